This design comes from an exercise in tuning for small area on the open sky130 flow, not from production work. Where RTL was checked, it was by simulation tests only, not by an equivalence proof against the original. The runs stand in the order in which they began. Some may have run side by side, so a run need not build on the results above it, and the first need not be the original design. Not every run is shown, and edits may drop behaviour that the tests do not exercise. The RTL of runs 1 and 18 was laid out without a check of its function.

`flow/config.mk`:
```
export PLATFORM = sky130hd
export DESIGN_NAME = tkb_core
export DESIGN_NICKNAME = tkb_core
export VERILOG_FILES = /design/flow/design.v
export SDC_FILE = /design/flow/constraint.sdc
export NUM_CORES = 4
export LEC_CHECK = 0
export CAP_MARGIN = 20
export CORE_MARGIN = 2
export CORE_UTILIZATION = 40
export PLACE_DENSITY = 0.6
export SLEW_MARGIN = 20
```
`flow/constraint.sdc`:
```
create_clock -name core_clock -period 80.0 [get_ports {clk}]
set_input_delay 16.0000 -clock core_clock [delete_from_list [all_inputs] [get_ports {clk}]]
set_output_delay 16.0000 -clock core_clock [all_outputs]
set_load 0.01 [all_outputs]
```
`flow/design.v`:
```
module tkb_mapper (
    input  wire [7:0]  b,
    input  wire [15:0] pw_rev,
    input  wire [15:0] pw_neutral,
    input  wire [15:0] pw_fwd,
    output wire [15:0] width
);
    wire        neg  = b[7];
    wire [7:0]  negb = 8'd0 - b;
    wire [6:0]  mag  = !neg ? b[6:0] : ((b == 8'h80) ? 7'd127 : negb[6:0]);
    wire [15:0] span = neg ? (pw_neutral - pw_rev) : (pw_fwd - pw_neutral);
    wire [22:0] prod = span * mag;
    wire [22:0] quo  = prod / 23'd127;
    assign width = neg ? (pw_neutral - quo[15:0]) : (pw_neutral + quo[15:0]);
endmodule
module tkb_core (
    input  wire         clk,
    input  wire         rst,
    input  wire [31:0]  now,
    input  wire         rx_valid,
    output wire         rx_ready,
    input  wire [31:0]  rx_id,
    input  wire [3:0]   rx_len,
    input  wire [63:0]  rx_data,
    input  wire         hall_valid,
    output wire         hall_ready,
    input  wire [2:0]   hall_raw,
    input  wire         wd_tick_valid,
    output wire         wd_tick_ready,
    input  wire         st_tick_valid,
    output wire         st_tick_ready,
    output wire         tx_valid,
    input  wire         tx_ready,
    output wire [31:0]  tx_id,
    output wire [3:0]   tx_len,
    output wire [63:0]  tx_data,
    input  wire         tx_ok,
    output wire         pwm_set_valid,
    input  wire         pwm_set_ready,
    output wire [2:0]   pwm_set_ch,
    output wire [15:0]  pwm_set_width,
    input  wire         pwm_set_ok,
    output wire [127:0] pw_out,
    output reg          pwm_en,
    output reg          thr_pwr,
    output reg          main_pwr,
    output wire [1:0]   ks_out,
    output wire [2:0]   hall_level,
    output reg  [7:0]   diag_cr,
    output reg  [7:0]   diag_hs,
    output reg  [7:0]   diag_ua,
    output reg          last_ok,
    output wire         busy,
    input  wire [63:0]  cfg_pw_rev,
    input  wire [63:0]  cfg_pw_neutral,
    input  wire [63:0]  cfg_pw_fwd,
    input  wire [2:0]   cfg_act_low,
    input  wire [31:0]  cfg_wd_timeout,
    input  wire [31:0]  cfg_hk_delay,
    input  wire [31:0]  cfg_cmd_id,
    input  wire [31:0]  cfg_status_id
);
    localparam [1:0] KS_HARD = 2'b00, KS_SOFT = 2'b01, KS_RUN = 2'b10;
    localparam [1:0] SRC_HALL = 2'd0, SRC_RX = 2'd1, SRC_WD = 2'd2, SRC_ST = 2'd3;
    localparam [2:0] S_IDLE     = 3'd0,
                     S_DISPATCH = 3'd1,
                     S_STOP     = 3'd2,
                     S_TX       = 3'd3,
                     S_DELAY    = 3'd4,
                     S_THRUST   = 3'd5;
    localparam [1:0] SEQ_HK = 2'd0, SEQ_SK = 2'd1, SEQ_HU = 2'd2;
    localparam [1:0] TX_KRSA = 2'd0, TX_KRHA = 2'd1, TX_KRSU = 2'd2;
    reg  [1:0]  ks;
    reg  [15:0] pw [0:7];
    reg  [2:0]  hall_last;        
    reg  [31:0] wd_last;
    reg  [1:0]  q0, q1, q2, q3;
    reg  [2:0]  q_cnt;
    reg  [3:0]  queued;
    reg  [31:0] t_rx, t_wd;
    reg         busy_r;
    wire [3:0]  src_valid = {st_tick_valid, wd_tick_valid, rx_valid, hall_valid};
    wire        take      = !busy_r && (q_cnt != 3'd0);
    wire [3:0]  ready_v   = take ? (4'b0001 << q0) : 4'b0000;
    wire        accept    = |(ready_v & src_valid);
    assign hall_ready    = ready_v[SRC_HALL];
    assign rx_ready      = ready_v[SRC_RX];
    assign wd_tick_ready = ready_v[SRC_WD];
    assign st_tick_ready = ready_v[SRC_ST];
    assign busy          = busy_r;
    reg  [1:0]  nq [0:3];
    reg  [2:0]  n_cnt;
    reg  [3:0]  n_queued;
    reg  [31:0] n_t_rx, n_t_wd;
    integer     i;
    always @(*) begin
        nq[0]    = q0;
        nq[1]    = q1;
        nq[2]    = q2;
        nq[3]    = q3;
        n_cnt    = q_cnt;
        n_queued = queued;
        n_t_rx   = t_rx;
        n_t_wd   = t_wd;
        if (accept) begin
            nq[0] = q1;
            nq[1] = q2;
            nq[2] = q3;
            nq[3] = 2'd0;
            n_cnt = q_cnt - 3'd1;
            n_queued[q0] = 1'b0;
        end
        for (i = 0; i < 4; i = i + 1) begin
            if (src_valid[i] && !queued[i]) begin
                nq[n_cnt[1:0]] = i[1:0];
                n_cnt          = n_cnt + 3'd1;
                n_queued[i]    = 1'b1;
                if (i == 1) n_t_rx = now;
                if (i == 2) n_t_wd = now;
            end
        end
    end
    always @(posedge clk) begin
        if (rst) begin
            q0     <= 2'd0;
            q1     <= 2'd0;
            q2     <= 2'd0;
            q3     <= 2'd0;
            q_cnt  <= 3'd0;
            queued <= 4'd0;
            t_rx   <= 32'd0;
            t_wd   <= 32'd0;
        end else begin
            q0     <= nq[0];
            q1     <= nq[1];
            q2     <= nq[2];
            q3     <= nq[3];
            q_cnt  <= n_cnt;
            queued <= n_queued;
            t_rx   <= n_t_rx;
            t_wd   <= n_t_wd;
        end
    end
    localparam [39:0] LIT_KCHA = 40'h00_41_48_43_4B;
    localparam [39:0] LIT_KCSA = 40'h00_41_53_43_4B;
    localparam [39:0] LIT_KCHU = 40'h00_55_48_43_4B;
    localparam [39:0] LIT_KCSU = 40'h00_55_53_43_4B;
    wire        rx_id_ok = (rx_id == cfg_cmd_id);
    wire        rx_len5  = (rx_len == 4'd5);
    wire        rx_kcha  = rx_id_ok && rx_len5 && (rx_data[39:0] == LIT_KCHA);
    wire        rx_kcsa  = rx_id_ok && rx_len5 && (rx_data[39:0] == LIT_KCSA);
    wire        rx_kchu  = rx_id_ok && rx_len5 && (rx_data[39:0] == LIT_KCHU);
    wire        rx_kcsu  = rx_id_ok && rx_len5 && (rx_data[39:0] == LIT_KCSU);
    wire        rx_thr_h = rx_id_ok && (rx_len == 4'd8) && (rx_data[7:0] == 8'h48);
    wire        rx_thr_v = rx_id_ok && (rx_len == 4'd8) && (rx_data[7:0] == 8'h56);
    wire        rx_thr   = rx_thr_h || rx_thr_v;
    wire        rx_cmd   = rx_kcha || rx_kcsa || rx_kchu || rx_kcsu || rx_thr;
    wire [2:0]  hall_cur     = hall_raw ^ cfg_act_low;
    wire        hall_removed = hall_last[2] && !hall_cur[2];
    wire [31:0] wd_elapsed = t_wd - wd_last;
    wire        wd_timeout = wd_elapsed > cfg_wd_timeout;
    reg  [31:0] speed;           
    reg         fmt_v;           
    wire [15:0] lane_w [0:7];
    genvar g;
    generate
        for (g = 0; g < 8; g = g + 1) begin : lane
            localparam integer GEN = g / 2;
            localparam integer SEL = (g / 4) * 2 + (g % 2);
            tkb_mapper u_map (
                .b          (speed[8*SEL +: 8]),
                .pw_rev     (cfg_pw_rev[16*GEN +: 16]),
                .pw_neutral (cfg_pw_neutral[16*GEN +: 16]),
                .pw_fwd     (cfg_pw_fwd[16*GEN +: 16]),
                .width      (lane_w[g])
            );
        end
    endgenerate
    reg  [2:0]  st;
    reg  [1:0]  seq;
    reg  [1:0]  tx_sel;
    reg  [2:0]  ch;
    reg  [1:0]  idx;
    reg  [31:0] t_start;
    reg         ok_acc;
    reg         p_hk, p_sk1, p_sk2, p_hu, p_su, p_thr;
    wire [2:0]  thr_ch = {idx[1], fmt_v, idx[0]};
    assign pwm_set_valid = (st == S_STOP) || (st == S_THRUST);
    assign pwm_set_ch    = (st == S_THRUST) ? thr_ch : ch;
    assign pwm_set_width = (st == S_THRUST) ? lane_w[thr_ch]
                                            : cfg_pw_neutral[16*ch[2:1] +: 16];
    wire   pwm_xfer      = pwm_set_valid && pwm_set_ready;
    assign tx_valid = (st == S_TX);
    assign tx_id    = cfg_status_id;
    assign tx_len   = 4'd5;
    assign tx_data  = (tx_sel == TX_KRHA) ? 64'h00000000_4148524B :
                      (tx_sel == TX_KRSU) ? 64'h00000000_5553524B :
                                            64'h00000000_4153524B;
    wire   tx_xfer  = tx_valid && tx_ready;
    always @(posedge clk) begin
        if (rst) begin
            ks        <= KS_HARD;
            pw[0]     <= cfg_pw_neutral[15:0];
            pw[1]     <= cfg_pw_neutral[15:0];
            pw[2]     <= cfg_pw_neutral[31:16];
            pw[3]     <= cfg_pw_neutral[31:16];
            pw[4]     <= cfg_pw_neutral[47:32];
            pw[5]     <= cfg_pw_neutral[47:32];
            pw[6]     <= cfg_pw_neutral[63:48];
            pw[7]     <= cfg_pw_neutral[63:48];
            pwm_en    <= 1'b0;
            thr_pwr   <= 1'b0;
            main_pwr  <= 1'b0;
            last_ok   <= 1'b1;
            hall_last <= 3'b000;
            wd_last   <= 32'd0;
            diag_cr   <= 8'd0;
            diag_hs   <= 8'd0;
            diag_ua   <= 8'd0;
            busy_r    <= 1'b0;
            st        <= S_IDLE;
            seq       <= SEQ_HK;
            tx_sel    <= TX_KRSA;
            ch        <= 3'd0;
            idx       <= 2'd0;
            t_start   <= 32'd0;
            ok_acc    <= 1'b1;
            speed     <= 32'd0;
            fmt_v     <= 1'b0;
            p_hk      <= 1'b0;
            p_sk1     <= 1'b0;
            p_sk2     <= 1'b0;
            p_hu      <= 1'b0;
            p_su      <= 1'b0;
            p_thr     <= 1'b0;
        end else begin
            case (st)
                S_IDLE: begin
                    if (accept) begin
                        busy_r <= 1'b1;
                        ok_acc <= 1'b1;
                        st     <= S_DISPATCH;
                        case (q0)
                            SRC_HALL: begin
                                hall_last <= hall_cur;
                                p_hk      <= hall_removed;
                                p_sk1     <= hall_cur[0];
                                p_sk2     <= !hall_cur[1];
                            end
                            SRC_RX: begin
                                if (rx_cmd) wd_last <= t_rx;
                                if (rx_thr) begin
                                    diag_cr <= rx_data[47:40];
                                    diag_hs <= rx_data[55:48];
                                    diag_ua <= rx_data[63:56];
                                    speed   <= rx_data[39:8];
                                    fmt_v   <= rx_thr_v;
                                end
                                p_hk  <= rx_kcha;
                                p_sk1 <= rx_kcsa;
                                p_hu  <= rx_kchu;
                                p_su  <= rx_kcsu;
                                p_thr <= rx_thr;
                            end
                            SRC_WD: begin
                                p_sk1 <= wd_timeout;
                            end
                            default: ;    
                        endcase
                    end
                end
                S_DISPATCH: begin
                    if (p_hk) begin
                        p_hk <= 1'b0;
                        seq  <= SEQ_HK;
                        ch   <= 3'd0;
                        st   <= S_STOP;
                    end else if (p_sk1) begin
                        p_sk1 <= 1'b0;
                        if (ks == KS_RUN) begin
                            seq <= SEQ_SK;
                            ch  <= 3'd0;
                            st  <= S_STOP;
                        end
                    end else if (p_sk2) begin
                        p_sk2 <= 1'b0;
                        if (ks == KS_RUN) begin
                            seq <= SEQ_SK;
                            ch  <= 3'd0;
                            st  <= S_STOP;
                        end
                    end else if (p_hu) begin
                        p_hu <= 1'b0;
                        if (ks == KS_HARD) begin
                            main_pwr <= 1'b1;
                            thr_pwr  <= 1'b1;
                            seq      <= SEQ_HU;
                            ch       <= 3'd0;
                            st       <= S_STOP;
                        end
                    end else if (p_su) begin
                        p_su <= 1'b0;
                        if (ks == KS_SOFT && hall_last[1] && hall_last[2]) begin
                            pwm_en <= 1'b1;
                            tx_sel <= TX_KRSU;
                            st     <= S_TX;
                        end
                    end else if (p_thr) begin
                        p_thr <= 1'b0;
                        if (ks == KS_RUN) begin
                            idx <= 2'd0;
                            st  <= S_THRUST;
                        end
                    end else begin
                        last_ok <= ok_acc;
                        busy_r  <= 1'b0;
                        st      <= S_IDLE;
                    end
                end
                S_STOP: begin
                    if (pwm_xfer) begin
                        pw[ch] <= pwm_set_width;
                        ok_acc <= ok_acc && pwm_set_ok;
                        if (ch == 3'd7) begin
                            if (seq == SEQ_HU) begin
                                pwm_en <= 1'b1;
                                ks     <= KS_RUN;
                                st     <= S_DISPATCH;
                            end else begin
                                pwm_en  <= 1'b0;
                                thr_pwr <= 1'b0;
                                tx_sel  <= TX_KRSA;
                                st      <= S_TX;
                            end
                        end else begin
                            ch <= ch + 3'd1;
                        end
                    end
                end
                S_TX: begin
                    if (tx_xfer) begin
                        ok_acc <= ok_acc && tx_ok;
                        case (tx_sel)
                            TX_KRSA: begin
                                if (seq == SEQ_HK) begin
                                    t_start <= now;
                                    st      <= S_DELAY;
                                end else begin
                                    ks <= KS_SOFT;
                                    st <= S_DISPATCH;
                                end
                            end
                            TX_KRHA: begin
                                ks <= KS_HARD;
                                st <= S_DISPATCH;
                            end
                            default: begin
                                ks <= KS_RUN;
                                st <= S_DISPATCH;
                            end
                        endcase
                    end
                end
                S_DELAY: begin
                    if ((now - t_start) >= cfg_hk_delay) begin
                        main_pwr <= 1'b0;
                        tx_sel   <= TX_KRHA;
                        st       <= S_TX;
                    end
                end
                S_THRUST: begin
                    if (pwm_xfer) begin
                        pw[thr_ch] <= pwm_set_width;
                        ok_acc     <= ok_acc && pwm_set_ok;
                        if (idx == 2'd3) st <= S_DISPATCH;
                        else             idx <= idx + 2'd1;
                    end
                end
                default: st <= S_IDLE;
            endcase
        end
    end
    assign pw_out     = {pw[7], pw[6], pw[5], pw[4], pw[3], pw[2], pw[1], pw[0]};
    assign ks_out     = ks;
    assign hall_level = hall_last;
endmodule
```
`flow/run.sh`:
```
#!/bin/bash
# synth_recipe.tcl (not shown) runs the flow's synth.tcl, then flattens the netlist and writes it again
# the make line also repeats each setting of config.mk as NAME=value (left out here)
make -C /OpenROAD-flow-scripts/flow DESIGN_CONFIG=/design/flow/config.mk WORK_HOME=/design/flow/orfs CLKGATE_MAP_FILE= SYNTH_SCRIPT=/design/flow/synth_recipe.tcl finish
```
==> impl_results.md, run 1 <==
- Commonest non-fill, non-tap cells in the layout: nor2_1 (1516), nand2_1 (1122), a21oi_1 (975)
- Via count: 96720
- DR pass1 iterations: 6
- Postcts setup bufs: 0
- CP most frequent cell: a21o_1
- CP max FO: 14
- Final period util: 0.7426
- Core ar.: 229700 µm²
- Grt total ovfl: 0
- Post-Route WL: 376200 µm
- Max Root-Sink Buffers: 3
- Mapped Cells: 12421
- Post-synth EDFFs: 128
- Min cycle time layout: 59.41 ns
- DRC Markers: 0
- Starting Density: 0.4015
- Top Family by Delay on Critical Path: compound AO/OA/AOI/OAI gates
- Root Driver: clkbuf_16
- Crit start category: input pin
- Total global-route track usage: 0.3083
- Area delta synth->final: 11.39%
- Starting DRT DRC Count: 8041
- DIE AREA: 234400 µm²
- Crit path kind: in -> out
- WP data required: 64.00 ns
- #FFs+latches synth: 357
- Placer Congestion: 0.9870
- WP data arrival: 43.41 ns
- Max Fclk: 16.83 MHz
- Standard-cell rows: 176
- # setup viols final: 0
- Synthesized area per cell: 7.424 µm²
- Slew headroom: 0.2011
- Dpl hpwl: 312400 µm
- Routed len/inst: 23.79 µm
- Crit path max-delay cell type: nor4_2
- Status: complete, no violations
- CTS tree: built
- Die Height: 484.1 µm
- Layout fillers: 23137
- Synth Flop Type: dfxtp_1
- Buffers & Inverters on Critical Path: 6
- Share of layout cells above drive strength 1: 0.06436
- # Max-Cap Violations: 0
- First-pass GRT wire length: 569300 µm
- Vias per cell: 6.117
- DRT antenna net count: 0
- Synth Warn #: 3
- Sequential area share after synthesis: 0.09140
- Slew Limit Fails: 0
- Synth Cell Area: 92210 µm²
- Fin Setup TNS: 0 ns
- Nets: 14448
- Later-pin clock latency in the skew report: 0.72 ns
- Initial antenna violation count: 18
- CP endpoint kind: output port
- H-tree depth: 2
- Hold-fix buffers, CTS: 0
- # clock sinks: 357
- Unrepaired setup endpoints after global routing: no
- Hold WC Path Type: reg -> reg
- Asr flop ratio synth: 0
- Hold Vio Cnt, Final: 0
- Commonest non-fill, non-tap cell in the layout: nor2_1
- Largest net degree at the start of global routing: 85
- Vias in the first global route: 93574
- Slowest cell delay on critical path: 0.82 ns
- Clock skew: 0.08100 ns
- Ports: 755
- Number of buffers created by CTS: 47
- CTS resizes: 0
- Die width: 484.1 µm
- Slew @ Worst Pin: 1.189 ns
- Clock slew at reported path FFs: 0.06 ns
- Cell variety after synth: 149
- I/O Buffers: 628
[layout make-up]
cell class                      count  area (µm²)  area share
Inverter                          886        3326     0.03238
Multi-Input combinational cell  10695       78310      0.7624
Clock inverter                     27       310.3    0.003021
Sequential cell                   357        8443     0.08220
Antenna cell                       15       37.54   0.0003655
Clock buffer                       60        1296     0.01262
Timing Repair Buffer              746        7203     0.07013
Tap cell                         3026        3786     0.03686
[layer usage]
layer / global-route usage / routed length (µm)
met2: 0.4996 / 169500
met3: 0.04560 / 24550
met4: 0.2050 / 29070
met1: 0.3797 / 152900
met5: 0 / 99
[worst reg2reg max path, delay by kind of cell (launching register included)]
kind,cells,cell delay [ns]
compound gates,33,9.67
xor+xnor,5,0.96
fa+ha+maj,8,3.29
buf+inv,7,1.55
flops,1,0.66
mux,1,0.47
simple gates,34,8.82
[flip-flops by register name (all words and copies together) (netlist names), 2 cells and up]
signal     count
wd_last       32
diag_cr        8
ks             2
t_start       32
q3             2
idx            2
q1             2
t_rx          32
seq            2
q2             2
t_wd          32
diag_hs        8
pw           128
st             3
queued         4
tx_sel         2
diag_ua        8
q_cnt          3
q0             2
ch             3
speed         32
hall_last      3
[synth_stat cells, drive strengths merged (160+ instances only)]
cell type	n	area share
a211oi	160	0.014
a21o	268	0.022
a21oi	988	0.054
and2	220	0.015
buf	213	0.014
clkbuf	330	0.013
dfxtp	229	0.050
fa	566	0.12
ha	681	0.092
inv	885	0.036
mux2i	225	0.025
nand2	1125	0.046
nand2b	188	0.013
nand3	302	0.016
nor2	1523	0.062
nor3	338	0.020
o211ai	160	0.014
o21ai	637	0.035
or2	245	0.017
xnor2	401	0.038
xor2	341	0.033
[logic make-up after synthesis]
group	synth area share
simple gates	0.2535
compound gates	0.2629
buf+inv	0.06356
fa+ha+maj	0.2165
xor+xnor	0.07289
flops	0.09140
mux	0.03920
other cells	0.00008144
[final timing paths]
check / endpoint / depth (start not counted) / slack, ns / start
worst min register to register: diag_cr[4]$_SDFFE_PP0P_ / 2 / 0.45 / diag_cr[4]$_SDFFE_PP0P_
worst max register to register: pw[1][15]$_DFFE_PP_ / 88 / 54.32 / speed[15]$_SDFFE_PP0P_
worst min-delay path: diag_cr[4]$_SDFFE_PP0P_ / 2 / 0.45 / diag_cr[4]$_SDFFE_PP0P_
worst max-delay path: pwm_set_width[15] / 107 / 20.59 / cfg_pw_neutral[33]
[through the flow]
stage	setup slack, ns	cells	cell area (µm²)	hold slack [ns]	utilization
6_report	20.59	15812	102700	0.4527	0.4472
5_1_grt	18.46	15801	102700	0.4653	0.4471
2_1_floorplan	26.18	12481	92440	0.4360	-
4_1_cts	21.06	15795	102600	0.4536	0.4468
3_5_place_dp	21.12	15708	101000	0.4461	0.4398
3_3_place_gp	20.95	15708	101000	0.4415	0.4398
Power of run 1 is not shown: the default activity estimate is doubtful for this run.
==> inputs of run 2 (changes only) <==
==> flow/design.v (replaced) <==
module tkb_mapper (
    input  wire [6:0] q,       
    input  wire       n_bit,   
    input  wire       x_bit,   
    input  wire [6:0] rem,     
    output wire [1:0] digit,
    output wire [6:0] rem_nx
);
    wire [6:0] term = n_bit ? (x_bit ? 7'd127 : ~q) : (x_bit ? q : 7'd0);
    wire [8:0] t    = {1'b0, rem, 1'b0} + {2'b00, term};       
    wire [7:0] s    = {6'd0, t[8:7]} + {1'b0, t[6:0]};         
    wire       ge   = (s >= 8'd127);
    assign digit  = t[8:7] + {1'b0, ge};
    assign rem_nx = ge ? (s[6:0] + 7'd1) : s[6:0];
endmodule
module tkb_core (
    input  wire         clk,
    input  wire         rst,
    input  wire [31:0]  now,
    input  wire         rx_valid,
    output wire         rx_ready,
    input  wire [31:0]  rx_id,
    input  wire [3:0]   rx_len,
    input  wire [63:0]  rx_data,
    input  wire         hall_valid,
    output wire         hall_ready,
    input  wire [2:0]   hall_raw,
    input  wire         wd_tick_valid,
    output wire         wd_tick_ready,
    input  wire         st_tick_valid,
    output wire         st_tick_ready,
    output wire         tx_valid,
    input  wire         tx_ready,
    output wire [31:0]  tx_id,
    output wire [3:0]   tx_len,
    output wire [63:0]  tx_data,
    input  wire         tx_ok,
    output wire         pwm_set_valid,
    input  wire         pwm_set_ready,
    output wire [2:0]   pwm_set_ch,
    output wire [15:0]  pwm_set_width,
    input  wire         pwm_set_ok,
    output wire [127:0] pw_out,
    output reg          pwm_en,
    output reg          thr_pwr,
    output reg          main_pwr,
    output wire [1:0]   ks_out,
    output wire [2:0]   hall_level,
    output reg  [7:0]   diag_cr,
    output reg  [7:0]   diag_hs,
    output reg  [7:0]   diag_ua,
    output reg          last_ok,
    output wire         busy,
    input  wire [63:0]  cfg_pw_rev,
    input  wire [63:0]  cfg_pw_neutral,
    input  wire [63:0]  cfg_pw_fwd,
    input  wire [2:0]   cfg_act_low,
    input  wire [31:0]  cfg_wd_timeout,
    input  wire [31:0]  cfg_hk_delay,
    input  wire [31:0]  cfg_cmd_id,
    input  wire [31:0]  cfg_status_id
);
    localparam [1:0] KS_HARD = 2'b00, KS_SOFT = 2'b01, KS_RUN = 2'b10;
    localparam [2:0] S_IDLE = 3'd0,
                     S_COMP = 3'd1,    
                     S_PWM  = 3'd2,    
                     S_TXA  = 3'd3,    
                     S_DLY  = 3'd4,    
                     S_TXH  = 3'd5,    
                     S_TXU  = 3'd6;    
    localparam [1:0] K_HK = 2'd0, K_SK = 2'd1, K_HU = 2'd2, K_THR = 2'd3;
    reg  [1:0]  ks;
    reg  [15:0] pw [0:7];
    reg  [2:0]  hall_last;        
    reg  [31:0] wd_last;
    reg  [2:0]  st;
    reg  [1:0]  kind;
    reg  [2:0]  ch;
    reg  [3:0]  k;
    reg  [6:0]  rem;
    reg  [15:0] acc;
    reg  [31:0] spd;              
    reg  [3:0]  pend;
    reg         yng01, yng02, yng03, yng12, yng13, yng23;
    reg         wd_late;          
    wire [3:0]  src_valid = {st_tick_valid, wd_tick_valid, rx_valid, hall_valid};
    wire [3:0]  arrive    = src_valid & ~pend;
    wire        idle      = (st == S_IDLE);
    wire        head0 = pend[0] & ~(pend[1] & yng01) & ~(pend[2] & yng02) & ~(pend[3] & yng03);
    wire        head1 = pend[1] & ~(pend[0] & ~yng01) & ~(pend[2] & yng12) & ~(pend[3] & yng13);
    wire        head2 = pend[2] & ~(pend[0] & ~yng02) & ~(pend[1] & ~yng12) & ~(pend[3] & yng23);
    wire        head3 = pend[3] & ~(pend[0] & ~yng03) & ~(pend[1] & ~yng13) & ~(pend[2] & ~yng23);
    wire [3:0]  ready_v = {4{idle}} & {head3, head2, head1, head0};
    wire [3:0]  take_v  = ready_v & src_valid;
    assign hall_ready    = ready_v[0];
    assign rx_ready      = ready_v[1];
    assign wd_tick_ready = ready_v[2];
    assign st_tick_ready = ready_v[3];
    assign busy          = !idle;
    wire        rx_id_ok = (rx_id == cfg_cmd_id);
    wire        rx_kc    = rx_id_ok && (rx_len == 4'd5) && (rx_data[15:0] == 16'h434B) &&
                           (rx_data[39:32] == 8'h00);
    wire        rx_b2h   = (rx_data[23:16] == 8'h48);
    wire        rx_b2s   = (rx_data[23:16] == 8'h53);
    wire        rx_b3a   = (rx_data[31:24] == 8'h41);
    wire        rx_b3u   = (rx_data[31:24] == 8'h55);
    wire        rx_kcha  = rx_kc && rx_b2h && rx_b3a;
    wire        rx_kcsa  = rx_kc && rx_b2s && rx_b3a;
    wire        rx_kchu  = rx_kc && rx_b2h && rx_b3u;
    wire        rx_kcsu  = rx_kc && rx_b2s && rx_b3u;
    wire        rx_len8  = rx_id_ok && (rx_len == 4'd8);
    wire        rx_thr_h = rx_len8 && (rx_data[7:0] == 8'h48);
    wire        rx_thr_v = rx_len8 && (rx_data[7:0] == 8'h56);
    wire        rx_thr   = rx_thr_h || rx_thr_v;
    wire        rx_cmd   = (rx_kc && (rx_b2h || rx_b2s) && (rx_b3a || rx_b3u)) || rx_thr;
    wire [2:0]  hall_cur     = hall_raw ^ cfg_act_low;
    wire        hall_removed = hall_last[2] && !hall_cur[2];
    wire [31:0] wd_elapsed = now - wd_last;
    wire        wd_timeout = (wd_elapsed > cfg_wd_timeout) && !(arrive[1] && rx_cmd);
    wire        thr_mode = (kind == K_THR);
    wire [7:0]  sb       = spd[8*{ch[2], ch[0]} +: 8];
    wire        neg      = thr_mode && sb[7];
    wire [6:0]  negmag   = ~sb[6:0] + 7'd1;
    wire [6:0]  q        = !thr_mode ? 7'd0 :
                           !sb[7]    ? sb[6:0] :
                           (sb[6:0] == 7'd0) ? 7'd127 : negmag;
    wire [5:0]  bsel     = {ch[2:1], k};
    wire        n_bit    = cfg_pw_neutral[bsel] ^ neg;
    wire        x_bit    = neg ? ~cfg_pw_rev[bsel] : cfg_pw_fwd[bsel];
    wire [1:0]  digit;
    wire [6:0]  rem_nx;
    tkb_mapper u_map (
        .q      (q),
        .n_bit  (n_bit),
        .x_bit  (x_bit),
        .rem    (rem),
        .digit  (digit),
        .rem_nx (rem_nx)
    );
    wire [15:0] width = acc ^ {16{neg}};
    assign pwm_set_valid = (st == S_PWM);
    assign pwm_set_ch    = ch;
    assign pwm_set_width = width;
    wire   pwm_xfer      = pwm_set_valid && pwm_set_ready;
    wire   last_ch       = ch[2] && ch[0] && (thr_mode || ch[1]);
    wire   tx_h          = (st == S_TXH);
    wire   tx_u          = (st == S_TXU);
    assign tx_valid = (st == S_TXA) || tx_h || tx_u;
    assign tx_id    = cfg_status_id;
    assign tx_len   = 4'd5;
    assign tx_data  = {32'd0, (tx_u ? 8'h55 : 8'h41), (tx_h ? 8'h48 : 8'h53), 16'h524B};
    wire   tx_xfer  = tx_valid && tx_ready;
    wire   dly_done = ((now - spd) >= cfg_hk_delay);
    always @(posedge clk) begin
        if (rst) begin
            pend    <= 4'd0;
            wd_last <= 32'd0;
        end else begin
            pend <= (pend | src_valid) & ~take_v;
            if (arrive[1] && rx_cmd) wd_last <= now;
        end
        if (arrive[2]) wd_late <= wd_timeout;
        if (arrive[0]) begin
            yng01 <= pend[1];
            yng02 <= pend[2];
            yng03 <= pend[3];
        end
        if (arrive[1]) begin
            yng01 <= 1'b0;
            yng12 <= pend[2];
            yng13 <= pend[3];
        end
        if (arrive[2]) begin
            yng02 <= 1'b0;
            yng12 <= 1'b0;
            yng23 <= pend[3];
        end
        if (arrive[3]) begin
            yng03 <= 1'b0;
            yng13 <= 1'b0;
            yng23 <= 1'b0;
        end
    end
    reg        go;
    reg  [1:0] go_kind;
    reg        go_su;
    always @(*) begin
        go      = 1'b0;
        go_kind = K_HK;
        go_su   = 1'b0;
        if (take_v[0]) begin
            if (hall_removed) begin
                go = 1'b1;
            end else if (ks == KS_RUN && (hall_cur[0] || !hall_cur[1])) begin
                go      = 1'b1;
                go_kind = K_SK;
            end
        end else if (take_v[1]) begin
            if (rx_kcha) begin
                go = 1'b1;
            end else if (rx_kcsa) begin
                go      = (ks == KS_RUN);
                go_kind = K_SK;
            end else if (rx_kchu) begin
                go      = (ks == KS_HARD);
                go_kind = K_HU;
            end else if (rx_kcsu) begin
                go_su   = (ks == KS_SOFT) && hall_last[1] && hall_last[2];
            end else if (rx_thr) begin
                go      = (ks == KS_RUN);
                go_kind = K_THR;
            end
        end else if (take_v[2]) begin
            go      = wd_late && (ks == KS_RUN);
            go_kind = K_SK;
        end
    end
    always @(posedge clk) begin
        if (rst) begin
            ks        <= KS_HARD;
            pwm_en    <= 1'b0;
            thr_pwr   <= 1'b0;
            main_pwr  <= 1'b0;
            last_ok   <= 1'b1;
            hall_last <= 3'b000;
            diag_cr   <= 8'd0;
            diag_hs   <= 8'd0;
            diag_ua   <= 8'd0;
            st        <= S_IDLE;
        end else begin
            case (st)
                S_IDLE: begin
                    if (|take_v) last_ok <= 1'b1;
                    if (take_v[0]) hall_last <= hall_cur;
                    if (take_v[1] && rx_thr) begin
                        diag_cr <= rx_data[47:40];
                        diag_hs <= rx_data[55:48];
                        diag_ua <= rx_data[63:56];
                    end
                    if (go) begin
                        st <= S_COMP;
                        case (go_kind)
                            K_HK: ks <= KS_HARD;
                            K_SK: ks <= KS_SOFT;
                            K_HU: begin
                                ks       <= KS_RUN;
                                main_pwr <= 1'b1;
                                thr_pwr  <= 1'b1;
                            end
                            default: ;
                        endcase
                    end else if (go_su) begin
                        ks     <= KS_RUN;
                        pwm_en <= 1'b1;
                        st     <= S_TXU;
                    end
                end
                S_COMP: begin
                    if (k == 4'd0) st <= S_PWM;
                end
                S_PWM: begin
                    if (pwm_xfer) begin
                        last_ok <= last_ok && pwm_set_ok;
                        if (last_ch) begin
                            case (kind)
                                K_HU: begin
                                    pwm_en <= 1'b1;
                                    st     <= S_IDLE;
                                end
                                K_THR: st <= S_IDLE;
                                default: begin
                                    pwm_en  <= 1'b0;
                                    thr_pwr <= 1'b0;
                                    st      <= S_TXA;
                                end
                            endcase
                        end else begin
                            st <= S_COMP;
                        end
                    end
                end
                S_TXA: begin
                    if (tx_xfer) begin
                        last_ok <= last_ok && tx_ok;
                        st      <= (kind == K_HK) ? S_DLY : S_IDLE;
                    end
                end
                S_DLY: begin
                    if (dly_done) begin
                        main_pwr <= 1'b0;
                        st       <= S_TXH;
                    end
                end
                default: begin    
                    if (tx_xfer) begin
                        last_ok <= last_ok && tx_ok;
                        st      <= S_IDLE;
                    end
                end
            endcase
        end
    end
    always @(posedge clk) begin
        if (idle) begin
            kind <= go_kind;
            ch   <= {1'b0, go_kind == K_THR && rx_thr_v, 1'b0};
            k    <= 4'd15;
            rem  <= 7'd0;
            if (take_v[1]) spd <= rx_data[39:8];
        end
        if (st == S_COMP) begin
            k   <= k - 4'd1;
            rem <= rem_nx;
            acc <= {acc[14:0], 1'b0} + {14'd0, digit};
        end
        if (pwm_xfer) begin
            ch  <= ch + ((thr_mode && ch[0]) ? 3'd3 : 3'd1);
            k   <= 4'd15;
            rem <= 7'd0;
        end
        if (st == S_TXA && tx_xfer) spd <= now;
    end
    genvar c;
    generate
        for (c = 0; c < 8; c = c + 1) begin : pwr
            always @(posedge clk) begin
                if (rst)
                    pw[c] <= cfg_pw_neutral[16*(c/2) +: 16];
                else if (pwm_xfer && ch == c)
                    pw[c] <= width;
            end
        end
    endgenerate
    assign pw_out     = {pw[7], pw[6], pw[5], pw[4], pw[3], pw[2], pw[1], pw[0]};
    assign ks_out     = ks;
    assign hall_level = hall_last;
endmodule
==> run 2 against run 1 <==
  * Critical path depth down 107
  * Count of clock-buffer cells in the layout shrank 26
  * Global-route usage fell by 2.2 points
  * Utilization rose by 12 points
  * Die area down 79%
  * Register-to-register slack improved by 17 ns
==> impl_results.md, run 2 <==
- Crit start category: input pin
- Ports: 755
- Later-pin clock latency in the skew report: 0.60 ns
- Placer Congestion: 0.9239
- Largest net degree at the start of global routing: 70
- WP data required: 64.00 ns
- Crit path kind: in -> out
- FF-to-FF Start: k[0]$_SDFFE_PP1P_
- CP endpoint kind: output port
- Multi-input logic area: 10220 µm²
- H-tree depth: 1
- Post-synthesis compound-gate area fraction: 0.1248
- CTS resizes: 0
- Root Driver: clkbuf_16
- Vias per cell: 5.283
- WHS Endpoint: diag_hs[0]$_SDFFE_PP0P_
- Core ar.: 46750 µm²
- Synth area leader: edfxtp_1
- Xor and xnor area share after synthesis: 0.06561
- Pre-CTS setup slack: 48.00 ns
- Final setup margin: 48.00 ns
- Asr flop ratio synth: 0
- # Max-Cap Violations: 0
- Initial antenna violation count: 8
- Number of buffers created by CTS: 31
- Worst r2r path cells: 27
- Max Root-Sink Buffers: 3
- CTS tree: built
- Starting Density: 0.4075
- First-pass GRT wire length: 106300 µm
- Top Registers: pw x128, spd x32, wd_last x32
- Commonest non-fill, non-tap cells in the layout: clkdlybuf4s50_1 (627), inv_1 (224), edfxtp_1 (182)
- Standard-cell rows: 79
- #FFs+latches synth: 271
- DIE AREA: 49390 µm²
- Grt total ovfl: 0
- Unrepaired setup endpoints after global routing: no
- Cell variety after synth: 72
- Worst min-delay path startpoint: diag_hs[0]$_SDFFE_PP0P_
- Slew @ Worst Pin: 1.102 ns
- # setup viols final: 0
- Synth Flop Type: edfxtp_1
- DRC Markers: 0
- Mapped Cells: 1916
- Min cycle time layout: 32.00 ns
- Starting DRT DRC Count: 1136
- Hold-fix buffers, CTS: 0
- R2R Path End: acc[15]$_DFFE_PP_
- Routed len/inst: 23.38 µm
- Dpl hpwl: 60160 µm
- Adder-Cell Fraction of Synth Area: 0.09720
- R2r setup slk: 71.73 ns
- Area share of the largest cell type after synthesis: 0.2869
- WP data arrival: 16.00 ns
- DR pass1 iterations: 5
- Total global-route track usage: 0.2865
- Share of layout cells above drive strength 1: 0.07965
- Post-synthesis simple-gate area fraction: 0.1081
- Post-Route WL: 73010 µm
- Die Height: 222.2 µm
- # clock sinks: 271
- Clock skew: 0.02153 ns
- Slew headroom: 0.2654
- Largest family of logic cells by synthesized area: multiplexers
- Top cells by count, synth: inv_1 (224), edfxtp_1 (182), a21oi_1 (180), ha_1 (140), nor2_1 (135)
- Synth Warn #: 2
- Status: complete, no violations
- Max reg flops: 128
- Main area contributors after synthesis: edfxtp_1 (29%), dfxtp_1 (9.4%), ha_1 (9.2%), mux4_2 (8.4%), a21oi_1 (4.7%)
- Max Fclk: 31.25 MHz
- Reg with most FFs: pw
- Final instance area: 26620 µm²
- Postcts setup bufs: 0
- I/O Buffers: 628
- Via count: 16499
- Vias in the first global route: 16312
- Hold Vio Cnt, Final: 0
- Die width: 222.2 µm
- Hold_ws: 0.4512 ns
- Nets: 3099
- Synthesized area per cell: 9.944 µm²
- Multiplexer share of the synthesized area: 0.1249
- Area delta synth->final: 39.75%
- Commonest non-fill, non-tap cell in the layout: clkdlybuf4s50_1
- CP max FO: 1
- Hold Crit Depth: 2
- Fin Setup TNS: 0 ns
- Sequential area share after synthesis: 0.3804
- Layout fillers: 4131
- Synth Cell Area: 19050 µm²
- Slew Limit Fails: 0
- Top-count cell post-synth: inv_1
- DRT antenna net count: 0
- Placed Area: 25470 µm²
- Final period util: 0.4000
- Hold WC Path Type: reg -> reg
- Reg area: 7252 µm²
- Clock slew at reported path FFs: 0.06 ns
- Post-synth EDFFs: 182
run 2: final cells by class:
type / instances / area share
Inverter: 225 / 0.03172
Multi-Input combinational cell: 1314 / 0.3839
Clock inverter: 24 / 0.01325
Tap cell: 607 / 0.02853
Timing Repair Buffer: 643 / 0.2402
Clock buffer: 34 / 0.02956
Antenna cell: 5 / 0.0004699
Sequential cell: 271 / 0.2724
run 2: worst max-delay path by stage:
| stage | from | cells past startpoint | to | slack [ns] |
|---|---|---|---|---|
| after floorplan | cfg_status_id[0] | 1 | tx_id[0] | 47.88 |
| after global placement | cfg_status_id[25] | 0 | tx_id[25] | 48.00 |
| after detailed placement | cfg_status_id[25] | 0 | tx_id[25] | 48.00 |
| after CTS | cfg_status_id[25] | 0 | tx_id[25] | 48.00 |
| after global routing | cfg_status_id[20] | 0 | tx_id[20] | 48.00 |
| final | cfg_status_id[20] | 0 | tx_id[20] | 48.00 |
run 2: metrics by stage:
| stage | util | instances |
|---|---|---|
| after floorplan | - | 1976 |
| after global placement | 0.5442 | 3060 |
| after detailed placement | 0.5447 | 3060 |
| after CTS | 0.5691 | 3118 |
| after global routing | 0.5695 | 3123 |
| final | 0.5695 | 3123 |
run 2: metal layers:
metal  global-route usage  share of wire
met3              0.04774          0.061
met2               0.5155           0.51
met5                    0        0.00037
met4              0.09983          0.037
met1               0.3450           0.39
run 2: kinds of logic (layout without fill, tap and decap cells):
group                    count (synthesis)  in the layout
other                                    2             67
XOR/XNOR                               141            141
multiplexers                           145            145
AND/OR/NAND/NOR                        434            434
adder cells (fa/ha/maj)                145            145
AO/OA/AOI/OAI                          387            387
buffers and inverters                  391            926
flip-flops                             271            271
Power of run 2 is not shown: the default activity estimate is doubtful for this run.
==> inputs of run 3 (changes only) <==
--- a/flow/design.v
+++ b/flow/design.v
@@ -3,15 +3,33 @@
     input  wire       n_bit,   
     input  wire       x_bit,   
     input  wire [6:0] rem,     
-    output wire [1:0] digit,
+    input  wire       last,    
+    output wire [1:0] digit,   
     output wire [6:0] rem_nx
 );
     wire [6:0] term = n_bit ? (x_bit ? 7'd127 : ~q) : (x_bit ? q : 7'd0);
-    wire [8:0] t    = {1'b0, rem, 1'b0} + {2'b00, term};       
-    wire [7:0] s    = {6'd0, t[8:7]} + {1'b0, t[6:0]};         
-    wire       ge   = (s >= 8'd127);
-    assign digit  = t[8:7] + {1'b0, ge};
-    assign rem_nx = ge ? (s[6:0] + 7'd1) : s[6:0];
+    wire [6:0] u    = {rem[5:0], rem[6]};
+    wire [7:0] c;
+    wire [6:0] s;
+    assign c[0] = 1'b0;
+    genvar i;
+    generate
+        for (i = 0; i < 7; i = i + 1) begin : add
+            assign s[i]   = u[i] ^ term[i] ^ c[i];
+            assign c[i+1] = (u[i] & term[i]) | (c[i] & (u[i] ^ term[i]));
+        end
+    endgenerate
+    wire co = c[7];
+    wire [7:0] h;
+    assign h[0] = co;
+    generate
+        for (i = 0; i < 7; i = i + 1) begin : inc
+            assign rem_nx[i] = s[i] ^ h[i];
+            assign h[i+1]    = s[i] & h[i];
+        end
+    endgenerate
+    wire full = last && (&rem_nx);
+    assign digit = {(rem[6] & co) | ((rem[6] ^ co) & full), rem[6] ^ co ^ full};
 endmodule
 module tkb_core (
     input  wire         clk,
@@ -115,18 +133,50 @@
     wire        rx_cmd   = (rx_kc && (rx_b2h || rx_b2s) && (rx_b3a || rx_b3u)) || rx_thr;
     wire [2:0]  hall_cur     = hall_raw ^ cfg_act_low;
     wire        hall_removed = hall_last[2] && !hall_cur[2];
-    wire [31:0] wd_elapsed = now - wd_last;
-    wire        wd_timeout = (wd_elapsed > cfg_wd_timeout) && !(arrive[1] && rx_cmd);
+    wire        dly_sel = (st == S_DLY) && !arrive[2];
+    wire [31:0] cmp_ref = dly_sel ? spd : wd_last;
+    wire [31:0] cmp_lim = dly_sel ? cfg_hk_delay : cfg_wd_timeout;
+    wire [32:0] cb, cc;
+    wire [31:0] el;
+    assign cb[0] = 1'b1;
+    assign cc[0] = dly_sel;
+    genvar b;
+    generate
+        for (b = 0; b < 32; b = b + 1) begin : cmp
+            assign el[b]   = now[b] ^ ~cmp_ref[b] ^ cb[b];
+            assign cb[b+1] = (now[b] & ~cmp_ref[b]) | (cb[b] & (now[b] ^ ~cmp_ref[b]));
+            assign cc[b+1] = (el[b] & ~cmp_lim[b]) | (cc[b] & (el[b] | ~cmp_lim[b]));
+        end
+    endgenerate
+    wire        cmp_hit    = cc[32];
+    wire        wd_timeout = cmp_hit && !(arrive[1] && rx_cmd);
+    wire        dly_done   = dly_sel && cmp_hit;
     wire        thr_mode = (kind == K_THR);
     wire [7:0]  sb       = spd[8*{ch[2], ch[0]} +: 8];
     wire        neg      = thr_mode && sb[7];
-    wire [6:0]  negmag   = ~sb[6:0] + 7'd1;
+    wire [7:0]  nh;
+    wire [6:0]  negmag;
+    assign nh[0] = 1'b1;
+    generate
+        for (b = 0; b < 7; b = b + 1) begin : neg_inc
+            assign negmag[b] = ~sb[b] ^ nh[b];
+            assign nh[b+1]   = ~sb[b] & nh[b];
+        end
+    endgenerate
     wire [6:0]  q        = !thr_mode ? 7'd0 :
                            !sb[7]    ? sb[6:0] :
-                           (sb[6:0] == 7'd0) ? 7'd127 : negmag;
-    wire [5:0]  bsel     = {ch[2:1], k};
-    wire        n_bit    = cfg_pw_neutral[bsel] ^ neg;
-    wire        x_bit    = neg ? ~cfg_pw_rev[bsel] : cfg_pw_fwd[bsel];
+                           nh[7]     ? 7'd127 : negmag;
+    wire [15:0] ksel = 16'd1 << k;
+    wire [3:0]  n_g, f_g, r_g;
+    generate
+        for (b = 0; b < 4; b = b + 1) begin : gsel
+            assign n_g[b] = |(cfg_pw_neutral[16*b +: 16] & ksel);
+            assign f_g[b] = |(cfg_pw_fwd[16*b +: 16] & ksel);
+            assign r_g[b] = |(cfg_pw_rev[16*b +: 16] & ksel);
+        end
+    endgenerate
+    wire        n_bit    = n_g[ch[2:1]] ^ neg;
+    wire        x_bit    = neg ? ~r_g[ch[2:1]] : f_g[ch[2:1]];
     wire [1:0]  digit;
     wire [6:0]  rem_nx;
     tkb_mapper u_map (
@@ -134,9 +184,19 @@
         .n_bit  (n_bit),
         .x_bit  (x_bit),
         .rem    (rem),
+        .last   (k == 4'd0),
         .digit  (digit),
         .rem_nx (rem_nx)
     );
+    wire [15:0] ah;
+    wire [14:0] acc_inc;
+    assign ah[0] = digit[1];
+    generate
+        for (b = 0; b < 15; b = b + 1) begin : acc_add
+            assign acc_inc[b] = acc[b] ^ ah[b];
+            assign ah[b+1]    = acc[b] & ah[b];
+        end
+    endgenerate
     wire [15:0] width = acc ^ {16{neg}};
     assign pwm_set_valid = (st == S_PWM);
     assign pwm_set_ch    = ch;
@@ -150,7 +210,6 @@
     assign tx_len   = 4'd5;
     assign tx_data  = {32'd0, (tx_u ? 8'h55 : 8'h41), (tx_h ? 8'h48 : 8'h53), 16'h524B};
     wire   tx_xfer  = tx_valid && tx_ready;
-    wire   dly_done = ((now - spd) >= cfg_hk_delay);
     always @(posedge clk) begin
         if (rst) begin
             pend    <= 4'd0;
@@ -311,7 +370,7 @@
         if (st == S_COMP) begin
             k   <= k - 4'd1;
             rem <= rem_nx;
-            acc <= {acc[14:0], 1'b0} + {14'd0, digit};
+            acc <= {acc_inc, digit[0]};
         end
         if (pwm_xfer) begin
             ch  <= ch + ((thr_mode && ch[0]) ? 3'd3 : 3'd1);
==> run 3 against run 2 <==
  * The flow now stops in I/O pin placement (3_2_place_iop)
  * Synthesized cell count fell by 20%
  * Area after synthesis fell by 14%
==> impl_results.md, run 3 <==
- Status: stopped before the end
- Stop stage: I/O pin placement (3_2_place_iop)
- First error: [ERROR PPL-0024] Number of IO pins (755) exceeds maximum number of available positions (740). Increase the die perimeter from 823.48um to 1026.80um.
- Asr flop ratio synth: 0
- Post-synth EDFFs: 182
- Top-count cell post-synth: edfxtp_1
- Top cells by count, synth: edfxtp_1 (182), nor2_1 (130), mux2i_1 (107), inv_1 (106), buf_4 (99)
- Starting Density: 0.4075
- Die Height: 205.9 µm
- Synth Cell Area: 16300 µm²
- Synth area leader: edfxtp_1
- Synthesized area per cell: 10.57 µm²
- Mapped Cells: 1542
- Synth Flop Type: edfxtp_1
- Main area contributors after synthesis: edfxtp_1 (34%), dfxtp_1 (11%), mux2i_1 (6.6%), fa_1 (4.7%), buf_4 (4.6%)
- Sequential area share after synthesis: 0.4446
- Standard-cell rows: 73
- Area share of the largest cell type after synthesis: 0.3353
- Cell variety after synth: 83
- Die width: 205.9 µm
- #FFs+latches synth: 271
- Synth Warn #: 2
==> run 3: cells by family after synthesis <==
logic type                 after synthesis  synth area share
xor gates and xnor gates                61           0.03278
AOI/OAI and AO/OA                      327            0.1393
DFF                                    271            0.4446
buffers and inverters                  275           0.08819
other                                    2         0.0004607
adders and majority gates               80           0.07753
muxes                                  148            0.1005
and+or+nand+nor                        378            0.1167
==> inputs of run 4 (changes only) <==
--- a/flow/config.mk
+++ b/flow/config.mk
@@ -8,5 +8,6 @@
 export CAP_MARGIN = 20
 export CORE_MARGIN = 2
 export CORE_UTILIZATION = 40
+export CTS_BUF_LIST = sky130_fd_sc_hd__clkbuf_4
 export PLACE_DENSITY = 0.6
 export SLEW_MARGIN = 20
==> run 4 against run 3 <==
  * The flow again stops in I/O pin placement (3_2_place_iop)
  * Synthesized cell count stayed put
  * Area after synthesis stayed put
==> impl_results.md, run 4 <==
- Synthesized area per cell: 10.57 µm²
- Status: stopped before the end
- Top-count cell post-synth: edfxtp_1
- Starting Density: 0.4075
- Main area contributors after synthesis: edfxtp_1 (34%), dfxtp_1 (11%), mux2i_1 (6.6%), fa_1 (4.7%), buf_4 (4.6%)
- Post-synth EDFFs: 182
- Die width: 205.9 µm
- Sequential area share after synthesis: 0.4446
- Synth area leader: edfxtp_1
- Synth Warn #: 2
- Mapped Cells: 1542
- Asr flop ratio synth: 0
- Top cells by count, synth: edfxtp_1 (182), nor2_1 (130), mux2i_1 (107), inv_1 (106), buf_4 (99)
- #FFs+latches synth: 271
- Standard-cell rows: 73
- Synth Cell Area: 16300 µm²
- Cell variety after synth: 83
- Area share of the largest cell type after synthesis: 0.3353
- Synth Flop Type: edfxtp_1
- Stop stage: I/O pin placement (3_2_place_iop)
- First error: [ERROR PPL-0024] Number of IO pins (755) exceeds maximum number of available positions (740). Increase the die perimeter from 823.48um to 1026.80um.
- Die Height: 205.9 µm
-- run 4: cell counts after synthesis --
Identical to the previous run, type by type.
-- run 4: logic make-up after synthesis --
logic type                 after synthesis  synth area share
other                                    2         0.0004607
DFF                                    271            0.4446
and+or+nand+nor                        378            0.1167
AOI/OAI and AO/OA                      327            0.1393
xor gates and xnor gates                61           0.03278
muxes                                  148            0.1005
adders and majority gates               80           0.07753
buffers and inverters                  275           0.08819
==> inputs of run 5 (changes only) <==
--- a/flow/config.mk
+++ b/flow/config.mk
@@ -6,8 +6,7 @@
 export NUM_CORES = 4
 export LEC_CHECK = 0
 export CAP_MARGIN = 20
-export CORE_MARGIN = 2
-export CORE_UTILIZATION = 40
-export CTS_BUF_LIST = sky130_fd_sc_hd__clkbuf_4
+export CORE_AREA = 4 4 266 266
+export DIE_AREA = 0 0 270 270
 export PLACE_DENSITY = 0.6
 export SLEW_MARGIN = 20
==> run 5 against run 4 <==
  * The run now finishes clean
  * Synthesized cell count unchanged
  * Area after synthesis unchanged
==> impl_results.md, run 5 <==
- Slew Limit Fails: 0
- CP endpoint kind: register
- Slew @ Worst Pin: 1.153 ns
- Clock skew: 0.02136 ns
- # setup viols final: 0
- Die width: 270 µm
- R2R Path End: st[0]$_SDFFE_PP0P_
- Grt total ovfl: 0
- Cell variety after synth: 83
- Slew headroom: 0.2287
- Top-count cell post-synth: edfxtp_1
- Initial antenna violation count: 9
- Post-Route WL: 83820 µm
- I/O Buffers: 628
- # Max-Cap Violations: 0
- Hold Vio Cnt, Final: 0
- Starting Density: 0.2410
- Hold Crit Depth: 1
- Worst r2r path cells: 44
- Ports: 755
- Area share of the largest cell type after synthesis: 0.3353
- Status: complete, no violations
- Crit path kind: in -> reg
- Crit path max-delay cell type: nand2b_1
- Worst min-delay path startpoint: pwm_en$_SDFFE_PP0P_
- DRT antenna net count: 0
- Starting DRT DRC Count: 1185
- Synthesized area per cell: 10.57 µm²
- Main area contributors after synthesis: edfxtp_1 (34%), dfxtp_1 (11%), mux2i_1 (6.6%), fa_1 (4.7%), buf_4 (4.6%)
- # clock sinks: 271
- CTS tree: built
- Later-pin clock latency in the skew report: 0.53 ns
- Commonest non-fill, non-tap cell in the layout: clkdlybuf4s50_1
- DRC Markers: 0
- Slowest cell delay on critical path: 0.58 ns
- Crit path from: wd_tick_valid
- Hold WC Path Type: reg -> reg
- CP most frequent cell: fa_1
- Highest Signal Layer: met5
- Commonest non-fill, non-tap cells in the layout: clkdlybuf4s50_1 (627), edfxtp_1 (182), nor2_1 (128)
- First-pass GRT wire length: 116300 µm
- DR pass1 iterations: 6
- Die Height: 270 µm
- M1 WL: 30260 µm
- Standard-cell rows: 95
- Hold-fix buffers, CTS: 0
- Top Registers: pw x128, spd x32, wd_last x32
- CP max FO: 17
- Top cells by count, synth: edfxtp_1 (182), nor2_1 (130), mux2i_1 (107), inv_1 (106), buf_4 (99)
- #FFs+latches synth: 271
- Core ar.: 67630 µm²
- Synth Flop Type: edfxtp_1
- Clock slew at reported path FFs: 0.06 ns
- Dpl hpwl: 68750 µm
- Vias per cell: 4.943
- CTS resizes: 0
- Number of buffers created by CTS: 34
- Crit start category: input pin
- R2r setup slk: 63.24 ns
- Vias in the first global route: 15743
- Reg with most FFs: pw
- Max Fclk: 30.99 MHz
- Share of layout cells above drive strength 1: 0.07189
- Nets: 2669
- Met3 wire length: 6322 µm
- Largest net degree at the start of global routing: 66
- DIE AREA: 72900 µm²
- Asr flop ratio synth: 0
- Area delta synth->final: 49.69%
- Placer Congestion: 0.9957
- Min cycle time layout: 32.27 ns
- Max Root-Sink Buffers: 3
- Postcts setup bufs: 0
- Routed len/inst: 27.65 µm
- Total global-route track usage: 0.2182
- WP data required: 80.43 ns
- Mapped Cells: 1542
- WP data arrival: 32.71 ns
- Unrepaired setup endpoints after global routing: no
- Root Driver: clkbuf_16
- Synth Warn #: 2
- WHS Endpoint: pwm_en$_SDFFE_PP0P_
- Sequential area share after synthesis: 0.4446
- Final period util: 0.4034
- H-tree depth: 2
- Via count: 14983
- Routed length on met2: 43160 µm
- Synth Cell Area: 16300 µm²
- Max reg flops: 128
- Synth area leader: edfxtp_1
- Post-synth EDFFs: 182
- Fin Setup TNS: 0 ns
-- run 5: metrics by stage --
stage | area [µm²] | setup slack (ns) | cells | hold WS, ns | util
2_1_floorplan | 16530 | 47.88 | 1602 | 0.4543 | -
3_5_place_dp | 23160 | 47.18 | 2968 | 0.4688 | 0.3425
4_1_cts | 24390 | 47.71 | 3029 | 0.4810 | 0.3606
6_report | 24400 | 47.73 | 3031 | 0.4726 | 0.3608
3_3_place_gp | 23160 | 47.52 | 2968 | 0.4611 | 0.3425
5_1_grt | 24400 | 47.11 | 3029 | 0.5029 | 0.3607
-- run 5: kinds of logic after synthesis --
kind of cell               count (synthesis)  share of synthesized area
and+or+nand+nor                          378                     0.1167
muxes                                    148                     0.1005
xor gates and xnor gates                  61                    0.03278
buffers and inverters                    275                    0.08819
other                                      2                  0.0004607
AOI/OAI and AO/OA                        327                     0.1393
DFF                                      271                     0.4446
adders and majority gates                 80                    0.07753
-- run 5: final cells by class --
type	instances	area, µm²
Tap cell	873	1092
Clock buffer	47	1015
Antenna cell	2	5.005
Sequential cell	271	7247
Clock inverter	14	207.7
Inverter	106	397.9
Fill cell	6706	43230
Multi-Input combinational cell	1056	7898
Timing Repair Buffer	662	6539
-- run 5: worst max-delay path: cells and delay by family --
| family | cells | cell delay [ns] |
|---|---|---|
| buffers and inverters | 4 | 1.16 |
| AOI/OAI and AO/OA | 5 | 1.56 |
| adders and majority gates | 31 | 12.77 |
| and+or+nand+nor | 5 | 1.21 |
-- run 5: worst max-delay path by stage --
stage,to,slack (ns),cells past startpoint
after floorplan,tx_id[0],47.88,1
after global placement,st[0]$_SDFFE_PP0P_,47.52,45
after detailed placement,st[0]$_SDFFE_PP0P_,47.18,45
after CTS,st[0]$_SDFFE_PP0P_,47.71,45
after global routing,st[0]$_SDFFE_PP0P_,47.11,45
final,st[0]$_SDFFE_PP0P_,47.73,45
-- run 5: layer usage --
layer  up-vias  track usage
met5         -            0
met2       790       0.4016
li1       6681            -
met4        12      0.09598
met3       158      0.05685
met1      7342       0.2347
Power of run 5 is not shown: the default activity estimate is doubtful for this run.
==> inputs of run 6 (changes only) <==
--- a/flow/config.mk
+++ b/flow/config.mk
@@ -7,6 +7,7 @@
 export LEC_CHECK = 0
 export CAP_MARGIN = 20
 export CORE_AREA = 4 4 266 266
+export CTS_BUF_LIST = sky130_fd_sc_hd__clkbuf_4
 export DIE_AREA = 0 0 270 270
 export PLACE_DENSITY = 0.6
 export SLEW_MARGIN = 20
==> run 6 against run 5 <==
  * Still clean on timing, DRC and antenna
  * Final area shrank 1.1%
  * Flip-flop and latch count is the same
  * Sequential share of layout area grew 0.32 points
  * Worst hold slack gained 0.0068 ns
  * Routed wire length grew 0.56%
  * Via count grew 2.5%
  * Die area is the same
  * Cell count grew 2.4%
  * Critical path depth is the same
  * Maximum frequency grew 0.80%
==> impl_results.md, run 6 <==
- Status: complete, no violations
- Synthesized area per cell: 10.57 µm²
- # clock sinks: 271
- First-pass GRT wire length: 117200 µm
- Area share of the largest cell type after synthesis: 0.3353
- DR pass1 iterations: 8
- CP most frequent cell: fa_1
- Area delta synth->final: 48.07%
- Root Driver: clkbuf_4
- Starting Density: 0.2410
- Vias in the first global route: 16153
- Main area contributors after synthesis: edfxtp_1 (34%), dfxtp_1 (11%), mux2i_1 (6.6%), fa_1 (4.7%), buf_4 (4.6%)
- Number of buffers created by CTS: 79
- Vias per cell: 4.950
- CP endpoint kind: register
- Standard-cell rows: 95
- Slew headroom: 0.2734
- Die width: 270 µm
- Top Registers: pw x128, spd x32, wd_last x32
- Synth Warn #: 2
- Die Height: 270 µm
- Grt total ovfl: 0
- CTS resizes: 0
- DIE AREA: 72900 µm²
- #FFs+latches synth: 271
- Clock skew: 0.05982 ns
- Total global-route track usage: 0.2202
- Ports: 755
- Min cycle time layout: 32.01 ns
- Starting DRT DRC Count: 1102
- Commonest non-fill, non-tap cell in the layout: clkdlybuf4s50_1
- # setup viols final: 0
- Placer Congestion: 0.9957
- Slew @ Worst Pin: 1.086 ns
- Share of layout cells above drive strength 1: 0.09699
- Largest net degree at the start of global routing: 66
- Reg with most FFs: pw
- Via count: 15361
- Max Root-Sink Buffers: 3
- Top cells by count, synth: edfxtp_1 (182), nor2_1 (130), mux2i_1 (107), inv_1 (106), buf_4 (99)
- Hold Vio Cnt, Final: 0
- Later-pin clock latency in the skew report: 0.79 ns
- Synth area leader: edfxtp_1
- Unrepaired setup endpoints after global routing: no
- Nets: 2714
- Post-synth EDFFs: 182
- Commonest non-fill, non-tap cells in the layout: clkdlybuf4s50_1 (627), edfxtp_1 (182), nor2_1 (128)
- Max Fclk: 31.24 MHz
- DRT antenna net count: 0
- Clock slew at reported path FFs: 0.06 ns
- WP data required: 80.70 ns
- Cell variety after synth: 83
- Synth Flop Type: edfxtp_1
- Sequential area share after synthesis: 0.4446
- Crit start category: input pin
- Routed len/inst: 27.16 µm
- # Max-Cap Violations: 0
- Post-Route WL: 84290 µm
- CP max FO: 17
- Hold WC Path Type: reg -> reg
- Initial antenna violation count: 8
- Top-count cell post-synth: edfxtp_1
- Mapped Cells: 1542
- DRC Markers: 0
- Dpl hpwl: 68750 µm
- Max reg flops: 128
- Synth Cell Area: 16300 µm²
- Slowest cell delay on critical path: 0.58 ns
- Asr flop ratio synth: 0
- Postcts setup bufs: 0
- CTS tree: built
- Crit path max-delay cell type: nand2b_1
- Layout fillers: 6778
- Fin Setup TNS: 0 ns
- WP data arrival: 32.72 ns
- Core ar.: 67630 µm²
- Crit path kind: in -> reg
- H-tree depth: 3
- I/O Buffers: 628
- Slew Limit Fails: 0
- Hold-fix buffers, CTS: 0
- Final period util: 0.4002
run 6: cell counts after synthesis:
No cell type changed its count.
run 6: critical path, delay by kind of cell:
family	cells	cell delay (ns)
fa+ha+maj	31	12.79
compound gates	5	1.56
simple gates	5	1.21
buf+inv	4	1.16
run 6: path summary, 6_finish.rpt:
kind | startpoint | endpoint | slack (ns) | depth (start not counted)
max | wd_tick_valid | st[0]$_SDFFE_PP0P_ | 47.99 | 45
min | pwm_en$_SDFFE_PP0P_ | pwm_en$_SDFFE_PP0P_ | 0.48 | 1
max reg2reg | register | st[0]$_SDFFE_PP0P_ | 63.23 | 44
min reg2reg | pwm_en$_SDFFE_PP0P_ | pwm_en$_SDFFE_PP0P_ | 0.48 | 1
run 6: per-layer routing:
layer	wire, µm	track usage
met3	6583	0.05605
met4	3743	0.09694
met5	53	0
met2	43740	0.4088
met1	30170	0.2348
run 6: final cells by class:
cell class,instances,area [µm²],share of cell area
Clock inverter,31,197.7,0.008190
Inverter,106,397.9,0.01648
Antenna cell,3,7.507,0.0003110
Multi-Input combinational cell,1056,7898,0.3272
Tap cell,873,1092,0.04525
Sequential cell,271,7247,0.3002
Timing Repair Buffer,662,6539,0.2709
Clock buffer,101,758.2,0.03141
run 6: metrics by stage:
stage | hold slack, ns | setup slack (ns) | cell area (µm²) | cells | util
floorplan | 0.4543 | 47.88 | 16530 | 1602 | -
global placement | 0.4611 | 47.52 | 23160 | 2968 | 0.3425
detailed placement | 0.4688 | 47.18 | 23160 | 2968 | 0.3425
CTS | 0.4838 | 48.00 | 24120 | 3100 | 0.3566
global route | 0.5033 | 47.41 | 24130 | 3101 | 0.3568
finish | 0.4795 | 47.99 | 24140 | 3103 | 0.3569
run 6: logic make-up (layout without fill, tap and decap cells):
logic type      count (synthesis)  count (layout)  synth area share
mux                           148             148            0.1005
fa+ha+maj                      80              80           0.07753
simple gates                  378             378            0.1167
xor+xnor                       61              61           0.03278
flops                         271             271            0.4446
buf+inv                       275             900           0.08819
compound gates                327             327            0.1393
other cells                     2              65         0.0004607
Power of run 6 is not shown: the default activity estimate is doubtful for this run.
==> inputs of run 7 (changes only) <==
--- a/flow/config.mk
+++ b/flow/config.mk
@@ -8,6 +8,8 @@
 export CAP_MARGIN = 20
 export CORE_AREA = 4 4 266 266
 export CTS_BUF_LIST = sky130_fd_sc_hd__clkbuf_4
+export CTS_CLUSTER_DIAMETER = 50
+export CTS_CLUSTER_SIZE = 8
 export DIE_AREA = 0 0 270 270
 export PLACE_DENSITY = 0.6
 export SLEW_MARGIN = 20
==> run 7 against run 6 <==
  * Count of clock-buffer cells in the layout decreased by 37
  * Worst hold slack improved by 0.0037 ns
  * Critical endpoint unchanged
  * Still clean on timing, DRC and antenna
  * Routed wire length decreased by 0.68%
  * Utilization decreased by 0.42 points
  * Critical path type unchanged
  * Sequential share of layout area increased by 0.35 points
  * Final area decreased by 1.2%
==> impl_results.md, run 7 <==
- R2r setup slk: 63.22 ns
- Die Height: 270 µm
- Area delta synth->final: 46.35%
- Top-count cell post-synth: edfxtp_1
- Largest net degree at the start of global routing: 66
- GR Layer Usage met1: 0.2316
- WP data arrival: 32.73 ns
- Cell variety after synth: 83
- Worst min-delay path startpoint: pwm_en$_SDFFE_PP0P_
- Buffers & Inverters on Critical Path: 4
- Starting Density: 0.2410
- Synthesized area per cell: 10.57 µm²
- Asr flop ratio synth: 0
- Placed Area: 23160 µm²
- Max reg flops: 128
- Hold Vio Cnt, Final: 0
- Synth area leader: edfxtp_1
- Clock slew at reported path FFs: 0.10 ns
- Root Driver: clkbuf_4
- Met2 Use GR: 0.4045
- Routed len/inst: 27.39 µm
- CTS tree: built
- Crit path max-delay cell type: nand2b_1
- Post-synth EDFFs: 182
- Hold-fix buffers, CTS: 0
- Synth Warn #: 2
- Nets: 2683
- WHS Endpoint: pwm_en$_SDFFE_PP0P_
- Max Fclk: 31.18 MHz
- Fin util: 0.3527
- Worst r2r path cells: 44
- DIE AREA: 72900 µm²
- Final period util: 0.4009
- DRT antenna net count: 0
- Initial antenna violation count: 12
- I/O Buffers: 628
- Unrepaired setup endpoints after global routing: no
- Share of layout cells above drive strength 1: 0.08264
- Slew headroom: 0.2452
- DRC Markers: 0
- H-tree depth: 2
- CP max FO: 17
- WP data required: 80.65 ns
- Via count: 15118
- Status: complete, no violations
- Mapped Cells: 1542
- Vias per cell: 4.947
- Top Registers: pw x128, spd x32, wd_last x32
- #FFs+latches synth: 271
- Die width: 270 µm
- Dpl hpwl: 68750 µm
- Met3 Resource Use GR: 0.06085
- Synth Flop Type: edfxtp_1
- R2R Path End: st[0]$_SDFFE_PP0P_
- Total global-route track usage: 0.2181
- Sequential area share after synthesis: 0.4446
- Core ar.: 67630 µm²
- Top Family by Delay on Critical Path: adder cells
- Grt total ovfl: 0
- Placer Congestion: 0.9957
- Later-pin clock latency in the skew report: 0.78 ns
- Top cells by count, synth: edfxtp_1 (182), nor2_1 (130), mux2i_1 (107), inv_1 (106), buf_4 (99)
- Hold_ws: 0.4832 ns
- Area share of the largest cell type after synthesis: 0.3353
- Min cycle time layout: 32.07 ns
- Crit start category: input pin
- Clock skew: 0.07745 ns
- Standard-cell rows: 95
- Slew @ Worst Pin: 1.128 ns
- CP most frequent cell: fa_1
- Starting DRT DRC Count: 1146
- Reg with most FFs: pw
- GRT Max-Usage Layer: met2
- Crit path kind: in -> reg
- Number of buffers created by CTS: 48
- Ports: 755
- Post-Route WL: 83710 µm
- # Max-Cap Violations: 0
- Synth Cell Area: 16300 µm²
- Slowest cell delay on critical path: 0.58 ns
- # clock sinks: 271
- DR pass1 iterations: 5
- # setup viols final: 0
- Postcts setup bufs: 0
- Slew Limit Fails: 0
- CP endpoint kind: register
- CTS resizes: 0
- Hold Crit Depth: 1
- Vias in the first global route: 15862
- Final instance area: 23860 µm²
- Main area contributors after synthesis: edfxtp_1 (34%), dfxtp_1 (11%), mux2i_1 (6.6%), fa_1 (4.7%), buf_4 (4.6%)
- First-pass GRT wire length: 116400 µm
- Max Root-Sink Buffers: 3
- Commonest non-fill, non-tap cell in the layout: clkdlybuf4s50_1
- Commonest non-fill, non-tap cells in the layout: clkdlybuf4s50_1 (627), edfxtp_1 (182), nor2_1 (128)
- Fin Setup TNS: 0 ns
- Hold WC Path Type: reg -> reg
-- run 7: cell counts after synthesis --
Identical to the previous run, type by type.
-- run 7: through the flow --
stage | instances | setup WS, ns
finish | 3056 | 47.93
global placement | 2968 | 47.52
detailed placement | 2968 | 47.18
floorplan | 1602 | 47.88
global route | 3053 | 47.42
CTS | 3051 | 48.00
-- run 7: final cells by class --
cell class,instances,area [µm²]
sequential,271,7247
clock inverter,19,188.9
fill,6774,43780
multi-input combinational,1056,7898
clock buffer,64,480.5
inverter,106,397.9
timing repair buffer,662,6539
antenna,5,12.51
tap,873,1092
-- run 7: routing by layer --
| layer | routed length, µm | up-vias | part of all wire |
|---|---|---|---|
| met5 | 71 | - | 0.00085 |
| met4 | 3851 | 12 | 0.046 |
| met3 | 6617 | 158 | 0.079 |
| met2 | 43320 | 785 | 0.52 |
| met1 | 29850 | 7432 | 0.36 |
| li1 | - | 6731 | - |
-- run 7: how the worst max path moves through the flow --
stage,endpoint,cells after the start,startpoint
2_1_floorplan,tx_id[0],1,cfg_status_id[0]
3_3_place_gp,st[0]$_SDFFE_PP0P_,45,wd_tick_valid
3_5_place_dp,st[0]$_SDFFE_PP0P_,45,wd_tick_valid
4_1_cts,tx_id[4],0,cfg_status_id[4]
5_1_grt,st[0]$_SDFFE_PP0P_,45,wd_tick_valid
6_report,st[0]$_SDFFE_PP0P_,45,wd_tick_valid
-- run 7: cell families after synthesis --
| kind of cell | after synthesis | share of synthesized area |
|---|---|---|
| DFF | 271 | 0.4446 |
| other | 2 | 0.0004607 |
| AOI/OAI and AO/OA | 327 | 0.1393 |
| xor gates and xnor gates | 61 | 0.03278 |
| buffers and inverters | 275 | 0.08819 |
| and+or+nand+nor | 378 | 0.1167 |
| muxes | 148 | 0.1005 |
| adders and majority gates | 80 | 0.07753 |
Power of run 7 is not shown: the default activity estimate is doubtful for this run.
==> inputs of run 8 (changes only) <==
--- a/flow/config.mk
+++ b/flow/config.mk
@@ -7,9 +7,9 @@
 export LEC_CHECK = 0
 export CAP_MARGIN = 20
 export CORE_AREA = 4 4 266 266
-export CTS_BUF_LIST = sky130_fd_sc_hd__clkbuf_4
-export CTS_CLUSTER_DIAMETER = 50
-export CTS_CLUSTER_SIZE = 8
+export CTS_BUF_LIST = sky130_fd_sc_hd__clkbuf_8
+export CTS_CLUSTER_DIAMETER = 60
+export CTS_CLUSTER_SIZE = 14
 export DIE_AREA = 0 0 270 270
 export PLACE_DENSITY = 0.6
 export SLEW_MARGIN = 20
==> run 8 against run 7 <==
  * Critical path type unchanged
  * Critical endpoint unchanged
  * Critical path depth unchanged
  * Maximum frequency shrank 0.47%
  * Area after synthesis did not move
  * Largest cell class unchanged
  * Via count fell by 0.59%
==> impl_results.md, run 8 <==
- Top Registers: pw x128, spd x32, wd_last x32
- Die Height: 270 µm
- Synthesized area per cell: 10.57 µm²
- # Max-Cap Violations: 0
- Synth Cell Area: 16300 µm²
- #FFs+latches synth: 271
- I/O Buffers: 628
- CTS resizes: 0
- DRC Markers: 0
- R2r setup slk: 63.23 ns
- Number of buffers created by CTS: 35
- Slew Limit Fails: 0
- Multiplexer share of the synthesized area: 0.1005
- CP most frequent cell: fa_1
- Standard-cell rows: 95
- # clock sinks: 271
- DRT antenna net count: 0
- # setup viols final: 0
- Asr flop ratio synth: 0
- Reg area: 7247 µm²
- Slew @ Worst Pin: 1.101 ns
- Final period util: 0.4028
- Mapped Cells: 1542
- CP max FO: 17
- Starting Density: 0.2410
- Synth Warn #: 2
- Main area contributors after synthesis: edfxtp_1 (34%), dfxtp_1 (11%), mux2i_1 (6.6%), fa_1 (4.7%), buf_4 (4.6%)
- DIE AREA: 72900 µm²
- Slowest cell delay on critical path: 0.58 ns
- Crit path max-delay cell type: nand2b_1
- DR pass1 iterations: 5
- Area delta synth->final: 46.98%
- Sequential area share after synthesis: 0.4446
- Placed Area: 23160 µm²
- Hold-fix buffers, CTS: 0
- Ports: 755
- Clock slew at reported path FFs: 0.08 ns
- Largest net degree at the start of global routing: 66
- Top Family by Delay on Critical Path: adder cells
- Later-pin clock latency in the skew report: 0.61 ns
- Worst r2r path cells: 44
- Slew headroom: 0.2633
- CP endpoint kind: register
- Final instance area: 23960 µm²
- Fin Setup TNS: 0 ns
- Placer Congestion: 0.9957
- Hold Crit Depth: 1
- Clock skew: 0.04101 ns
- Vias in the first global route: 15790
- Post-synthesis compound-gate area fraction: 0.1393
- Multi-input logic area: 7898 µm²
- Starting DRT DRC Count: 1166
- Commonest non-fill, non-tap cells in the layout: clkdlybuf4s50_1 (627), edfxtp_1 (182), nor2_1 (128)
- Area share of the largest cell type after synthesis: 0.3353
- Top-count cell post-synth: edfxtp_1
- Postcts setup bufs: 0
- Largest family of logic cells by synthesized area: compound AO/OA/AOI/OAI gates
- Max Fclk: 31.04 MHz
- H-tree depth: 2
- Adder-Cell Fraction of Synth Area: 0.07753
- Min cycle time layout: 32.22 ns
- Max reg flops: 128
- Grt total ovfl: 0
- Synth area leader: edfxtp_1
- Root Driver: clkbuf_8
- Crit start category: input pin
- WP data required: 80.50 ns
- Max Root-Sink Buffers: 3
- Vias per cell: 4.949
- Core ar.: 67630 µm²
- R2R Path End: st[0]$_SDFFE_PP0P_
- Routed len/inst: 27.56 µm
- Post-synthesis simple-gate area fraction: 0.1167
- WHS Endpoint: pwm_en$_SDFFE_PP0P_
- WP data arrival: 32.72 ns
- Via count: 15029
- Initial antenna violation count: 11
- Crit path kind: in -> reg
- Post-Route WL: 83700 µm
- Reg with most FFs: pw
- Share of layout cells above drive strength 1: 0.07140
- Commonest non-fill, non-tap cell in the layout: clkdlybuf4s50_1
- Total global-route track usage: 0.2178
- Nets: 2670
- Hold WC Path Type: reg -> reg
- Die width: 270 µm
- Top cells by count, synth: edfxtp_1 (182), nor2_1 (130), mux2i_1 (107), inv_1 (106), buf_4 (99)
- Buffers & Inverters on Critical Path: 4
- First-pass GRT wire length: 116000 µm
- Dpl hpwl: 68750 µm
- Layout fillers: 6757
- Synth Flop Type: edfxtp_1
- CTS tree: built
- Unrepaired setup endpoints after global routing: no
- Hold Vio Cnt, Final: 0
- Post-synth EDFFs: 182
- Xor and xnor area share after synthesis: 0.03278
- Status: complete, no violations
- Cell variety after synth: 83
- Worst min-delay path startpoint: pwm_en$_SDFFE_PP0P_
run 8: cell type report:
class	instances	share of cell area
Antenna cell	7	0.0007311
Inverter	106	0.01661
Tap cell	873	0.04559
Multi-Input combinational cell	1056	0.3296
Timing Repair Buffer	662	0.2729
Clock inverter	25	0.01081
Clock buffer	37	0.02125
Sequential cell	271	0.3025
run 8: worst max path at each step:
stage | from | to | slack, ns | cells past startpoint
after floorplan | cfg_status_id[0] | tx_id[0] | 47.88 | 1
after global placement | wd_tick_valid | st[0]$_SDFFE_PP0P_ | 47.52 | 45
after detailed placement | wd_tick_valid | st[0]$_SDFFE_PP0P_ | 47.18 | 45
after CTS | wd_tick_valid | st[0]$_SDFFE_PP0P_ | 47.81 | 45
after global routing | wd_tick_valid | st[0]$_SDFFE_PP0P_ | 47.21 | 45
final | wd_tick_valid | st[0]$_SDFFE_PP0P_ | 47.78 | 45
run 8: logic make-up after synthesis:
group / Yosys count
mux: 148
fa+ha+maj: 80
simple gates: 378
compound gates: 327
other cells: 2
xor+xnor: 61
flops: 271
buf+inv: 275
run 8: stage by stage:
stage	setup slack, ns	cells	hold slack, ns	util
after global placement	47.52	2968	0.4611	0.3425
final	47.78	3037	0.4756	0.3543
after floorplan	47.88	1602	0.4543	-
after CTS	47.81	3030	0.4829	0.3539
after global routing	47.21	3032	0.5013	0.3541
after detailed placement	47.18	2968	0.4688	0.3425
run 8: worst register-to-register path: cells and delay by family, from the launching register on:
family / cells / cell delay [ns]
compound gates: 5 / 1.56
fa+ha+maj: 31 / 12.78
buf+inv: 3 / 0.71
flops: 1 / 0.39
simple gates: 5 / 1.26
run 8: layer usage:
layer,global-route usage,part of all wire,vias to the layer above
met2,0.4003,0.51,794
met4,0.09667,0.048,10
li1,-,-,6684
met1,0.2341,0.36,7376
met5,0,0.00070,-
met3,0.05748,0.078,165
Power of run 8 is not shown: the default activity estimate is doubtful for this run.
==> inputs of run 9 (changes only) <==
==> flow/flow/run.sh (new file) <==
#!/bin/bash
# The standard ORFS layout (standard.sh), with two changes:
# - the port buffers are made from the smallest buffer cell
#   (sky130_fd_sc_hd__buf_1) instead of the resizer's default choice; every
#   input and output port still gets its buffer;
# - clock tree synthesis does not add dummy load cells.
# The whole ORFS output goes to standard.log; ORFS keeps per-step logs under
# orfs/logs/.
set -o pipefail
export BUFFER_PORTS_ARGS="-buffer_cell sky130_fd_sc_hd__buf_1"
export CTS_ARGS="-sink_clustering_enable -repair_clock_nets -sink_clustering_size 14 -sink_clustering_max_diameter 60 -buf_list sky130_fd_sc_hd__clkbuf_8 -dont_use_dummy_load"
bash standard.sh > standard.log 2>&1
==> flow/standard.sh (new file) <==
#!/bin/bash
# synth_recipe.tcl (not shown) runs the flow's synth.tcl, then flattens the netlist and writes it again
# the make line also repeats each setting of config.mk as NAME=value (left out here)
make -C /OpenROAD-flow-scripts/flow DESIGN_CONFIG=/design/flow/config.mk WORK_HOME=/design/flow/orfs CLKGATE_MAP_FILE= SYNTH_SCRIPT=/design/flow/synth_recipe.tcl "${@:-finish}"
removed: flow/run.sh
==> run 9 against run 8 <==
  * Worst hold slack got worse by 0.0073 ns
  * Die area did not move
  * Worst setup slack improved by 0.22 ns
  * Synthesized cell count did not move
  * Maximum frequency rose by 0.69%
  * Routed wire length fell by 7.0%
  * Flip-flop and latch count did not move
  * First-iteration DRC count rose by 21%
  * Via count fell by 1.2%
  * Register-to-register slack improved by 0.56 ns
==> impl_results.md, run 9 <==
- Status: complete, no violations
- Synth Warn #: 2
- # Max-Cap Violations: 0
- Starting Density: 0.2410
- Synth Cell Area: 16300 µm²
- Slew @ Worst Pin: 1.155 ns
- Cell variety after synth: 83
- Main area contributors after synthesis: edfxtp_1 (34%), dfxtp_1 (11%), mux2i_1 (6.6%), fa_1 (4.7%), buf_4 (4.6%)
- Vias in the first global route: 14675
- Reg with most FFs: pw
- Worst min-delay path startpoint: thr_pwr$_SDFFE_PP0P_
- Pre-CTS setup slack: 48.00 ns
- Starting DRT DRC Count: 1412
- Hold WC Path Type: reg -> reg
- Via count: 14849
- Initial antenna violation count: 14
- # setup viols final: 0
- Area share of the largest cell type after synthesis: 0.3353
- Core ar.: 67630 µm²
- Post-synth EDFFs: 182
- Area delta synth->final: 21.23%
- Unrepaired setup endpoints after global routing: no
- CTS tree: built
- Clock slew at reported path FFs: 0.03 ns
- WP data required: 64.00 ns
- Total global-route track usage: 0.2018
- Synth area leader: edfxtp_1
- Die Height: 270 µm
- WHS Endpoint: thr_pwr$_SDFFE_PP0P_
- Reg area: 7247 µm²
- Multi-input logic area: 7889 µm²
- Max Fclk: 31.25 MHz
- Postcts setup bufs: 0
- Slew Limit Fails: 0
- R2R Path End: st[0]$_SDFFE_PP0P_
- Grt total ovfl: 0
- Sequential area share after synthesis: 0.4446
- #FFs+latches synth: 271
- Post-Route WL: 77860 µm
- Clock skew: 0.06848 ns
- CP endpoint kind: output port
- CTS resizes: 0
- FF-to-FF Start: st[2]$_SDFFE_PP0P_
- Commonest non-fill, non-tap cell in the layout: buf_1
- Worst r2r path cells: 43
- Share of layout cells above drive strength 1: 0.06426
- Placer Congestion: 0.9861
- Later-pin clock latency in the skew report: 0.59 ns
- Top Registers: pw x128, spd x32, wd_last x32
- DR pass1 iterations: 5
- Number of buffers created by CTS: 35
- R2r setup slk: 63.79 ns
- Mapped Cells: 1542
- Hold_ws: 0.4684 ns
- DIE AREA: 72900 µm²
- Final period util: 0.4000
- I/O Buffers: 628
- Max Root-Sink Buffers: 3
- Vias per cell: 4.927
- Hold Vio Cnt, Final: 0
- Standard-cell rows: 95
- Final setup margin: 48.00 ns
- DRT antenna net count: 0
- Asr flop ratio synth: 0
- Nets: 2672
- Ports: 755
- Min cycle time layout: 32.00 ns
- Crit path kind: in -> out
- Root Driver: clkbuf_8
- Top cells by count, synth: edfxtp_1 (182), nor2_1 (130), mux2i_1 (107), inv_1 (106), buf_4 (99)
- Layout fillers: 7316
- Synth Flop Type: edfxtp_1
- Hold-fix buffers, CTS: 0
- Top-count cell post-synth: edfxtp_1
- Commonest non-fill, non-tap cells in the layout: buf_1 (627), edfxtp_1 (182), nor2_1 (128)
- DRC Markers: 0
- Fin Setup TNS: 0 ns
- Largest net degree at the start of global routing: 74
- Dpl hpwl: 63440 µm
- Synthesized area per cell: 10.57 µm²
- Die width: 270 µm
- CP max FO: 1
- First-pass GRT wire length: 107400 µm
- H-tree depth: 2
- Max reg flops: 128
- WP data arrival: 16.00 ns
- # clock sinks: 271
- Crit start category: input pin
- Slew headroom: 0.2272
- Routed len/inst: 25.83 µm
- Hold Crit Depth: 1
run 9: cell counts after synthesis:
Identical to the previous run, type by type.
run 9: worst max path at each step:
| stage | from | to | slack, ns | cells past startpoint |
|---|---|---|---|---|
| floorplan | cfg_status_id[0] | tx_id[0] | 47.88 | 1 |
| global placement | cfg_status_id[4] | tx_id[4] | 48.00 | 0 |
| detailed placement | cfg_status_id[4] | tx_id[4] | 48.00 | 0 |
| CTS | cfg_status_id[4] | tx_id[4] | 48.00 | 0 |
| global route | cfg_status_id[10] | tx_id[10] | 48.00 | 0 |
| finish | cfg_status_id[7] | tx_id[7] | 48.00 | 0 |
run 9: cell type report:
cell class	instances	area share
multi-input cells	1056	0.3992
flip-flops and latches	271	0.3667
repair buffers	664	0.1332
well taps	873	0.05527
clock buffers	35	0.02438
inverters	106	0.02013
diodes	9	0.001140
run 9: per-stage QoR:
step	area, µm²	std cells	util
2_1_floorplan	16530	1602	-
3_3_place_gp	19260	2970	0.2847
3_5_place_dp	19260	2970	0.2847
4_1_cts	19740	3005	0.2919
5_1_grt	19750	3010	0.2920
6_report	19760	3014	0.2922
run 9: cells by family (layout without fill, tap and decap cells):
family,after synthesis,after routing,share of synthesized area
adder cells (fa/ha/maj),80,80,0.07753
XOR/XNOR,61,61,0.03278
AO/OA/AOI/OAI,327,327,0.1393
buffers and inverters,275,805,0.08819
other,2,71,0.0004607
multiplexers,148,148,0.1005
flip-flops,271,271,0.4446
AND/OR/NAND/NOR,378,378,0.1167
run 9: routing by layer:
metal | track usage | part of all wire
met1 | 0.2174 | 0.36
met2 | 0.3667 | 0.51
met3 | 0.04957 | 0.076
met4 | 0.1026 | 0.060
met5 | 0 | 0.0011
Power of run 9 is not shown: the default activity estimate is doubtful for this run.
==> inputs of run 10 (changes only) <==
==> flow/flow/run.sh (replaced) <==
#!/bin/bash
# The standard ORFS layout (standard.sh), with three changes:
# - synthesis is the standard flow's own script (synth_recipe.tcl, unchanged) with Yosys's
#   abc call given an area-recovering mapping script (flow/abc_area.script)
#   in place of ORFS's delay-oriented one; the registers, their names and
#   cell types are those of the standard synthesis;
# - the port buffers are made from the smallest buffer cell
#   (sky130_fd_sc_hd__buf_1) instead of the resizer's default choice; every
#   input and output port still gets its buffer;
# - clock tree synthesis uses one small clock buffer type, larger sink
#   clusters, and no dummy load cells.
# ORFS's whole output goes to standard.log; ORFS also keeps per-step logs
# under orfs/logs/.
set -o pipefail
HERE=$(pwd)
export BUFFER_PORTS_ARGS="-buffer_cell sky130_fd_sc_hd__buf_1"
export CTS_ARGS="-sink_clustering_enable -repair_clock_nets -sink_clustering_size 14 -sink_clustering_max_diameter 60 -buf_list sky130_fd_sc_hd__clkbuf_8 -dont_use_dummy_load"
{
  cat <<EOT
proc abc {args} {
  set i [lsearch -exact \$args -script]
  if {\$i >= 0} { lset args [expr {\$i + 1}] $HERE/flow/abc_area.script }
  yosys abc {*}\$args
}
EOT
  cat synth_recipe.tcl
} > area_synth.tcl
sed "s#SYNTH_SCRIPT=[^ ]*synth_recipe.tcl#SYNTH_SCRIPT=$HERE/area_synth.tcl#" standard.sh > area_standard.sh
if ! grep -q "SYNTH_SCRIPT=$HERE/area_synth.tcl" area_standard.sh; then
  echo "run.sh: could not point standard.sh at area_synth.tcl" >&2
  exit 1
fi
bash area_standard.sh > standard.log 2>&1
==> flow/flow/abc_area.script (new file) <==
&get -n
&st
&dch
&nf -R 1000
&put
strash
&get -n
&st
&dch
&nf -R 1000
&put
topo
--- a/flow/config.mk
+++ b/flow/config.mk
@@ -7,9 +7,6 @@
 export LEC_CHECK = 0
 export CAP_MARGIN = 20
 export CORE_AREA = 4 4 266 266
-export CTS_BUF_LIST = sky130_fd_sc_hd__clkbuf_8
-export CTS_CLUSTER_DIAMETER = 60
-export CTS_CLUSTER_SIZE = 14
 export DIE_AREA = 0 0 270 270
 export PLACE_DENSITY = 0.6
 export SLEW_MARGIN = 20
==> run 10 against run 9 <==
  * Clock skew up 0.018 ns
  * Synthesized cell count is 14% lower
  * Global-route usage down 1.5 points
  * Die area unchanged
  * Final area decreased by 5.4%
  * Maximum frequency is essentially flat
  * Non-clock buffer count is 2 lower
  * Routed wire length fell by 7.8%
  * Register-to-register slack gained 0.28 ns
  * Worst setup slack barely moved
  * Flip-flop and latch count is the same
  * Critical endpoint is now tx_id[14]
  * Largest cell class is now sequential cells
==> impl_results.md, run 10 <==
- Fin Setup TNS: 0 ns
- H-tree depth: 2
- Via count: 13697
- Hold Vio Cnt, Final: 0
- Final period util: 0.4000
- Mapped Cells: 1326
- I/O Buffers: 628
- DRT antenna net count: 0
- Top cells by count, synth: edfxtp_1 (182), nor2_1 (173), buf_4 (99), dfxtp_1 (89), nor3_1 (76)
- R2R Path End: st[2]$_SDFFE_PP0P_
- Post-synth EDFFs: 182
- Clock slew at reported path FFs: 0.07 ns
- Core ar.: 67630 µm²
- Max Root-Sink Buffers: 3
- CP endpoint kind: output port
- Synthesized area per cell: 11.28 µm²
- First-pass GRT wire length: 99100 µm
- DRC Markers: 0
- Die Height: 270 µm
- Commonest non-fill, non-tap cells in the layout: buf_1 (627), edfxtp_1 (182), nor2_1 (171)
- Vias per cell: 4.779
- Initial antenna violation count: 19
- DR pass1 iterations: 7
- CTS tree: built
- Clock skew: 0.08614 ns
- Nets: 2527
- # clock sinks: 271
- Worst r2r path cells: 45
- Xor and xnor area share after synthesis: 0.03512
- Postcts setup bufs: 0
- Cell variety after synth: 49
- Highest Signal Layer: met5
- Share of layout cells above drive strength 1: 0.03875
- Reg with most FFs: pw
- Slew @ Worst Pin: 1.064 ns
- # Max-Cap Violations: 0
- WP data arrival: 16.00 ns
- Crit start category: input pin
- Multiplexer share of the synthesized area: 0.06857
- Grt total ovfl: 0
- Largest net degree at the start of global routing: 57
- Worst min-delay path startpoint: last_ok$_SDFFE_PP1P_
- Ports: 755
- M1 WL: 25840 µm
- Hold-fix buffers, CTS: 0
- Synth area leader: edfxtp_1
- Vias in the first global route: 13915
- WHS Endpoint: last_ok$_SDFFE_PP1P_
- Commonest non-fill, non-tap cell in the layout: buf_1
- Area delta synth->final: 24.99%
- R2r setup slk: 64.07 ns
- Main area contributors after synthesis: edfxtp_1 (37%), dfxtp_1 (12%), fa_1 (5.1%), buf_4 (5.0%), nor2_1 (4.3%)
- Starting Density: 0.2212
- DIE AREA: 72900 µm²
- Max reg flops: 128
- CP max FO: 1
- Area share of the largest cell type after synthesis: 0.3652
- Number of buffers created by CTS: 38
- Synth Warn #: 2
- Slew Limit Fails: 0
- Root Driver: clkbuf_8
- Top-count cell post-synth: edfxtp_1
- Starting DRT DRC Count: 1041
- Synth Cell Area: 14960 µm²
- WP data required: 64.00 ns
- Dpl hpwl: 58090 µm
- Unrepaired setup endpoints after global routing: no
- Max Fclk: 31.25 MHz
- Adder-Cell Fraction of Synth Area: 0.09499
- CTS resizes: 0
- Hold WC Path Type: reg -> reg
- Routed len/inst: 25.04 µm
- Crit path kind: in -> out
- Min cycle time layout: 32.00 ns
- #FFs+latches synth: 271
- Top Registers: pw x128, spd x32, wd_last x32
- Placer Congestion: 0.8997
- # setup viols final: 0
- Asr flop ratio synth: 0
- Post-Route WL: 71760 µm
- Total global-route track usage: 0.1867
- Post-synthesis compound-gate area fraction: 0.1304
- Slew headroom: 0.2910
- Routed length on met2: 36610 µm
- Status: complete, no violations
- Largest family of logic cells by synthesized area: compound AO/OA/AOI/OAI gates
- Layout fillers: 7247
- Synth Flop Type: edfxtp_1
- Sequential area share after synthesis: 0.4843
- Hold Crit Depth: 2
- Met3 wire length: 6016 µm
- Standard-cell rows: 95
- Die width: 270 µm
- Later-pin clock latency in the skew report: 0.62 ns
- Post-synthesis simple-gate area fraction: 0.1301
run 10: through the flow:
step | setup WS [ns] | hold WS [ns] | instances | util | instance area (µm²)
after detailed placement | 48.00 | 0.4716 | 2822 | 0.2686 | 18160
after global placement | 48.00 | 0.4688 | 2822 | 0.2686 | 18160
after global routing | 47.92 | 0.5072 | 2865 | 0.2765 | 18700
final | 48.00 | 0.4866 | 2866 | 0.2765 | 18700
after CTS | 48.00 | 0.4912 | 2860 | 0.2763 | 18690
after floorplan | 46.38 | 0.4532 | 1386 | - | 15190
run 10: cell type report:
class	instances	area [µm²]	area share
clock buffer	38	523.0	0.02796
inverter	25	93.84	0.005017
tap	873	1092	0.05840
multi-input combinational	991	7116	0.3805
timing repair buffer	662	2616	0.1399
antenna	6	15.01	0.0008028
sequential	271	7247	0.3875
run 10: how the worst max path moves through the flow:
stage | start | cells after the start | slack (ns) | endpoint
after detailed placement | cfg_status_id[4] | 0 | 48.00 | tx_id[4]
final | cfg_status_id[14] | 0 | 48.00 | tx_id[14]
after floorplan | wd_tick_valid | 45 | 46.38 | st[0]$_SDFFE_PP0P_
after CTS | cfg_status_id[4] | 0 | 48.00 | tx_id[4]
after global placement | cfg_status_id[4] | 0 | 48.00 | tx_id[4]
after global routing | wd_tick_valid | 46 | 47.92 | st[2]$_SDFFE_PP0P_
run 10: worst min-delay path, cell delays in order (launching register included):
cell and delay (ns):
dfxtp_1 0.34, a21oi_1 0.06, o21ai_0 0.05
run 10: cells by family after synthesis:
group                    Yosys count
AO/OA/AOI/OAI                    255
flip-flops                       271
other                              2
AND/OR/NAND/NOR                  420
multiplexers                      98
buffers and inverters            124
XOR/XNOR                          60
adder cells (fa/ha/maj)           96
run 10: layer usage:
metal | up-vias | track usage
met1 | 6615 | 0.2013
met4 | 24 | 0.07703
met3 | 166 | 0.05410
met5 | - | 0
li1 | 6164 | -
met2 | 728 | 0.3413
Power of run 10 is not shown: the default activity estimate is doubtful for this run.
==> inputs of run 11 (changes only) <==
--- a/flow/flow/run.sh
+++ b/flow/flow/run.sh
@@ -14,7 +14,7 @@
 set -o pipefail
 HERE=$(pwd)
 export BUFFER_PORTS_ARGS="-buffer_cell sky130_fd_sc_hd__buf_1"
-export CTS_ARGS="-sink_clustering_enable -repair_clock_nets -sink_clustering_size 14 -sink_clustering_max_diameter 60 -buf_list sky130_fd_sc_hd__clkbuf_8 -dont_use_dummy_load"
+export CTS_ARGS="-sink_clustering_enable -repair_clock_nets -sink_clustering_size 30 -sink_clustering_max_diameter 80 -buf_list sky130_fd_sc_hd__clkbuf_16 -dont_use_dummy_load"
 {
   cat <<EOT
 proc abc {args} {
==> run 11 against run 10 <==
  * Cell count shrank 0.49%
  * Sequential share of layout area decreased by 0.21 points
  * Flip-flop and latch count stayed put
  * Maximum frequency unchanged
  * Clock skew decreased by 0.011 ns
  * Routed wire length shrank 0.54%
==> impl_results.md, run 11 <==
- Reg area: 7247 µm²
- Postcts setup bufs: 0
- Number of buffers created by CTS: 25
- Max reg flops: 128
- Vias per cell: 4.770
- Nets: 2514
- Starting Density: 0.2212
- Die Height: 270 µm
- Largest net degree at the start of global routing: 57
- #FFs+latches synth: 271
- Sequential area share after synthesis: 0.4843
- Starting DRT DRC Count: 1082
- Area delta synth->final: 25.66%
- Share of layout cells above drive strength 1: 0.03242
- Main area contributors after synthesis: edfxtp_1 (37%), dfxtp_1 (12%), fa_1 (5.1%), buf_4 (5.0%), nor2_1 (4.3%)
- Post-Route WL: 71370 µm
- Synth Flop Type: edfxtp_1
- Die width: 270 µm
- First-pass GRT wire length: 98840 µm
- CP endpoint kind: output port
- DRT antenna net count: 0
- Mapped Cells: 1326
- Top cells by count, synth: edfxtp_1 (182), nor2_1 (173), buf_4 (99), dfxtp_1 (89), nor3_1 (76)
- Top-count cell post-synth: edfxtp_1
- Area share of the largest cell type after synthesis: 0.3652
- I/O Buffers: 628
- Fin Setup TNS: 0 ns
- Hold WC Path Type: reg -> reg
- CP max FO: 1
- Max Fclk: 31.25 MHz
- Synth Warn #: 2
- Unrepaired setup endpoints after global routing: no
- Root Driver: clkbuf_16
- Grt total ovfl: 0
- DRC Markers: 0
- Total global-route track usage: 0.1856
- Commonest non-fill, non-tap cell in the layout: buf_1
- Synth Cell Area: 14960 µm²
- Placer Congestion: 0.8997
- H-tree depth: 1
- Asr flop ratio synth: 0
- Post-synth EDFFs: 182
- Clock skew: 0.07502 ns
- Via count: 13604
- Slew headroom: 0.2998
- Vias in the first global route: 13810
- DR pass1 iterations: 6
- Reg with most FFs: pw
- Clock slew at reported path FFs: 0.04 ns
- Status: complete, no violations
- WP data required: 64.00 ns
- # setup viols final: 0
- Final period util: 0.4000
- Initial antenna violation count: 17
- # Max-Cap Violations: 0
- Crit start category: input pin
- Min cycle time layout: 32.00 ns
- Top Registers: pw x128, spd x32, wd_last x32
- Routed len/inst: 25.02 µm
- Standard-cell rows: 95
- Crit path kind: in -> out
- Hold Vio Cnt, Final: 0
- DIE AREA: 72900 µm²
- Hold-fix buffers, CTS: 0
- CTS resizes: 0
- WP data arrival: 16.00 ns
- Later-pin clock latency in the skew report: 0.60 ns
- Max Root-Sink Buffers: 3
- Ports: 755
- Multi-input logic area: 7116 µm²
- Synthesized area per cell: 11.28 µm²
- Dpl hpwl: 58090 µm
- Slew @ Worst Pin: 1.050 ns
- Layout fillers: 7242
- Synth area leader: edfxtp_1
- Core ar.: 67630 µm²
- Slew Limit Fails: 0
- # clock sinks: 271
- Cell variety after synth: 49
- CTS tree: built
- Commonest non-fill, non-tap cells in the layout: buf_1 (627), edfxtp_1 (182), nor2_1 (171)
## run 11: cells by family (layout without fill, tap and decap cells)
family | Yosys count | in the layout | share of synthesized area
AND/OR/NAND/NOR | 420 | 420 | 0.1301
flip-flops | 271 | 271 | 0.4843
AO/OA/AOI/OAI | 255 | 255 | 0.1304
buffers and inverters | 124 | 712 | 0.05594
multiplexers | 98 | 98 | 0.06857
adder cells (fa/ha/maj) | 96 | 96 | 0.09499
XOR/XNOR | 60 | 60 | 0.03512
other | 2 | 67 | 0.0005019
## run 11: layout make-up
class | count | area share
Sequential cell | 271 | 0.3854
Multi-Input combinational cell | 991 | 0.3784
Timing Repair Buffer | 662 | 0.1391
Tap cell | 873 | 0.05809
Clock buffer | 25 | 0.03327
Inverter | 25 | 0.004991
Antenna cell | 5 | 0.0006654
## run 11: final timing paths
check | startpoint | end | slack (ns) | cells past startpoint
max | cfg_status_id[14] | tx_id[14] | 48.00 | 0
min | last_ok$_SDFFE_PP1P_ | last_ok$_SDFFE_PP1P_ | 0.48 | 2
max reg2reg | register | st[2]$_SDFFE_PP0P_ | 64.05 | 45
min reg2reg | last_ok$_SDFFE_PP1P_ | last_ok$_SDFFE_PP1P_ | 0.48 | 2
## run 11: through the flow
| step | hold slack, ns | cells | utilization | area (µm²) | setup WS, ns |
|---|---|---|---|---|---|
| after CTS | 0.4824 | 2847 | 0.2778 | 18790 | 48.00 |
| after global routing | 0.5057 | 2851 | 0.2780 | 18800 | 47.86 |
| after floorplan | 0.4532 | 1386 | - | 15190 | 46.38 |
| final | 0.4770 | 2852 | 0.2780 | 18800 | 48.00 |
| after global placement | 0.4688 | 2822 | 0.2686 | 18160 | 48.00 |
| after detailed placement | 0.4716 | 2822 | 0.2686 | 18160 | 48.00 |
## run 11: tightest hold or removal path: stages (launching register included)
cell	delay, ns
dfxtp_1	0.33
a21oi_1	0.06
o21ai_0	0.05
## run 11: layer usage
metal	vias up	global-route usage	routed length, µm
met4	22	0.07150	2996
met5	-	0	137
li1	6141	-	-
met1	6548	0.2034	25710
met3	158	0.04735	5831
met2	735	0.3429	36700
Power of run 11 is not shown: the default activity estimate is doubtful for this run.
==> inputs of run 12 (changes only) <==
--- a/flow/design.v
+++ b/flow/design.v
@@ -4,6 +4,7 @@
     input  wire       x_bit,   
     input  wire [6:0] rem,     
     input  wire       last,    
+    input  wire       ceil,    
     output wire [1:0] digit,   
     output wire [6:0] rem_nx
 );
@@ -28,7 +29,7 @@
             assign h[i+1]    = s[i] & h[i];
         end
     endgenerate
-    wire full = last && (&rem_nx);
+    wire full = last && ((&rem_nx) || (ceil && (|rem_nx)));
     assign digit = {(rem[6] & co) | ((rem[6] ^ co) & full), rem[6] ^ co ^ full};
 endmodule
 module tkb_core (
@@ -101,6 +102,7 @@
     reg  [3:0]  pend;
     reg         yng01, yng02, yng03, yng12, yng13, yng23;
     reg         wd_late;          
+    integer     i;
     wire [3:0]  src_valid = {st_tick_valid, wd_tick_valid, rx_valid, hall_valid};
     wire [3:0]  arrive    = src_valid & ~pend;
     wire        idle      = (st == S_IDLE);
@@ -175,8 +177,8 @@
             assign r_g[b] = |(cfg_pw_rev[16*b +: 16] & ksel);
         end
     endgenerate
-    wire        n_bit    = n_g[ch[2:1]] ^ neg;
-    wire        x_bit    = neg ? ~r_g[ch[2:1]] : f_g[ch[2:1]];
+    wire        n_bit    = n_g[ch[2:1]];
+    wire        x_bit    = neg ? r_g[ch[2:1]] : f_g[ch[2:1]];
     wire [1:0]  digit;
     wire [6:0]  rem_nx;
     tkb_mapper u_map (
@@ -185,6 +187,7 @@
         .x_bit  (x_bit),
         .rem    (rem),
         .last   (k == 4'd0),
+        .ceil   (neg),
         .digit  (digit),
         .rem_nx (rem_nx)
     );
@@ -197,7 +200,7 @@
             assign ah[b+1]    = acc[b] & ah[b];
         end
     endgenerate
-    wire [15:0] width = acc ^ {16{neg}};
+    wire [15:0] width = acc;
     assign pwm_set_valid = (st == S_PWM);
     assign pwm_set_ch    = ch;
     assign pwm_set_width = width;
@@ -215,7 +218,8 @@
             pend    <= 4'd0;
             wd_last <= 32'd0;
         end else begin
-            pend <= (pend | src_valid) & ~take_v;
+            for (i = 0; i < 4; i = i + 1)
+                if (arrive[i] || take_v[i]) pend[i] <= arrive[i];
             if (arrive[1] && rx_cmd) wd_last <= now;
         end
         if (arrive[2]) wd_late <= wd_timeout;
--- a/flow/flow/run.sh
+++ b/flow/flow/run.sh
@@ -14,7 +14,7 @@
 set -o pipefail
 HERE=$(pwd)
 export BUFFER_PORTS_ARGS="-buffer_cell sky130_fd_sc_hd__buf_1"
-export CTS_ARGS="-sink_clustering_enable -repair_clock_nets -sink_clustering_size 30 -sink_clustering_max_diameter 80 -buf_list sky130_fd_sc_hd__clkbuf_16 -dont_use_dummy_load"
+export CTS_ARGS="-sink_clustering_enable -repair_clock_nets -sink_clustering_size 10 -sink_clustering_max_diameter 40 -buf_list sky130_fd_sc_hd__clkbuf_4 -dont_use_dummy_load"
 {
   cat <<EOT
 proc abc {args} {
--- a/flow/config.mk
+++ b/flow/config.mk
@@ -8,5 +8,5 @@
 export CAP_MARGIN = 20
 export CORE_AREA = 4 4 266 266
 export DIE_AREA = 0 0 270 270
-export PLACE_DENSITY = 0.6
+export PLACE_DENSITY = 0.85
 export SLEW_MARGIN = 20
==> run 12 against run 11 <==
  * Still clean on timing, DRC and antenna
  * Count of clock-buffer cells in the layout increased by 20
  * Worst setup slack unchanged
  * Utilization decreased by 0.37 points
  * Die area unchanged
  * Maximum frequency unchanged
  * Synthesized cell count increased by 4.5%
  * Clock skew increased by 0.091 ns
  * Cell count increased by 2.8%
  * Global-route usage increased by 0.21 points
  * Final area decreased by 1.3%
  * Worst hold slack improved by 0.017 ns
==> impl_results.md, run 12 <==
- Status: complete, no violations
- Slew headroom: 0.2544
- R2r setup slk: 63.65 ns
- Top cells by count, synth: nand2_1 (187), edfxtp_1 (182), nor2_1 (145), buf_4 (99), dfxtp_1 (89)
- CTS tree: built
- # setup viols final: 0
- Starting Density: 0.2216
- Max Root-Sink Buffers: 3
- Max reg flops: 128
- Synth Warn #: 2
- Synth Flop Type: edfxtp_1
- DRC Markers: 0
- Placer Congestion: 0.9398
- Later-pin clock latency in the skew report: 0.78 ns
- Final period util: 0.4000
- Hold-fix buffers, CTS: 0
- Mapped Cells: 1386
- Worst min-delay path startpoint: diag_ua[2]$_SDFFE_PP0P_
- Cell variety after synth: 55
- Ports: 755
- Top Registers: pw x128, spd x32, wd_last x32
- Unrepaired setup endpoints after global routing: no
- DR pass1 iterations: 6
- Multiplexer share of the synthesized area: 0.06947
- Postcts setup bufs: 0
- GRT Max-Usage Layer: met2
- DIE AREA: 72900 µm²
- Synth area leader: edfxtp_1
- Fin util: 0.2743
- Die Height: 270 µm
- Synthesized area per cell: 10.81 µm²
- Xor and xnor area share after synthesis: 0.02338
- CP max FO: 1
- Main area contributors after synthesis: edfxtp_1 (36%), dfxtp_1 (12%), fa_1 (5.1%), buf_4 (5.0%), nand2_1 (4.7%)
- Slew Limit Fails: 0
- Clock slew at reported path FFs: 0.08 ns
- #FFs+latches synth: 271
- Largest family of logic cells by synthesized area: simple AND/OR/NAND/NOR gates
- CP endpoint kind: output port
- Sequential area share after synthesis: 0.4836
- Area share of the largest cell type after synthesis: 0.3647
- Via count: 14244
- Largest net degree at the start of global routing: 65
- Adder-Cell Fraction of Synth Area: 0.09485
- Post-synthesis compound-gate area fraction: 0.09986
- Die width: 270 µm
- Reg with most FFs: pw
- Dpl hpwl: 60080 µm
- Share of layout cells above drive strength 1: 0.04092
- Crit path from: cfg_status_id[22]
- Crit start category: input pin
- H-tree depth: 2
- Initial antenna violation count: 13
- Post-synth EDFFs: 182
- Layout fillers: 7225
- WP data arrival: 16.00 ns
- Crit path kind: in -> out
- # clock sinks: 271
- Area delta synth->final: 23.79%
- Asr flop ratio synth: 0
- Number of buffers created by CTS: 45
- Post-Route WL: 72280 µm
- Met3 Resource Use GR: 0.04690
- Vias per cell: 4.858
- Max Fclk: 31.25 MHz
- Hold Vio Cnt, Final: 0
- Clock skew: 0.1657 ns
- Standard-cell rows: 95
- Starting DRT DRC Count: 1236
- I/O Buffers: 628
- Synth Cell Area: 14990 µm²
- Fin Setup TNS: 0 ns
- Hold WC Path Type: reg -> reg
- Grt total ovfl: 0
- Total global-route track usage: 0.1877
- Min cycle time layout: 32.00 ns
- DRT antenna net count: 0
- Commonest non-fill, non-tap cell in the layout: buf_1
- First-pass GRT wire length: 99610 µm
- Vias in the first global route: 14354
- Core ar.: 67630 µm²
- Met2 Use GR: 0.3650
- Top-count cell post-synth: nand2_1
- Root Driver: clkbuf_4
- Post-synthesis simple-gate area fraction: 0.1722
- Nets: 2593
- Commonest non-fill, non-tap cells in the layout: buf_1 (627), nand2_1 (187), edfxtp_1 (182)
- Routed len/inst: 24.65 µm
- CTS resizes: 0
- FF-to-FF Start: pend[2]$_SDFFE_PP0P_
- WP data required: 64.00 ns
- # Max-Cap Violations: 0
- GR Layer Usage met1: 0.1900
- Slew @ Worst Pin: 1.118 ns
-- run 12: final cells by class --
| class | count | area, µm² | share of cell area |
|---|---|---|---|
| Antenna cell | 6 | 15.01 | 0.0008094 |
| Clock buffer | 45 | 337.8 | 0.01821 |
| Inverter | 26 | 97.59 | 0.005261 |
| Multi-Input combinational cell | 1050 | 7152 | 0.3855 |
| Sequential cell | 271 | 7247 | 0.3907 |
| Tap cell | 873 | 1092 | 0.05888 |
| Timing Repair Buffer | 661 | 2609 | 0.1406 |
-- run 12: metrics by stage --
step / hold slack [ns] / instance area, µm² / setup WS (ns) / cells
after global routing: 0.5196 / 18550 / 47.96 / 2930
after global placement: 0.4808 / 18190 / 48.00 / 2881
after CTS: 0.4970 / 18530 / 48.00 / 2926
final: 0.4943 / 18550 / 48.00 / 2932
after detailed placement: 0.4862 / 18190 / 47.70 / 2881
after floorplan: 0.4709 / 15210 / 46.31 / 1446
-- run 12: tightest hold or removal path: stages (launching register included) --
cell and delay, ns:
dfxtp_1 0.31, nor2_1 0.09, nor3_1 0.05
-- run 12: metal layers --
metal / routed length [µm] / vias to the layer above / share of wire
met5: 86 / - / 0.0012
met4: 2901 / 14 / 0.040
met3: 5986 / 160 / 0.083
met2: 39180 / 872 / 0.54
met1: 24130 / 6853 / 0.33
li1: - / 6345 / -
-- run 12: worst paths after layout --
check | endpoint | cells after the start
setup / recovery | tx_id[22] | 0
hold / removal | diag_ua[2]$_SDFFE_PP0P_ | 2
setup reg to reg | st[1]$_SDFFE_PP0P_ | 41
hold reg to reg | diag_ua[2]$_SDFFE_PP0P_ | 2
-- run 12: cells by family after synthesis --
family          count (synthesis)
xor+xnor                       40
mux                            99
flops                         271
simple gates                  558
other cells                     2
buf+inv                       125
fa+ha+maj                      96
compound gates                195
Power of run 12 is not shown: the default activity estimate is doubtful for this run.
==> inputs of run 13 (changes only) <==
--- a/flow/flow/run.sh
+++ b/flow/flow/run.sh
@@ -1,9 +1,12 @@
 #!/bin/bash
-# The standard ORFS layout (standard.sh), with three changes:
+# The standard ORFS layout (standard.sh), with these changes:
 # - synthesis is the standard flow's own script (synth_recipe.tcl, unchanged) with Yosys's
 #   abc call given an area-recovering mapping script (flow/abc_area.script)
 #   in place of ORFS's delay-oriented one; the registers, their names and
 #   cell types are those of the standard synthesis;
+# - synthesis leaves pass-through and constant outputs unbuffered
+#   (SYNTH_INSBUF=0); the layout gives them their tie cells and port
+#   buffers as usual;
 # - the port buffers are made from the smallest buffer cell
 #   (sky130_fd_sc_hd__buf_1) instead of the resizer's default choice; every
 #   input and output port still gets its buffer;
@@ -13,6 +16,7 @@
 # under orfs/logs/.
 set -o pipefail
 HERE=$(pwd)
+export SYNTH_INSBUF=0
 export BUFFER_PORTS_ARGS="-buffer_cell sky130_fd_sc_hd__buf_1"
 export CTS_ARGS="-sink_clustering_enable -repair_clock_nets -sink_clustering_size 10 -sink_clustering_max_diameter 40 -buf_list sky130_fd_sc_hd__clkbuf_4 -dont_use_dummy_load"
 {
==> flow/flow/abc_area.script (replaced) <==
strash
dch
amap
strash
dch
amap
topo
--- a/flow/config.mk
+++ b/flow/config.mk
@@ -8,5 +8,6 @@
 export CAP_MARGIN = 20
 export CORE_AREA = 4 4 266 266
 export DIE_AREA = 0 0 270 270
+export GPL_TIMING_DRIVEN = 0
 export PLACE_DENSITY = 0.85
 export SLEW_MARGIN = 20
==> run 13 against run 12 <==
  * Routed wire length grew 4.8%
  * Via count grew 5.8%
  * Flip-flop and latch count is the same
  * Area after synthesis shrank 6.6%
  * Largest cell class unchanged
  * Worst setup slack lost 0.00060 ns
  * Clock skew shrank 0.055 ns
  * Count of clock-buffer cells in the layout grew 2
  * Worst hold slack lost 0.018 ns
  * Non-clock buffer count shrank 19
  * Maximum frequency is essentially flat
  * Still clean
==> impl_results.md, run 13 <==
- Synth Flop Type: edfxtp_1
- Die Height: 270 µm
- Placer Congestion: 0.9538
- Area delta synth->final: 31.24%
- Post-Route WL: 75770 µm
- Reg area: 7247 µm²
- Synth area leader: edfxtp_1
- Max reg flops: 128
- CTS resizes: 0
- Commonest non-fill, non-tap cell in the layout: buf_1
- I/O Buffers: 628
- Initial antenna violation count: 14
- First-pass GRT wire length: 104200 µm
- Fin Setup TNS: 0 ns
- Slew Limit Fails: 0
- Total global-route track usage: 0.1958
- FF-to-FF Start: st[2]$_SDFFE_PP0P_
- Min cycle time layout: 32.00 ns
- Placed Instances: 2920
- Routed len/inst: 25.45 µm
- Later-pin clock latency in the skew report: 0.78 ns
- Final period util: 0.4000
- CTS tree: built
- Root Driver: clkbuf_4
- Reg with most FFs: pw
- Starting DRT DRC Count: 1485
- Asr flop ratio synth: 0
- Top-count cell post-synth: edfxtp_1
- Unrepaired setup endpoints after global routing: no
- Core ar.: 67630 µm²
- DRT antenna net count: 0
- #FFs+latches synth: 271
- Main area contributors after synthesis: edfxtp_1 (39%), dfxtp_1 (13%), fa_1 (5.4%), clkinv_1 (4.7%), o22ai_1 (4.3%)
- Starting Density: 0.2070
- Max Root-Sink Buffers: 3
- Hold_ws: 0.4765 ns
- DR pass1 iterations: 6
- Hold Vio Cnt, Final: 0
- DRC Markers: 0
- Synth Cell Area: 14000 µm²
- Standard-cell rows: 95
- CP max FO: 1
- WHS Endpoint: pwm_en$_SDFFE_PP0P_
- Pre-CTS setup slack: 47.67 ns
- Synthesized area per cell: 10.41 µm²
- Clock skew: 0.1107 ns
- Share of layout cells above drive strength 1: 0.03629
- Die width: 270 µm
- Postcts setup bufs: 0
- Layout fillers: 7230
- Clock slew at reported path FFs: 0.06 ns
- Sequential area share after synthesis: 0.5177
- DIE AREA: 72900 µm²
- Worst min-delay path startpoint: pwm_en$_SDFFE_PP0P_
- Cell variety after synth: 48
- Final setup margin: 48.00 ns
- WP data arrival: 16.00 ns
- Vias in the first global route: 15043
- Top cells by count, synth: edfxtp_1 (182), clkinv_1 (175), nor2_1 (141), o21ai_0 (116), o22ai_1 (96)
- Area share of the largest cell type after synthesis: 0.3905
- R2R Path End: st[1]$_SDFFE_PP0P_
- Largest net degree at the start of global routing: 112
- H-tree depth: 2
- Post-route insts no fill: 2977
- Worst r2r path cells: 49
- # Max-Cap Violations: 0
- Vias per cell: 5.063
- Commonest non-fill, non-tap cells in the layout: buf_1 (628), edfxtp_1 (182), clkinv_1 (172)
- Max Fclk: 31.25 MHz
- CP endpoint kind: output port
- # setup viols final: 0
- Dpl hpwl: 61610 µm
- Synth Warn #: 2
- Slew headroom: 0.2847
- Nets: 2634
- Multi-input logic area: 6395 µm²
- Hold WC Path Type: reg -> reg
- Top Registers: pw x128, spd x32, wd_last x32
- Status: complete, no violations
- Mapped Cells: 1345
- R2r setup slk: 62.98 ns
- Crit start category: input pin
- Hold-fix buffers, CTS: 0
- Crit path kind: in -> out
- # clock sinks: 271
- Grt total ovfl: 0
- WP data required: 64.00 ns
- Hold Crit Depth: 1
- Slew @ Worst Pin: 1.073 ns
- Post-synth EDFFs: 182
- Number of buffers created by CTS: 47
- Ports: 755
- Via count: 15073
## run 13: cell count changes in the layout (fill, tap and decap cells not counted), moves of 26 or more
cell and delta:
a21oi_1 +54, buf_4 -31, clkinv_1 +146, maj3_1 -26, mux2_1 -40, mux2i_1 -59, nand2_1 -105, nor2b_1 -37
nor3_1 -45, o21ai_0 +81, o221a_1 +51, o22ai_1 +95, xnor2_1 -32
## run 13: cell type report
type,instances,area share
flip-flops and latches,271,0.3945
multi-input cells,959,0.3481
repair buffers,642,0.1410
well taps,873,0.05946
inverters,175,0.03637
clock buffers,47,0.01921
diodes,10,0.001362
## run 13: logic make-up after synthesis
family,Yosys count,synth area share
flip-flops,271,0.5177
buffers and inverters,175,0.04693
adder cells (fa/ha/maj),70,0.08295
AO/OA/AOI/OAI,486,0.2432
AND/OR/NAND/NOR,338,0.1067
XOR/XNOR,3,0.001878
other,2,0.0005365
## run 13: worst max path at each step
stage	from	end	slack, ns	cells past startpoint
6_report	cfg_status_id[17]	tx_id[17]	48.00	0
3_3_place_gp	wd_tick_valid	st[1]$_SDFFE_PP0P_	44.83	47
5_1_grt	wd_tick_valid	st[1]$_SDFFE_PP0P_	47.66	48
2_1_floorplan	wd_tick_valid	st[1]$_SDFFE_PP0P_	47.95	46
4_1_cts	cfg_status_id[6]	tx_id[6]	48.00	0
3_5_place_dp	wd_tick_valid	st[1]$_SDFFE_PP0P_	47.67	48
## run 13: worst reg2reg max path: cells and delay by family (launching register included)
kind	cells	cell delay, ns
compound gates	6	1.32
fa+ha+maj	31	12.79
buf+inv	6	1.03
flops	1	0.44
simple gates	6	1.29
## run 13: routing by layer
metal / part of all wire / routed length [µm] / up-vias / track usage
met4: 0.060 / 4582 / 8 / 0.1036
met3: 0.097 / 7317 / 222 / 0.05827
li1: - / - / 6653 / -
met2: 0.50 / 38120 / 1032 / 0.3573
met1: 0.34 / 25700 / 7158 / 0.2017
met5: 0.00063 / 48 / - / 0
## run 13: stage by stage
| stage | cell area (µm²) | utilization |
|---|---|---|
| 2_1_floorplan | 14220 | - |
| 3_3_place_gp | 17670 | 0.2613 |
| 3_5_place_dp | 17990 | 0.2660 |
| 4_1_cts | 18340 | 0.2712 |
| 5_1_grt | 18360 | 0.2715 |
| 6_report | 18370 | 0.2716 |
Power of run 13 is not shown: the default activity estimate is doubtful for this run.
==> inputs of run 14 (changes only) <==
--- a/flow/flow/run.sh
+++ b/flow/flow/run.sh
@@ -1,12 +1,9 @@
 #!/bin/bash
-# The standard ORFS layout (standard.sh), with these changes:
+# The standard ORFS layout (standard.sh), with three changes:
 # - synthesis is the standard flow's own script (synth_recipe.tcl, unchanged) with Yosys's
 #   abc call given an area-recovering mapping script (flow/abc_area.script)
 #   in place of ORFS's delay-oriented one; the registers, their names and
 #   cell types are those of the standard synthesis;
-# - synthesis leaves pass-through and constant outputs unbuffered
-#   (SYNTH_INSBUF=0); the layout gives them their tie cells and port
-#   buffers as usual;
 # - the port buffers are made from the smallest buffer cell
 #   (sky130_fd_sc_hd__buf_1) instead of the resizer's default choice; every
 #   input and output port still gets its buffer;
@@ -16,7 +13,6 @@
 # under orfs/logs/.
 set -o pipefail
 HERE=$(pwd)
-export SYNTH_INSBUF=0
 export BUFFER_PORTS_ARGS="-buffer_cell sky130_fd_sc_hd__buf_1"
 export CTS_ARGS="-sink_clustering_enable -repair_clock_nets -sink_clustering_size 10 -sink_clustering_max_diameter 40 -buf_list sky130_fd_sc_hd__clkbuf_4 -dont_use_dummy_load"
 {
--- a/flow/config.mk
+++ b/flow/config.mk
@@ -8,6 +8,5 @@
 export CAP_MARGIN = 20
 export CORE_AREA = 4 4 266 266
 export DIE_AREA = 0 0 270 270
-export GPL_TIMING_DRIVEN = 0
 export PLACE_DENSITY = 0.85
 export SLEW_MARGIN = 20
==> run 14 against run 13 <==
  * Still clean
  * Die area unchanged
  * Flip-flop and latch count unchanged
  * Synthesized cell count up 7.4%
  * Non-clock buffer count up 11
  * Area after synthesis up 5.3%
  * Register-to-register slack better by 0.19 ns
  * Sequential share of layout area up 0.11 points
  * Final area down 0.27%
  * Via count about the same
  * Clock skew up 0.070 ns
  * Utilization down 0.074 points
  * Critical path type unchanged
==> impl_results.md, run 14 <==
- Pre-CTS setup slack: 47.99 ns
- Starting Density: 0.2179
- First-pass GRT wire length: 109500 µm
- Synth Flop Type: edfxtp_1
- Layout fillers: 7282
- Standard-cell rows: 95
- Top cells by count, synth: edfxtp_1 (182), clkinv_1 (175), nor2_1 (141), o21ai_0 (116), buf_4 (99)
- CP endpoint kind: output port
- Vias in the first global route: 14968
- Slew headroom: 0.2969
- # clock sinks: 271
- Reg with most FFs: pw
- # setup viols final: 0
- Top Registers: pw x128, spd x32, wd_last x32
- WP data required: 64.00 ns
- R2r setup slk: 63.17 ns
- Synth Cell Area: 14740 µm²
- Share of layout cells above drive strength 1: 0.04028
- Crit path from: cfg_status_id[23]
- # Max-Cap Violations: 0
- Largest family of logic cells by synthesized area: compound AO/OA/AOI/OAI gates
- Die Height: 270 µm
- DR pass1 iterations: 9
- Clock slew at reported path FFs: 0.06 ns
- Max reg flops: 128
- Synth area leader: edfxtp_1
- Starting DRT DRC Count: 1367
- Commonest non-fill, non-tap cell in the layout: buf_1
- WP data arrival: 16.01 ns
- Fin Setup TNS: 0 ns
- Placed Area: 17890 µm²
- Top-count cell post-synth: edfxtp_1
- Number of buffers created by CTS: 52
- Xor and xnor area share after synthesis: 0.001783
- Crit path kind: in -> out
- Max Fclk: 31.24 MHz
- Initial antenna violation count: 25
- Unrepaired setup endpoints after global routing: no
- Multi-input logic area: 6349 µm²
- Die width: 270 µm
- Cell variety after synth: 49
- Synthesized area per cell: 10.21 µm²
- Via count: 15070
- Post-synthesis simple-gate area fraction: 0.1013
- Fin util: 0.2709
- Commonest non-fill, non-tap cells in the layout: buf_1 (628), edfxtp_1 (182), clkinv_1 (173)
- I/O Buffers: 628
- Main area contributors after synthesis: edfxtp_1 (37%), dfxtp_1 (12%), fa_1 (5.2%), buf_4 (5.0%), clkinv_1 (4.5%)
- Hold WC Path Type: reg -> reg
- R2R Path End: st[2]$_SDFFE_PP0P_
- Crit start category: input pin
- Placer Congestion: 1.021
- Crit path to: tx_id[23]
- Nets: 2650
- Vias per cell: 5.027
- Post-synth EDFFs: 182
- Final setup margin: 47.99 ns
- DRT antenna net count: 0
- Worst r2r path cells: 49
- #FFs+latches synth: 271
- Post-Route WL: 79960 µm
- Min cycle time layout: 32.01 ns
- Hold Vio Cnt, Final: 0
- Dpl hpwl: 65930 µm
- Sequential area share after synthesis: 0.4916
- Routed len/inst: 26.67 µm
- Largest net degree at the start of global routing: 87
- Adder-Cell Fraction of Synth Area: 0.07877
- Asr flop ratio synth: 0
- Area share of the largest cell type after synthesis: 0.3708
- Grt total ovfl: 0
- CTS tree: built
- CP max FO: 1
- H-tree depth: 2
- Ports: 755
- Root Driver: clkbuf_4
- Post-synthesis compound-gate area fraction: 0.2310
- Later-pin clock latency in the skew report: 0.81 ns
- Stages on worst setup path: 0
- Reg area: 7247 µm²
- CTS resizes: 0
- Postcts setup bufs: 0
- Clock skew: 0.1809 ns
- Slew Limit Fails: 0
- Slew @ Worst Pin: 1.044 ns
- Multiplexer share of the synthesized area: 0
- Status: complete, no violations
- Core ar.: 67630 µm²
- Hold-fix buffers, CTS: 0
- DIE AREA: 72900 µm²
- Synth Warn #: 2
- Max Root-Sink Buffers: 3
- FF-to-FF Start: st[2]$_SDFFE_PP0P_
- DRC Markers: 0
- Total global-route track usage: 0.2080
- Final period util: 0.4001
- Area delta synth->final: 24.29%
- Mapped Cells: 1444
- Final instance area: 18320 µm²
run 14: cell types whose count changed in the layout (fill, tap and decap cells not counted), sizes merged:
cell    change
clkbuf      +5
inv         +2
buf        +11
diode       +5
clkinv      -2
run 14: metrics by stage:
step,hold slack (ns),cells
global route,0.5130,2998
CTS,0.4851,2983
detailed placement,0.4595,2931
global placement,0.4537,2931
finish,0.4745,2998
floorplan,0.4708,1504
run 14: worst min-delay path by stage:
stage / from / to / cells past startpoint
after floorplan: yng23$_SDFFE_PP0P_ / yng23$_SDFFE_PP0P_ / 1
after global placement: last_ok$_SDFFE_PP1P_ / last_ok$_SDFFE_PP1P_ / 1
after detailed placement: thr_pwr$_SDFFE_PP0P_ / thr_pwr$_SDFFE_PP0P_ / 1
after CTS: thr_pwr$_SDFFE_PP0P_ / thr_pwr$_SDFFE_PP0P_ / 1
after global routing: thr_pwr$_SDFFE_PP0P_ / thr_pwr$_SDFFE_PP0P_ / 1
final: last_ok$_SDFFE_PP1P_ / last_ok$_SDFFE_PP1P_ / 1
run 14: kinds of logic (layout without fill, tap and decap cells):
group | count (synthesis) | after routing
AOI/OAI and AO/OA | 486 | 486
xor gates and xnor gates | 3 | 3
adders and majority gates | 70 | 70
buffers and inverters | 274 | 880
DFF | 271 | 271
other | 2 | 77
and+or+nand+nor | 338 | 338
run 14: cell type report:
class | instances | area share
repair buffers | 653 | 0.1389
flip-flops and latches | 271 | 0.3956
well taps | 873 | 0.05962
diodes | 15 | 0.002049
clock buffers | 52 | 0.02131
inverters | 175 | 0.03599
multi-input cells | 959 | 0.3465
run 14: layer usage:
| layer | share of wire | wire (µm) | GRT usage | up-vias |
|---|---|---|---|---|
| li1 | - | - | - | 6691 |
| met1 | 0.33 | 26560 | 0.2103 | 7115 |
| met2 | 0.51 | 40810 | 0.3830 | 1023 |
| met3 | 0.080 | 6390 | 0.04975 | 235 |
| met4 | 0.077 | 6153 | 0.1315 | 6 |
| met5 | 0.00050 | 40 | 0 | - |
Power of run 14 is not shown: the default activity estimate is doubtful for this run.
==> inputs of run 15 (changes only) <==
--- a/flow/flow/run.sh
+++ b/flow/flow/run.sh
@@ -14,7 +14,7 @@
 set -o pipefail
 HERE=$(pwd)
 export BUFFER_PORTS_ARGS="-buffer_cell sky130_fd_sc_hd__buf_1"
-export CTS_ARGS="-sink_clustering_enable -repair_clock_nets -sink_clustering_size 10 -sink_clustering_max_diameter 40 -buf_list sky130_fd_sc_hd__clkbuf_4 -dont_use_dummy_load"
+export CTS_ARGS="-sink_clustering_enable -repair_clock_nets -sink_clustering_size 12 -sink_clustering_max_diameter 30 -buf_list sky130_fd_sc_hd__clkbuf_4 -dont_use_dummy_load"
 {
   cat <<EOT
 proc abc {args} {
==> run 15 against run 14 <==
  * Still clean
  * Final area increased by 0.82%
  * Area after synthesis unchanged
  * Worst hold slack improved by 0.0025 ns
  * Global-route usage increased by 0.20 points
  * Register-to-register slack improved by 0.02 ns
  * Critical path depth unchanged
  * Clock skew decreased by 0.051 ns
  * Die area unchanged
  * Synthesized cell count unchanged
==> impl_results.md, run 15 <==
- Grt total ovfl: 0
- Core ar.: 67630 µm²
- Reg with most FFs: pw
- Top Registers: pw x128, spd x32, wd_last x32
- Synth Cell Area: 14740 µm²
- Vias in the first global route: 15097
- Hold-fix buffers, CTS: 0
- Hold WC Path Type: reg -> reg
- Slew Limit Fails: 0
- # clock sinks: 271
- Ports: 755
- Root Driver: clkbuf_4
- Commonest non-fill, non-tap cells in the layout: buf_1 (628), edfxtp_1 (182), clkinv_1 (173)
- Synthesized area per cell: 10.21 µm²
- Area delta synth->final: 25.30%
- CP endpoint kind: output port
- Final period util: 0.4001
- Min cycle time layout: 32.01 ns
- Max reg flops: 128
- CP max FO: 1
- # Max-Cap Violations: 0
- I/O Buffers: 628
- Die width: 270 µm
- #FFs+latches synth: 271
- DRC Markers: 0
- Number of buffers created by CTS: 71
- Top cells by count, synth: edfxtp_1 (182), clkinv_1 (175), nor2_1 (141), o21ai_0 (116), buf_4 (99)
- Crit path kind: in -> out
- Initial antenna violation count: 26
- Clock slew at reported path FFs: 0.05 ns
- Hold Vio Cnt, Final: 0
- Dpl hpwl: 65930 µm
- Mapped Cells: 1444
- Area share of the largest cell type after synthesis: 0.3708
- Crit path to: tx_id[23]
- Starting DRT DRC Count: 1320
- FF-to-FF Start: st[2]$_SDFFE_PP0P_
- Max Root-Sink Buffers: 3
- Crit path from: cfg_status_id[23]
- Main area contributors after synthesis: edfxtp_1 (37%), dfxtp_1 (12%), fa_1 (5.2%), buf_4 (5.0%), clkinv_1 (4.5%)
- WP data required: 64.00 ns
- Stages on worst setup path: 0
- Synth area leader: edfxtp_1
- Slew headroom: 0.2454
- Fin util: 0.2731
- DR pass1 iterations: 8
- Total global-route track usage: 0.2100
- Sequential area share after synthesis: 0.4916
- Placed Instances: 2931
- Post-route insts no fill: 3020
- H-tree depth: 3
- Cell variety after synth: 49
- Post-synth EDFFs: 182
- First-pass GRT wire length: 110000 µm
- Synth Flop Type: edfxtp_1
- Fin Setup TNS: 0 ns
- Die Height: 270 µm
- Placer Congestion: 1.021
- Commonest non-fill, non-tap cell in the layout: buf_1
- R2r setup slk: 63.19 ns
- Worst r2r path cells: 49
- Top-count cell post-synth: edfxtp_1
- Synth Warn #: 2
- Via count: 15184
- Unrepaired setup endpoints after global routing: no
- Post-Route WL: 80510 µm
- Standard-cell rows: 95
- DRT antenna net count: 0
- CTS tree: built
- Share of layout cells above drive strength 1: 0.04885
- R2R Path End: st[2]$_SDFFE_PP0P_
- Nets: 2669
- Asr flop ratio synth: 0
- Max Fclk: 31.24 MHz
- Later-pin clock latency in the skew report: 0.79 ns
- Vias per cell: 5.028
- # setup viols final: 0
- Slew @ Worst Pin: 1.120 ns
- Status: complete, no violations
- CTS resizes: 0
- Routed len/inst: 26.66 µm
- Clock skew: 0.1298 ns
- WP data arrival: 16.01 ns
- Postcts setup bufs: 0
- Largest net degree at the start of global routing: 87
- Crit start category: input pin
- DIE AREA: 72900 µm²
- Starting Density: 0.2179
## run 15: worst min path at each step
stage,to,from,slack [ns],depth (start not counted)
floorplan,yng23$_SDFFE_PP0P_,yng23$_SDFFE_PP0P_,0.47,1
global placement,last_ok$_SDFFE_PP1P_,last_ok$_SDFFE_PP1P_,0.45,1
detailed placement,thr_pwr$_SDFFE_PP0P_,thr_pwr$_SDFFE_PP0P_,0.46,1
CTS,thr_pwr$_SDFFE_PP0P_,thr_pwr$_SDFFE_PP0P_,0.49,1
global route,thr_pwr$_SDFFE_PP0P_,thr_pwr$_SDFFE_PP0P_,0.51,1
finish,last_ok$_SDFFE_PP1P_,last_ok$_SDFFE_PP1P_,0.48,1
## run 15: final cells by class
class | instances | area (µm²)
Inverter | 175 | 659.4
Fill cell | 7282 | 49160
Multi-Input combinational cell | 959 | 6349
Sequential cell | 271 | 7247
Antenna cell | 18 | 45.04
Tap cell | 873 | 1092
Timing Repair Buffer | 653 | 2545
Clock buffer | 71 | 533.0
## run 15: metal layers
metal,track usage,vias to the layer above,share of wire
li1,-,6746,-
met5,0,-,0.00050
met1,0.2108,7156,0.33
met4,0.1375,6,0.075
met2,0.3839,1037,0.51
met3,0.05348,239,0.083
## run 15: cell families (layout without fill, tap and decap cells)
kind of cell / after synthesis / after routing / synth area share
other cells: 2 / 80 / 0.0005095
buf+inv: 274 / 899 / 0.09498
simple gates: 338 / 338 / 0.1014
flops: 271 / 271 / 0.4916
xor+xnor: 3 / 3 / 0.001783
fa+ha+maj: 70 / 70 / 0.07877
compound gates: 486 / 486 / 0.2310
## run 15: metrics by stage
step,setup slack [ns],instance area [µm²],hold WS [ns]
floorplan,47.88,14970,0.4708
global placement,47.99,17890,0.4537
detailed placement,47.99,17890,0.4595
CTS,47.99,18430,0.4855
global route,48.00,18470,0.5129
finish,47.99,18470,0.4771
## run 15: worst register-to-register path: cells and delay by family (launching register included)
family	cells	cell delay, ns
adders and majority gates	31	12.56
AOI/OAI and AO/OA	6	1.41
buffers and inverters	6	1.38
and+or+nand+nor	6	0.93
DFF	1	0.40
Power of run 15 is not shown: the default activity estimate is doubtful for this run.
==> inputs of run 16 (changes only) <==
--- a/flow/flow/run.sh
+++ b/flow/flow/run.sh
@@ -14,7 +14,7 @@
 set -o pipefail
 HERE=$(pwd)
 export BUFFER_PORTS_ARGS="-buffer_cell sky130_fd_sc_hd__buf_1"
-export CTS_ARGS="-sink_clustering_enable -repair_clock_nets -sink_clustering_size 12 -sink_clustering_max_diameter 30 -buf_list sky130_fd_sc_hd__clkbuf_4 -dont_use_dummy_load"
+export CTS_ARGS="-sink_clustering_enable -repair_clock_nets -sink_clustering_size 6 -sink_clustering_max_diameter 30 -buf_list sky130_fd_sc_hd__clkbuf_2 -dont_use_dummy_load"
 {
   cat <<EOT
 proc abc {args} {
==> run 16 against run 15 <==
  * Critical endpoint unchanged
  * Critical path type unchanged
  * Clock skew increased by 0.077 ns
  * Synthesized cell count did not move
  * Maximum frequency is essentially flat
  * Non-clock buffer count stayed put
==> impl_results.md, run 16 <==
- Max Fclk: 31.24 MHz
- Postcts setup bufs: 0
- CTS tree: built
- Unrepaired setup endpoints after global routing: no
- Crit start category: input pin
- Root Driver: clkbuf_2
- First-pass GRT wire length: 110200 µm
- DR pass1 iterations: 6
- Synth Cell Area: 14740 µm²
- CP endpoint kind: output port
- Commonest non-fill, non-tap cell in the layout: buf_1
- # Max-Cap Violations: 0
- Max Root-Sink Buffers: 3
- Reg with most FFs: pw
- Synth Flop Type: edfxtp_1
- CP max FO: 1
- Die Height: 270 µm
- Post-route insts no fill: 3031
- Status: complete, no violations
- Placed Instances: 2931
- Routed len/inst: 26.62 µm
- Hold_ws: 0.4829 ns
- Placed Area: 17890 µm²
- Crit path from: cfg_status_id[23]
- Cell variety after synth: 49
- # setup viols final: 0
- Vias per cell: 5.038
- Main area contributors after synthesis: edfxtp_1 (37%), dfxtp_1 (12%), fa_1 (5.2%), buf_4 (5.0%), clkinv_1 (4.5%)
- Crit path kind: in -> out
- Hold WC Path Type: reg -> reg
- Nets: 2676
- DRT antenna net count: 0
- Standard-cell rows: 95
- FF-to-FF Start: st[2]$_SDFFE_PP0P_
- #FFs+latches synth: 271
- Final instance area: 18340 µm²
- Area delta synth->final: 24.40%
- # clock sinks: 271
- WP data arrival: 16.01 ns
- Hold-fix buffers, CTS: 0
- Synthesized area per cell: 10.21 µm²
- DRC Markers: 0
- Synth Warn #: 2
- Number of buffers created by CTS: 78
- Starting DRT DRC Count: 1379
- Slew Limit Fails: 0
- Synth area leader: edfxtp_1
- Post-synth EDFFs: 182
- Via count: 15270
- Commonest non-fill, non-tap cells in the layout: buf_1 (628), edfxtp_1 (182), clkinv_1 (173)
- Sequential area share after synthesis: 0.4916
- Top-count cell post-synth: edfxtp_1
- Initial antenna violation count: 27
- H-tree depth: 3
- Slew @ Worst Pin: 1.046 ns
- Asr flop ratio synth: 0
- Hold Vio Cnt, Final: 0
- Slew headroom: 0.2953
- Top Registers: pw x128, spd x32, wd_last x32
- Starting Density: 0.2179
- Ports: 755
- Total global-route track usage: 0.2101
- I/O Buffers: 628
- Largest net degree at the start of global routing: 87
- DIE AREA: 72900 µm²
- Grt total ovfl: 0
- Max reg flops: 128
- CTS resizes: 0
- Clock slew at reported path FFs: 0.08 ns
- Mapped Cells: 1444
- Final period util: 0.4001
- Worst min-delay path startpoint: last_ok$_SDFFE_PP1P_
- Vias in the first global route: 15211
- Top cells by count, synth: edfxtp_1 (182), clkinv_1 (175), nor2_1 (141), o21ai_0 (116), buf_4 (99)
- Die width: 270 µm
- WP data required: 64.00 ns
- Later-pin clock latency in the skew report: 1.05 ns
- Fin Setup TNS: 0 ns
- Share of layout cells above drive strength 1: 0.05197
- Min cycle time layout: 32.01 ns
- Clock skew: 0.2065 ns
- Placer Congestion: 1.021
- Dpl hpwl: 65930 µm
- Post-Route WL: 80680 µm
- Core ar.: 67630 µm²
- Area share of the largest cell type after synthesis: 0.3708
## run 16: cell counts after synthesis
No cell type changed its count.
## run 16: cells by family (layout without fill, tap and decap cells)
group / after synthesis / count (layout) / synth area share
other: 2 / 84 / 0.0005095
flip-flops: 271 / 271 / 0.4916
buffers and inverters: 274 / 906 / 0.09498
AO/OA/AOI/OAI: 486 / 486 / 0.2310
AND/OR/NAND/NOR: 338 / 338 / 0.1014
XOR/XNOR: 3 / 3 / 0.001783
adder cells (fa/ha/maj): 70 / 70 / 0.07877
## run 16: metrics by stage
| step | worst slack (ns) | util |
|---|---|---|
| after floorplan | 47.88 | - |
| after global placement | 47.99 | 0.2645 |
| after detailed placement | 47.99 | 0.2645 |
| after CTS | 47.99 | 0.2703 |
| after global routing | 48.00 | 0.2710 |
| final | 47.99 | 0.2711 |
## run 16: layer usage
metal  part of all wire  routed length (µm)  track usage
met4              0.076                6095       0.1377
met2               0.51               41230       0.3836
met5            0.00046                  37            0
met1               0.33               26820       0.2104
met3              0.081                6499      0.05499
## run 16: cell type report
class / count / area (µm²)
repair buffers: 653 / 2545
diodes: 22 / 55.05
well taps: 873 / 1092
multi-input cells: 959 / 6349
clock buffers: 78 / 390.4
flip-flops and latches: 271 / 7247
fillers: 7304 / 49300
inverters: 175 / 659.4
## run 16: worst paths after layout
path | slack [ns] | to | cells past startpoint
worst max-delay path | 47.99 | tx_id[23] | 0
worst min-delay path | 0.48 | last_ok$_SDFFE_PP1P_ | 1
worst max register to register | 63.19 | st[2]$_SDFFE_PP0P_ | 49
worst min register to register | 0.48 | last_ok$_SDFFE_PP1P_ | 1
## run 16: worst register-to-register path, delay by kind of cell (launching register included)
kind	cells	cell delay, ns
fa+ha+maj	31	12.55
buf+inv	6	1.40
flops	1	0.41
compound gates	6	1.43
simple gates	6	0.93
Power of run 16 is not shown: the default activity estimate is doubtful for this run.
==> inputs of run 17 (changes only) <==
--- a/flow/flow/run.sh
+++ b/flow/flow/run.sh
@@ -14,7 +14,7 @@
 set -o pipefail
 HERE=$(pwd)
 export BUFFER_PORTS_ARGS="-buffer_cell sky130_fd_sc_hd__buf_1"
-export CTS_ARGS="-sink_clustering_enable -repair_clock_nets -sink_clustering_size 6 -sink_clustering_max_diameter 30 -buf_list sky130_fd_sc_hd__clkbuf_2 -dont_use_dummy_load"
+export CTS_ARGS="-sink_clustering_enable -repair_clock_nets -sink_clustering_size 10 -sink_clustering_max_diameter 40 -buf_list sky130_fd_sc_hd__clkbuf_4 -dont_use_dummy_load"
 {
   cat <<EOT
 proc abc {args} {
--- a/flow/config.mk
+++ b/flow/config.mk
@@ -5,8 +5,8 @@
 export SDC_FILE = /design/flow/constraint.sdc
 export NUM_CORES = 4
 export LEC_CHECK = 0
-export CAP_MARGIN = 20
+export CAP_MARGIN = 0
 export CORE_AREA = 4 4 266 266
 export DIE_AREA = 0 0 270 270
 export PLACE_DENSITY = 0.85
-export SLEW_MARGIN = 20
+export SLEW_MARGIN = 0
==> run 17 against run 16 <==
  * Routed wire length fell by 1.0%
  * Flip-flop and latch count did not move
  * Worst setup slack did not move
  * Die area did not move
  * Via count fell by 1.2%
  * Critical path type unchanged
  * Critical endpoint unchanged
==> impl_results.md, run 17 <==
- Post-synthesis compound-gate area fraction: 0.2310
- # Max-Cap Violations: 0
- Standard-cell rows: 95
- Synth area leader: edfxtp_1
- Worst r2r path cells: 49
- Slew headroom: 0.2069
- Min cycle time layout: 32.01 ns
- Max Fclk: 31.24 MHz
- Asr flop ratio synth: 0
- Commonest non-fill, non-tap cell in the layout: buf_1
- Die Height: 270 µm
- Reg with most FFs: pw
- Max Root-Sink Buffers: 3
- Starting DRT DRC Count: 1400
- Clock slew at reported path FFs: 0.06 ns
- Total global-route track usage: 0.2080
- Crit path from: cfg_status_id[23]
- DR pass1 iterations: 8
- Core ar.: 67630 µm²
- #FFs+latches synth: 271
- Sequential area share after synthesis: 0.4916
- Top-count cell post-synth: edfxtp_1
- CP max FO: 1
- Vias in the first global route: 14968
- Synth Flop Type: edfxtp_1
- WP data arrival: 16.01 ns
- Crit path kind: in -> out
- Routed len/inst: 26.63 µm
- Placer Congestion: 1.021
- Hold Vio Cnt, Final: 0
- Post-Route WL: 79870 µm
- Slew @ Worst Pin: 1.177 ns
- Vias per cell: 5.032
- Hold-fix buffers, CTS: 0
- # clock sinks: 271
- Main area contributors after synthesis: edfxtp_1 (37%), dfxtp_1 (12%), fa_1 (5.2%), buf_4 (5.0%), clkinv_1 (4.5%)
- CTS resizes: 0
- H-tree depth: 2
- WP data required: 64.00 ns
- # setup viols final: 0
- Reg area: 7247 µm²
- Area share of the largest cell type after synthesis: 0.3708
- Ports: 755
- Initial antenna violation count: 25
- FF-to-FF Start: st[2]$_SDFFE_PP0P_
- Top Registers: pw x128, spd x32, wd_last x32
- CP endpoint kind: output port
- Hold WC Path Type: reg -> reg
- Fin Setup TNS: 0 ns
- Worst min-delay path startpoint: last_ok$_SDFFE_PP1P_
- Root Driver: clkbuf_4
- Synth Warn #: 2
- Mapped Cells: 1444
- Largest family of logic cells by synthesized area: compound AO/OA/AOI/OAI gates
- CTS tree: built
- DIE AREA: 72900 µm²
- Multi-input logic area: 6349 µm²
- Slew Limit Fails: 0
- Post-synthesis simple-gate area fraction: 0.1013
- Adder-Cell Fraction of Synth Area: 0.07877
- Grt total ovfl: 0
- Synth Cell Area: 14740 µm²
- Via count: 15091
- Postcts setup bufs: 0
- Max reg flops: 128
- Largest net degree at the start of global routing: 87
- Nets: 2650
- DRT antenna net count: 0
- Later-pin clock latency in the skew report: 0.80 ns
- Status: complete, no violations
- Multiplexer share of the synthesized area: 0
- Area delta synth->final: 24.30%
- WHS Endpoint: last_ok$_SDFFE_PP1P_
- Unrepaired setup endpoints after global routing: no
- DRC Markers: 0
- First-pass GRT wire length: 109500 µm
- Commonest non-fill, non-tap cells in the layout: buf_1 (628), edfxtp_1 (182), clkinv_1 (173)
- Clock skew: 0.1798 ns
- Share of layout cells above drive strength 1: 0.04028
- R2R Path End: st[2]$_SDFFE_PP0P_
- Layout fillers: 7281
- Hold Crit Depth: 1
- Post-synth EDFFs: 182
- Number of buffers created by CTS: 52
- Cell variety after synth: 49
- Die width: 270 µm
- Final period util: 0.4001
- I/O Buffers: 628
- Top cells by count, synth: edfxtp_1 (182), clkinv_1 (175), nor2_1 (141), o21ai_0 (116), buf_4 (99)
- Dpl hpwl: 65930 µm
- Starting Density: 0.2179
- Xor and xnor area share after synthesis: 0.001783
- R2r setup slk: 63.18 ns
- Synthesized area per cell: 10.21 µm²
- Crit start category: input pin
## run 17: cell type report
type                       instances  area share
sequential                       271      0.3955
multi-input combinational        959      0.3465
timing repair buffer             653      0.1389
tap                              873     0.05961
inverter                         175     0.03599
clock buffer                      52     0.02131
antenna                           16    0.002185
## run 17: worst max-delay path by stage
stage          cells past startpoint  slack, ns        end
2_1_floorplan                      1      47.88   tx_id[0]
6_report                           0      47.99  tx_id[23]
3_3_place_gp                       0      47.99  tx_id[23]
4_1_cts                            0      47.99  tx_id[23]
3_5_place_dp                       0      47.99  tx_id[23]
5_1_grt                            0      48.00  tx_id[23]
## run 17: worst reg2reg max path, delay by kind of cell (launching register included)
kind,cells,cell delay [ns]
fa+ha+maj,31,12.56
buf+inv,6,1.39
flops,1,0.41
simple gates,6,0.93
compound gates,6,1.43
## run 17: logic make-up (layout without fill, tap and decap cells)
| group | after synthesis | in the layout |
|---|---|---|
| AOI/OAI and AO/OA | 486 | 486 |
| and+or+nand+nor | 338 | 338 |
| DFF | 271 | 271 |
| buffers and inverters | 274 | 880 |
| adders and majority gates | 70 | 70 |
| xor gates and xnor gates | 3 | 3 |
| other | 2 | 78 |
## run 17: layer usage
| layer | share of wire | GRT usage | wire (µm) |
|---|---|---|---|
| met1 | 0.33 | 0.2103 | 26530 |
| met3 | 0.079 | 0.04975 | 6290 |
| met5 | 0.00050 | 0 | 40 |
| met4 | 0.076 | 0.1315 | 6084 |
| met2 | 0.51 | 0.3830 | 40920 |
## run 17: through the flow
step / std cells / area (µm²) / hold WS, ns / util / setup WS [ns]
global route: 2998 / 18320 / 0.5130 / 0.2709 / 48.00
global placement: 2931 / 17890 / 0.4537 / 0.2645 / 47.99
detailed placement: 2931 / 17890 / 0.4595 / 0.2645 / 47.99
CTS: 2983 / 18280 / 0.4851 / 0.2703 / 47.99
floorplan: 1504 / 14970 / 0.4708 / - / 47.88
finish: 2999 / 18320 / 0.4745 / 0.2709 / 47.99
Power of run 17 is not shown: the default activity estimate is doubtful for this run.
==> inputs of run 18 (changes only) <==
--- a/flow/design.v
+++ b/flow/design.v
@@ -165,9 +165,8 @@
             assign nh[b+1]   = ~sb[b] & nh[b];
         end
     endgenerate
-    wire [6:0]  q        = !thr_mode ? 7'd0 :
-                           !sb[7]    ? sb[6:0] :
-                           nh[7]     ? 7'd127 : negmag;
+    wire [6:0]  q        = !sb[7] ? sb[6:0] :
+                           nh[7]  ? 7'd127 : negmag;
     wire [15:0] ksel = 16'd1 << k;
     wire [3:0]  n_g, f_g, r_g;
     generate
@@ -178,7 +177,7 @@
         end
     endgenerate
     wire        n_bit    = n_g[ch[2:1]];
-    wire        x_bit    = neg ? r_g[ch[2:1]] : f_g[ch[2:1]];
+    wire        x_bit    = !thr_mode ? n_bit : neg ? r_g[ch[2:1]] : f_g[ch[2:1]];
     wire [1:0]  digit;
     wire [6:0]  rem_nx;
     tkb_mapper u_map (
==> flow/config.mk (replaced) <==
export PLATFORM = sky130hd
export DESIGN_NAME = tkb_core
export DESIGN_NICKNAME = tkb_core
export VERILOG_FILES = /design/flow/design.v
export SDC_FILE = /design/flow/constraint.sdc
export NUM_CORES = 4
export LEC_CHECK = 0
export CAP_MARGIN = 20
export CORE_AREA = 4 4 266 266
export DIE_AREA = 0 0 270 270
export PLACE_DENSITY = 0.95
export SLEW_MARGIN = 20
==> run 18 against run 17 <==
  * Still clean on timing, DRC and antenna
  * Worst hold slack better by 0.011 ns
  * Die area stayed put
  * Area after synthesis is 0.11% lower
  * Routed wire length is 1.0% higher
  * Global-route usage is 0.17 points higher
  * Synthesized cell count is 0.21% higher
  * Critical path type unchanged
  * Highest routed layer unchanged
  * Via count is 2.2% higher
==> impl_results.md, run 18 <==
- Status: complete, no violations
- DRC Markers: 0
- Total global-route track usage: 0.2096
- Vias in the first global route: 15276
- Worst min-delay path startpoint: pwm_en$_SDFFE_PP0P_
- Dpl hpwl: 65650 µm
- Hold WC Path Type: reg -> reg
- Grt total ovfl: 0
- WP data required: 64.00 ns
- Core ar.: 67630 µm²
- Hold Crit Depth: 1
- Fin Setup TNS: 0 ns
- Later-pin clock latency in the skew report: 0.78 ns
- Max reg flops: 128
- Ports: 755
- #FFs+latches synth: 271
- Slew @ Worst Pin: 1.173 ns
- Synth area leader: edfxtp_1
- Unrepaired setup endpoints after global routing: no
- Min cycle time layout: 32.00 ns
- Starting Density: 0.2177
- Slew Limit Fails: 0
- Commonest non-fill, non-tap cells in the layout: buf_1 (628), edfxtp_1 (182), clkinv_1 (173)
- Top-count cell post-synth: edfxtp_1
- Cell variety after synth: 51
- Top Registers: pw x128, spd x32, wd_last x32
- Nets: 2661
- Max Root-Sink Buffers: 3
- # Max-Cap Violations: 0
- # setup viols final: 0
- Routed len/inst: 26.81 µm
- Initial antenna violation count: 18
- DIE AREA: 72900 µm²
- DR pass1 iterations: 7
- First-pass GRT wire length: 110000 µm
- Crit path from: cfg_status_id[8]
- Root Driver: clkbuf_4
- H-tree depth: 2
- Synth Warn #: 2
- Top cells by count, synth: edfxtp_1 (182), clkinv_1 (176), nor2_1 (143), o21ai_0 (116), buf_4 (99)
- Share of layout cells above drive strength 1: 0.04998
- # clock sinks: 271
- Crit path kind: in -> out
- Post-Route WL: 80690 µm
- CTS tree: built
- Mapped Cells: 1447
- Commonest non-fill, non-tap cell in the layout: buf_1
- Synth Flop Type: edfxtp_1
- Clock slew at reported path FFs: 0.08 ns
- DRT antenna net count: 0
- Final period util: 0.4001
- Synthesized area per cell: 10.18 µm²
- Hold-fix buffers, CTS: 0
- FF-to-FF Start: st[2]$_SDFFE_PP0P_
- Crit start category: input pin
- Sequential area share after synthesis: 0.4922
- Area share of the largest cell type after synthesis: 0.3712
- Largest net degree at the start of global routing: 75
- CP max FO: 1
- WP data arrival: 16.00 ns
- Vias per cell: 5.123
- Stages on worst setup path: 0
- Starting DRT DRC Count: 1622
- Hold Vio Cnt, Final: 0
- CP endpoint kind: output port
- Max Fclk: 31.25 MHz
- I/O Buffers: 628
- Slew headroom: 0.2181
- Die width: 270 µm
- Via count: 15421
- Synth Cell Area: 14720 µm²
- Standard-cell rows: 95
- Asr flop ratio synth: 0
- CTS resizes: 0
- Clock skew: 0.07484 ns
- Main area contributors after synthesis: edfxtp_1 (37%), dfxtp_1 (12%), fa_1 (5.2%), buf_4 (5.0%), clkinv_1 (4.5%)
- Reg with most FFs: pw
- Worst r2r path cells: 48
- Area delta synth->final: 25.19%
- Post-synth EDFFs: 182
- Number of buffers created by CTS: 53
- Layout fillers: 7142
- Die Height: 270 µm
- Placer Congestion: 0.9735
- Postcts setup bufs: 0
run 18: cell count changes in the layout (fill, tap and decap cells not counted), sizes merged, moves of 3 or more:
cell,delta
nor4,+4
nand3,-3
or4,-3
or2,-3
a21oi,+9
buf,+7
nand2,-4
a222oi,-4
a221oi,-7
nor3,+7
run 18: area by class of cell:
class	instances	area, µm²	area share
clock buffer	53	397.9	0.02159
timing repair buffer	660	2597	0.1409
sequential	271	7247	0.3932
antenna	16	40.04	0.002172
inverter	176	663.1	0.03598
multi-input combinational	961	6395	0.3469
tap	873	1092	0.05926
run 18: kinds of logic after synthesis:
kind of cell / Yosys count / synth area share
XOR/XNOR: 3 / 0.001785
flip-flops: 271 / 0.4922
buffers and inverters: 275 / 0.09534
AO/OA/AOI/OAI: 485 / 0.2283
adder cells (fa/ha/maj): 70 / 0.07886
other: 2 / 0.0005100
AND/OR/NAND/NOR: 341 / 0.1030
run 18: worst register-to-register path, delay by kind of cell (launching register included):
kind | cells | cell delay (ns)
buffers and inverters | 6 | 1.32
flip-flops | 1 | 0.43
AND/OR/NAND/NOR | 6 | 1.10
adder cells (fa/ha/maj) | 31 | 12.79
AO/OA/AOI/OAI | 5 | 1.09
run 18: routing by layer:
layer | GRT usage | vias to the layer above | wire (µm)
met5 | 0 | - | 26
met1 | 0.2028 | 7184 | 25550
met4 | 0.1163 | 4 | 5329
met3 | 0.06396 | 262 | 7900
met2 | 0.3947 | 1269 | 41880
li1 | - | 6702 | -
run 18: metrics by stage:
step                utilization  cell area, µm²  std cells  hold slack, ns  worst slack, ns
detailed placement       0.2660           17990       2941          0.4634            48.00
finish                   0.2725           18430       3010          0.4852            48.00
global route             0.2725           18430       3008          0.5074            48.00
CTS                      0.2718           18390       2994          0.4897            48.00
floorplan                     -           14950       1507          0.4708            47.88
global placement         0.2660           17990       2941          0.4511            48.00
run 18: final timing paths:
kind,slack (ns),end
setup / recovery,48.00,tx_id[8]
hold / removal,0.49,pwm_en$_SDFFE_PP0P_
setup reg to reg,63.17,st[2]$_SDFFE_PP0P_
hold reg to reg,0.49,pwm_en$_SDFFE_PP0P_
Power of run 18 is not shown: the default activity estimate is doubtful for this run.
==> inputs of run 19 (changes only) <==
--- a/flow/design.v
+++ b/flow/design.v
@@ -165,8 +165,9 @@
             assign nh[b+1]   = ~sb[b] & nh[b];
         end
     endgenerate
-    wire [6:0]  q        = !sb[7] ? sb[6:0] :
-                           nh[7]  ? 7'd127 : negmag;
+    wire [6:0]  q        = !thr_mode ? 7'd0 :
+                           !sb[7]    ? sb[6:0] :
+                           nh[7]     ? 7'd127 : negmag;
     wire [15:0] ksel = 16'd1 << k;
     wire [3:0]  n_g, f_g, r_g;
     generate
@@ -177,7 +178,7 @@
         end
     endgenerate
     wire        n_bit    = n_g[ch[2:1]];
-    wire        x_bit    = !thr_mode ? n_bit : neg ? r_g[ch[2:1]] : f_g[ch[2:1]];
+    wire        x_bit    = neg ? r_g[ch[2:1]] : f_g[ch[2:1]];
     wire [1:0]  digit;
     wire [6:0]  rem_nx;
     tkb_mapper u_map (
==> run 19 against run 18 <==
  * Count of clock-buffer cells in the layout down 5
  * Cell count down 0.86%
  * Flip-flop and latch count unchanged
  * Area after synthesis up 0.11%
  * Synthesized cell count down 0.21%
  * Routed wire length up 1.6%
  * Register-to-register slack better by 0.54 ns
  * Critical path depth unchanged
  * Die area unchanged
  * Critical path type unchanged
  * Largest cell class unchanged
  * Highest routed layer unchanged
==> impl_results.md, run 19 <==
- Status: complete, no violations
- Number of buffers created by CTS: 48
- Final setup margin: 48.00 ns
- CTS resizes: 0
- Vias in the first global route: 15227
- Clock slew at reported path FFs: 0.12 ns
- Die Height: 270 µm
- WP data arrival: 16.00 ns
- Vias per cell: 5.097
- Sequential area share after synthesis: 0.4916
- Fin Setup TNS: 0 ns
- Main area contributors after synthesis: edfxtp_1 (37%), dfxtp_1 (12%), fa_1 (5.2%), buf_4 (5.0%), clkinv_1 (4.5%)
- DRC Markers: 0
- Hold Vio Cnt, Final: 0
- First-pass GRT wire length: 111300 µm
- R2r setup slk: 63.71 ns
- Root Driver: clkbuf_4
- Synth Cell Area: 14740 µm²
- Core ar.: 67630 µm²
- Top-count cell post-synth: edfxtp_1
- Cell variety after synth: 49
- Share of layout cells above drive strength 1: 0.03661
- Placer Congestion: 0.9844
- # Max-Cap Violations: 0
- DRT antenna net count: 0
- Synth area leader: edfxtp_1
- H-tree depth: 2
- Final period util: 0.4000
- Synth Warn #: 2
- FF-to-FF Start: st[2]$_SDFFE_PP0P_
- R2R Path End: st[0]$_SDFFE_PP0P_
- DR pass1 iterations: 7
- Max reg flops: 128
- Ports: 755
- Crit start category: input pin
- Slew @ Worst Pin: 1.016 ns
- Multi-input logic area: 6345 µm²
- Unrepaired setup endpoints after global routing: no
- CP max FO: 1
- Via count: 15209
- Crit path kind: in -> out
- Area share of the largest cell type after synthesis: 0.3708
- Die width: 270 µm
- # setup viols final: 0
- Clock skew: 0.1390 ns
- Asr flop ratio synth: 0
- Commonest non-fill, non-tap cells in the layout: buf_1 (628), edfxtp_1 (182), clkinv_1 (173)
- Slew headroom: 0.3158
- Reg area: 7247 µm²
- Top cells by count, synth: edfxtp_1 (182), clkinv_1 (175), nor2_1 (141), o21ai_0 (116), buf_4 (99)
- Largest net degree at the start of global routing: 89
- CP endpoint kind: output port
- DIE AREA: 72900 µm²
- WP data required: 64.00 ns
- Slew Limit Fails: 0
- Stages on worst setup path: 0
- Reg with most FFs: pw
- Standard-cell rows: 95
- Grt total ovfl: 0
- I/O Buffers: 628
- Post-Route WL: 81970 µm
- Synthesized area per cell: 10.21 µm²
- Area delta synth->final: 23.83%
- Crit path to: tx_id[2]
- CTS tree: built
- Crit path from: cfg_status_id[2]
- Starting Density: 0.2179
- Postcts setup bufs: 0
- Synth Flop Type: edfxtp_1
- Routed len/inst: 27.47 µm
- Nets: 2643
- Min cycle time layout: 32.00 ns
- Later-pin clock latency in the skew report: 0.78 ns
- Total global-route track usage: 0.2125
- Initial antenna violation count: 17
- Layout fillers: 7260
- Max Fclk: 31.25 MHz
- Post-synth EDFFs: 182
- Pre-CTS setup slack: 47.99 ns
- # clock sinks: 271
- Starting DRT DRC Count: 1448
- Max Root-Sink Buffers: 3
- Commonest non-fill, non-tap cell in the layout: buf_1
- Top Registers: pw x128, spd x32, wd_last x32
- Hold WC Path Type: reg -> reg
- Worst r2r path cells: 49
- Dpl hpwl: 66790 µm
- Mapped Cells: 1444
- #FFs+latches synth: 271
- Hold-fix buffers, CTS: 0
## run 19: changes by cell type after synthesis, moves of 3 or more
| cell | delta |
|---|---|
| nor3_1 | -7 |
| or4_1 | +3 |
| nor4_1 | -4 |
| or2_0 | +3 |
| a21oi_1 | -9 |
| nand2_1 | +4 |
| a222oi_1 | +4 |
| nand3_1 | +3 |
| a221oi_1 | +7 |
## run 19: worst min path at each step
stage / end / depth (start not counted) / startpoint / slack (ns)
after global placement: pwm_en$_SDFFE_PP0P_ / 1 / pwm_en$_SDFFE_PP0P_ / 0.45
after CTS: pwm_en$_SDFFE_PP0P_ / 1 / pwm_en$_SDFFE_PP0P_ / 0.49
final: thr_pwr$_SDFFE_PP0P_ / 1 / thr_pwr$_SDFFE_PP0P_ / 0.48
after global routing: thr_pwr$_SDFFE_PP0P_ / 1 / thr_pwr$_SDFFE_PP0P_ / 0.51
after floorplan: yng23$_SDFFE_PP0P_ / 1 / yng23$_SDFFE_PP0P_ / 0.47
after detailed placement: thr_pwr$_SDFFE_PP0P_ / 1 / thr_pwr$_SDFFE_PP0P_ / 0.46
## run 19: layer usage
layer	wire [µm]	global-route usage
met2	41390	0.3908
met4	6108	0.1278
met5	43	0
met1	27120	0.2117
met3	7315	0.06130
## run 19: kinds of logic (layout without fill, tap and decap cells)
family / Yosys count / in the layout / synth area share
AO/OA/AOI/OAI: 486 / 486 / 0.2310
XOR/XNOR: 3 / 3 / 0.001783
adder cells (fa/ha/maj): 70 / 70 / 0.07877
buffers and inverters: 274 / 873 / 0.09498
flip-flops: 271 / 271 / 0.4916
other: 2 / 70 / 0.0005095
AND/OR/NAND/NOR: 338 / 338 / 0.1014
## run 19: area by class of cell
class                   instances  area share
repair buffers                650      0.1385
inverters                     175     0.03613
clock buffers                  48     0.01974
diodes                          8    0.001097
well taps                     873     0.05984
flip-flops and latches        271      0.3970
multi-input cells             959      0.3476
## run 19: through the flow
step	std cells	instance area (µm²)	utilization	hold slack, ns
global route	2983	18250	0.2698	0.5137
detailed placement	2927	17860	0.2640	0.4585
global placement	2927	17860	0.2640	0.4513
CTS	2975	18220	0.2694	0.4882
floorplan	1504	14970	-	0.4708
finish	2984	18250	0.2699	0.4838
Power of run 19 is not shown: the default activity estimate is doubtful for this run.
==> inputs of run 20 (changes only) <==
--- a/flow/flow/run.sh
+++ b/flow/flow/run.sh
@@ -14,7 +14,7 @@
 set -o pipefail
 HERE=$(pwd)
 export BUFFER_PORTS_ARGS="-buffer_cell sky130_fd_sc_hd__buf_1"
-export CTS_ARGS="-sink_clustering_enable -repair_clock_nets -sink_clustering_size 10 -sink_clustering_max_diameter 40 -buf_list sky130_fd_sc_hd__clkbuf_4 -dont_use_dummy_load"
+export CTS_ARGS="-sink_clustering_enable -repair_clock_nets -sink_clustering_size 10 -sink_clustering_max_diameter 30 -buf_list sky130_fd_sc_hd__clkbuf_4 -dont_use_dummy_load"
 {
   cat <<EOT
 proc abc {args} {
==> run 20 against run 19 <==
  * Cell count is 0.40% higher
  * Final area is 0.42% higher
  * Clock skew is 0.011 ns lower
  * Global-route usage is 0.053 points higher
  * Count of clock-buffer cells in the layout is 11 higher
  * Non-clock buffer count is 1 lower
  * Sequential share of layout area is 0.17 points lower
  * Routed wire length is 0.22% higher
  * Maximum frequency hardly changed
  * Critical path depth stayed put
  * Via count is 0.52% higher
  * Critical endpoint unchanged
==> impl_results.md, run 20 <==
- Max reg flops: 128
- Synth Flop Type: edfxtp_1
- Root Driver: clkbuf_4
- Fin Setup TNS: 0 ns
- Core ar.: 67630 µm²
- Mapped Cells: 1444
- Reg area: 7247 µm²
- Cell variety after synth: 49
- Starting Density: 0.2179
- Synth area leader: edfxtp_1
- Max Fclk: 31.25 MHz
- Vias per cell: 5.103
- Stages on worst setup path: 0
- Synthesized area per cell: 10.21 µm²
- CP endpoint kind: output port
- Share of layout cells above drive strength 1: 0.04165
- Adder-Cell Fraction of Synth Area: 0.07877
- Synth Cell Area: 14740 µm²
- Routed len/inst: 27.42 µm
- First-pass GRT wire length: 111600 µm
- Initial antenna violation count: 18
- Postcts setup bufs: 0
- R2R Path End: st[0]$_SDFFE_PP0P_
- Pre-CTS setup slack: 47.99 ns
- Min cycle time layout: 32.00 ns
- WP data required: 64.00 ns
- Max Root-Sink Buffers: 3
- Post-Route WL: 82160 µm
- Top-count cell post-synth: edfxtp_1
- Reg with most FFs: pw
- Xor and xnor area share after synthesis: 0.001783
- Crit path kind: in -> out
- Slew Limit Fails: 0
- Final instance area: 18330 µm²
- Synth Warn #: 2
- #FFs+latches synth: 271
- Top Registers: pw x128, spd x32, wd_last x32
- Number of buffers created by CTS: 59
- Starting DRT DRC Count: 1515
- Top cells by count, synth: edfxtp_1 (182), clkinv_1 (175), nor2_1 (141), o21ai_0 (116), buf_4 (99)
- Status: complete, no violations
- Multi-input logic area: 6347 µm²
- CTS tree: built
- Crit start category: input pin
- Area share of the largest cell type after synthesis: 0.3708
- Main area contributors after synthesis: edfxtp_1 (37%), dfxtp_1 (12%), fa_1 (5.2%), buf_4 (5.0%), clkinv_1 (4.5%)
- Grt total ovfl: 0
- CP max FO: 1
- FF-to-FF Start: st[2]$_SDFFE_PP0P_
- Post-synth EDFFs: 182
- Die Height: 270 µm
- I/O Buffers: 628
- Layout fillers: 7251
- Area delta synth->final: 24.34%
- Placed Area: 17860 µm²
- Sequential area share after synthesis: 0.4916
- DIE AREA: 72900 µm²
- Commonest non-fill, non-tap cells in the layout: buf_1 (628), edfxtp_1 (182), clkinv_1 (173)
- Hold-fix buffers, CTS: 0
- Largest net degree at the start of global routing: 89
- Post-synthesis compound-gate area fraction: 0.2310
- Via count: 15288
- Vias in the first global route: 15262
- R2r setup slk: 63.76 ns
- # setup viols final: 0
- Unrepaired setup endpoints after global routing: no
- H-tree depth: 2
- Final period util: 0.4000
- Slew headroom: 0.3299
- WP data arrival: 16.00 ns
- Standard-cell rows: 95
- Dpl hpwl: 66790 µm
- Slew @ Worst Pin: 0.9947 ns
- DRC Markers: 0
- Later-pin clock latency in the skew report: 0.79 ns
- Die width: 270 µm
- Worst r2r path cells: 49
- Nets: 2653
- Hold WC Path Type: reg -> reg
- Hold Vio Cnt, Final: 0
- Placer Congestion: 0.9844
- Commonest non-fill, non-tap cell in the layout: buf_1
- Ports: 755
- Clock slew at reported path FFs: 0.07 ns
- Asr flop ratio synth: 0
- Crit path from: cfg_status_id[2]
- # Max-Cap Violations: 0
- DR pass1 iterations: 8
- # clock sinks: 271
- DRT antenna net count: 0
- Crit path to: tx_id[2]
- Final setup margin: 48.00 ns
- Post-synthesis simple-gate area fraction: 0.1013
- Largest family of logic cells by synthesized area: compound AO/OA/AOI/OAI gates
- Multiplexer share of the synthesized area: 0
- CTS resizes: 0
- Total global-route track usage: 0.2131
- Clock skew: 0.1282 ns
## run 20: cell count changes in the layout (fill, tap and decap cells not counted), sizes merged
cell    delta
diode      +2
clkbuf    +10
## run 20: kinds of logic after synthesis
| family | count (synthesis) |
|---|---|
| AOI/OAI and AO/OA | 486 |
| and+or+nand+nor | 338 |
| buffers and inverters | 274 |
| DFF | 271 |
| adders and majority gates | 70 |
| xor gates and xnor gates | 3 |
| other | 2 |
## run 20: through the flow
stage,std cells,hold WS (ns),util
after floorplan,1504,0.4708,-
after global placement,2927,0.4513,0.2640
after detailed placement,2927,0.4585,0.2640
after CTS,2986,0.4787,0.2706
after global routing,2995,0.5041,0.2710
final,2996,0.4776,0.2710
## run 20: worst min-delay path by stage
stage / from / end / cells past startpoint
after CTS: pwm_en$_SDFFE_PP0P_ / pwm_en$_SDFFE_PP0P_ / 1
final: thr_pwr$_SDFFE_PP0P_ / thr_pwr$_SDFFE_PP0P_ / 1
after floorplan: yng23$_SDFFE_PP0P_ / yng23$_SDFFE_PP0P_ / 1
after global placement: pwm_en$_SDFFE_PP0P_ / pwm_en$_SDFFE_PP0P_ / 1
after global routing: thr_pwr$_SDFFE_PP0P_ / thr_pwr$_SDFFE_PP0P_ / 1
after detailed placement: thr_pwr$_SDFFE_PP0P_ / thr_pwr$_SDFFE_PP0P_ / 1
## run 20: metal layers
| metal | global-route usage | vias up | share of wire |
|---|---|---|---|
| met5 | 0 | - | 0.00054 |
| met2 | 0.3901 | 1110 | 0.51 |
| met3 | 0.06263 | 225 | 0.093 |
| met1 | 0.2119 | 7246 | 0.33 |
| li1 | - | 6697 | - |
| met4 | 0.1303 | 10 | 0.072 |
## run 20: layout make-up
type,count,area share
Multi-Input combinational cell,959,0.3463
Tap cell,873,0.05959
Antenna cell,10,0.001365
Sequential cell,271,0.3954
Timing Repair Buffer,649,0.1372
Clock buffer,59,0.02417
Inverter,175,0.03598
Power of run 20 is not shown: the default activity estimate is doubtful for this run.

[what the ideal ports hide]
Ports are ideal in the flow. The routed layouts listed here were re-timed in OpenROAD. Step 1: set_driving_cell puts a clkbuf_16 on clk and a buf_2 on each other input, an assumption about the parent block. Step 2 adds t to the input delays and takes it off the output delays; t is the mean of the earliest and latest rising clock arrival at the registers after step 1. Input paths then give back, and output paths get back, about the clock's delay inside the block. Slacks: ideal ports / drivers / drivers and shift; pairs: ideal ports / drivers.
run	t (ns)	setup WS [ns]	clock arrival spread, ns	slew at the worst register clock pin (ns)	pins driven straight from the clock port
run 1	0.766	20.592 / 20.567 / 20.567	0.081 / 0.081	0.08 / 0.08	1
run 2	0.643	47.999 / 47.934 / 47.934	0.023 / 0.022	0.07 / 0.07	1
run 5	0.595	47.729 / 47.758 / 47.162	0.023 / 0.023	0.07 / 0.07	1
run 6	0.815	47.985 / 47.901 / 47.182	0.060 / 0.060	0.08 / 0.08	1
run 7	0.795	47.929 / 47.912 / 47.142	0.078 / 0.079	0.12 / 0.12	1
run 8	0.656	47.779 / 47.801 / 47.145	0.042 / 0.042	0.10 / 0.10	1
run 9	0.614	48.000 / 47.912 / 47.912	0.069 / 0.070	0.09 / 0.09	1
run 10	0.639	48.000 / 47.935 / 47.935	0.096 / 0.097	0.09 / 0.09	1
run 11	0.619	48.000 / 47.934 / 47.934	0.076 / 0.077	0.10 / 0.10	1
run 12	0.764	48.000 / 47.904 / 47.788	0.177 / 0.177	0.11 / 0.11	1
run 13	0.779	47.999 / 47.921 / 47.497	0.113 / 0.114	0.12 / 0.12	1
run 14	0.768	47.994 / 47.844 / 47.844	0.181 / 0.181	0.12 / 0.12	1
run 15	0.778	47.994 / 47.844 / 47.845	0.130 / 0.129	0.10 / 0.10	1
run 16	0.993	47.994 / 47.846 / 47.846	0.206 / 0.207	0.12 / 0.12	1
run 17	0.767	47.994 / 47.847 / 47.847	0.180 / 0.180	0.12 / 0.12	1
run 18	0.805	47.995 / 47.857 / 47.857	0.077 / 0.077	0.11 / 0.11	1
run 19	0.758	47.997 / 47.811 / 47.811	0.139 / 0.139	0.12 / 0.12	1
run 20	0.783	47.997 / 47.821 / 47.821	0.137 / 0.138	0.11 / 0.11	1
After both steps setup and hold are still met in every run listed. For run 6, which loses most, drivers alone change the setup slack by -0.084 ns; drivers and shift together by -0.803 ns.
